Context: an optimization exercise on an open-source flow, tuned for small area, a short achievable clock period and few clock cycles per item. The choices shown serve that exercise and are no tape-out recipe. Where RTL was checked, it was by simulation tests only, not by an equivalence proof against the original. Order is by start time. A run may have started before the one above it ended, and the first run may already hold edits. Not every run is shown, and edits may drop behaviour that the tests do not exercise. No functional check of the RTL was part of runs 5 and 6. No activity file was given, so power comes from the tool's default toggle rates.

`flow/run.sh`:
```
#!/bin/bash
# synth_recipe.tcl (not shown) runs the flow's synth.tcl, then flattens the netlist and writes it again
# the make line also repeats each setting of config.mk as NAME=value (left out here)
make -C /OpenROAD-flow-scripts/flow DESIGN_CONFIG=/design/flow/config.mk WORK_HOME=/design/flow/orfs CLKGATE_MAP_FILE= SYNTH_SCRIPT=/design/flow/synth_recipe.tcl finish
```
`flow/config.mk`:
```
export PLATFORM = sky130hd
export DESIGN_NAME = nse_mixer
export DESIGN_NICKNAME = nse_mixer
export VERILOG_FILES = /design/flow/design.v
export SDC_FILE = /design/flow/constraint.sdc
export NUM_CORES = 4
export LEC_CHECK = 0
export CAP_MARGIN = 20
export CORE_MARGIN = 2
export CORE_UTILIZATION = 40
export PLACE_DENSITY = 0.6
export SLEW_MARGIN = 20
```
`flow/constraint.sdc`:
```
create_clock -name core_clock -period 9.0 [get_ports {clk}]
set_input_delay 1.8000 -clock core_clock [delete_from_list [all_inputs] [get_ports {clk}]]
set_output_delay 1.8000 -clock core_clock [all_outputs]
set_load 0.01 [all_outputs]
```
`flow/design.v`:
```
module nse_mixer (
    input  wire        clk,
    input  wire        rst,
    input  wire        in_valid,
    output wire        in_ready,
    input  wire [1:0]  in_op,
    input  wire [1:0]  in_unit,
    input  wire        in_first,
    input  wire        in_pend,
    input  wire [31:0] in_dl,
    input  wire [31:0] in_dr,
    input  wire [31:0] in_dc,
    output reg         out_valid,
    input  wire        out_ready,
    output reg  [15:0] out_left,
    output reg  [15:0] out_right
);
    localparam OP_PAIR   = 2'd0;
    localparam OP_READ   = 2'd1;
    localparam OP_REMOVE = 2'd2;
    localparam OP_CONFIG = 2'd3;
    reg signed [31:0] acc_l, acc_r, acc_c;
    reg        [4:0]  bs_l, bs_r, bs_c;
    reg               stereo;
    wire fire = in_valid && in_ready;
    assign in_ready = !out_valid || out_ready;
    function [15:0] sat16;
        input signed [18:0] v;
        begin
            if (v > 19'sd32767)
                sat16 = 16'h7fff;
            else if (v < -19'sd32768)
                sat16 = 16'h8000;
            else
                sat16 = v[15:0];
        end
    endfunction
    wire signed [31:0] dl = in_dl;
    wire signed [31:0] dr = in_dr;
    wire signed [31:0] dc = in_dc;
    wire signed [31:0] step_l = acc_l + dl - (acc_l >>> bs_l);
    wire signed [31:0] step_r = acc_r + dr - (acc_r >>> bs_r);
    wire signed [31:0] step_c = acc_c + dc - (acc_c >>> bs_c);
    wire do_l = (in_op == OP_PAIR) || ((in_op == OP_READ || in_op == OP_REMOVE) && in_unit == 2'd0);
    wire do_r = (in_op == OP_PAIR) || ((in_op == OP_READ || in_op == OP_REMOVE) && in_unit == 2'd1);
    wire do_c = (in_op == OP_PAIR) || ((in_op == OP_READ || in_op == OP_REMOVE) && in_unit == 2'd2);
    wire side_loud  = (acc_l[31:14] != 18'd0) || (acc_r[31:14] != 18'd0);
    wire stereo_now = (in_op == OP_PAIR && in_first) ? (in_pend || side_loud) : stereo;
    wire signed [32:0] sum_cl = {step_c[31], step_c} + {step_l[31], step_l};
    wire signed [32:0] sum_cr = {step_c[31], step_c} + {step_r[31], step_r};
    wire signed [18:0] sh_cl  = sum_cl >>> 14;
    wire signed [18:0] sh_cr  = sum_cr >>> 14;
    wire signed [17:0] sh_l   = step_l >>> 14;
    wire signed [17:0] sh_r   = step_r >>> 14;
    wire signed [17:0] sh_c   = step_c >>> 14;
    wire [15:0] pcm_left  = sat16(sh_cl);
    wire [15:0] pcm_right = sat16(sh_cr);
    wire [15:0] pcm_mono  = sat16({sh_c[17], sh_c});
    wire [15:0] pcm_l     = sat16({sh_l[17], sh_l});
    wire [15:0] pcm_r     = sat16({sh_r[17], sh_r});
    reg [15:0] pcm_unit;
    always @(*) begin
        case (in_unit)
            2'd0:    pcm_unit = pcm_l;
            2'd1:    pcm_unit = pcm_r;
            default: pcm_unit = pcm_mono;
        endcase
    end
    wire cfg_l = (in_op == OP_CONFIG) && (in_unit == 2'd0 || in_unit == 2'd3);
    wire cfg_r = (in_op == OP_CONFIG) && (in_unit == 2'd1 || in_unit == 2'd3);
    wire cfg_c = (in_op == OP_CONFIG) && (in_unit == 2'd2 || in_unit == 2'd3);
    wire cfg_clear = in_dc[8];
    always @(posedge clk) begin
        if (rst) begin
            acc_l     <= 32'd0;
            acc_r     <= 32'd0;
            acc_c     <= 32'd0;
            bs_l      <= 5'd0;
            bs_r      <= 5'd0;
            bs_c      <= 5'd0;
            stereo    <= 1'b0;
            out_valid <= 1'b0;
            out_left  <= 16'd0;
            out_right <= 16'd0;
        end else begin
            if (out_valid && out_ready)
                out_valid <= 1'b0;
            if (fire) begin
                if (do_l) acc_l <= step_l;
                if (do_r) acc_r <= step_r;
                if (do_c) acc_c <= step_c;
                if (cfg_l) begin
                    bs_l <= in_dc[4:0];
                    if (cfg_clear) acc_l <= 32'd0;
                end
                if (cfg_r) begin
                    bs_r <= in_dc[4:0];
                    if (cfg_clear) acc_r <= 32'd0;
                end
                if (cfg_c) begin
                    bs_c <= in_dc[4:0];
                    if (cfg_clear) acc_c <= 32'd0;
                end
                if (in_op == OP_PAIR) begin
                    stereo    <= stereo_now;
                    out_valid <= 1'b1;
                    if (stereo_now) begin
                        out_left  <= pcm_left;
                        out_right <= pcm_right;
                    end else begin
                        out_left  <= pcm_mono;
                        out_right <= pcm_mono;
                    end
                end else if (in_op == OP_READ) begin
                    out_valid <= 1'b1;
                    out_left  <= pcm_unit;
                    out_right <= pcm_unit;
                end
            end
        end
    end
endmodule
```
==> results of run 1 <==
## cell usage after synthesis, types with 40 or more instances
master and count:
inv_1 363, nor2_1 289, nand2_1 268, a21oi_1 227, o21ai_0 220, ha_1 163, dfxtp_1 145, clkbuf_1 116
mux2i_1 98, fa_1 93, xnor2_1 82, a22oi_1 77, a21o_1 67, mux4_2 57, o21a_1 47, nand3_1 44
a211oi_1 40
## through the flow
| stage | util | hold slack, ps | cell area, sq um | std cells | worst slack [ps] |
|---|---|---|---|---|---|
| 6_report | 0.459 | 482 | 24700 | 3719 | 526 |
| 5_1_grt | 0.459 | 506 | 24700 | 3719 | 12.9 |
| 4_1_cts | 0.458 | 482 | 24700 | 3719 | 54.2 |
| 3_5_place_dp | 0.449 | 474 | 24100 | 3687 | 102 |
| 3_3_place_gp | 0.449 | 461 | 24100 | 3687 | 151 |
| 2_1_floorplan | - | 450 | 21800 | 2903 | 1070 |
## worst reg2reg max path: cells and delay by family, from the launching register on
family,cells,cell delay [ps]
compound gates,18,4380
simple gates,7,1580
fa+ha+maj,3,1100
mux,1,590
flops,1,370
buf+inv,1,220
xor+xnor,1,140
## area by class of cell
cell class | count | area [sq um]
timing repair buffer | 223 | 2030
multi-input combinational | 2252 | 16900
clock inverter | 13 | 103
fill | 5552 | 29100
inverter | 371 | 1400
clock buffer | 19 | 433
sequential | 145 | 2920
tap | 696 | 871
## sequential cells by signal, indices dropped and copies added, names as in the netlist
name       count
acc_c         32
acc_l         32
acc_r         32
bs_c           5
bs_l           5
bs_r           5
out_left      16
out_right     16
out_valid      1
stereo         1
## placed cells by master, fill, tap and decap left out, types with 9 or more instances in the layout
cell	n
nand2_1	268
nand2b_1	24
nor2b_1	12
o21a_1	47
mux2i_1	98
a211oi_1	40
dfxtp_1	141
nand3_1	44
xnor2_1	82
o211a_1	11
a21boi_0	11
o211ai_1	32
and3_1	13
fa_1	93
xor2_1	28
clkbuf_16	17
or2_2	11
o21ai_0	218
and2_1	22
a21oi_1	226
o31ai_1	17
ha_1	163
inv_1	362
nand4_1	31
nor2_1	289
nor3_1	32
clkdlybuf4s50_1	138
a22oi_1	77
buf_4	84
nor4_1	9
mux2_2	27
a31oi_1	29
a21o_1	67
o21bai_1	35
mux4_2	57
## logic make-up (layout without fill, tap and decap cells)
family,Yosys count,after routing
AO/OA/AOI/OAI,913,913
XOR/XNOR,110,110
adder cells (fa/ha/maj),260,260
buffers and inverters,506,626
flip-flops,145,145
multiplexers,182,182
AND/OR/NAND/NOR,787,787
## worst paths after layout
kind              slack (ps)                       end  depth (start not counted)
setup / recovery         530  out_left[4]$_SDFFE_PP0P_                         31
hold / removal           480       stereo$_SDFFE_PP0P_                          2
setup reg to reg         530  out_left[4]$_SDFFE_PP0P_                         31
hold reg to reg          480       stereo$_SDFFE_PP0P_                          2
## per-layer routing
layer  up-vias  share of wire  wire length, um  global-route usage
li1      10500              -                -                   -
met1     10700           0.44            37100               0.402
met2       906           0.46            38500               0.477
met3       141          0.064             5370              0.0370
met4         0          0.032             2670               0.101
met5         -              0                0                   0
## timing repair
action / in CTS / in global routing
endpoints found under the setup margin: 0 / 28
resized for setup: 0 / 11
endpoints found under the hold margin: 0 / 0
==> results.json, run 1 <==
{
  "die_area_sq_mm": 0.0563,
  "num-nets-final": 3372,
  "synthSimpleGateAreaFrac": 0.161,
  "drive_gt1_frac": 0.0857,
  "hold_class": "reg -> reg",
  "synth_fa_ha_area_frac": 0.181,
  "crit_path_top_delay_cell": "mux4_2",
  "cts-root-buf": "clkbuf_16",
  "ys_seq_area_frac": 0.133,
  "synthCells": 2903,
  "ant_nets": 0,
  "ys_types": 96,
  "grt_start_max_net_pins": 65,
  "synth_xor_area_frac": 0.0443,
  "fin_worst_skew_ps": 15.7,
  "hp-start": "stereo$_SDFFE_PP0P_",
  "setup_tns_ps": 0,
  "die_h_um": 237,
  "port_buffers": 139,
  "drv_slew": 0,
  "firstDrtPassIters": 5,
  "num_rows": 85,
  "slew_headroom": 0.299,
  "synth_comb_area_leader": "compound AO/OA/AOI/OAI gates",
  "io_pins": 140,
  "cts-hold-fix-buffers": 0,
  "synth_mux_area_frac": 0.118,
  "finalHoldViolCount": 0,
  "cts.sinks": 145,
  "gp_congestion": 0.960,
  "overflow": 0,
  "crit_fanout": 32,
  "drt_iter0_drc": 1975,
  "ys.flop_type": "dfxtp_1",
  "rsz0062_at_grt": "false",
  "h-tree-depth": 4,
  "cap_violations": 0,
  "areaGrowthSynthToFinish_pct": 13.5,
  "synth.cell_area_sq_mm": 0.0218,
  "yosys_warnings": 1,
  "cts_tree": "done",
  "core_sq_mm": 0.0538,
  "path_class": "reg -> reg",
  "track_usage": 0.293,
  "synth_top_cell_by_area": "dfxtp_1",
  "drt-total-wl_um": 83600,
  "arrival_ps": 8870,
  "postCtsSetupRepairBufs": 0,
  "antenna_found_initial": 0,
  "period_share": 0.942,
  "wl_per_cell_um": 22.5,
  "grt_pass1_wl_um": 127000,
  "setup_viol": 0,
  "clockBufferDepth": 2,
  "worstSetupStartpoint": "bs_l[0]$_SDFFE_PP0P_",
  "reg2reg_from": "bs_l[0]$_SDFFE_PP0P_",
  "synth_seq_cells": 145,
  "synth_compound_area_frac": 0.274,
  "insertion_delay_ps": 490,
  "syn_nets": 3265,
  "path_delay_family": "compound AO/OA/AOI/OAI gates",
  "min_period_ps": 8470,
  "start_kind": "flop",
  "num_vias": 22200,
  "dpl.hpwl_um": 68700,
  "path_common_cell": "o21ai_0",
  "grt_pass1_vias": 21100,
  "worstPathRequired_ps": 9390,
  "async_reset_ff_frac": 0,
  "vias_per_cell": 5.98,
  "yosys-top-cells-area": "dfxtp_1, ha_1, fa_1",
  "start_util": 0.404,
  "post_synth.cell_area_avg_sq_um": 7.50,
  "synth_edf_count": 0,
  "route.detailed.drc": 0,
  "run_status": "complete, no violations",
  "clkTransAtPathRegs_ps": 80,
  "antenna_cells": 0,
  "cp-end-kind": "flop",
  "cts_buffers": 17,
  "worstMarginPinSlew_ps": 1040,
  "cp_slowest_stage_delay_ps": 570,
  "fmax_mhz": 118,
  "yosysTopAreaCellShare": 0.133,
  "crit_buf_inv": 1,
  "die_width_um": 237
}
Testbench counts, summed over its fixed seeds: cycles 48,007, items 48,000.
Power of run 1 is left out: the tool's default activity adds up to more than one toggle a clock period on the data nets, which glitch-free logic cannot reach.
==> run 2: changes to the inputs <==
==> flow/design.v (replaced) <==
module nse_mixer (
    input  wire        clk,
    input  wire        rst,
    input  wire        in_valid,
    output wire        in_ready,
    input  wire [1:0]  in_op,
    input  wire [1:0]  in_unit,
    input  wire        in_first,
    input  wire        in_pend,
    input  wire [31:0] in_dl,
    input  wire [31:0] in_dr,
    input  wire [31:0] in_dc,
    output reg         out_valid,
    input  wire        out_ready,
    output wire [15:0] out_left,
    output wire [15:0] out_right
);
    localparam OP_PAIR   = 2'd0;
    localparam OP_READ   = 2'd1;
    localparam OP_REMOVE = 2'd2;
    localparam OP_CONFIG = 2'd3;
    reg signed [31:0] acc_l, acc_r, acc_c;
    reg        [4:0]  bs_l, bs_r, bs_c;
    reg               stereo;
    reg               o_st;       
    reg        [1:0]  o_sel;      
    wire fire = in_valid && in_ready;
    assign in_ready = !out_valid || out_ready;
    function [15:0] sat16;
        input signed [18:0] v;
        begin
            if (v > 19'sd32767)
                sat16 = 16'h7fff;
            else if (v < -19'sd32768)
                sat16 = 16'h8000;
            else
                sat16 = v[15:0];
        end
    endfunction
    wire signed [31:0] dl = in_dl;
    wire signed [31:0] dr = in_dr;
    wire signed [31:0] dc = in_dc;
    wire signed [31:0] step_l = acc_l + dl - (acc_l >>> bs_l);
    wire signed [31:0] step_r = acc_r + dr - (acc_r >>> bs_r);
    wire signed [31:0] step_c = acc_c + dc - (acc_c >>> bs_c);
    wire is_pair = (in_op == OP_PAIR);
    wire is_rr   = (in_op == OP_READ || in_op == OP_REMOVE);
    wire do_l = is_pair || (is_rr && in_unit == 2'd0);
    wire do_r = is_pair || (is_rr && in_unit == 2'd1);
    wire do_c = is_pair || (is_rr && in_unit == 2'd2);
    wire side_loud  = (acc_l[31:14] != 18'd0) || (acc_r[31:14] != 18'd0);
    wire stereo_now = (is_pair && in_first) ? (in_pend || side_loud) : stereo;
    wire cfg = (in_op == OP_CONFIG);
    wire cfg_l = cfg && (in_unit == 2'd0 || in_unit == 2'd3);
    wire cfg_r = cfg && (in_unit == 2'd1 || in_unit == 2'd3);
    wire cfg_c = cfg && (in_unit == 2'd2 || in_unit == 2'd3);
    wire cfg_clear = in_dc[8];
    wire signed [31:0] a_sel = (o_sel == 2'd0) ? acc_l : (o_sel == 2'd1) ? acc_r : acc_c;
    wire signed [32:0] sum_left  = {a_sel[31], a_sel} + (o_st ? {acc_l[31], acc_l} : 33'd0);
    wire signed [32:0] sum_right = {acc_c[31], acc_c} + {acc_r[31], acc_r};
    wire signed [18:0] sh_left  = sum_left >>> 14;
    wire signed [18:0] sh_right = sum_right >>> 14;
    wire [15:0] pcm_left  = sat16(sh_left);
    wire [15:0] pcm_right = sat16(sh_right);
    assign out_left  = pcm_left;
    assign out_right = o_st ? pcm_right : pcm_left;
    always @(posedge clk) begin
        if (rst) begin
            acc_l     <= 32'd0;
            acc_r     <= 32'd0;
            acc_c     <= 32'd0;
            bs_l      <= 5'd0;
            bs_r      <= 5'd0;
            bs_c      <= 5'd0;
            stereo    <= 1'b0;
            out_valid <= 1'b0;
        end else begin
            if (out_valid && out_ready)
                out_valid <= 1'b0;
            if (fire) begin
                if (do_l) acc_l <= step_l;
                if (do_r) acc_r <= step_r;
                if (do_c) acc_c <= step_c;
                if (cfg_l) begin
                    bs_l <= in_dc[4:0];
                    if (cfg_clear) acc_l <= 32'd0;
                end
                if (cfg_r) begin
                    bs_r <= in_dc[4:0];
                    if (cfg_clear) acc_r <= 32'd0;
                end
                if (cfg_c) begin
                    bs_c <= in_dc[4:0];
                    if (cfg_clear) acc_c <= 32'd0;
                end
                if (is_pair) begin
                    stereo    <= stereo_now;
                    out_valid <= 1'b1;
                end else if (in_op == OP_READ) begin
                    out_valid <= 1'b1;
                end
            end
        end
    end
    always @(posedge clk) begin
        if (fire) begin
            o_st  <= is_pair && stereo_now;
            o_sel <= is_pair ? 2'd2 : in_unit;
        end
    end
endmodule
==> run 2 against run 1 <==
Net effect: still clean on timing, DRC and antenna; critical path depth is 15 lower; synthesized area shrank 7.8%; register-to-register slack better by 2100 ps; synthesized cell count decreased by 9.6%; wire length is 19% lower; sequential share of layout area down 1.4 points; final cell count decreased by 9.3%; global-route usage down 3.5 points; design area fell by 8.5%; utilization decreased by 0.58 points; critical endpoint is now out_right[7]; highest routed layer unchanged.
==> results.json, run 2 <==
{
  "ys_types": 90,
  "path_class": "reg -> out",
  "grt_pass1_wl_um": 106000,
  "drt-total-wl_um": 67300,
  "hold_class": "reg -> reg",
  "final_cell_mix": "inv_1, nand2_1, nor2_1",
  "syn_nets": 2988,
  "die_h_um": 228,
  "antenna_found_initial": 0,
  "ff2ff_path_depth": 19,
  "worstSetupStartpoint": "o_sel[0]$_SDFFCE_PP0P_",
  "num_vias": 19200,
  "cp-end-kind": "output port",
  "worstPathRequired_ps": 7200,
  "yosysTopAreaCellShare": 0.113,
  "netlist_top_cells_count": "inv_1, nand2_1, nor2_1",
  "start_util": 0.402,
  "overflow": 0,
  "post_dp_cell_area_sq_mm": 0.0220,
  "synth_edf_count": 3,
  "vdd_ir_drop_max_uv": 268,
  "cts_buffers": 17,
  "period_share": 0.864,
  "rsz0062_at_grt": "false",
  "yosys_warnings": 1,
  "grt_pass1_vias": 18800,
  "worstMarginPinSlew_ps": 1130,
  "insertion_delay_ps": 470,
  "r2r-end": "acc_r[29]$_SDFFE_PP0P_",
  "die_width_um": 228,
  "cts-resized-gates": 0,
  "p_per_area_mw_per_mm2": 300,
  "yosys-top-cells-area": "dfxtp_1, ha_1, fa_1",
  "drv_slew": 0,
  "drive_gt1_frac": 0.0777,
  "firstDrtPassIters": 6,
  "dpl.hpwl_um": 53800,
  "synth_seq_cells": 116,
  "grt_start_max_net_pins": 47,
  "crit_fanout": 20,
  "cts-hold-fix-buffers": 0,
  "drt_iter0_drc": 1641,
  "setup_tns_ps": 0,
  "crit_end": "out_right[7]",
  "synth.cell_area_sq_mm": 0.0201,
  "cts-root-buf": "clkbuf_16",
  "final_common_cell": "inv_1",
  "die_area_sq_mm": 0.0520,
  "gp_congestion": 0.949,
  "multi_input_area_sq_mm": 0.0158,
  "min_path_cells": 2,
  "ant_nets": 0,
  "track_usage": 0.259,
  "setup_viol": 0,
  "synthCells": 2624,
  "port_buffers": 139,
  "finalHoldViolCount": 0,
  "areaGrowthSynthToFinish_pct": 12.6,
  "num-nets-final": 3053,
  "core_sq_mm": 0.0499,
  "clkTransAtPathRegs_ps": 70,
  "top_regs": "acc_c x32, acc_l x32, acc_r x32",
  "fill_cells": 5085,
  "cellLeakagePower_nw": 10.5,
  "ys_seq_area_frac": 0.117,
  "run_status": "complete, no violations",
  "synth_top_cell_by_area": "dfxtp_1",
  "route.detailed.drc": 0,
  "min_period_ps": 7780,
  "fin_worst_skew_ps": 12.2,
  "vias_per_cell": 5.71,
  "arrival_ps": 5980,
  "io_pins": 140,
  "reg2reg_from": "bs_r[1]$_SDFFE_PP0P_",
  "seq_area_sq_mm": 0.00236,
  "clockBufferDepth": 2,
  "start_kind": "flop",
  "ys.flop_type": "dfxtp_1",
  "cts_tree": "done",
  "h-tree-depth": 4,
  "num_rows": 82,
  "post_synth.cell_area_avg_sq_um": 7.65,
  "antenna_cells": 0,
  "wl_per_cell_um": 20.0,
  "fmax_mhz": 129,
  "r2r_slack_ps": 2660,
  "slew_headroom": 0.241,
  "postCtsSetupRepairBufs": 0,
  "synthMostInstantiatedCell": "inv_1",
  "cap_violations": 0,
  "finish.instance_area_sq_mm": 0.0226,
  "async_reset_ff_frac": 0,
  "cts.sinks": 116
}
[run 2: metrics by stage]
step | util | hold slack [ps] | total power, mW | std cells | setup slack, ps
after floorplan | - | 436 | 4.56 | 2624 | 3250
after CTS | 0.453 | 466 | 6.75 | 3373 | 1230
after global routing | 0.453 | 498 | 7.41 | 3373 | 841
final | 0.453 | 470 | 6.79 | 3373 | 1220
after global placement | 0.442 | 450 | 5.95 | 3342 | 1930
after detailed placement | 0.442 | 456 | 6.02 | 3342 | 1780
[run 2: final cells by class]
cell class / count / area share
timing repair buffer: 170 / 0.0716
sequential: 116 / 0.104
clock buffer: 17 / 0.0188
inverter: 386 / 0.0641
clock inverter: 14 / 0.00592
tap: 672 / 0.0372
multi-input combinational: 1998 / 0.698
[run 2: per-layer routing]
metal,global-route usage,up-vias,wire length (um),share of wire
li1,-,9249,-,-
met3,0.0415,95,4320,0.064
met5,0,-,0,0
met1,0.357,9223,30700,0.46
met4,0.0713,0,1520,0.023
met2,0.419,682,30800,0.46
[run 2: power breakdown]
group / internal (mW) / switching, mW / total (mW)
logic: 2.28 / 2.91 / 5.19
registers: 0.629 / 0.291 / 0.919
clock network: 0.379 / 0.301 / 0.679
total: 3.29 / 3.50 / 6.79
[run 2: cell families (layout without fill, tap and decap cells)]
group,after synthesis,after routing,share of synthesized area
compound gates,730,730,0.242
simple gates,689,689,0.160
buf+inv,510,587,0.0972
fa+ha+maj,258,258,0.196
mux,212,212,0.139
flops,116,116,0.117
xor+xnor,109,109,0.0489
[run 2: critical path, cell delays in order, from the launching register on]
cell	delay [ps]
edfxtp_1	1050
buf_4	350
mux2i_1	190
o21ai_0	100
ha_1	380
a21o_1	210
a21o_1	190
nand2_1	60
o21ai_0	250
o311ai_4	420
a21oi_2	130
o22ai_4	190
xor2_4	140
o311ai_4	760
nand4b_1	270
a22oi_1	230
clkdlybuf4s50_1	580
[run 2: worst min-delay path by stage]
stage	startpoint	slack, ps	endpoint
3_5_place_dp	stereo$_SDFFE_PP0P_	460	stereo$_SDFFE_PP0P_
3_3_place_gp	stereo$_SDFFE_PP0P_	450	stereo$_SDFFE_PP0P_
5_1_grt	stereo$_SDFFE_PP0P_	500	stereo$_SDFFE_PP0P_
6_report	stereo$_SDFFE_PP0P_	470	stereo$_SDFFE_PP0P_
4_1_cts	stereo$_SDFFE_PP0P_	470	stereo$_SDFFE_PP0P_
2_1_floorplan	stereo$_SDFFE_PP0P_	440	stereo$_SDFFE_PP0P_
Testbench counts for the RTL of run 2, summed over its fixed seeds: cycles 48,007, items 48,000.
==> run 3: changes to the inputs <==
--- a/flow/config.mk
+++ b/flow/config.mk
@@ -11,2 +11,3 @@
 export PLACE_DENSITY = 0.6
+export SETUP_SLACK_MARGIN = 4.5
 export SLEW_MARGIN = 20
==> run 3 against run 2 <==
Net effect: first-iteration DRC count down 15%; clock skew up 7.0 ps; design area up 16%; setup slack better by 1500 ps; critical path depth up 2; die area unchanged; largest cell class unchanged; largest power group unchanged.
==> results.json, run 3 <==
{
  "drt_iter0_drc": 1388,
  "p_per_area_mw_per_mm2": 320,
  "areaGrowthSynthToFinish_pct": 30.7,
  "syn_nets": 2988,
  "synth.cell_area_sq_mm": 0.0201,
  "p_switching_mw": 4.15,
  "num_vias": 20200,
  "intPower_mw": 4.25,
  "combPwrFrac": 0.791,
  "path_class": "reg -> out",
  "start_kind": "flop",
  "worstPathRequired_ps": 7200,
  "ant_nets": 0,
  "antenna_found_initial": 0,
  "fmax_mhz": 158,
  "rsz0062_at_grt": "true",
  "synth_top_cell_by_area": "dfxtp_1",
  "cts_tree": "done",
  "route.detailed.drc": 0,
  "vias_per_cell": 5.68,
  "io_pins": 140,
  "cp_slowest_stage_delay_ps": 420,
  "top_regs": "acc_c x32, acc_l x32, acc_r x32",
  "p_sw_frac": 0.495,
  "core_sq_mm": 0.0499,
  "antenna_cells": 0,
  "yosysTopAreaCellShare": 0.113,
  "hold_class": "reg -> reg",
  "cap_violations": 0,
  "cellLeakagePower_nw": 11.9,
  "run_status": "complete, no violations",
  "start_util": 0.402,
  "finalHoldViolCount": 0,
  "crit_path_top_delay_cell": "edfxtp_1",
  "ff2ff_path_depth": 19,
  "cp-end-kind": "output port",
  "min_period_ps": 6320,
  "synth_seq_cells": 116,
  "die_h_um": 228,
  "post_synth.cell_area_avg_sq_um": 7.65,
  "arrival_ps": 4520,
  "synth_edf_count": 3,
  "grt_start_max_net_pins": 49,
  "period_share": 0.702,
  "reg2reg_from": "bs_l[0]$_SDFFE_PP0P_",
  "path_common_cell": "buf_6",
  "final_cell_mix": "inv_1, nand2_1, nor2_1",
  "hp-start": "stereo$_SDFFE_PP0P_",
  "p_clk_frac": 0.094,
  "track_usage": 0.273,
  "insertion_delay_ps": 470,
  "synthMostInstantiatedCell": "inv_1",
  "fin_worst_skew_ps": 19.2,
  "final_common_cell": "inv_1",
  "ys_seq_area_frac": 0.117,
  "cts.sinks": 116,
  "grt_pass1_wl_um": 112000,
  "worstMarginPinSlew_ps": 998,
  "overflow": 0,
  "gp_congestion": 0.964,
  "dp.cells": 3335,
  "num_rows": 82,
  "vdd_ir_drop_max_uv": 240,
  "yosys-top-cells-area": "dfxtp_1, ha_1, fa_1",
  "drive_gt1_frac": 0.234,
  "synthCells": 2624,
  "drt-total-wl_um": 73100,
  "clkTransAtPathRegs_ps": 70,
  "firstDrtPassIters": 5,
  "drv_slew": 0,
  "async_reset_ff_frac": 0,
  "slew_headroom": 0.333,
  "r2r-end": "acc_l[30]$_SDFFE_PP0P_",
  "port_buffers": 139,
  "h-tree-depth": 4,
  "wl_per_cell_um": 20.6,
  "grt_pass1_vias": 19800,
  "die_area_sq_mm": 0.0520,
  "path_delay_family": "compound AO/OA/AOI/OAI gates",
  "cts-root-buf": "clkbuf_16",
  "netlist_top_cells_count": "inv_1, nand2_1, nor2_1",
  "dpl.hpwl_um": 53800,
  "r2r_slack_ps": 3880,
  "crit_buf_inv": 5,
  "setup_viol": 0,
  "cts-hold-fix-buffers": 0,
  "setup_tns_ps": 0,
  "cts_buffers": 17,
  "ys.flop_type": "dfxtp_1",
  "power.share.sequential": 0.114,
  "num-nets-final": 3229,
  "whs_endpoint": "stereo$_SDFFE_PP0P_",
  "finalNonFillerCells": 3550,
  "crit_path_cell_trace": "buf_6 -> mux2i_2 -> o21ai_1 -> ha_1 -> and4_1 -> nand4_1 -> a2111oi_4 -> o21ba_4 -> nor3_4 -> o31ai_4 -> xor2_2 -> inv_2 -> o311ai_4 -> buf_6 -> nand4b_1 -> buf_4 -> a22oi_2 -> buf_2",
  "min_path_cells": 2,
  "clockBufferDepth": 2,
  "die_width_um": 228,
  "crit_fanout": 7,
  "yosys_warnings": 1,
  "ys_types": 90
}
==> run 3: area by class of cell <==
class                      count  area, sq um
fill                        4767        23600
multi-input combinational   1998        17400
timing repair buffer         345         3400
sequential                   116         2400
inverter                     386         1530
tap                          672          841
clock buffer                  18          439
clock inverter                14          208
timing repair inverter         1         7.51
==> run 3: power by group through the flow <==
| stage | clock (mW) | sequential (mW) | combinational, mW |
|---|---|---|---|
| 2_1_floorplan | 0 | 0.777 | 3.92 |
| 3_3_place_gp | 0 | 0.961 | 5.16 |
| 3_5_place_dp | 0 | 0.958 | 5.22 |
| 4_1_cts | 0.799 | 0.949 | 5.95 |
| 5_1_grt | 0.816 | 0.967 | 7.25 |
| 6_report | 0.793 | 0.959 | 6.65 |
==> run 3: metrics by stage <==
step	setup slack [ps]	utilization	power (mW)	hold WS, ps	instance area (sq um)
after floorplan	3700	-	4.70	436	20500
after global placement	1890	0.447	6.12	448	22300
after detailed placement	1830	0.447	6.18	457	22300
after CTS	2800	0.506	7.69	468	25200
after global routing	2560	0.526	9.03	512	26200
final	2680	0.526	8.40	469	26200
==> run 3: timing repair <==
action	4_1_cts	5_1_grt
cloned	7	0
pin swaps	158	134
setup buffers	130	46
setup endpoints to repair	108	99
endpoints found under the hold margin	0	0
gates resized for setup	401	166
==> run 3: cells by family after synthesis <==
logic type | synth area share
mux | 0.139
compound gates | 0.242
xor+xnor | 0.0489
fa+ha+maj | 0.196
flops | 0.117
simple gates | 0.160
buf+inv | 0.0972
==> run 3: layer usage <==
metal,share of wire,GRT usage,up-vias
li1,-,-,9594
met1,0.43,0.363,9817
met3,0.054,0.0315,126
met2,0.48,0.459,643
met4,0.032,0.0905,0
met5,0,0,-
==> run 3: worst reg2reg max path, cell delays in order (launching register included) <==
cell,delay [ps]
dfxtp_4,400
buf_12,140
mux4_2,530
mux2_2,330
mux2i_4,190
a21oi_2,130
fa_1,520
inv_2,50
fa_2,350
a21o_1,200
a21o_4,220
a211oi_4,280
o31ai_4,150
a2111oi_4,430
nor4b_4,110
a21oi_2,190
nor3_1,60
or3_1,400
xor2_1,150
a22o_1,170
==> run 3: worst max-delay path by stage <==
stage | from | endpoint | slack [ps] | cells after the start
final | o_sel[0]$_SDFFCE_PP0P_ | out_right[7] | 2680 | 18
after global routing | o_sel[0]$_SDFFCE_PP0P_ | out_right[7] | 2560 | 18
after CTS | o_sel[0]$_SDFFCE_PP0P_ | out_right[15] | 2800 | 17
after detailed placement | o_sel[0]$_SDFFCE_PP0P_ | out_right[7] | 1830 | 15
after global placement | o_sel[0]$_SDFFCE_PP0P_ | out_right[7] | 1890 | 15
after floorplan | o_sel[0]$_SDFFCE_PP0P_ | out_right[10] | 3700 | 17
==> run 4: changes to the inputs <==
--- a/flow/config.mk
+++ b/flow/config.mk
@@ -11,3 +11,3 @@
 export PLACE_DENSITY = 0.6
-export SETUP_SLACK_MARGIN = 4.5
+export SETUP_SLACK_MARGIN = 3
 export SLEW_MARGIN = 20
==> run 4 against run 3 <==
Net effect: still clean; total power shrank 18%; wire length shrank 5.8%; via count shrank 2.9%; design area shrank 11%; maximum frequency shrank 1.7%; clock skew shrank 9.2 ps; register-to-register slack lost 690 ps; critical path depth grew 1; utilization shrank 5.8 points; final cell count shrank 3.5%; sequential power shrank 4.3%; critical endpoint is now out_right[1].
==> results.json, run 4 <==
{
  "power.share.sequential": 0.133,
  "finish.instance_area_sq_mm": 0.0233,
  "io_pins": 140,
  "ys.flop_type": "dfxtp_1",
  "synthCells": 2624,
  "gp_congestion": 0.949,
  "yosys-top-cells-area": "dfxtp_1, ha_1, fa_1",
  "dp_slack_ps": 1780,
  "p_clk_frac": 0.098,
  "netlist_top_cells_count": "inv_1, nand2_1, nor2_1",
  "core_sq_mm": 0.0499,
  "cts_buffers": 17,
  "yosysTopAreaCellShare": 0.113,
  "post_dp_cell_area_sq_mm": 0.0220,
  "combPwrFrac": 0.769,
  "die_width_um": 228,
  "top_regs": "acc_c x32, acc_l x32, acc_r x32",
  "reg2reg_from": "bs_r[1]$_SDFFE_PP0P_",
  "drive_gt1_frac": 0.120,
  "clkTransAtPathRegs_ps": 60,
  "h-tree-depth": 4,
  "clockBufferDepth": 2,
  "areaGrowthSynthToFinish_pct": 16.2,
  "syn_nets": 2988,
  "worstSetupStartpoint": "o_sel[0]$_SDFFCE_PP0P_",
  "min_period_ps": 6420,
  "run_status": "complete, no violations",
  "synth_edf_count": 3,
  "finalHoldViolCount": 0,
  "p_switching_mw": 3.59,
  "crit_fanout": 6,
  "num_rows": 82,
  "period_share": 0.714,
  "final_cell_mix": "inv_1, nand2_1, nor2_1",
  "yosys_warnings": 1,
  "start_util": 0.402,
  "synth_seq_cells": 116,
  "grt_start_max_net_pins": 47,
  "die_area_sq_mm": 0.0520,
  "hold_class": "reg -> reg",
  "synthMostInstantiatedCell": "inv_1",
  "setup_viol": 0,
  "vias_per_cell": 5.72,
  "cp-end-kind": "output port",
  "start_kind": "flop",
  "grt_pass1_vias": 19100,
  "fin_worst_skew_ps": 10.0,
  "p_per_area_mw_per_mm2": 296,
  "die_h_um": 228,
  "drv_slew": 0,
  "dpl.hpwl_um": 53800,
  "hp-start": "stereo$_SDFFE_PP0P_",
  "cts-hold-fix-buffers": 0,
  "cts-root-buf": "clkbuf_16",
  "intPower_mw": 3.32,
  "slew_headroom": 0.251,
  "vdd_ir_drop_max_uv": 234,
  "port_buffers": 139,
  "post_synth.cell_area_avg_sq_um": 7.65,
  "wl_per_cell_um": 20.1,
  "path_class": "reg -> out",
  "cap_violations": 0,
  "overflow": 0,
  "worstMarginPinSlew_ps": 1120,
  "insertion_delay_ps": 470,
  "num_vias": 19600,
  "num-nets-final": 3104,
  "arrival_ps": 4620,
  "firstDrtPassIters": 9,
  "setup_tns_ps": 0,
  "synth_top_cell_by_area": "dfxtp_1",
  "ys_types": 90,
  "rsz0062_at_grt": "true",
  "total_power_mw": 6.91,
  "track_usage": 0.261,
  "cts_tree": "done",
  "fin_ws_ps": 2580,
  "final_common_cell": "inv_1",
  "ys_seq_area_frac": 0.117,
  "cts.sinks": 116,
  "p_sw_frac": 0.519,
  "cellLeakagePower_nw": 10.9,
  "antenna_found_initial": 0,
  "route.detailed.drc": 0,
  "async_reset_ff_frac": 0,
  "worstPathRequired_ps": 7200,
  "drt-total-wl_um": 68800,
  "ant_nets": 0,
  "synth.cell_area_sq_mm": 0.0201,
  "grt_pass1_wl_um": 107000,
  "drt_iter0_drc": 1557,
  "antenna_cells": 0,
  "fmax_mhz": 156
}
## run 4: cell counts after synthesis
Identical to the previous run, type by type.
## run 4: metal layers
layer / track usage / part of all wire / up-vias
met5: 0 / 0 / -
met2: 0.425 / 0.46 / 794
met1: 0.357 / 0.44 / 9334
met4: 0.0784 / 0.026 / 0
li1: - / - / 9360
met3: 0.0414 / 0.072 / 112
## run 4: cells by family after synthesis
family / count (synthesis) / share of synthesized area
AOI/OAI and AO/OA: 730 / 0.242
xor gates and xnor gates: 109 / 0.0489
adders and majority gates: 258 / 0.196
buffers and inverters: 510 / 0.0972
DFF: 116 / 0.117
muxes: 212 / 0.139
and+or+nand+nor: 689 / 0.160
## run 4: stage by stage
step                      std cells  utilization  hold WS, ps
after floorplan                2624            -          436
after global placement         3342        0.442          450
after detailed placement       3342        0.442          456
after CTS                      3409        0.461          466
after global routing           3424        0.468          498
final                          3424        0.468          468
## run 4: repair_timing
item                                    CTS  global route
endpoints found under the setup margin   48            47
gates resized for setup                 149            65
gates cloned                              0             0
pin swaps                                21            27
setup buffers                            36            15
## run 4: layout make-up
| type | count | area, sq um |
|---|---|---|
| Fill cell | 5034 | 26500 |
| Multi-Input combinational cell | 1998 | 16100 |
| Sequential cell | 116 | 2380 |
| Timing Repair Buffer | 221 | 2030 |
| Inverter | 386 | 1450 |
| Tap cell | 672 | 841 |
| Clock buffer | 17 | 425 |
| Clock inverter | 14 | 134 |
## run 4: power by group through the flow
stage | sequential [mW] | clock, mW | combinational (mW)
after detailed placement | 0.927 | 0 | 5.09
after CTS | 0.911 | 0.688 | 5.13
after floorplan | 0.776 | 0 | 3.79
after global routing | 0.930 | 0.710 | 5.89
final | 0.918 | 0.677 | 5.32
after global placement | 0.926 | 0 | 5.02
## run 4: worst max-delay path, cell delays in order (launching register included)
cell and delay (ps):
edfxtp_1 440, buf_12 170, buf_8 120, mux2i_1 150, o21ai_1 80, ha_1 300, and4_1 200, nand4_1 170
a2111oi_4 450, o21ba_4 230, buf_6 120, o311ai_4 110, a21oi_2 220, o22ai_4 110, xor2_4 200, o311ai_4 370
buf_4 200, nand3_1 110, a22oi_1 240, buf_2 170
## run 4: final timing paths
check | end | slack, ps | cells past startpoint
min reg2reg | stereo$_SDFFE_PP0P_ | 470 | 2
max | out_right[1] | 2580 | 19
min | stereo$_SDFFE_PP0P_ | 470 | 2
max reg2reg | acc_r[29]$_SDFFE_PP0P_ | 3190 | 19
==> run 5: changes to the inputs <==
==> flow/design.v (replaced) <==
module nse_mixer (
    input  wire        clk,
    input  wire        rst,
    input  wire        in_valid,
    output wire        in_ready,
    input  wire [1:0]  in_op,
    input  wire [1:0]  in_unit,
    input  wire        in_first,
    input  wire        in_pend,
    input  wire [31:0] in_dl,
    input  wire [31:0] in_dr,
    input  wire [31:0] in_dc,
    output reg         out_valid,
    input  wire        out_ready,
    output reg  [15:0] out_left,
    output reg  [15:0] out_right
);
    reg [31:0] acc_l, acc_r, acc_c;
    reg [4:0]  bs_l, bs_r, bs_c;
    reg        stereo;
    reg        o_st;       
    reg [1:0]  o_sel;      
    reg        pend;       
    wire moving = !out_valid || out_ready;    
    assign in_ready = !pend || moving;
    wire fire = in_valid && in_ready;
    wire is_pair = (in_op == 2'd0);
    wire is_rr   = (in_op == 2'd1 || in_op == 2'd2);
    wire cfg     = (in_op == 2'd3);
    wire do_l = is_pair || (is_rr && in_unit == 2'd0);
    wire do_r = is_pair || (is_rr && in_unit == 2'd1);
    wire do_c = is_pair || (is_rr && in_unit == 2'd2);
    wire cfg_l = cfg && (in_unit == 2'd0 || in_unit == 2'd3);
    wire cfg_r = cfg && (in_unit == 2'd1 || in_unit == 2'd3);
    wire cfg_c = cfg && (in_unit == 2'd2 || in_unit == 2'd3);
    wire cfg_clear = in_dc[8];
    wire side_loud  = (acc_l[31:14] != 18'd0) || (acc_r[31:14] != 18'd0);
    wire stereo_now = (is_pair && in_first) ? (in_pend || side_loud) : stereo;
    wire [31:0] nacc_l = ~acc_l;
    wire [31:0] ns_l = $signed(nacc_l) >>> bs_l;
    wire [31:0] x_l = acc_l ^ in_dl ^ ns_l;
    wire [31:0] y_l = {(acc_l[30:0] & in_dl[30:0]) | (acc_l[30:0] & ns_l[30:0]) | (in_dl[30:0] & ns_l[30:0]), 1'b1};
    wire [31:0] al_a = x_l;
    wire [31:0] al_b = y_l;
    wire [31:0] al_p0 = al_a ^ al_b;
    wire [31:0] al_g0 = al_a & al_b;
    wire al_G0_1 = al_g0[1] | (al_p0[1] & al_g0[0]);
    wire al_P0_1 = al_p0[1] & al_p0[0];
    wire al_G0_3 = al_g0[3] | (al_p0[3] & al_g0[2]);
    wire al_P0_3 = al_p0[3] & al_p0[2];
    wire al_G0_5 = al_g0[5] | (al_p0[5] & al_g0[4]);
    wire al_P0_5 = al_p0[5] & al_p0[4];
    wire al_G0_7 = al_g0[7] | (al_p0[7] & al_g0[6]);
    wire al_P0_7 = al_p0[7] & al_p0[6];
    wire al_G0_9 = al_g0[9] | (al_p0[9] & al_g0[8]);
    wire al_P0_9 = al_p0[9] & al_p0[8];
    wire al_G0_11 = al_g0[11] | (al_p0[11] & al_g0[10]);
    wire al_P0_11 = al_p0[11] & al_p0[10];
    wire al_G0_13 = al_g0[13] | (al_p0[13] & al_g0[12]);
    wire al_P0_13 = al_p0[13] & al_p0[12];
    wire al_G0_15 = al_g0[15] | (al_p0[15] & al_g0[14]);
    wire al_P0_15 = al_p0[15] & al_p0[14];
    wire al_G0_17 = al_g0[17] | (al_p0[17] & al_g0[16]);
    wire al_P0_17 = al_p0[17] & al_p0[16];
    wire al_G0_19 = al_g0[19] | (al_p0[19] & al_g0[18]);
    wire al_P0_19 = al_p0[19] & al_p0[18];
    wire al_G0_21 = al_g0[21] | (al_p0[21] & al_g0[20]);
    wire al_P0_21 = al_p0[21] & al_p0[20];
    wire al_G0_23 = al_g0[23] | (al_p0[23] & al_g0[22]);
    wire al_P0_23 = al_p0[23] & al_p0[22];
    wire al_G0_25 = al_g0[25] | (al_p0[25] & al_g0[24]);
    wire al_P0_25 = al_p0[25] & al_p0[24];
    wire al_G0_27 = al_g0[27] | (al_p0[27] & al_g0[26]);
    wire al_P0_27 = al_p0[27] & al_p0[26];
    wire al_G0_29 = al_g0[29] | (al_p0[29] & al_g0[28]);
    wire al_P0_29 = al_p0[29] & al_p0[28];
    wire al_G0_31 = al_g0[31] | (al_p0[31] & al_g0[30]);
    wire al_P0_31 = al_p0[31] & al_p0[30];
    wire al_G1_2 = al_g0[2] | (al_p0[2] & al_G0_1);
    wire al_P1_2 = al_p0[2] & al_P0_1;
    wire al_G1_3 = al_G0_3 | (al_P0_3 & al_G0_1);
    wire al_P1_3 = al_P0_3 & al_P0_1;
    wire al_G1_6 = al_g0[6] | (al_p0[6] & al_G0_5);
    wire al_P1_6 = al_p0[6] & al_P0_5;
    wire al_G1_7 = al_G0_7 | (al_P0_7 & al_G0_5);
    wire al_P1_7 = al_P0_7 & al_P0_5;
    wire al_G1_10 = al_g0[10] | (al_p0[10] & al_G0_9);
    wire al_P1_10 = al_p0[10] & al_P0_9;
    wire al_G1_11 = al_G0_11 | (al_P0_11 & al_G0_9);
    wire al_P1_11 = al_P0_11 & al_P0_9;
    wire al_G1_14 = al_g0[14] | (al_p0[14] & al_G0_13);
    wire al_P1_14 = al_p0[14] & al_P0_13;
    wire al_G1_15 = al_G0_15 | (al_P0_15 & al_G0_13);
    wire al_P1_15 = al_P0_15 & al_P0_13;
    wire al_G1_18 = al_g0[18] | (al_p0[18] & al_G0_17);
    wire al_P1_18 = al_p0[18] & al_P0_17;
    wire al_G1_19 = al_G0_19 | (al_P0_19 & al_G0_17);
    wire al_P1_19 = al_P0_19 & al_P0_17;
    wire al_G1_22 = al_g0[22] | (al_p0[22] & al_G0_21);
    wire al_P1_22 = al_p0[22] & al_P0_21;
    wire al_G1_23 = al_G0_23 | (al_P0_23 & al_G0_21);
    wire al_P1_23 = al_P0_23 & al_P0_21;
    wire al_G1_26 = al_g0[26] | (al_p0[26] & al_G0_25);
    wire al_P1_26 = al_p0[26] & al_P0_25;
    wire al_G1_27 = al_G0_27 | (al_P0_27 & al_G0_25);
    wire al_P1_27 = al_P0_27 & al_P0_25;
    wire al_G1_30 = al_g0[30] | (al_p0[30] & al_G0_29);
    wire al_P1_30 = al_p0[30] & al_P0_29;
    wire al_G1_31 = al_G0_31 | (al_P0_31 & al_G0_29);
    wire al_P1_31 = al_P0_31 & al_P0_29;
    wire al_G2_4 = al_g0[4] | (al_p0[4] & al_G1_3);
    wire al_P2_4 = al_p0[4] & al_P1_3;
    wire al_G2_5 = al_G0_5 | (al_P0_5 & al_G1_3);
    wire al_P2_5 = al_P0_5 & al_P1_3;
    wire al_G2_6 = al_G1_6 | (al_P1_6 & al_G1_3);
    wire al_P2_6 = al_P1_6 & al_P1_3;
    wire al_G2_7 = al_G1_7 | (al_P1_7 & al_G1_3);
    wire al_P2_7 = al_P1_7 & al_P1_3;
    wire al_G2_12 = al_g0[12] | (al_p0[12] & al_G1_11);
    wire al_P2_12 = al_p0[12] & al_P1_11;
    wire al_G2_13 = al_G0_13 | (al_P0_13 & al_G1_11);
    wire al_P2_13 = al_P0_13 & al_P1_11;
    wire al_G2_14 = al_G1_14 | (al_P1_14 & al_G1_11);
    wire al_P2_14 = al_P1_14 & al_P1_11;
    wire al_G2_15 = al_G1_15 | (al_P1_15 & al_G1_11);
    wire al_P2_15 = al_P1_15 & al_P1_11;
    wire al_G2_20 = al_g0[20] | (al_p0[20] & al_G1_19);
    wire al_P2_20 = al_p0[20] & al_P1_19;
    wire al_G2_21 = al_G0_21 | (al_P0_21 & al_G1_19);
    wire al_P2_21 = al_P0_21 & al_P1_19;
    wire al_G2_22 = al_G1_22 | (al_P1_22 & al_G1_19);
    wire al_P2_22 = al_P1_22 & al_P1_19;
    wire al_G2_23 = al_G1_23 | (al_P1_23 & al_G1_19);
    wire al_P2_23 = al_P1_23 & al_P1_19;
    wire al_G2_28 = al_g0[28] | (al_p0[28] & al_G1_27);
    wire al_P2_28 = al_p0[28] & al_P1_27;
    wire al_G2_29 = al_G0_29 | (al_P0_29 & al_G1_27);
    wire al_P2_29 = al_P0_29 & al_P1_27;
    wire al_G2_30 = al_G1_30 | (al_P1_30 & al_G1_27);
    wire al_P2_30 = al_P1_30 & al_P1_27;
    wire al_G2_31 = al_G1_31 | (al_P1_31 & al_G1_27);
    wire al_P2_31 = al_P1_31 & al_P1_27;
    wire al_G3_8 = al_g0[8] | (al_p0[8] & al_G2_7);
    wire al_P3_8 = al_p0[8] & al_P2_7;
    wire al_G3_9 = al_G0_9 | (al_P0_9 & al_G2_7);
    wire al_P3_9 = al_P0_9 & al_P2_7;
    wire al_G3_10 = al_G1_10 | (al_P1_10 & al_G2_7);
    wire al_P3_10 = al_P1_10 & al_P2_7;
    wire al_G3_11 = al_G1_11 | (al_P1_11 & al_G2_7);
    wire al_P3_11 = al_P1_11 & al_P2_7;
    wire al_G3_12 = al_G2_12 | (al_P2_12 & al_G2_7);
    wire al_P3_12 = al_P2_12 & al_P2_7;
    wire al_G3_13 = al_G2_13 | (al_P2_13 & al_G2_7);
    wire al_P3_13 = al_P2_13 & al_P2_7;
    wire al_G3_14 = al_G2_14 | (al_P2_14 & al_G2_7);
    wire al_P3_14 = al_P2_14 & al_P2_7;
    wire al_G3_15 = al_G2_15 | (al_P2_15 & al_G2_7);
    wire al_P3_15 = al_P2_15 & al_P2_7;
    wire al_G3_24 = al_g0[24] | (al_p0[24] & al_G2_23);
    wire al_P3_24 = al_p0[24] & al_P2_23;
    wire al_G3_25 = al_G0_25 | (al_P0_25 & al_G2_23);
    wire al_P3_25 = al_P0_25 & al_P2_23;
    wire al_G3_26 = al_G1_26 | (al_P1_26 & al_G2_23);
    wire al_P3_26 = al_P1_26 & al_P2_23;
    wire al_G3_27 = al_G1_27 | (al_P1_27 & al_G2_23);
    wire al_P3_27 = al_P1_27 & al_P2_23;
    wire al_G3_28 = al_G2_28 | (al_P2_28 & al_G2_23);
    wire al_P3_28 = al_P2_28 & al_P2_23;
    wire al_G3_29 = al_G2_29 | (al_P2_29 & al_G2_23);
    wire al_P3_29 = al_P2_29 & al_P2_23;
    wire al_G3_30 = al_G2_30 | (al_P2_30 & al_G2_23);
    wire al_P3_30 = al_P2_30 & al_P2_23;
    wire al_G3_31 = al_G2_31 | (al_P2_31 & al_G2_23);
    wire al_P3_31 = al_P2_31 & al_P2_23;
    wire al_G4_16 = al_g0[16] | (al_p0[16] & al_G3_15);
    wire al_P4_16 = al_p0[16] & al_P3_15;
    wire al_G4_17 = al_G0_17 | (al_P0_17 & al_G3_15);
    wire al_P4_17 = al_P0_17 & al_P3_15;
    wire al_G4_18 = al_G1_18 | (al_P1_18 & al_G3_15);
    wire al_P4_18 = al_P1_18 & al_P3_15;
    wire al_G4_19 = al_G1_19 | (al_P1_19 & al_G3_15);
    wire al_P4_19 = al_P1_19 & al_P3_15;
    wire al_G4_20 = al_G2_20 | (al_P2_20 & al_G3_15);
    wire al_P4_20 = al_P2_20 & al_P3_15;
    wire al_G4_21 = al_G2_21 | (al_P2_21 & al_G3_15);
    wire al_P4_21 = al_P2_21 & al_P3_15;
    wire al_G4_22 = al_G2_22 | (al_P2_22 & al_G3_15);
    wire al_P4_22 = al_P2_22 & al_P3_15;
    wire al_G4_23 = al_G2_23 | (al_P2_23 & al_G3_15);
    wire al_P4_23 = al_P2_23 & al_P3_15;
    wire al_G4_24 = al_G3_24 | (al_P3_24 & al_G3_15);
    wire al_P4_24 = al_P3_24 & al_P3_15;
    wire al_G4_25 = al_G3_25 | (al_P3_25 & al_G3_15);
    wire al_P4_25 = al_P3_25 & al_P3_15;
    wire al_G4_26 = al_G3_26 | (al_P3_26 & al_G3_15);
    wire al_P4_26 = al_P3_26 & al_P3_15;
    wire al_G4_27 = al_G3_27 | (al_P3_27 & al_G3_15);
    wire al_P4_27 = al_P3_27 & al_P3_15;
    wire al_G4_28 = al_G3_28 | (al_P3_28 & al_G3_15);
    wire al_P4_28 = al_P3_28 & al_P3_15;
    wire al_G4_29 = al_G3_29 | (al_P3_29 & al_G3_15);
    wire al_P4_29 = al_P3_29 & al_P3_15;
    wire al_G4_30 = al_G3_30 | (al_P3_30 & al_G3_15);
    wire al_P4_30 = al_P3_30 & al_P3_15;
    wire al_G4_31 = al_G3_31 | (al_P3_31 & al_G3_15);
    wire al_P4_31 = al_P3_31 & al_P3_15;
    wire [31:0] al_c = {al_G4_30, al_G4_29, al_G4_28, al_G4_27, al_G4_26, al_G4_25, al_G4_24, al_G4_23, al_G4_22, al_G4_21, al_G4_20, al_G4_19, al_G4_18, al_G4_17, al_G4_16, al_G3_15, al_G3_14, al_G3_13, al_G3_12, al_G3_11, al_G3_10, al_G3_9, al_G3_8, al_G2_7, al_G2_6, al_G2_5, al_G2_4, al_G1_3, al_G1_2, al_G0_1, al_g0[0], 1'b0};
    wire [31:0] al_s = al_p0 ^ al_c;
    wire [31:0] step_l = al_s;
    wire [31:0] nacc_r = ~acc_r;
    wire [31:0] ns_r = $signed(nacc_r) >>> bs_r;
    wire [31:0] x_r = acc_r ^ in_dr ^ ns_r;
    wire [31:0] y_r = {(acc_r[30:0] & in_dr[30:0]) | (acc_r[30:0] & ns_r[30:0]) | (in_dr[30:0] & ns_r[30:0]), 1'b1};
    wire [31:0] ar_a = x_r;
    wire [31:0] ar_b = y_r;
    wire [31:0] ar_p0 = ar_a ^ ar_b;
    wire [31:0] ar_g0 = ar_a & ar_b;
    wire ar_G0_1 = ar_g0[1] | (ar_p0[1] & ar_g0[0]);
    wire ar_P0_1 = ar_p0[1] & ar_p0[0];
    wire ar_G0_3 = ar_g0[3] | (ar_p0[3] & ar_g0[2]);
    wire ar_P0_3 = ar_p0[3] & ar_p0[2];
    wire ar_G0_5 = ar_g0[5] | (ar_p0[5] & ar_g0[4]);
    wire ar_P0_5 = ar_p0[5] & ar_p0[4];
    wire ar_G0_7 = ar_g0[7] | (ar_p0[7] & ar_g0[6]);
    wire ar_P0_7 = ar_p0[7] & ar_p0[6];
    wire ar_G0_9 = ar_g0[9] | (ar_p0[9] & ar_g0[8]);
    wire ar_P0_9 = ar_p0[9] & ar_p0[8];
    wire ar_G0_11 = ar_g0[11] | (ar_p0[11] & ar_g0[10]);
    wire ar_P0_11 = ar_p0[11] & ar_p0[10];
    wire ar_G0_13 = ar_g0[13] | (ar_p0[13] & ar_g0[12]);
    wire ar_P0_13 = ar_p0[13] & ar_p0[12];
    wire ar_G0_15 = ar_g0[15] | (ar_p0[15] & ar_g0[14]);
    wire ar_P0_15 = ar_p0[15] & ar_p0[14];
    wire ar_G0_17 = ar_g0[17] | (ar_p0[17] & ar_g0[16]);
    wire ar_P0_17 = ar_p0[17] & ar_p0[16];
    wire ar_G0_19 = ar_g0[19] | (ar_p0[19] & ar_g0[18]);
    wire ar_P0_19 = ar_p0[19] & ar_p0[18];
    wire ar_G0_21 = ar_g0[21] | (ar_p0[21] & ar_g0[20]);
    wire ar_P0_21 = ar_p0[21] & ar_p0[20];
    wire ar_G0_23 = ar_g0[23] | (ar_p0[23] & ar_g0[22]);
    wire ar_P0_23 = ar_p0[23] & ar_p0[22];
    wire ar_G0_25 = ar_g0[25] | (ar_p0[25] & ar_g0[24]);
    wire ar_P0_25 = ar_p0[25] & ar_p0[24];
    wire ar_G0_27 = ar_g0[27] | (ar_p0[27] & ar_g0[26]);
    wire ar_P0_27 = ar_p0[27] & ar_p0[26];
    wire ar_G0_29 = ar_g0[29] | (ar_p0[29] & ar_g0[28]);
    wire ar_P0_29 = ar_p0[29] & ar_p0[28];
    wire ar_G0_31 = ar_g0[31] | (ar_p0[31] & ar_g0[30]);
    wire ar_P0_31 = ar_p0[31] & ar_p0[30];
    wire ar_G1_2 = ar_g0[2] | (ar_p0[2] & ar_G0_1);
    wire ar_P1_2 = ar_p0[2] & ar_P0_1;
    wire ar_G1_3 = ar_G0_3 | (ar_P0_3 & ar_G0_1);
    wire ar_P1_3 = ar_P0_3 & ar_P0_1;
    wire ar_G1_6 = ar_g0[6] | (ar_p0[6] & ar_G0_5);
    wire ar_P1_6 = ar_p0[6] & ar_P0_5;
    wire ar_G1_7 = ar_G0_7 | (ar_P0_7 & ar_G0_5);
    wire ar_P1_7 = ar_P0_7 & ar_P0_5;
    wire ar_G1_10 = ar_g0[10] | (ar_p0[10] & ar_G0_9);
    wire ar_P1_10 = ar_p0[10] & ar_P0_9;
    wire ar_G1_11 = ar_G0_11 | (ar_P0_11 & ar_G0_9);
    wire ar_P1_11 = ar_P0_11 & ar_P0_9;
    wire ar_G1_14 = ar_g0[14] | (ar_p0[14] & ar_G0_13);
    wire ar_P1_14 = ar_p0[14] & ar_P0_13;
    wire ar_G1_15 = ar_G0_15 | (ar_P0_15 & ar_G0_13);
    wire ar_P1_15 = ar_P0_15 & ar_P0_13;
    wire ar_G1_18 = ar_g0[18] | (ar_p0[18] & ar_G0_17);
    wire ar_P1_18 = ar_p0[18] & ar_P0_17;
    wire ar_G1_19 = ar_G0_19 | (ar_P0_19 & ar_G0_17);
    wire ar_P1_19 = ar_P0_19 & ar_P0_17;
    wire ar_G1_22 = ar_g0[22] | (ar_p0[22] & ar_G0_21);
    wire ar_P1_22 = ar_p0[22] & ar_P0_21;
    wire ar_G1_23 = ar_G0_23 | (ar_P0_23 & ar_G0_21);
    wire ar_P1_23 = ar_P0_23 & ar_P0_21;
    wire ar_G1_26 = ar_g0[26] | (ar_p0[26] & ar_G0_25);
    wire ar_P1_26 = ar_p0[26] & ar_P0_25;
    wire ar_G1_27 = ar_G0_27 | (ar_P0_27 & ar_G0_25);
    wire ar_P1_27 = ar_P0_27 & ar_P0_25;
    wire ar_G1_30 = ar_g0[30] | (ar_p0[30] & ar_G0_29);
    wire ar_P1_30 = ar_p0[30] & ar_P0_29;
    wire ar_G1_31 = ar_G0_31 | (ar_P0_31 & ar_G0_29);
    wire ar_P1_31 = ar_P0_31 & ar_P0_29;
    wire ar_G2_4 = ar_g0[4] | (ar_p0[4] & ar_G1_3);
    wire ar_P2_4 = ar_p0[4] & ar_P1_3;
    wire ar_G2_5 = ar_G0_5 | (ar_P0_5 & ar_G1_3);
    wire ar_P2_5 = ar_P0_5 & ar_P1_3;
    wire ar_G2_6 = ar_G1_6 | (ar_P1_6 & ar_G1_3);
    wire ar_P2_6 = ar_P1_6 & ar_P1_3;
    wire ar_G2_7 = ar_G1_7 | (ar_P1_7 & ar_G1_3);
    wire ar_P2_7 = ar_P1_7 & ar_P1_3;
    wire ar_G2_12 = ar_g0[12] | (ar_p0[12] & ar_G1_11);
    wire ar_P2_12 = ar_p0[12] & ar_P1_11;
    wire ar_G2_13 = ar_G0_13 | (ar_P0_13 & ar_G1_11);
    wire ar_P2_13 = ar_P0_13 & ar_P1_11;
    wire ar_G2_14 = ar_G1_14 | (ar_P1_14 & ar_G1_11);
    wire ar_P2_14 = ar_P1_14 & ar_P1_11;
    wire ar_G2_15 = ar_G1_15 | (ar_P1_15 & ar_G1_11);
    wire ar_P2_15 = ar_P1_15 & ar_P1_11;
    wire ar_G2_20 = ar_g0[20] | (ar_p0[20] & ar_G1_19);
    wire ar_P2_20 = ar_p0[20] & ar_P1_19;
    wire ar_G2_21 = ar_G0_21 | (ar_P0_21 & ar_G1_19);
    wire ar_P2_21 = ar_P0_21 & ar_P1_19;
    wire ar_G2_22 = ar_G1_22 | (ar_P1_22 & ar_G1_19);
    wire ar_P2_22 = ar_P1_22 & ar_P1_19;
    wire ar_G2_23 = ar_G1_23 | (ar_P1_23 & ar_G1_19);
    wire ar_P2_23 = ar_P1_23 & ar_P1_19;
    wire ar_G2_28 = ar_g0[28] | (ar_p0[28] & ar_G1_27);
    wire ar_P2_28 = ar_p0[28] & ar_P1_27;
    wire ar_G2_29 = ar_G0_29 | (ar_P0_29 & ar_G1_27);
    wire ar_P2_29 = ar_P0_29 & ar_P1_27;
    wire ar_G2_30 = ar_G1_30 | (ar_P1_30 & ar_G1_27);
    wire ar_P2_30 = ar_P1_30 & ar_P1_27;
    wire ar_G2_31 = ar_G1_31 | (ar_P1_31 & ar_G1_27);
    wire ar_P2_31 = ar_P1_31 & ar_P1_27;
    wire ar_G3_8 = ar_g0[8] | (ar_p0[8] & ar_G2_7);
    wire ar_P3_8 = ar_p0[8] & ar_P2_7;
    wire ar_G3_9 = ar_G0_9 | (ar_P0_9 & ar_G2_7);
    wire ar_P3_9 = ar_P0_9 & ar_P2_7;
    wire ar_G3_10 = ar_G1_10 | (ar_P1_10 & ar_G2_7);
    wire ar_P3_10 = ar_P1_10 & ar_P2_7;
    wire ar_G3_11 = ar_G1_11 | (ar_P1_11 & ar_G2_7);
    wire ar_P3_11 = ar_P1_11 & ar_P2_7;
    wire ar_G3_12 = ar_G2_12 | (ar_P2_12 & ar_G2_7);
    wire ar_P3_12 = ar_P2_12 & ar_P2_7;
    wire ar_G3_13 = ar_G2_13 | (ar_P2_13 & ar_G2_7);
    wire ar_P3_13 = ar_P2_13 & ar_P2_7;
    wire ar_G3_14 = ar_G2_14 | (ar_P2_14 & ar_G2_7);
    wire ar_P3_14 = ar_P2_14 & ar_P2_7;
    wire ar_G3_15 = ar_G2_15 | (ar_P2_15 & ar_G2_7);
    wire ar_P3_15 = ar_P2_15 & ar_P2_7;
    wire ar_G3_24 = ar_g0[24] | (ar_p0[24] & ar_G2_23);
    wire ar_P3_24 = ar_p0[24] & ar_P2_23;
    wire ar_G3_25 = ar_G0_25 | (ar_P0_25 & ar_G2_23);
    wire ar_P3_25 = ar_P0_25 & ar_P2_23;
    wire ar_G3_26 = ar_G1_26 | (ar_P1_26 & ar_G2_23);
    wire ar_P3_26 = ar_P1_26 & ar_P2_23;
    wire ar_G3_27 = ar_G1_27 | (ar_P1_27 & ar_G2_23);
    wire ar_P3_27 = ar_P1_27 & ar_P2_23;
    wire ar_G3_28 = ar_G2_28 | (ar_P2_28 & ar_G2_23);
    wire ar_P3_28 = ar_P2_28 & ar_P2_23;
    wire ar_G3_29 = ar_G2_29 | (ar_P2_29 & ar_G2_23);
    wire ar_P3_29 = ar_P2_29 & ar_P2_23;
    wire ar_G3_30 = ar_G2_30 | (ar_P2_30 & ar_G2_23);
    wire ar_P3_30 = ar_P2_30 & ar_P2_23;
    wire ar_G3_31 = ar_G2_31 | (ar_P2_31 & ar_G2_23);
    wire ar_P3_31 = ar_P2_31 & ar_P2_23;
    wire ar_G4_16 = ar_g0[16] | (ar_p0[16] & ar_G3_15);
    wire ar_P4_16 = ar_p0[16] & ar_P3_15;
    wire ar_G4_17 = ar_G0_17 | (ar_P0_17 & ar_G3_15);
    wire ar_P4_17 = ar_P0_17 & ar_P3_15;
    wire ar_G4_18 = ar_G1_18 | (ar_P1_18 & ar_G3_15);
    wire ar_P4_18 = ar_P1_18 & ar_P3_15;
    wire ar_G4_19 = ar_G1_19 | (ar_P1_19 & ar_G3_15);
    wire ar_P4_19 = ar_P1_19 & ar_P3_15;
    wire ar_G4_20 = ar_G2_20 | (ar_P2_20 & ar_G3_15);
    wire ar_P4_20 = ar_P2_20 & ar_P3_15;
    wire ar_G4_21 = ar_G2_21 | (ar_P2_21 & ar_G3_15);
    wire ar_P4_21 = ar_P2_21 & ar_P3_15;
    wire ar_G4_22 = ar_G2_22 | (ar_P2_22 & ar_G3_15);
    wire ar_P4_22 = ar_P2_22 & ar_P3_15;
    wire ar_G4_23 = ar_G2_23 | (ar_P2_23 & ar_G3_15);
    wire ar_P4_23 = ar_P2_23 & ar_P3_15;
    wire ar_G4_24 = ar_G3_24 | (ar_P3_24 & ar_G3_15);
    wire ar_P4_24 = ar_P3_24 & ar_P3_15;
    wire ar_G4_25 = ar_G3_25 | (ar_P3_25 & ar_G3_15);
    wire ar_P4_25 = ar_P3_25 & ar_P3_15;
    wire ar_G4_26 = ar_G3_26 | (ar_P3_26 & ar_G3_15);
    wire ar_P4_26 = ar_P3_26 & ar_P3_15;
    wire ar_G4_27 = ar_G3_27 | (ar_P3_27 & ar_G3_15);
    wire ar_P4_27 = ar_P3_27 & ar_P3_15;
    wire ar_G4_28 = ar_G3_28 | (ar_P3_28 & ar_G3_15);
    wire ar_P4_28 = ar_P3_28 & ar_P3_15;
    wire ar_G4_29 = ar_G3_29 | (ar_P3_29 & ar_G3_15);
    wire ar_P4_29 = ar_P3_29 & ar_P3_15;
    wire ar_G4_30 = ar_G3_30 | (ar_P3_30 & ar_G3_15);
    wire ar_P4_30 = ar_P3_30 & ar_P3_15;
    wire ar_G4_31 = ar_G3_31 | (ar_P3_31 & ar_G3_15);
    wire ar_P4_31 = ar_P3_31 & ar_P3_15;
    wire [31:0] ar_c = {ar_G4_30, ar_G4_29, ar_G4_28, ar_G4_27, ar_G4_26, ar_G4_25, ar_G4_24, ar_G4_23, ar_G4_22, ar_G4_21, ar_G4_20, ar_G4_19, ar_G4_18, ar_G4_17, ar_G4_16, ar_G3_15, ar_G3_14, ar_G3_13, ar_G3_12, ar_G3_11, ar_G3_10, ar_G3_9, ar_G3_8, ar_G2_7, ar_G2_6, ar_G2_5, ar_G2_4, ar_G1_3, ar_G1_2, ar_G0_1, ar_g0[0], 1'b0};
    wire [31:0] ar_s = ar_p0 ^ ar_c;
    wire [31:0] step_r = ar_s;
    wire [31:0] nacc_c = ~acc_c;
    wire [31:0] ns_c = $signed(nacc_c) >>> bs_c;
    wire [31:0] x_c = acc_c ^ in_dc ^ ns_c;
    wire [31:0] y_c = {(acc_c[30:0] & in_dc[30:0]) | (acc_c[30:0] & ns_c[30:0]) | (in_dc[30:0] & ns_c[30:0]), 1'b1};
    wire [31:0] ac_a = x_c;
    wire [31:0] ac_b = y_c;
    wire [31:0] ac_p0 = ac_a ^ ac_b;
    wire [31:0] ac_g0 = ac_a & ac_b;
    wire ac_G0_1 = ac_g0[1] | (ac_p0[1] & ac_g0[0]);
    wire ac_P0_1 = ac_p0[1] & ac_p0[0];
    wire ac_G0_3 = ac_g0[3] | (ac_p0[3] & ac_g0[2]);
    wire ac_P0_3 = ac_p0[3] & ac_p0[2];
    wire ac_G0_5 = ac_g0[5] | (ac_p0[5] & ac_g0[4]);
    wire ac_P0_5 = ac_p0[5] & ac_p0[4];
    wire ac_G0_7 = ac_g0[7] | (ac_p0[7] & ac_g0[6]);
    wire ac_P0_7 = ac_p0[7] & ac_p0[6];
    wire ac_G0_9 = ac_g0[9] | (ac_p0[9] & ac_g0[8]);
    wire ac_P0_9 = ac_p0[9] & ac_p0[8];
    wire ac_G0_11 = ac_g0[11] | (ac_p0[11] & ac_g0[10]);
    wire ac_P0_11 = ac_p0[11] & ac_p0[10];
    wire ac_G0_13 = ac_g0[13] | (ac_p0[13] & ac_g0[12]);
    wire ac_P0_13 = ac_p0[13] & ac_p0[12];
    wire ac_G0_15 = ac_g0[15] | (ac_p0[15] & ac_g0[14]);
    wire ac_P0_15 = ac_p0[15] & ac_p0[14];
    wire ac_G0_17 = ac_g0[17] | (ac_p0[17] & ac_g0[16]);
    wire ac_P0_17 = ac_p0[17] & ac_p0[16];
    wire ac_G0_19 = ac_g0[19] | (ac_p0[19] & ac_g0[18]);
    wire ac_P0_19 = ac_p0[19] & ac_p0[18];
    wire ac_G0_21 = ac_g0[21] | (ac_p0[21] & ac_g0[20]);
    wire ac_P0_21 = ac_p0[21] & ac_p0[20];
    wire ac_G0_23 = ac_g0[23] | (ac_p0[23] & ac_g0[22]);
    wire ac_P0_23 = ac_p0[23] & ac_p0[22];
    wire ac_G0_25 = ac_g0[25] | (ac_p0[25] & ac_g0[24]);
    wire ac_P0_25 = ac_p0[25] & ac_p0[24];
    wire ac_G0_27 = ac_g0[27] | (ac_p0[27] & ac_g0[26]);
    wire ac_P0_27 = ac_p0[27] & ac_p0[26];
    wire ac_G0_29 = ac_g0[29] | (ac_p0[29] & ac_g0[28]);
    wire ac_P0_29 = ac_p0[29] & ac_p0[28];
    wire ac_G0_31 = ac_g0[31] | (ac_p0[31] & ac_g0[30]);
    wire ac_P0_31 = ac_p0[31] & ac_p0[30];
    wire ac_G1_2 = ac_g0[2] | (ac_p0[2] & ac_G0_1);
    wire ac_P1_2 = ac_p0[2] & ac_P0_1;
    wire ac_G1_3 = ac_G0_3 | (ac_P0_3 & ac_G0_1);
    wire ac_P1_3 = ac_P0_3 & ac_P0_1;
    wire ac_G1_6 = ac_g0[6] | (ac_p0[6] & ac_G0_5);
    wire ac_P1_6 = ac_p0[6] & ac_P0_5;
    wire ac_G1_7 = ac_G0_7 | (ac_P0_7 & ac_G0_5);
    wire ac_P1_7 = ac_P0_7 & ac_P0_5;
    wire ac_G1_10 = ac_g0[10] | (ac_p0[10] & ac_G0_9);
    wire ac_P1_10 = ac_p0[10] & ac_P0_9;
    wire ac_G1_11 = ac_G0_11 | (ac_P0_11 & ac_G0_9);
    wire ac_P1_11 = ac_P0_11 & ac_P0_9;
    wire ac_G1_14 = ac_g0[14] | (ac_p0[14] & ac_G0_13);
    wire ac_P1_14 = ac_p0[14] & ac_P0_13;
    wire ac_G1_15 = ac_G0_15 | (ac_P0_15 & ac_G0_13);
    wire ac_P1_15 = ac_P0_15 & ac_P0_13;
    wire ac_G1_18 = ac_g0[18] | (ac_p0[18] & ac_G0_17);
    wire ac_P1_18 = ac_p0[18] & ac_P0_17;
    wire ac_G1_19 = ac_G0_19 | (ac_P0_19 & ac_G0_17);
    wire ac_P1_19 = ac_P0_19 & ac_P0_17;
    wire ac_G1_22 = ac_g0[22] | (ac_p0[22] & ac_G0_21);
    wire ac_P1_22 = ac_p0[22] & ac_P0_21;
    wire ac_G1_23 = ac_G0_23 | (ac_P0_23 & ac_G0_21);
    wire ac_P1_23 = ac_P0_23 & ac_P0_21;
    wire ac_G1_26 = ac_g0[26] | (ac_p0[26] & ac_G0_25);
    wire ac_P1_26 = ac_p0[26] & ac_P0_25;
    wire ac_G1_27 = ac_G0_27 | (ac_P0_27 & ac_G0_25);
    wire ac_P1_27 = ac_P0_27 & ac_P0_25;
    wire ac_G1_30 = ac_g0[30] | (ac_p0[30] & ac_G0_29);
    wire ac_P1_30 = ac_p0[30] & ac_P0_29;
    wire ac_G1_31 = ac_G0_31 | (ac_P0_31 & ac_G0_29);
    wire ac_P1_31 = ac_P0_31 & ac_P0_29;
    wire ac_G2_4 = ac_g0[4] | (ac_p0[4] & ac_G1_3);
    wire ac_P2_4 = ac_p0[4] & ac_P1_3;
    wire ac_G2_5 = ac_G0_5 | (ac_P0_5 & ac_G1_3);
    wire ac_P2_5 = ac_P0_5 & ac_P1_3;
    wire ac_G2_6 = ac_G1_6 | (ac_P1_6 & ac_G1_3);
    wire ac_P2_6 = ac_P1_6 & ac_P1_3;
    wire ac_G2_7 = ac_G1_7 | (ac_P1_7 & ac_G1_3);
    wire ac_P2_7 = ac_P1_7 & ac_P1_3;
    wire ac_G2_12 = ac_g0[12] | (ac_p0[12] & ac_G1_11);
    wire ac_P2_12 = ac_p0[12] & ac_P1_11;
    wire ac_G2_13 = ac_G0_13 | (ac_P0_13 & ac_G1_11);
    wire ac_P2_13 = ac_P0_13 & ac_P1_11;
    wire ac_G2_14 = ac_G1_14 | (ac_P1_14 & ac_G1_11);
    wire ac_P2_14 = ac_P1_14 & ac_P1_11;
    wire ac_G2_15 = ac_G1_15 | (ac_P1_15 & ac_G1_11);
    wire ac_P2_15 = ac_P1_15 & ac_P1_11;
    wire ac_G2_20 = ac_g0[20] | (ac_p0[20] & ac_G1_19);
    wire ac_P2_20 = ac_p0[20] & ac_P1_19;
    wire ac_G2_21 = ac_G0_21 | (ac_P0_21 & ac_G1_19);
    wire ac_P2_21 = ac_P0_21 & ac_P1_19;
    wire ac_G2_22 = ac_G1_22 | (ac_P1_22 & ac_G1_19);
    wire ac_P2_22 = ac_P1_22 & ac_P1_19;
    wire ac_G2_23 = ac_G1_23 | (ac_P1_23 & ac_G1_19);
    wire ac_P2_23 = ac_P1_23 & ac_P1_19;
    wire ac_G2_28 = ac_g0[28] | (ac_p0[28] & ac_G1_27);
    wire ac_P2_28 = ac_p0[28] & ac_P1_27;
    wire ac_G2_29 = ac_G0_29 | (ac_P0_29 & ac_G1_27);
    wire ac_P2_29 = ac_P0_29 & ac_P1_27;
    wire ac_G2_30 = ac_G1_30 | (ac_P1_30 & ac_G1_27);
    wire ac_P2_30 = ac_P1_30 & ac_P1_27;
    wire ac_G2_31 = ac_G1_31 | (ac_P1_31 & ac_G1_27);
    wire ac_P2_31 = ac_P1_31 & ac_P1_27;
    wire ac_G3_8 = ac_g0[8] | (ac_p0[8] & ac_G2_7);
    wire ac_P3_8 = ac_p0[8] & ac_P2_7;
    wire ac_G3_9 = ac_G0_9 | (ac_P0_9 & ac_G2_7);
    wire ac_P3_9 = ac_P0_9 & ac_P2_7;
    wire ac_G3_10 = ac_G1_10 | (ac_P1_10 & ac_G2_7);
    wire ac_P3_10 = ac_P1_10 & ac_P2_7;
    wire ac_G3_11 = ac_G1_11 | (ac_P1_11 & ac_G2_7);
    wire ac_P3_11 = ac_P1_11 & ac_P2_7;
    wire ac_G3_12 = ac_G2_12 | (ac_P2_12 & ac_G2_7);
    wire ac_P3_12 = ac_P2_12 & ac_P2_7;
    wire ac_G3_13 = ac_G2_13 | (ac_P2_13 & ac_G2_7);
    wire ac_P3_13 = ac_P2_13 & ac_P2_7;
    wire ac_G3_14 = ac_G2_14 | (ac_P2_14 & ac_G2_7);
    wire ac_P3_14 = ac_P2_14 & ac_P2_7;
    wire ac_G3_15 = ac_G2_15 | (ac_P2_15 & ac_G2_7);
    wire ac_P3_15 = ac_P2_15 & ac_P2_7;
    wire ac_G3_24 = ac_g0[24] | (ac_p0[24] & ac_G2_23);
    wire ac_P3_24 = ac_p0[24] & ac_P2_23;
    wire ac_G3_25 = ac_G0_25 | (ac_P0_25 & ac_G2_23);
    wire ac_P3_25 = ac_P0_25 & ac_P2_23;
    wire ac_G3_26 = ac_G1_26 | (ac_P1_26 & ac_G2_23);
    wire ac_P3_26 = ac_P1_26 & ac_P2_23;
    wire ac_G3_27 = ac_G1_27 | (ac_P1_27 & ac_G2_23);
    wire ac_P3_27 = ac_P1_27 & ac_P2_23;
    wire ac_G3_28 = ac_G2_28 | (ac_P2_28 & ac_G2_23);
    wire ac_P3_28 = ac_P2_28 & ac_P2_23;
    wire ac_G3_29 = ac_G2_29 | (ac_P2_29 & ac_G2_23);
    wire ac_P3_29 = ac_P2_29 & ac_P2_23;
    wire ac_G3_30 = ac_G2_30 | (ac_P2_30 & ac_G2_23);
    wire ac_P3_30 = ac_P2_30 & ac_P2_23;
    wire ac_G3_31 = ac_G2_31 | (ac_P2_31 & ac_G2_23);
    wire ac_P3_31 = ac_P2_31 & ac_P2_23;
    wire ac_G4_16 = ac_g0[16] | (ac_p0[16] & ac_G3_15);
    wire ac_P4_16 = ac_p0[16] & ac_P3_15;
    wire ac_G4_17 = ac_G0_17 | (ac_P0_17 & ac_G3_15);
    wire ac_P4_17 = ac_P0_17 & ac_P3_15;
    wire ac_G4_18 = ac_G1_18 | (ac_P1_18 & ac_G3_15);
    wire ac_P4_18 = ac_P1_18 & ac_P3_15;
    wire ac_G4_19 = ac_G1_19 | (ac_P1_19 & ac_G3_15);
    wire ac_P4_19 = ac_P1_19 & ac_P3_15;
    wire ac_G4_20 = ac_G2_20 | (ac_P2_20 & ac_G3_15);
    wire ac_P4_20 = ac_P2_20 & ac_P3_15;
    wire ac_G4_21 = ac_G2_21 | (ac_P2_21 & ac_G3_15);
    wire ac_P4_21 = ac_P2_21 & ac_P3_15;
    wire ac_G4_22 = ac_G2_22 | (ac_P2_22 & ac_G3_15);
    wire ac_P4_22 = ac_P2_22 & ac_P3_15;
    wire ac_G4_23 = ac_G2_23 | (ac_P2_23 & ac_G3_15);
    wire ac_P4_23 = ac_P2_23 & ac_P3_15;
    wire ac_G4_24 = ac_G3_24 | (ac_P3_24 & ac_G3_15);
    wire ac_P4_24 = ac_P3_24 & ac_P3_15;
    wire ac_G4_25 = ac_G3_25 | (ac_P3_25 & ac_G3_15);
    wire ac_P4_25 = ac_P3_25 & ac_P3_15;
    wire ac_G4_26 = ac_G3_26 | (ac_P3_26 & ac_G3_15);
    wire ac_P4_26 = ac_P3_26 & ac_P3_15;
    wire ac_G4_27 = ac_G3_27 | (ac_P3_27 & ac_G3_15);
    wire ac_P4_27 = ac_P3_27 & ac_P3_15;
    wire ac_G4_28 = ac_G3_28 | (ac_P3_28 & ac_G3_15);
    wire ac_P4_28 = ac_P3_28 & ac_P3_15;
    wire ac_G4_29 = ac_G3_29 | (ac_P3_29 & ac_G3_15);
    wire ac_P4_29 = ac_P3_29 & ac_P3_15;
    wire ac_G4_30 = ac_G3_30 | (ac_P3_30 & ac_G3_15);
    wire ac_P4_30 = ac_P3_30 & ac_P3_15;
    wire ac_G4_31 = ac_G3_31 | (ac_P3_31 & ac_G3_15);
    wire ac_P4_31 = ac_P3_31 & ac_P3_15;
    wire [31:0] ac_c = {ac_G4_30, ac_G4_29, ac_G4_28, ac_G4_27, ac_G4_26, ac_G4_25, ac_G4_24, ac_G4_23, ac_G4_22, ac_G4_21, ac_G4_20, ac_G4_19, ac_G4_18, ac_G4_17, ac_G4_16, ac_G3_15, ac_G3_14, ac_G3_13, ac_G3_12, ac_G3_11, ac_G3_10, ac_G3_9, ac_G3_8, ac_G2_7, ac_G2_6, ac_G2_5, ac_G2_4, ac_G1_3, ac_G1_2, ac_G0_1, ac_g0[0], 1'b0};
    wire [31:0] ac_s = ac_p0 ^ ac_c;
    wire [31:0] step_c = ac_s;
    wire [31:0] a_sel = (o_sel == 2'd0) ? acc_l : (o_sel == 2'd1) ? acc_r : acc_c;
    wire [31:0] b_sel = o_st ? acc_l : 32'd0;
    wire [32:0] ol_a = {a_sel[31], a_sel};
    wire [32:0] ol_b = {b_sel[31], b_sel};
    wire [32:0] ol_p0 = ol_a ^ ol_b;
    wire [32:0] ol_g0 = ol_a & ol_b;
    wire ol_G0_1 = ol_g0[1] | (ol_p0[1] & ol_g0[0]);
    wire ol_P0_1 = ol_p0[1] & ol_p0[0];
    wire ol_G0_3 = ol_g0[3] | (ol_p0[3] & ol_g0[2]);
    wire ol_P0_3 = ol_p0[3] & ol_p0[2];
    wire ol_G0_5 = ol_g0[5] | (ol_p0[5] & ol_g0[4]);
    wire ol_P0_5 = ol_p0[5] & ol_p0[4];
    wire ol_G0_7 = ol_g0[7] | (ol_p0[7] & ol_g0[6]);
    wire ol_P0_7 = ol_p0[7] & ol_p0[6];
    wire ol_G0_9 = ol_g0[9] | (ol_p0[9] & ol_g0[8]);
    wire ol_P0_9 = ol_p0[9] & ol_p0[8];
    wire ol_G0_11 = ol_g0[11] | (ol_p0[11] & ol_g0[10]);
    wire ol_P0_11 = ol_p0[11] & ol_p0[10];
    wire ol_G0_13 = ol_g0[13] | (ol_p0[13] & ol_g0[12]);
    wire ol_P0_13 = ol_p0[13] & ol_p0[12];
    wire ol_G0_15 = ol_g0[15] | (ol_p0[15] & ol_g0[14]);
    wire ol_P0_15 = ol_p0[15] & ol_p0[14];
    wire ol_G0_17 = ol_g0[17] | (ol_p0[17] & ol_g0[16]);
    wire ol_P0_17 = ol_p0[17] & ol_p0[16];
    wire ol_G0_19 = ol_g0[19] | (ol_p0[19] & ol_g0[18]);
    wire ol_P0_19 = ol_p0[19] & ol_p0[18];
    wire ol_G0_21 = ol_g0[21] | (ol_p0[21] & ol_g0[20]);
    wire ol_P0_21 = ol_p0[21] & ol_p0[20];
    wire ol_G0_23 = ol_g0[23] | (ol_p0[23] & ol_g0[22]);
    wire ol_P0_23 = ol_p0[23] & ol_p0[22];
    wire ol_G0_25 = ol_g0[25] | (ol_p0[25] & ol_g0[24]);
    wire ol_P0_25 = ol_p0[25] & ol_p0[24];
    wire ol_G0_27 = ol_g0[27] | (ol_p0[27] & ol_g0[26]);
    wire ol_P0_27 = ol_p0[27] & ol_p0[26];
    wire ol_G0_29 = ol_g0[29] | (ol_p0[29] & ol_g0[28]);
    wire ol_P0_29 = ol_p0[29] & ol_p0[28];
    wire ol_G0_31 = ol_g0[31] | (ol_p0[31] & ol_g0[30]);
    wire ol_P0_31 = ol_p0[31] & ol_p0[30];
    wire ol_G1_3 = ol_G0_3 | (ol_P0_3 & ol_G0_1);
    wire ol_P1_3 = ol_P0_3 & ol_P0_1;
    wire ol_G1_7 = ol_G0_7 | (ol_P0_7 & ol_G0_5);
    wire ol_P1_7 = ol_P0_7 & ol_P0_5;
    wire ol_G1_11 = ol_G0_11 | (ol_P0_11 & ol_G0_9);
    wire ol_P1_11 = ol_P0_11 & ol_P0_9;
    wire ol_G1_15 = ol_G0_15 | (ol_P0_15 & ol_G0_13);
    wire ol_P1_15 = ol_P0_15 & ol_P0_13;
    wire ol_G1_19 = ol_G0_19 | (ol_P0_19 & ol_G0_17);
    wire ol_P1_19 = ol_P0_19 & ol_P0_17;
    wire ol_G1_23 = ol_G0_23 | (ol_P0_23 & ol_G0_21);
    wire ol_P1_23 = ol_P0_23 & ol_P0_21;
    wire ol_G1_27 = ol_G0_27 | (ol_P0_27 & ol_G0_25);
    wire ol_P1_27 = ol_P0_27 & ol_P0_25;
    wire ol_G1_31 = ol_G0_31 | (ol_P0_31 & ol_G0_29);
    wire ol_P1_31 = ol_P0_31 & ol_P0_29;
    wire ol_G2_7 = ol_G1_7 | (ol_P1_7 & ol_G1_3);
    wire ol_P2_7 = ol_P1_7 & ol_P1_3;
    wire ol_G2_15 = ol_G1_15 | (ol_P1_15 & ol_G1_11);
    wire ol_P2_15 = ol_P1_15 & ol_P1_11;
    wire ol_G2_23 = ol_G1_23 | (ol_P1_23 & ol_G1_19);
    wire ol_P2_23 = ol_P1_23 & ol_P1_19;
    wire ol_G2_31 = ol_G1_31 | (ol_P1_31 & ol_G1_27);
    wire ol_P2_31 = ol_P1_31 & ol_P1_27;
    wire ol_G3_15 = ol_G2_15 | (ol_P2_15 & ol_G2_7);
    wire ol_P3_15 = ol_P2_15 & ol_P2_7;
    wire ol_G3_31 = ol_G2_31 | (ol_P2_31 & ol_G2_23);
    wire ol_P3_31 = ol_P2_31 & ol_P2_23;
    wire ol_G4_31 = ol_G3_31 | (ol_P3_31 & ol_G3_15);
    wire ol_P4_31 = ol_P3_31 & ol_P3_15;
    wire ol_G7_23 = ol_G2_23 | (ol_P2_23 & ol_G3_15);
    wire ol_P7_23 = ol_P2_23 & ol_P3_15;
    wire ol_G8_11 = ol_G1_11 | (ol_P1_11 & ol_G2_7);
    wire ol_P8_11 = ol_P1_11 & ol_P2_7;
    wire ol_G8_19 = ol_G1_19 | (ol_P1_19 & ol_G3_15);
    wire ol_P8_19 = ol_P1_19 & ol_P3_15;
    wire ol_G8_27 = ol_G1_27 | (ol_P1_27 & ol_G7_23);
    wire ol_P8_27 = ol_P1_27 & ol_P7_23;
    wire ol_G9_5 = ol_G0_5 | (ol_P0_5 & ol_G1_3);
    wire ol_P9_5 = ol_P0_5 & ol_P1_3;
    wire ol_G9_9 = ol_G0_9 | (ol_P0_9 & ol_G2_7);
    wire ol_P9_9 = ol_P0_9 & ol_P2_7;
    wire ol_G9_13 = ol_G0_13 | (ol_P0_13 & ol_G8_11);
    wire ol_P9_13 = ol_P0_13 & ol_P8_11;
    wire ol_G9_17 = ol_G0_17 | (ol_P0_17 & ol_G3_15);
    wire ol_P9_17 = ol_P0_17 & ol_P3_15;
    wire ol_G9_21 = ol_G0_21 | (ol_P0_21 & ol_G8_19);
    wire ol_P9_21 = ol_P0_21 & ol_P8_19;
    wire ol_G9_25 = ol_G0_25 | (ol_P0_25 & ol_G7_23);
    wire ol_P9_25 = ol_P0_25 & ol_P7_23;
    wire ol_G9_29 = ol_G0_29 | (ol_P0_29 & ol_G8_27);
    wire ol_P9_29 = ol_P0_29 & ol_P8_27;
    wire ol_G10_2 = ol_g0[2] | (ol_p0[2] & ol_G0_1);
    wire ol_P10_2 = ol_p0[2] & ol_P0_1;
    wire ol_G10_4 = ol_g0[4] | (ol_p0[4] & ol_G1_3);
    wire ol_P10_4 = ol_p0[4] & ol_P1_3;
    wire ol_G10_6 = ol_g0[6] | (ol_p0[6] & ol_G9_5);
    wire ol_P10_6 = ol_p0[6] & ol_P9_5;
    wire ol_G10_8 = ol_g0[8] | (ol_p0[8] & ol_G2_7);
    wire ol_P10_8 = ol_p0[8] & ol_P2_7;
    wire ol_G10_10 = ol_g0[10] | (ol_p0[10] & ol_G9_9);
    wire ol_P10_10 = ol_p0[10] & ol_P9_9;
    wire ol_G10_12 = ol_g0[12] | (ol_p0[12] & ol_G8_11);
    wire ol_P10_12 = ol_p0[12] & ol_P8_11;
    wire ol_G10_14 = ol_g0[14] | (ol_p0[14] & ol_G9_13);
    wire ol_P10_14 = ol_p0[14] & ol_P9_13;
    wire ol_G10_16 = ol_g0[16] | (ol_p0[16] & ol_G3_15);
    wire ol_P10_16 = ol_p0[16] & ol_P3_15;
    wire ol_G10_18 = ol_g0[18] | (ol_p0[18] & ol_G9_17);
    wire ol_P10_18 = ol_p0[18] & ol_P9_17;
    wire ol_G10_20 = ol_g0[20] | (ol_p0[20] & ol_G8_19);
    wire ol_P10_20 = ol_p0[20] & ol_P8_19;
    wire ol_G10_22 = ol_g0[22] | (ol_p0[22] & ol_G9_21);
    wire ol_P10_22 = ol_p0[22] & ol_P9_21;
    wire ol_G10_24 = ol_g0[24] | (ol_p0[24] & ol_G7_23);
    wire ol_P10_24 = ol_p0[24] & ol_P7_23;
    wire ol_G10_26 = ol_g0[26] | (ol_p0[26] & ol_G9_25);
    wire ol_P10_26 = ol_p0[26] & ol_P9_25;
    wire ol_G10_28 = ol_g0[28] | (ol_p0[28] & ol_G8_27);
    wire ol_P10_28 = ol_p0[28] & ol_P8_27;
    wire ol_G10_30 = ol_g0[30] | (ol_p0[30] & ol_G9_29);
    wire ol_P10_30 = ol_p0[30] & ol_P9_29;
    wire ol_G10_32 = ol_g0[32] | (ol_p0[32] & ol_G4_31);
    wire ol_P10_32 = ol_p0[32] & ol_P4_31;
    wire [32:0] ol_c = {ol_G4_31, ol_G10_30, ol_G9_29, ol_G10_28, ol_G8_27, ol_G10_26, ol_G9_25, ol_G10_24, ol_G7_23, ol_G10_22, ol_G9_21, ol_G10_20, ol_G8_19, ol_G10_18, ol_G9_17, ol_G10_16, ol_G3_15, ol_G10_14, ol_G9_13, ol_G10_12, ol_G8_11, ol_G10_10, ol_G9_9, ol_G10_8, ol_G2_7, ol_G10_6, ol_G9_5, ol_G10_4, ol_G1_3, ol_G10_2, ol_G0_1, ol_g0[0], 1'b0};
    wire [32:0] ol_s = ol_p0 ^ ol_c;
    wire [32:0] or_a = {acc_c[31], acc_c};
    wire [32:0] or_b = {acc_r[31], acc_r};
    wire [32:0] or_p0 = or_a ^ or_b;
    wire [32:0] or_g0 = or_a & or_b;
    wire or_G0_1 = or_g0[1] | (or_p0[1] & or_g0[0]);
    wire or_P0_1 = or_p0[1] & or_p0[0];
    wire or_G0_3 = or_g0[3] | (or_p0[3] & or_g0[2]);
    wire or_P0_3 = or_p0[3] & or_p0[2];
    wire or_G0_5 = or_g0[5] | (or_p0[5] & or_g0[4]);
    wire or_P0_5 = or_p0[5] & or_p0[4];
    wire or_G0_7 = or_g0[7] | (or_p0[7] & or_g0[6]);
    wire or_P0_7 = or_p0[7] & or_p0[6];
    wire or_G0_9 = or_g0[9] | (or_p0[9] & or_g0[8]);
    wire or_P0_9 = or_p0[9] & or_p0[8];
    wire or_G0_11 = or_g0[11] | (or_p0[11] & or_g0[10]);
    wire or_P0_11 = or_p0[11] & or_p0[10];
    wire or_G0_13 = or_g0[13] | (or_p0[13] & or_g0[12]);
    wire or_P0_13 = or_p0[13] & or_p0[12];
    wire or_G0_15 = or_g0[15] | (or_p0[15] & or_g0[14]);
    wire or_P0_15 = or_p0[15] & or_p0[14];
    wire or_G0_17 = or_g0[17] | (or_p0[17] & or_g0[16]);
    wire or_P0_17 = or_p0[17] & or_p0[16];
    wire or_G0_19 = or_g0[19] | (or_p0[19] & or_g0[18]);
    wire or_P0_19 = or_p0[19] & or_p0[18];
    wire or_G0_21 = or_g0[21] | (or_p0[21] & or_g0[20]);
    wire or_P0_21 = or_p0[21] & or_p0[20];
    wire or_G0_23 = or_g0[23] | (or_p0[23] & or_g0[22]);
    wire or_P0_23 = or_p0[23] & or_p0[22];
    wire or_G0_25 = or_g0[25] | (or_p0[25] & or_g0[24]);
    wire or_P0_25 = or_p0[25] & or_p0[24];
    wire or_G0_27 = or_g0[27] | (or_p0[27] & or_g0[26]);
    wire or_P0_27 = or_p0[27] & or_p0[26];
    wire or_G0_29 = or_g0[29] | (or_p0[29] & or_g0[28]);
    wire or_P0_29 = or_p0[29] & or_p0[28];
    wire or_G0_31 = or_g0[31] | (or_p0[31] & or_g0[30]);
    wire or_P0_31 = or_p0[31] & or_p0[30];
    wire or_G1_3 = or_G0_3 | (or_P0_3 & or_G0_1);
    wire or_P1_3 = or_P0_3 & or_P0_1;
    wire or_G1_7 = or_G0_7 | (or_P0_7 & or_G0_5);
    wire or_P1_7 = or_P0_7 & or_P0_5;
    wire or_G1_11 = or_G0_11 | (or_P0_11 & or_G0_9);
    wire or_P1_11 = or_P0_11 & or_P0_9;
    wire or_G1_15 = or_G0_15 | (or_P0_15 & or_G0_13);
    wire or_P1_15 = or_P0_15 & or_P0_13;
    wire or_G1_19 = or_G0_19 | (or_P0_19 & or_G0_17);
    wire or_P1_19 = or_P0_19 & or_P0_17;
    wire or_G1_23 = or_G0_23 | (or_P0_23 & or_G0_21);
    wire or_P1_23 = or_P0_23 & or_P0_21;
    wire or_G1_27 = or_G0_27 | (or_P0_27 & or_G0_25);
    wire or_P1_27 = or_P0_27 & or_P0_25;
    wire or_G1_31 = or_G0_31 | (or_P0_31 & or_G0_29);
    wire or_P1_31 = or_P0_31 & or_P0_29;
    wire or_G2_7 = or_G1_7 | (or_P1_7 & or_G1_3);
    wire or_P2_7 = or_P1_7 & or_P1_3;
    wire or_G2_15 = or_G1_15 | (or_P1_15 & or_G1_11);
    wire or_P2_15 = or_P1_15 & or_P1_11;
    wire or_G2_23 = or_G1_23 | (or_P1_23 & or_G1_19);
    wire or_P2_23 = or_P1_23 & or_P1_19;
    wire or_G2_31 = or_G1_31 | (or_P1_31 & or_G1_27);
    wire or_P2_31 = or_P1_31 & or_P1_27;
    wire or_G3_15 = or_G2_15 | (or_P2_15 & or_G2_7);
    wire or_P3_15 = or_P2_15 & or_P2_7;
    wire or_G3_31 = or_G2_31 | (or_P2_31 & or_G2_23);
    wire or_P3_31 = or_P2_31 & or_P2_23;
    wire or_G4_31 = or_G3_31 | (or_P3_31 & or_G3_15);
    wire or_P4_31 = or_P3_31 & or_P3_15;
    wire or_G7_23 = or_G2_23 | (or_P2_23 & or_G3_15);
    wire or_P7_23 = or_P2_23 & or_P3_15;
    wire or_G8_11 = or_G1_11 | (or_P1_11 & or_G2_7);
    wire or_P8_11 = or_P1_11 & or_P2_7;
    wire or_G8_19 = or_G1_19 | (or_P1_19 & or_G3_15);
    wire or_P8_19 = or_P1_19 & or_P3_15;
    wire or_G8_27 = or_G1_27 | (or_P1_27 & or_G7_23);
    wire or_P8_27 = or_P1_27 & or_P7_23;
    wire or_G9_5 = or_G0_5 | (or_P0_5 & or_G1_3);
    wire or_P9_5 = or_P0_5 & or_P1_3;
    wire or_G9_9 = or_G0_9 | (or_P0_9 & or_G2_7);
    wire or_P9_9 = or_P0_9 & or_P2_7;
    wire or_G9_13 = or_G0_13 | (or_P0_13 & or_G8_11);
    wire or_P9_13 = or_P0_13 & or_P8_11;
    wire or_G9_17 = or_G0_17 | (or_P0_17 & or_G3_15);
    wire or_P9_17 = or_P0_17 & or_P3_15;
    wire or_G9_21 = or_G0_21 | (or_P0_21 & or_G8_19);
    wire or_P9_21 = or_P0_21 & or_P8_19;
    wire or_G9_25 = or_G0_25 | (or_P0_25 & or_G7_23);
    wire or_P9_25 = or_P0_25 & or_P7_23;
    wire or_G9_29 = or_G0_29 | (or_P0_29 & or_G8_27);
    wire or_P9_29 = or_P0_29 & or_P8_27;
    wire or_G10_2 = or_g0[2] | (or_p0[2] & or_G0_1);
    wire or_P10_2 = or_p0[2] & or_P0_1;
    wire or_G10_4 = or_g0[4] | (or_p0[4] & or_G1_3);
    wire or_P10_4 = or_p0[4] & or_P1_3;
    wire or_G10_6 = or_g0[6] | (or_p0[6] & or_G9_5);
    wire or_P10_6 = or_p0[6] & or_P9_5;
    wire or_G10_8 = or_g0[8] | (or_p0[8] & or_G2_7);
    wire or_P10_8 = or_p0[8] & or_P2_7;
    wire or_G10_10 = or_g0[10] | (or_p0[10] & or_G9_9);
    wire or_P10_10 = or_p0[10] & or_P9_9;
    wire or_G10_12 = or_g0[12] | (or_p0[12] & or_G8_11);
    wire or_P10_12 = or_p0[12] & or_P8_11;
    wire or_G10_14 = or_g0[14] | (or_p0[14] & or_G9_13);
    wire or_P10_14 = or_p0[14] & or_P9_13;
    wire or_G10_16 = or_g0[16] | (or_p0[16] & or_G3_15);
    wire or_P10_16 = or_p0[16] & or_P3_15;
    wire or_G10_18 = or_g0[18] | (or_p0[18] & or_G9_17);
    wire or_P10_18 = or_p0[18] & or_P9_17;
    wire or_G10_20 = or_g0[20] | (or_p0[20] & or_G8_19);
    wire or_P10_20 = or_p0[20] & or_P8_19;
    wire or_G10_22 = or_g0[22] | (or_p0[22] & or_G9_21);
    wire or_P10_22 = or_p0[22] & or_P9_21;
    wire or_G10_24 = or_g0[24] | (or_p0[24] & or_G7_23);
    wire or_P10_24 = or_p0[24] & or_P7_23;
    wire or_G10_26 = or_g0[26] | (or_p0[26] & or_G9_25);
    wire or_P10_26 = or_p0[26] & or_P9_25;
    wire or_G10_28 = or_g0[28] | (or_p0[28] & or_G8_27);
    wire or_P10_28 = or_p0[28] & or_P8_27;
    wire or_G10_30 = or_g0[30] | (or_p0[30] & or_G9_29);
    wire or_P10_30 = or_p0[30] & or_P9_29;
    wire or_G10_32 = or_g0[32] | (or_p0[32] & or_G4_31);
    wire or_P10_32 = or_p0[32] & or_P4_31;
    wire [32:0] or_c = {or_G4_31, or_G10_30, or_G9_29, or_G10_28, or_G8_27, or_G10_26, or_G9_25, or_G10_24, or_G7_23, or_G10_22, or_G9_21, or_G10_20, or_G8_19, or_G10_18, or_G9_17, or_G10_16, or_G3_15, or_G10_14, or_G9_13, or_G10_12, or_G8_11, or_G10_10, or_G9_9, or_G10_8, or_G2_7, or_G10_6, or_G9_5, or_G10_4, or_G1_3, or_G10_2, or_G0_1, or_g0[0], 1'b0};
    wire [32:0] or_s = or_p0 ^ or_c;
    wire [18:0] hl = ol_s[32:14];
    wire [18:0] hr = or_s[32:14];
    wire ovl = !((hl[18:15] == 4'b0000) || (hl[18:15] == 4'b1111));
    wire ovr = !((hr[18:15] == 4'b0000) || (hr[18:15] == 4'b1111));
    wire [15:0] pcm_l = ovl ? {hl[18], {15{!hl[18]}}} : hl[15:0];
    wire [15:0] pcm_r = ovr ? {hr[18], {15{!hr[18]}}} : hr[15:0];
    always @(posedge clk) begin
        if (moving) begin
            out_left  <= pcm_l;
            out_right <= o_st ? pcm_r : pcm_l;
        end
    end
    always @(posedge clk) begin
        if (rst) begin
            acc_l     <= 32'd0;
            acc_r     <= 32'd0;
            acc_c     <= 32'd0;
            bs_l      <= 5'd0;
            bs_r      <= 5'd0;
            bs_c      <= 5'd0;
            stereo    <= 1'b0;
            pend      <= 1'b0;
            out_valid <= 1'b0;
        end else begin
            if (moving) begin
                out_valid <= pend;
                pend      <= 1'b0;
            end
            if (fire) begin
                if (do_l) acc_l <= step_l;
                if (do_r) acc_r <= step_r;
                if (do_c) acc_c <= step_c;
                if (cfg_l) begin
                    bs_l <= in_dc[4:0];
                    if (cfg_clear) acc_l <= 32'd0;
                end
                if (cfg_r) begin
                    bs_r <= in_dc[4:0];
                    if (cfg_clear) acc_r <= 32'd0;
                end
                if (cfg_c) begin
                    bs_c <= in_dc[4:0];
                    if (cfg_clear) acc_c <= 32'd0;
                end
                if (is_pair) begin
                    stereo <= stereo_now;
                    pend <= 1'b1;
                end else if (in_op == 2'd1) begin
                    pend <= 1'b1;
                end
            end
        end
    end
    always @(posedge clk) begin
        if (fire) begin
            o_st  <= is_pair && stereo_now;
            o_sel <= is_pair ? 2'd2 : in_unit;
        end
    end
endmodule
--- a/flow/config.mk
+++ b/flow/config.mk
@@ -11,3 +11,3 @@
 export PLACE_DENSITY = 0.6
-export SETUP_SLACK_MARGIN = 3
+export SETUP_SLACK_MARGIN = 4.5
 export SLEW_MARGIN = 20
==> run 5 against run 4 <==
Net effect: clock skew is 2.4 ps higher; critical endpoint is now acc_l[30]$_SDFFE_PP0P_; via count is 4.1% lower; still clean on timing, DRC and antenna; worst hold slack worse by 7.2 ps; first-iteration DRC count is 11% higher; clock power is 8.9% higher; critical path depth is 5 lower.
==> results.json, run 5 <==
{
  "firstDrtPassIters": 6,
  "combPwrFrac": 0.724,
  "io_pins": 140,
  "cp-end-kind": "flop",
  "antenna_cells": 0,
  "num_vias": 18800,
  "post-route-util": 0.509,
  "p_per_area_mw_per_mm2": 301,
  "path_class": "in -> reg",
  "start_kind": "primary input",
  "netlist_top_cells_count": "inv_1, nand2_1, o21ai_0",
  "fmax_mhz": 216,
  "synthMostInstantiatedCell": "inv_1",
  "port_buffers": 139,
  "start_util": 0.406,
  "dp_slack_ps": 3430,
  "synthCells": 2465,
  "cts_buffers": 17,
  "p_clk_frac": 0.098,
  "top_regs": "acc_c x32, acc_l x32, acc_r x32",
  "synth_top_cell_by_area": "fa_1",
  "ys_types": 75,
  "run_status": "complete, no violations",
  "wl_per_cell_um": 20.5,
  "die_area_sq_mm": 0.0515,
  "period_share": 0.515,
  "cts_tree": "done",
  "crit_buf_inv": 3,
  "min_period_ps": 4640,
  "grt_start_max_net_pins": 50,
  "async_reset_ff_frac": 0,
  "synth_edf_count": 35,
  "route.detailed.drc": 0,
  "yosysTopAreaCellShare": 0.127,
  "fin_worst_skew_ps": 12.4,
  "yosys-top-cells-area": "fa_1, dfxtp_1, ha_1",
  "path_common_cell": "inv_1",
  "fin_ws_ps": 4360,
  "setup_tns_ps": 0,
  "worstPathRequired_ps": 9390,
  "drt-total-wl_um": 68300,
  "crit_path_top_delay_cell": "fa_1",
  "track_usage": 0.263,
  "yosys_warnings": 1,
  "post_synth.cell_area_avg_sq_um": 8.07,
  "finalNonFillerCells": 3326,
  "p_switching_mw": 3.64,
  "path_delay_family": "compound AO/OA/AOI/OAI gates",
  "drv_slew": 0,
  "grt_pass1_vias": 18200,
  "cp_slowest_stage_delay_ps": 550,
  "arrival_ps": 5030,
  "final_common_cell": "inv_1",
  "vdd_ir_drop_max_uv": 147,
  "setup_viol": 0,
  "hold_class": "reg -> reg",
  "min_path_cells": 2,
  "total_power_mw": 7.51,
  "insertion_delay_ps": 500,
  "ys.flop_type": "dfxtp_1",
  "dp.cells": 3174,
  "p_sw_frac": 0.485,
  "antenna_found_initial": 1,
  "finalHoldViolCount": 0,
  "clkTransAtPathRegs_ps": 70,
  "vias_per_cell": 5.65,
  "synth.cell_area_sq_mm": 0.0199,
  "cts-root-buf": "clkbuf_16",
  "areaGrowthSynthToFinish_pct": 25.6,
  "ys_seq_area_frac": 0.168,
  "num_rows": 81,
  "slew_headroom": 0.273,
  "final_cell_mix": "inv_1, nand2_1, nor2_1",
  "die_h_um": 227,
  "clockBufferDepth": 2,
  "intPower_mw": 3.87,
  "rsz0062_at_grt": "true",
  "grt_pass1_wl_um": 103000,
  "crit_path_cell_trace": "clkdlybuf4s50_1 -> inv_1 -> fa_1 -> inv_1 -> ha_1 -> o21a_1 -> o211ai_1 -> a21oi_2 -> a211o_1 -> a31oi_4 -> o21ai_4 -> a221o_1 -> xor2_1 -> a22o_1",
  "cts-hold-fix-buffers": 0,
  "core_sq_mm": 0.0491,
  "num-nets-final": 3037,
  "overflow": 0,
  "drt_iter0_drc": 1723,
  "synth_seq_cells": 149,
  "cts.sinks": 149,
  "worstSetupPathDepth": 14,
  "h-tree-depth": 4,
  "cellLeakagePower_nw": 11.3,
  "dpl.hpwl_um": 50600,
  "ff2ff_path_depth": 19,
  "cap_violations": 0,
  "power.share.sequential": 0.178,
  "die_width_um": 227,
  "ant_nets": 0,
  "gp_congestion": 0.929,
  "crit_fanout": 5,
  "drive_gt1_frac": 0.202,
  "syn_nets": 2853,
  "worstMarginPinSlew_ps": 1090
}
==> run 5: changes by cell type after synthesis, sizes merged, moves of 14 or more <==
| cell | change |
|---|---|
| fa | +33 |
| nand3 | -31 |
| a22oi | -26 |
| edfxtp | +32 |
| xnor2 | -17 |
| nand2 | -14 |
| a21oi | -17 |
| a21o | -14 |
| nor2 | -25 |
| inv | +16 |
==> run 5: per-layer routing <==
| metal | part of all wire | vias to the layer above | global-route usage |
|---|---|---|---|
| li1 | - | 8813 | - |
| met2 | 0.47 | 712 | 0.434 |
| met5 | 0.00016 | - | 0 |
| met3 | 0.059 | 157 | 0.0405 |
| met4 | 0.040 | 2 | 0.108 |
| met1 | 0.43 | 9108 | 0.344 |
==> run 5: area by class of cell <==
| type | instances | area [sq um] |
|---|---|---|
| Inverter | 400 | 1550 |
| Clock buffer | 19 | 455 |
| Sequential cell | 149 | 3390 |
| Timing Repair inverter | 1 | 7.51 |
| Multi-Input combinational cell | 1802 | 15800 |
| Timing Repair Buffer | 278 | 2820 |
| Clock inverter | 13 | 111 |
| Tap cell | 664 | 831 |
| Fill cell | 4650 | 24100 |
==> run 5: power groups by stage <==
stage	clock (mW)	sequential (mW)	combinational [mW]
after global placement	0	1.33	4.24
after detailed placement	0	1.33	4.33
after CTS	0.751	1.32	4.75
after global routing	0.770	1.35	5.98
after floorplan	0	1.14	3.26
final	0.737	1.34	5.43
==> run 5: worst reg2reg max path, cell delays in order, from the launching register on <==
cell      delay, ps
dfxtp_4         410
buf_12          160
buf_4           130
mux2i_1         260
a21oi_1         150
nand2_1          80
o21ai_1         120
o21ai_1         310
mux2i_1         180
fa_1            510
inv_1            50
ha_2            170
or4_4           530
o21ai_4         220
o311ai_4        140
a31oi_4         310
o21ai_4         110
a221o_1         330
xor2_1          160
a22o_1          190
==> run 5: logic make-up after synthesis <==
kind of cell / count (synthesis) / share of synthesized area
AO/OA/AOI/OAI: 655 / 0.209
XOR/XNOR: 95 / 0.0418
adder cells (fa/ha/maj): 282 / 0.225
buffers and inverters: 514 / 0.0979
flip-flops: 149 / 0.168
multiplexers: 197 / 0.129
AND/OR/NAND/NOR: 573 / 0.129
==> run 5: path summary, 6_finish.rpt <==
kind | start | to | slack, ps
worst max-delay path | in_dl[21] | acc_l[30]$_SDFFE_PP0P_ | 4360
worst min-delay path | stereo$_SDFFE_PP0P_ | stereo$_SDFFE_PP0P_ | 460
worst max register to register | bs_l[1]$_SDFFE_PP0P_ | acc_l[30]$_SDFFE_PP0P_ | 4370
worst min register to register | stereo$_SDFFE_PP0P_ | stereo$_SDFFE_PP0P_ | 460
==> run 5: per-stage QoR <==
step	area [sq um]	hold WS, ps
global placement	21900	446
finish	25000	461
floorplan	20000	436
detailed placement	21900	451
global route	25000	493
CTS	23800	461
==> run 5: timing repair <==
action | CTS | global route
setup buffers | 64 | 44
endpoints found under the setup margin | 106 | 93
gates cloned | 9 | 2
gates resized for setup | 205 | 214
pin swaps | 79 | 140
==> run 6: changes to the inputs <==
--- a/flow/design.v
+++ b/flow/design.v
@@ -78,131 +78,131 @@
     wire al_P0_31 = al_p0[31] & al_p0[30];
-    wire al_G1_2 = al_g0[2] | (al_p0[2] & al_G0_1);
-    wire al_P1_2 = al_p0[2] & al_P0_1;
     wire al_G1_3 = al_G0_3 | (al_P0_3 & al_G0_1);
     wire al_P1_3 = al_P0_3 & al_P0_1;
-    wire al_G1_6 = al_g0[6] | (al_p0[6] & al_G0_5);
-    wire al_P1_6 = al_p0[6] & al_P0_5;
+    wire al_G1_5 = al_G0_5 | (al_P0_5 & al_G0_3);
+    wire al_P1_5 = al_P0_5 & al_P0_3;
     wire al_G1_7 = al_G0_7 | (al_P0_7 & al_G0_5);
     wire al_P1_7 = al_P0_7 & al_P0_5;
-    wire al_G1_10 = al_g0[10] | (al_p0[10] & al_G0_9);
-    wire al_P1_10 = al_p0[10] & al_P0_9;
+    wire al_G1_9 = al_G0_9 | (al_P0_9 & al_G0_7);
+    wire al_P1_9 = al_P0_9 & al_P0_7;
     wire al_G1_11 = al_G0_11 | (al_P0_11 & al_G0_9);
     wire al_P1_11 = al_P0_11 & al_P0_9;
-    wire al_G1_14 = al_g0[14] | (al_p0[14] & al_G0_13);
-    wire al_P1_14 = al_p0[14] & al_P0_13;
+    wire al_G1_13 = al_G0_13 | (al_P0_13 & al_G0_11);
+    wire al_P1_13 = al_P0_13 & al_P0_11;
     wire al_G1_15 = al_G0_15 | (al_P0_15 & al_G0_13);
     wire al_P1_15 = al_P0_15 & al_P0_13;
-    wire al_G1_18 = al_g0[18] | (al_p0[18] & al_G0_17);
-    wire al_P1_18 = al_p0[18] & al_P0_17;
+    wire al_G1_17 = al_G0_17 | (al_P0_17 & al_G0_15);
+    wire al_P1_17 = al_P0_17 & al_P0_15;
     wire al_G1_19 = al_G0_19 | (al_P0_19 & al_G0_17);
     wire al_P1_19 = al_P0_19 & al_P0_17;
-    wire al_G1_22 = al_g0[22] | (al_p0[22] & al_G0_21);
-    wire al_P1_22 = al_p0[22] & al_P0_21;
+    wire al_G1_21 = al_G0_21 | (al_P0_21 & al_G0_19);
+    wire al_P1_21 = al_P0_21 & al_P0_19;
     wire al_G1_23 = al_G0_23 | (al_P0_23 & al_G0_21);
     wire al_P1_23 = al_P0_23 & al_P0_21;
-    wire al_G1_26 = al_g0[26] | (al_p0[26] & al_G0_25);
-    wire al_P1_26 = al_p0[26] & al_P0_25;
+    wire al_G1_25 = al_G0_25 | (al_P0_25 & al_G0_23);
+    wire al_P1_25 = al_P0_25 & al_P0_23;
     wire al_G1_27 = al_G0_27 | (al_P0_27 & al_G0_25);
     wire al_P1_27 = al_P0_27 & al_P0_25;
-    wire al_G1_30 = al_g0[30] | (al_p0[30] & al_G0_29);
-    wire al_P1_30 = al_p0[30] & al_P0_29;
+    wire al_G1_29 = al_G0_29 | (al_P0_29 & al_G0_27);
+    wire al_P1_29 = al_P0_29 & al_P0_27;
     wire al_G1_31 = al_G0_31 | (al_P0_31 & al_G0_29);
     wire al_P1_31 = al_P0_31 & al_P0_29;
-    wire al_G2_4 = al_g0[4] | (al_p0[4] & al_G1_3);
-    wire al_P2_4 = al_p0[4] & al_P1_3;
-    wire al_G2_5 = al_G0_5 | (al_P0_5 & al_G1_3);
-    wire al_P2_5 = al_P0_5 & al_P1_3;
-    wire al_G2_6 = al_G1_6 | (al_P1_6 & al_G1_3);
-    wire al_P2_6 = al_P1_6 & al_P1_3;
+    wire al_G2_5 = al_G1_5 | (al_P1_5 & al_G0_1);
+    wire al_P2_5 = al_P1_5 & al_P0_1;
     wire al_G2_7 = al_G1_7 | (al_P1_7 & al_G1_3);
     wire al_P2_7 = al_P1_7 & al_P1_3;
-    wire al_G2_12 = al_g0[12] | (al_p0[12] & al_G1_11);
-    wire al_P2_12 = al_p0[12] & al_P1_11;
-    wire al_G2_13 = al_G0_13 | (al_P0_13 & al_G1_11);
-    wire al_P2_13 = al_P0_13 & al_P1_11;
-    wire al_G2_14 = al_G1_14 | (al_P1_14 & al_G1_11);
-    wire al_P2_14 = al_P1_14 & al_P1_11;
+    wire al_G2_9 = al_G1_9 | (al_P1_9 & al_G1_5);
+    wire al_P2_9 = al_P1_9 & al_P1_5;
+    wire al_G2_11 = al_G1_11 | (al_P1_11 & al_G1_7);
+    wire al_P2_11 = al_P1_11 & al_P1_7;
+    wire al_G2_13 = al_G1_13 | (al_P1_13 & al_G1_9);
+    wire al_P2_13 = al_P1_13 & al_P1_9;
     wire al_G2_15 = al_G1_15 | (al_P1_15 & al_G1_11);
     wire al_P2_15 = al_P1_15 & al_P1_11;
-    wire al_G2_20 = al_g0[20] | (al_p0[20] & al_G1_19);
-    wire al_P2_20 = al_p0[20] & al_P1_19;
-    wire al_G2_21 = al_G0_21 | (al_P0_21 & al_G1_19);
-    wire al_P2_21 = al_P0_21 & al_P1_19;
-    wire al_G2_22 = al_G1_22 | (al_P1_22 & al_G1_19);
-    wire al_P2_22 = al_P1_22 & al_P1_19;
+    wire al_G2_17 = al_G1_17 | (al_P1_17 & al_G1_13);
+    wire al_P2_17 = al_P1_17 & al_P1_13;
+    wire al_G2_19 = al_G1_19 | (al_P1_19 & al_G1_15);
+    wire al_P2_19 = al_P1_19 & al_P1_15;
+    wire al_G2_21 = al_G1_21 | (al_P1_21 & al_G1_17);
+    wire al_P2_21 = al_P1_21 & al_P1_17;
     wire al_G2_23 = al_G1_23 | (al_P1_23 & al_G1_19);
     wire al_P2_23 = al_P1_23 & al_P1_19;
-    wire al_G2_28 = al_g0[28] | (al_p0[28] & al_G1_27);
-    wire al_P2_28 = al_p0[28] & al_P1_27;
-    wire al_G2_29 = al_G0_29 | (al_P0_29 & al_G1_27);
-    wire al_P2_29 = al_P0_29 & al_P1_27;
-    wire al_G2_30 = al_G1_30 | (al_P1_30 & al_G1_27);
-    wire al_P2_30 = al_P1_30 & al_P1_27;
+    wire al_G2_25 = al_G1_25 | (al_P1_25 & al_G1_21);
+    wire al_P2_25 = al_P1_25 & al_P1_21;
+    wire al_G2_27 = al_G1_27 | (al_P1_27 & al_G1_23);
+    wire al_P2_27 = al_P1_27 & al_P1_23;
+    wire al_G2_29 = al_G1_29 | (al_P1_29 & al_G1_25);
+    wire al_P2_29 = al_P1_29 & al_P1_25;
     wire al_G2_31 = al_G1_31 | (al_P1_31 & al_G1_27);
     wire al_P2_31 = al_P1_31 & al_P1_27;
-    wire al_G3_8 = al_g0[8] | (al_p0[8] & al_G2_7);
-    wire al_P3_8 = al_p0[8] & al_P2_7;
-    wire al_G3_9 = al_G0_9 | (al_P0_9 & al_G2_7);
-    wire al_P3_9 = al_P0_9 & al_P2_7;
-    wire al_G3_10 = al_G1_10 | (al_P1_10 & al_G2_7);
-    wire al_P3_10 = al_P1_10 & al_P2_7;
-    wire al_G3_11 = al_G1_11 | (al_P1_11 & al_G2_7);
-    wire al_P3_11 = al_P1_11 & al_P2_7;
-    wire al_G3_12 = al_G2_12 | (al_P2_12 & al_G2_7);
-    wire al_P3_12 = al_P2_12 & al_P2_7;
-    wire al_G3_13 = al_G2_13 | (al_P2_13 & al_G2_7);
-    wire al_P3_13 = al_P2_13 & al_P2_7;
-    wire al_G3_14 = al_G2_14 | (al_P2_14 & al_G2_7);
-    wire al_P3_14 = al_P2_14 & al_P2_7;
+    wire al_G3_9 = al_G2_9 | (al_P2_9 & al_G0_1);
+    wire al_P3_9 = al_P2_9 & al_P0_1;
+    wire al_G3_11 = al_G2_11 | (al_P2_11 & al_G1_3);
+    wire al_P3_11 = al_P2_11 & al_P1_3;
+    wire al_G3_13 = al_G2_13 | (al_P2_13 & al_G2_5);
+    wire al_P3_13 = al_P2_13 & al_P2_5;
     wire al_G3_15 = al_G2_15 | (al_P2_15 & al_G2_7);
     wire al_P3_15 = al_P2_15 & al_P2_7;
-    wire al_G3_24 = al_g0[24] | (al_p0[24] & al_G2_23);
-    wire al_P3_24 = al_p0[24] & al_P2_23;
-    wire al_G3_25 = al_G0_25 | (al_P0_25 & al_G2_23);
-    wire al_P3_25 = al_P0_25 & al_P2_23;
-    wire al_G3_26 = al_G1_26 | (al_P1_26 & al_G2_23);
-    wire al_P3_26 = al_P1_26 & al_P2_23;
-    wire al_G3_27 = al_G1_27 | (al_P1_27 & al_G2_23);
-    wire al_P3_27 = al_P1_27 & al_P2_23;
-    wire al_G3_28 = al_G2_28 | (al_P2_28 & al_G2_23);
-    wire al_P3_28 = al_P2_28 & al_P2_23;
-    wire al_G3_29 = al_G2_29 | (al_P2_29 & al_G2_23);
-    wire al_P3_29 = al_P2_29 & al_P2_23;
-    wire al_G3_30 = al_G2_30 | (al_P2_30 & al_G2_23);
-    wire al_P3_30 = al_P2_30 & al_P2_23;
+    wire al_G3_17 = al_G2_17 | (al_P2_17 & al_G2_9);
+    wire al_P3_17 = al_P2_17 & al_P2_9;
+    wire al_G3_19 = al_G2_19 | (al_P2_19 & al_G2_11);
+    wire al_P3_19 = al_P2_19 & al_P2_11;
+    wire al_G3_21 = al_G2_21 | (al_P2_21 & al_G2_13);
+    wire al_P3_21 = al_P2_21 & al_P2_13;
+    wire al_G3_23 = al_G2_23 | (al_P2_23 & al_G2_15);
+    wire al_P3_23 = al_P2_23 & al_P2_15;
+    wire al_G3_25 = al_G2_25 | (al_P2_25 & al_G2_17);
+    wire al_P3_25 = al_P2_25 & al_P2_17;
+    wire al_G3_27 = al_G2_27 | (al_P2_27 & al_G2_19);
+    wire al_P3_27 = al_P2_27 & al_P2_19;
+    wire al_G3_29 = al_G2_29 | (al_P2_29 & al_G2_21);
+    wire al_P3_29 = al_P2_29 & al_P2_21;
     wire al_G3_31 = al_G2_31 | (al_P2_31 & al_G2_23);
     wire al_P3_31 = al_P2_31 & al_P2_23;
-    wire al_G4_16 = al_g0[16] | (al_p0[16] & al_G3_15);
-    wire al_P4_16 = al_p0[16] & al_P3_15;
-    wire al_G4_17 = al_G0_17 | (al_P0_17 & al_G3_15);
-    wire al_P4_17 = al_P0_17 & al_P3_15;
-    wire al_G4_18 = al_G1_18 | (al_P1_18 & al_G3_15);
-    wire al_P4_18 = al_P1_18 & al_P3_15;
-    wire al_G4_19 = al_G1_19 | (al_P1_19 & al_G3_15);
-    wire al_P4_19 = al_P1_19 & al_P3_15;
-    wire al_G4_20 = al_G2_20 | (al_P2_20 & al_G3_15);
-    wire al_P4_20 = al_P2_20 & al_P3_15;
-    wire al_G4_21 = al_G2_21 | (al_P2_21 & al_G3_15);
-    wire al_P4_21 = al_P2_21 & al_P3_15;
-    wire al_G4_22 = al_G2_22 | (al_P2_22 & al_G3_15);
-    wire al_P4_22 = al_P2_22 & al_P3_15;
-    wire al_G4_23 = al_G2_23 | (al_P2_23 & al_G3_15);
-    wire al_P4_23 = al_P2_23 & al_P3_15;
-    wire al_G4_24 = al_G3_24 | (al_P3_24 & al_G3_15);
-    wire al_P4_24 = al_P3_24 & al_P3_15;
-    wire al_G4_25 = al_G3_25 | (al_P3_25 & al_G3_15);
-    wire al_P4_25 = al_P3_25 & al_P3_15;
-    wire al_G4_26 = al_G3_26 | (al_P3_26 & al_G3_15);
-    wire al_P4_26 = al_P3_26 & al_P3_15;
-    wire al_G4_27 = al_G3_27 | (al_P3_27 & al_G3_15);
-    wire al_P4_27 = al_P3_27 & al_P3_15;
-    wire al_G4_28 = al_G3_28 | (al_P3_28 & al_G3_15);
-    wire al_P4_28 = al_P3_28 & al_P3_15;
-    wire al_G4_29 = al_G3_29 | (al_P3_29 & al_G3_15);
-    wire al_P4_29 = al_P3_29 & al_P3_15;
-    wire al_G4_30 = al_G3_30 | (al_P3_30 & al_G3_15);
-    wire al_P4_30 = al_P3_30 & al_P3_15;
+    wire al_G4_17 = al_G3_17 | (al_P3_17 & al_G0_1);
+    wire al_P4_17 = al_P3_17 & al_P0_1;
+    wire al_G4_19 = al_G3_19 | (al_P3_19 & al_G1_3);
+    wire al_P4_19 = al_P3_19 & al_P1_3;
+    wire al_G4_21 = al_G3_21 | (al_P3_21 & al_G2_5);
+    wire al_P4_21 = al_P3_21 & al_P2_5;
+    wire al_G4_23 = al_G3_23 | (al_P3_23 & al_G2_7);
+    wire al_P4_23 = al_P3_23 & al_P2_7;
+    wire al_G4_25 = al_G3_25 | (al_P3_25 & al_G3_9);
+    wire al_P4_25 = al_P3_25 & al_P3_9;
+    wire al_G4_27 = al_G3_27 | (al_P3_27 & al_G3_11);
+    wire al_P4_27 = al_P3_27 & al_P3_11;
+    wire al_G4_29 = al_G3_29 | (al_P3_29 & al_G3_13);
+    wire al_P4_29 = al_P3_29 & al_P3_13;
     wire al_G4_31 = al_G3_31 | (al_P3_31 & al_G3_15);
     wire al_P4_31 = al_P3_31 & al_P3_15;
-    wire [31:0] al_c = {al_G4_30, al_G4_29, al_G4_28, al_G4_27, al_G4_26, al_G4_25, al_G4_24, al_G4_23, al_G4_22, al_G4_21, al_G4_20, al_G4_19, al_G4_18, al_G4_17, al_G4_16, al_G3_15, al_G3_14, al_G3_13, al_G3_12, al_G3_11, al_G3_10, al_G3_9, al_G3_8, al_G2_7, al_G2_6, al_G2_5, al_G2_4, al_G1_3, al_G1_2, al_G0_1, al_g0[0], 1'b0};
+    wire al_G5_2 = al_g0[2] | (al_p0[2] & al_G0_1);
+    wire al_P5_2 = al_p0[2] & al_P0_1;
+    wire al_G5_4 = al_g0[4] | (al_p0[4] & al_G1_3);
+    wire al_P5_4 = al_p0[4] & al_P1_3;
+    wire al_G5_6 = al_g0[6] | (al_p0[6] & al_G2_5);
+    wire al_P5_6 = al_p0[6] & al_P2_5;
+    wire al_G5_8 = al_g0[8] | (al_p0[8] & al_G2_7);
+    wire al_P5_8 = al_p0[8] & al_P2_7;
+    wire al_G5_10 = al_g0[10] | (al_p0[10] & al_G3_9);
+    wire al_P5_10 = al_p0[10] & al_P3_9;
+    wire al_G5_12 = al_g0[12] | (al_p0[12] & al_G3_11);
+    wire al_P5_12 = al_p0[12] & al_P3_11;
+    wire al_G5_14 = al_g0[14] | (al_p0[14] & al_G3_13);
+    wire al_P5_14 = al_p0[14] & al_P3_13;
+    wire al_G5_16 = al_g0[16] | (al_p0[16] & al_G3_15);
+    wire al_P5_16 = al_p0[16] & al_P3_15;
+    wire al_G5_18 = al_g0[18] | (al_p0[18] & al_G4_17);
+    wire al_P5_18 = al_p0[18] & al_P4_17;
+    wire al_G5_20 = al_g0[20] | (al_p0[20] & al_G4_19);
+    wire al_P5_20 = al_p0[20] & al_P4_19;
+    wire al_G5_22 = al_g0[22] | (al_p0[22] & al_G4_21);
+    wire al_P5_22 = al_p0[22] & al_P4_21;
+    wire al_G5_24 = al_g0[24] | (al_p0[24] & al_G4_23);
+    wire al_P5_24 = al_p0[24] & al_P4_23;
+    wire al_G5_26 = al_g0[26] | (al_p0[26] & al_G4_25);
+    wire al_P5_26 = al_p0[26] & al_P4_25;
+    wire al_G5_28 = al_g0[28] | (al_p0[28] & al_G4_27);
+    wire al_P5_28 = al_p0[28] & al_P4_27;
+    wire al_G5_30 = al_g0[30] | (al_p0[30] & al_G4_29);
+    wire al_P5_30 = al_p0[30] & al_P4_29;
+    wire [31:0] al_c = {al_G5_30, al_G4_29, al_G5_28, al_G4_27, al_G5_26, al_G4_25, al_G5_24, al_G4_23, al_G5_22, al_G4_21, al_G5_20, al_G4_19, al_G5_18, al_G4_17, al_G5_16, al_G3_15, al_G5_14, al_G3_13, al_G5_12, al_G3_11, al_G5_10, al_G3_9, al_G5_8, al_G2_7, al_G5_6, al_G2_5, al_G5_4, al_G1_3, al_G5_2, al_G0_1, al_g0[0], 1'b0};
     wire [31:0] al_s = al_p0 ^ al_c;
@@ -249,131 +249,131 @@
     wire ar_P0_31 = ar_p0[31] & ar_p0[30];
-    wire ar_G1_2 = ar_g0[2] | (ar_p0[2] & ar_G0_1);
-    wire ar_P1_2 = ar_p0[2] & ar_P0_1;
     wire ar_G1_3 = ar_G0_3 | (ar_P0_3 & ar_G0_1);
     wire ar_P1_3 = ar_P0_3 & ar_P0_1;
-    wire ar_G1_6 = ar_g0[6] | (ar_p0[6] & ar_G0_5);
-    wire ar_P1_6 = ar_p0[6] & ar_P0_5;
+    wire ar_G1_5 = ar_G0_5 | (ar_P0_5 & ar_G0_3);
+    wire ar_P1_5 = ar_P0_5 & ar_P0_3;
     wire ar_G1_7 = ar_G0_7 | (ar_P0_7 & ar_G0_5);
     wire ar_P1_7 = ar_P0_7 & ar_P0_5;
-    wire ar_G1_10 = ar_g0[10] | (ar_p0[10] & ar_G0_9);
-    wire ar_P1_10 = ar_p0[10] & ar_P0_9;
+    wire ar_G1_9 = ar_G0_9 | (ar_P0_9 & ar_G0_7);
+    wire ar_P1_9 = ar_P0_9 & ar_P0_7;
     wire ar_G1_11 = ar_G0_11 | (ar_P0_11 & ar_G0_9);
     wire ar_P1_11 = ar_P0_11 & ar_P0_9;
-    wire ar_G1_14 = ar_g0[14] | (ar_p0[14] & ar_G0_13);
-    wire ar_P1_14 = ar_p0[14] & ar_P0_13;
+    wire ar_G1_13 = ar_G0_13 | (ar_P0_13 & ar_G0_11);
+    wire ar_P1_13 = ar_P0_13 & ar_P0_11;
     wire ar_G1_15 = ar_G0_15 | (ar_P0_15 & ar_G0_13);
     wire ar_P1_15 = ar_P0_15 & ar_P0_13;
-    wire ar_G1_18 = ar_g0[18] | (ar_p0[18] & ar_G0_17);
-    wire ar_P1_18 = ar_p0[18] & ar_P0_17;
+    wire ar_G1_17 = ar_G0_17 | (ar_P0_17 & ar_G0_15);
+    wire ar_P1_17 = ar_P0_17 & ar_P0_15;
     wire ar_G1_19 = ar_G0_19 | (ar_P0_19 & ar_G0_17);
     wire ar_P1_19 = ar_P0_19 & ar_P0_17;
-    wire ar_G1_22 = ar_g0[22] | (ar_p0[22] & ar_G0_21);
-    wire ar_P1_22 = ar_p0[22] & ar_P0_21;
+    wire ar_G1_21 = ar_G0_21 | (ar_P0_21 & ar_G0_19);
+    wire ar_P1_21 = ar_P0_21 & ar_P0_19;
     wire ar_G1_23 = ar_G0_23 | (ar_P0_23 & ar_G0_21);
     wire ar_P1_23 = ar_P0_23 & ar_P0_21;
-    wire ar_G1_26 = ar_g0[26] | (ar_p0[26] & ar_G0_25);
-    wire ar_P1_26 = ar_p0[26] & ar_P0_25;
+    wire ar_G1_25 = ar_G0_25 | (ar_P0_25 & ar_G0_23);
+    wire ar_P1_25 = ar_P0_25 & ar_P0_23;
     wire ar_G1_27 = ar_G0_27 | (ar_P0_27 & ar_G0_25);
     wire ar_P1_27 = ar_P0_27 & ar_P0_25;
-    wire ar_G1_30 = ar_g0[30] | (ar_p0[30] & ar_G0_29);
-    wire ar_P1_30 = ar_p0[30] & ar_P0_29;
+    wire ar_G1_29 = ar_G0_29 | (ar_P0_29 & ar_G0_27);
+    wire ar_P1_29 = ar_P0_29 & ar_P0_27;
     wire ar_G1_31 = ar_G0_31 | (ar_P0_31 & ar_G0_29);
     wire ar_P1_31 = ar_P0_31 & ar_P0_29;
-    wire ar_G2_4 = ar_g0[4] | (ar_p0[4] & ar_G1_3);
-    wire ar_P2_4 = ar_p0[4] & ar_P1_3;
-    wire ar_G2_5 = ar_G0_5 | (ar_P0_5 & ar_G1_3);
-    wire ar_P2_5 = ar_P0_5 & ar_P1_3;
-    wire ar_G2_6 = ar_G1_6 | (ar_P1_6 & ar_G1_3);
-    wire ar_P2_6 = ar_P1_6 & ar_P1_3;
+    wire ar_G2_5 = ar_G1_5 | (ar_P1_5 & ar_G0_1);
+    wire ar_P2_5 = ar_P1_5 & ar_P0_1;
     wire ar_G2_7 = ar_G1_7 | (ar_P1_7 & ar_G1_3);
     wire ar_P2_7 = ar_P1_7 & ar_P1_3;
-    wire ar_G2_12 = ar_g0[12] | (ar_p0[12] & ar_G1_11);
-    wire ar_P2_12 = ar_p0[12] & ar_P1_11;
-    wire ar_G2_13 = ar_G0_13 | (ar_P0_13 & ar_G1_11);
-    wire ar_P2_13 = ar_P0_13 & ar_P1_11;
-    wire ar_G2_14 = ar_G1_14 | (ar_P1_14 & ar_G1_11);
-    wire ar_P2_14 = ar_P1_14 & ar_P1_11;
+    wire ar_G2_9 = ar_G1_9 | (ar_P1_9 & ar_G1_5);
+    wire ar_P2_9 = ar_P1_9 & ar_P1_5;
+    wire ar_G2_11 = ar_G1_11 | (ar_P1_11 & ar_G1_7);
+    wire ar_P2_11 = ar_P1_11 & ar_P1_7;
+    wire ar_G2_13 = ar_G1_13 | (ar_P1_13 & ar_G1_9);
+    wire ar_P2_13 = ar_P1_13 & ar_P1_9;
     wire ar_G2_15 = ar_G1_15 | (ar_P1_15 & ar_G1_11);
     wire ar_P2_15 = ar_P1_15 & ar_P1_11;
-    wire ar_G2_20 = ar_g0[20] | (ar_p0[20] & ar_G1_19);
-    wire ar_P2_20 = ar_p0[20] & ar_P1_19;
-    wire ar_G2_21 = ar_G0_21 | (ar_P0_21 & ar_G1_19);
-    wire ar_P2_21 = ar_P0_21 & ar_P1_19;
-    wire ar_G2_22 = ar_G1_22 | (ar_P1_22 & ar_G1_19);
-    wire ar_P2_22 = ar_P1_22 & ar_P1_19;
+    wire ar_G2_17 = ar_G1_17 | (ar_P1_17 & ar_G1_13);
+    wire ar_P2_17 = ar_P1_17 & ar_P1_13;
+    wire ar_G2_19 = ar_G1_19 | (ar_P1_19 & ar_G1_15);
+    wire ar_P2_19 = ar_P1_19 & ar_P1_15;
+    wire ar_G2_21 = ar_G1_21 | (ar_P1_21 & ar_G1_17);
+    wire ar_P2_21 = ar_P1_21 & ar_P1_17;
     wire ar_G2_23 = ar_G1_23 | (ar_P1_23 & ar_G1_19);
     wire ar_P2_23 = ar_P1_23 & ar_P1_19;
-    wire ar_G2_28 = ar_g0[28] | (ar_p0[28] & ar_G1_27);
-    wire ar_P2_28 = ar_p0[28] & ar_P1_27;
-    wire ar_G2_29 = ar_G0_29 | (ar_P0_29 & ar_G1_27);
-    wire ar_P2_29 = ar_P0_29 & ar_P1_27;
-    wire ar_G2_30 = ar_G1_30 | (ar_P1_30 & ar_G1_27);
-    wire ar_P2_30 = ar_P1_30 & ar_P1_27;
+    wire ar_G2_25 = ar_G1_25 | (ar_P1_25 & ar_G1_21);
+    wire ar_P2_25 = ar_P1_25 & ar_P1_21;
+    wire ar_G2_27 = ar_G1_27 | (ar_P1_27 & ar_G1_23);
+    wire ar_P2_27 = ar_P1_27 & ar_P1_23;
+    wire ar_G2_29 = ar_G1_29 | (ar_P1_29 & ar_G1_25);
+    wire ar_P2_29 = ar_P1_29 & ar_P1_25;
     wire ar_G2_31 = ar_G1_31 | (ar_P1_31 & ar_G1_27);
     wire ar_P2_31 = ar_P1_31 & ar_P1_27;
-    wire ar_G3_8 = ar_g0[8] | (ar_p0[8] & ar_G2_7);
-    wire ar_P3_8 = ar_p0[8] & ar_P2_7;
-    wire ar_G3_9 = ar_G0_9 | (ar_P0_9 & ar_G2_7);
-    wire ar_P3_9 = ar_P0_9 & ar_P2_7;
-    wire ar_G3_10 = ar_G1_10 | (ar_P1_10 & ar_G2_7);
-    wire ar_P3_10 = ar_P1_10 & ar_P2_7;
-    wire ar_G3_11 = ar_G1_11 | (ar_P1_11 & ar_G2_7);
-    wire ar_P3_11 = ar_P1_11 & ar_P2_7;
-    wire ar_G3_12 = ar_G2_12 | (ar_P2_12 & ar_G2_7);
-    wire ar_P3_12 = ar_P2_12 & ar_P2_7;
-    wire ar_G3_13 = ar_G2_13 | (ar_P2_13 & ar_G2_7);
-    wire ar_P3_13 = ar_P2_13 & ar_P2_7;
-    wire ar_G3_14 = ar_G2_14 | (ar_P2_14 & ar_G2_7);
-    wire ar_P3_14 = ar_P2_14 & ar_P2_7;
+    wire ar_G3_9 = ar_G2_9 | (ar_P2_9 & ar_G0_1);
+    wire ar_P3_9 = ar_P2_9 & ar_P0_1;
+    wire ar_G3_11 = ar_G2_11 | (ar_P2_11 & ar_G1_3);
+    wire ar_P3_11 = ar_P2_11 & ar_P1_3;
+    wire ar_G3_13 = ar_G2_13 | (ar_P2_13 & ar_G2_5);
+    wire ar_P3_13 = ar_P2_13 & ar_P2_5;
     wire ar_G3_15 = ar_G2_15 | (ar_P2_15 & ar_G2_7);
     wire ar_P3_15 = ar_P2_15 & ar_P2_7;
-    wire ar_G3_24 = ar_g0[24] | (ar_p0[24] & ar_G2_23);
-    wire ar_P3_24 = ar_p0[24] & ar_P2_23;
-    wire ar_G3_25 = ar_G0_25 | (ar_P0_25 & ar_G2_23);
-    wire ar_P3_25 = ar_P0_25 & ar_P2_23;
-    wire ar_G3_26 = ar_G1_26 | (ar_P1_26 & ar_G2_23);
-    wire ar_P3_26 = ar_P1_26 & ar_P2_23;
-    wire ar_G3_27 = ar_G1_27 | (ar_P1_27 & ar_G2_23);
-    wire ar_P3_27 = ar_P1_27 & ar_P2_23;
-    wire ar_G3_28 = ar_G2_28 | (ar_P2_28 & ar_G2_23);
-    wire ar_P3_28 = ar_P2_28 & ar_P2_23;
-    wire ar_G3_29 = ar_G2_29 | (ar_P2_29 & ar_G2_23);
-    wire ar_P3_29 = ar_P2_29 & ar_P2_23;
-    wire ar_G3_30 = ar_G2_30 | (ar_P2_30 & ar_G2_23);
-    wire ar_P3_30 = ar_P2_30 & ar_P2_23;
+    wire ar_G3_17 = ar_G2_17 | (ar_P2_17 & ar_G2_9);
+    wire ar_P3_17 = ar_P2_17 & ar_P2_9;
+    wire ar_G3_19 = ar_G2_19 | (ar_P2_19 & ar_G2_11);
+    wire ar_P3_19 = ar_P2_19 & ar_P2_11;
+    wire ar_G3_21 = ar_G2_21 | (ar_P2_21 & ar_G2_13);
+    wire ar_P3_21 = ar_P2_21 & ar_P2_13;
+    wire ar_G3_23 = ar_G2_23 | (ar_P2_23 & ar_G2_15);
+    wire ar_P3_23 = ar_P2_23 & ar_P2_15;
+    wire ar_G3_25 = ar_G2_25 | (ar_P2_25 & ar_G2_17);
+    wire ar_P3_25 = ar_P2_25 & ar_P2_17;
+    wire ar_G3_27 = ar_G2_27 | (ar_P2_27 & ar_G2_19);
+    wire ar_P3_27 = ar_P2_27 & ar_P2_19;
+    wire ar_G3_29 = ar_G2_29 | (ar_P2_29 & ar_G2_21);
+    wire ar_P3_29 = ar_P2_29 & ar_P2_21;
     wire ar_G3_31 = ar_G2_31 | (ar_P2_31 & ar_G2_23);
     wire ar_P3_31 = ar_P2_31 & ar_P2_23;
-    wire ar_G4_16 = ar_g0[16] | (ar_p0[16] & ar_G3_15);
-    wire ar_P4_16 = ar_p0[16] & ar_P3_15;
-    wire ar_G4_17 = ar_G0_17 | (ar_P0_17 & ar_G3_15);
-    wire ar_P4_17 = ar_P0_17 & ar_P3_15;
-    wire ar_G4_18 = ar_G1_18 | (ar_P1_18 & ar_G3_15);
-    wire ar_P4_18 = ar_P1_18 & ar_P3_15;
-    wire ar_G4_19 = ar_G1_19 | (ar_P1_19 & ar_G3_15);
-    wire ar_P4_19 = ar_P1_19 & ar_P3_15;
-    wire ar_G4_20 = ar_G2_20 | (ar_P2_20 & ar_G3_15);
-    wire ar_P4_20 = ar_P2_20 & ar_P3_15;
-    wire ar_G4_21 = ar_G2_21 | (ar_P2_21 & ar_G3_15);
-    wire ar_P4_21 = ar_P2_21 & ar_P3_15;
-    wire ar_G4_22 = ar_G2_22 | (ar_P2_22 & ar_G3_15);
-    wire ar_P4_22 = ar_P2_22 & ar_P3_15;
-    wire ar_G4_23 = ar_G2_23 | (ar_P2_23 & ar_G3_15);
-    wire ar_P4_23 = ar_P2_23 & ar_P3_15;
-    wire ar_G4_24 = ar_G3_24 | (ar_P3_24 & ar_G3_15);
-    wire ar_P4_24 = ar_P3_24 & ar_P3_15;
-    wire ar_G4_25 = ar_G3_25 | (ar_P3_25 & ar_G3_15);
-    wire ar_P4_25 = ar_P3_25 & ar_P3_15;
-    wire ar_G4_26 = ar_G3_26 | (ar_P3_26 & ar_G3_15);
-    wire ar_P4_26 = ar_P3_26 & ar_P3_15;
-    wire ar_G4_27 = ar_G3_27 | (ar_P3_27 & ar_G3_15);
-    wire ar_P4_27 = ar_P3_27 & ar_P3_15;
-    wire ar_G4_28 = ar_G3_28 | (ar_P3_28 & ar_G3_15);
-    wire ar_P4_28 = ar_P3_28 & ar_P3_15;
-    wire ar_G4_29 = ar_G3_29 | (ar_P3_29 & ar_G3_15);
-    wire ar_P4_29 = ar_P3_29 & ar_P3_15;
-    wire ar_G4_30 = ar_G3_30 | (ar_P3_30 & ar_G3_15);
-    wire ar_P4_30 = ar_P3_30 & ar_P3_15;
+    wire ar_G4_17 = ar_G3_17 | (ar_P3_17 & ar_G0_1);
+    wire ar_P4_17 = ar_P3_17 & ar_P0_1;
+    wire ar_G4_19 = ar_G3_19 | (ar_P3_19 & ar_G1_3);
+    wire ar_P4_19 = ar_P3_19 & ar_P1_3;
+    wire ar_G4_21 = ar_G3_21 | (ar_P3_21 & ar_G2_5);
+    wire ar_P4_21 = ar_P3_21 & ar_P2_5;
+    wire ar_G4_23 = ar_G3_23 | (ar_P3_23 & ar_G2_7);
+    wire ar_P4_23 = ar_P3_23 & ar_P2_7;
+    wire ar_G4_25 = ar_G3_25 | (ar_P3_25 & ar_G3_9);
+    wire ar_P4_25 = ar_P3_25 & ar_P3_9;
+    wire ar_G4_27 = ar_G3_27 | (ar_P3_27 & ar_G3_11);
+    wire ar_P4_27 = ar_P3_27 & ar_P3_11;
+    wire ar_G4_29 = ar_G3_29 | (ar_P3_29 & ar_G3_13);
+    wire ar_P4_29 = ar_P3_29 & ar_P3_13;
     wire ar_G4_31 = ar_G3_31 | (ar_P3_31 & ar_G3_15);
     wire ar_P4_31 = ar_P3_31 & ar_P3_15;
-    wire [31:0] ar_c = {ar_G4_30, ar_G4_29, ar_G4_28, ar_G4_27, ar_G4_26, ar_G4_25, ar_G4_24, ar_G4_23, ar_G4_22, ar_G4_21, ar_G4_20, ar_G4_19, ar_G4_18, ar_G4_17, ar_G4_16, ar_G3_15, ar_G3_14, ar_G3_13, ar_G3_12, ar_G3_11, ar_G3_10, ar_G3_9, ar_G3_8, ar_G2_7, ar_G2_6, ar_G2_5, ar_G2_4, ar_G1_3, ar_G1_2, ar_G0_1, ar_g0[0], 1'b0};
+    wire ar_G5_2 = ar_g0[2] | (ar_p0[2] & ar_G0_1);
+    wire ar_P5_2 = ar_p0[2] & ar_P0_1;
+    wire ar_G5_4 = ar_g0[4] | (ar_p0[4] & ar_G1_3);
+    wire ar_P5_4 = ar_p0[4] & ar_P1_3;
+    wire ar_G5_6 = ar_g0[6] | (ar_p0[6] & ar_G2_5);
+    wire ar_P5_6 = ar_p0[6] & ar_P2_5;
+    wire ar_G5_8 = ar_g0[8] | (ar_p0[8] & ar_G2_7);
+    wire ar_P5_8 = ar_p0[8] & ar_P2_7;
+    wire ar_G5_10 = ar_g0[10] | (ar_p0[10] & ar_G3_9);
+    wire ar_P5_10 = ar_p0[10] & ar_P3_9;
+    wire ar_G5_12 = ar_g0[12] | (ar_p0[12] & ar_G3_11);
+    wire ar_P5_12 = ar_p0[12] & ar_P3_11;
+    wire ar_G5_14 = ar_g0[14] | (ar_p0[14] & ar_G3_13);
+    wire ar_P5_14 = ar_p0[14] & ar_P3_13;
+    wire ar_G5_16 = ar_g0[16] | (ar_p0[16] & ar_G3_15);
+    wire ar_P5_16 = ar_p0[16] & ar_P3_15;
+    wire ar_G5_18 = ar_g0[18] | (ar_p0[18] & ar_G4_17);
+    wire ar_P5_18 = ar_p0[18] & ar_P4_17;
+    wire ar_G5_20 = ar_g0[20] | (ar_p0[20] & ar_G4_19);
+    wire ar_P5_20 = ar_p0[20] & ar_P4_19;
+    wire ar_G5_22 = ar_g0[22] | (ar_p0[22] & ar_G4_21);
+    wire ar_P5_22 = ar_p0[22] & ar_P4_21;
+    wire ar_G5_24 = ar_g0[24] | (ar_p0[24] & ar_G4_23);
+    wire ar_P5_24 = ar_p0[24] & ar_P4_23;
+    wire ar_G5_26 = ar_g0[26] | (ar_p0[26] & ar_G4_25);
+    wire ar_P5_26 = ar_p0[26] & ar_P4_25;
+    wire ar_G5_28 = ar_g0[28] | (ar_p0[28] & ar_G4_27);
+    wire ar_P5_28 = ar_p0[28] & ar_P4_27;
+    wire ar_G5_30 = ar_g0[30] | (ar_p0[30] & ar_G4_29);
+    wire ar_P5_30 = ar_p0[30] & ar_P4_29;
+    wire [31:0] ar_c = {ar_G5_30, ar_G4_29, ar_G5_28, ar_G4_27, ar_G5_26, ar_G4_25, ar_G5_24, ar_G4_23, ar_G5_22, ar_G4_21, ar_G5_20, ar_G4_19, ar_G5_18, ar_G4_17, ar_G5_16, ar_G3_15, ar_G5_14, ar_G3_13, ar_G5_12, ar_G3_11, ar_G5_10, ar_G3_9, ar_G5_8, ar_G2_7, ar_G5_6, ar_G2_5, ar_G5_4, ar_G1_3, ar_G5_2, ar_G0_1, ar_g0[0], 1'b0};
     wire [31:0] ar_s = ar_p0 ^ ar_c;
@@ -420,131 +420,131 @@
     wire ac_P0_31 = ac_p0[31] & ac_p0[30];
-    wire ac_G1_2 = ac_g0[2] | (ac_p0[2] & ac_G0_1);
-    wire ac_P1_2 = ac_p0[2] & ac_P0_1;
     wire ac_G1_3 = ac_G0_3 | (ac_P0_3 & ac_G0_1);
     wire ac_P1_3 = ac_P0_3 & ac_P0_1;
-    wire ac_G1_6 = ac_g0[6] | (ac_p0[6] & ac_G0_5);
-    wire ac_P1_6 = ac_p0[6] & ac_P0_5;
+    wire ac_G1_5 = ac_G0_5 | (ac_P0_5 & ac_G0_3);
+    wire ac_P1_5 = ac_P0_5 & ac_P0_3;
     wire ac_G1_7 = ac_G0_7 | (ac_P0_7 & ac_G0_5);
     wire ac_P1_7 = ac_P0_7 & ac_P0_5;
-    wire ac_G1_10 = ac_g0[10] | (ac_p0[10] & ac_G0_9);
-    wire ac_P1_10 = ac_p0[10] & ac_P0_9;
+    wire ac_G1_9 = ac_G0_9 | (ac_P0_9 & ac_G0_7);
+    wire ac_P1_9 = ac_P0_9 & ac_P0_7;
     wire ac_G1_11 = ac_G0_11 | (ac_P0_11 & ac_G0_9);
     wire ac_P1_11 = ac_P0_11 & ac_P0_9;
-    wire ac_G1_14 = ac_g0[14] | (ac_p0[14] & ac_G0_13);
-    wire ac_P1_14 = ac_p0[14] & ac_P0_13;
+    wire ac_G1_13 = ac_G0_13 | (ac_P0_13 & ac_G0_11);
+    wire ac_P1_13 = ac_P0_13 & ac_P0_11;
     wire ac_G1_15 = ac_G0_15 | (ac_P0_15 & ac_G0_13);
     wire ac_P1_15 = ac_P0_15 & ac_P0_13;
-    wire ac_G1_18 = ac_g0[18] | (ac_p0[18] & ac_G0_17);
-    wire ac_P1_18 = ac_p0[18] & ac_P0_17;
+    wire ac_G1_17 = ac_G0_17 | (ac_P0_17 & ac_G0_15);
+    wire ac_P1_17 = ac_P0_17 & ac_P0_15;
     wire ac_G1_19 = ac_G0_19 | (ac_P0_19 & ac_G0_17);
     wire ac_P1_19 = ac_P0_19 & ac_P0_17;
-    wire ac_G1_22 = ac_g0[22] | (ac_p0[22] & ac_G0_21);
-    wire ac_P1_22 = ac_p0[22] & ac_P0_21;
+    wire ac_G1_21 = ac_G0_21 | (ac_P0_21 & ac_G0_19);
+    wire ac_P1_21 = ac_P0_21 & ac_P0_19;
     wire ac_G1_23 = ac_G0_23 | (ac_P0_23 & ac_G0_21);
     wire ac_P1_23 = ac_P0_23 & ac_P0_21;
-    wire ac_G1_26 = ac_g0[26] | (ac_p0[26] & ac_G0_25);
-    wire ac_P1_26 = ac_p0[26] & ac_P0_25;
+    wire ac_G1_25 = ac_G0_25 | (ac_P0_25 & ac_G0_23);
+    wire ac_P1_25 = ac_P0_25 & ac_P0_23;
     wire ac_G1_27 = ac_G0_27 | (ac_P0_27 & ac_G0_25);
     wire ac_P1_27 = ac_P0_27 & ac_P0_25;
-    wire ac_G1_30 = ac_g0[30] | (ac_p0[30] & ac_G0_29);
-    wire ac_P1_30 = ac_p0[30] & ac_P0_29;
+    wire ac_G1_29 = ac_G0_29 | (ac_P0_29 & ac_G0_27);
+    wire ac_P1_29 = ac_P0_29 & ac_P0_27;
     wire ac_G1_31 = ac_G0_31 | (ac_P0_31 & ac_G0_29);
     wire ac_P1_31 = ac_P0_31 & ac_P0_29;
-    wire ac_G2_4 = ac_g0[4] | (ac_p0[4] & ac_G1_3);
-    wire ac_P2_4 = ac_p0[4] & ac_P1_3;
-    wire ac_G2_5 = ac_G0_5 | (ac_P0_5 & ac_G1_3);
-    wire ac_P2_5 = ac_P0_5 & ac_P1_3;
-    wire ac_G2_6 = ac_G1_6 | (ac_P1_6 & ac_G1_3);
-    wire ac_P2_6 = ac_P1_6 & ac_P1_3;
+    wire ac_G2_5 = ac_G1_5 | (ac_P1_5 & ac_G0_1);
+    wire ac_P2_5 = ac_P1_5 & ac_P0_1;
     wire ac_G2_7 = ac_G1_7 | (ac_P1_7 & ac_G1_3);
     wire ac_P2_7 = ac_P1_7 & ac_P1_3;
-    wire ac_G2_12 = ac_g0[12] | (ac_p0[12] & ac_G1_11);
-    wire ac_P2_12 = ac_p0[12] & ac_P1_11;
-    wire ac_G2_13 = ac_G0_13 | (ac_P0_13 & ac_G1_11);
-    wire ac_P2_13 = ac_P0_13 & ac_P1_11;
-    wire ac_G2_14 = ac_G1_14 | (ac_P1_14 & ac_G1_11);
-    wire ac_P2_14 = ac_P1_14 & ac_P1_11;
+    wire ac_G2_9 = ac_G1_9 | (ac_P1_9 & ac_G1_5);
+    wire ac_P2_9 = ac_P1_9 & ac_P1_5;
+    wire ac_G2_11 = ac_G1_11 | (ac_P1_11 & ac_G1_7);
+    wire ac_P2_11 = ac_P1_11 & ac_P1_7;
+    wire ac_G2_13 = ac_G1_13 | (ac_P1_13 & ac_G1_9);
+    wire ac_P2_13 = ac_P1_13 & ac_P1_9;
     wire ac_G2_15 = ac_G1_15 | (ac_P1_15 & ac_G1_11);
     wire ac_P2_15 = ac_P1_15 & ac_P1_11;
-    wire ac_G2_20 = ac_g0[20] | (ac_p0[20] & ac_G1_19);
-    wire ac_P2_20 = ac_p0[20] & ac_P1_19;
-    wire ac_G2_21 = ac_G0_21 | (ac_P0_21 & ac_G1_19);
-    wire ac_P2_21 = ac_P0_21 & ac_P1_19;
-    wire ac_G2_22 = ac_G1_22 | (ac_P1_22 & ac_G1_19);
-    wire ac_P2_22 = ac_P1_22 & ac_P1_19;
+    wire ac_G2_17 = ac_G1_17 | (ac_P1_17 & ac_G1_13);
+    wire ac_P2_17 = ac_P1_17 & ac_P1_13;
+    wire ac_G2_19 = ac_G1_19 | (ac_P1_19 & ac_G1_15);
+    wire ac_P2_19 = ac_P1_19 & ac_P1_15;
+    wire ac_G2_21 = ac_G1_21 | (ac_P1_21 & ac_G1_17);
+    wire ac_P2_21 = ac_P1_21 & ac_P1_17;
     wire ac_G2_23 = ac_G1_23 | (ac_P1_23 & ac_G1_19);
     wire ac_P2_23 = ac_P1_23 & ac_P1_19;
-    wire ac_G2_28 = ac_g0[28] | (ac_p0[28] & ac_G1_27);
-    wire ac_P2_28 = ac_p0[28] & ac_P1_27;
-    wire ac_G2_29 = ac_G0_29 | (ac_P0_29 & ac_G1_27);
-    wire ac_P2_29 = ac_P0_29 & ac_P1_27;
-    wire ac_G2_30 = ac_G1_30 | (ac_P1_30 & ac_G1_27);
-    wire ac_P2_30 = ac_P1_30 & ac_P1_27;
+    wire ac_G2_25 = ac_G1_25 | (ac_P1_25 & ac_G1_21);
+    wire ac_P2_25 = ac_P1_25 & ac_P1_21;
+    wire ac_G2_27 = ac_G1_27 | (ac_P1_27 & ac_G1_23);
+    wire ac_P2_27 = ac_P1_27 & ac_P1_23;
+    wire ac_G2_29 = ac_G1_29 | (ac_P1_29 & ac_G1_25);
+    wire ac_P2_29 = ac_P1_29 & ac_P1_25;
     wire ac_G2_31 = ac_G1_31 | (ac_P1_31 & ac_G1_27);
     wire ac_P2_31 = ac_P1_31 & ac_P1_27;
-    wire ac_G3_8 = ac_g0[8] | (ac_p0[8] & ac_G2_7);
-    wire ac_P3_8 = ac_p0[8] & ac_P2_7;
-    wire ac_G3_9 = ac_G0_9 | (ac_P0_9 & ac_G2_7);
-    wire ac_P3_9 = ac_P0_9 & ac_P2_7;
-    wire ac_G3_10 = ac_G1_10 | (ac_P1_10 & ac_G2_7);
-    wire ac_P3_10 = ac_P1_10 & ac_P2_7;
-    wire ac_G3_11 = ac_G1_11 | (ac_P1_11 & ac_G2_7);
-    wire ac_P3_11 = ac_P1_11 & ac_P2_7;
-    wire ac_G3_12 = ac_G2_12 | (ac_P2_12 & ac_G2_7);
-    wire ac_P3_12 = ac_P2_12 & ac_P2_7;
-    wire ac_G3_13 = ac_G2_13 | (ac_P2_13 & ac_G2_7);
-    wire ac_P3_13 = ac_P2_13 & ac_P2_7;
-    wire ac_G3_14 = ac_G2_14 | (ac_P2_14 & ac_G2_7);
-    wire ac_P3_14 = ac_P2_14 & ac_P2_7;
+    wire ac_G3_9 = ac_G2_9 | (ac_P2_9 & ac_G0_1);
+    wire ac_P3_9 = ac_P2_9 & ac_P0_1;
+    wire ac_G3_11 = ac_G2_11 | (ac_P2_11 & ac_G1_3);
+    wire ac_P3_11 = ac_P2_11 & ac_P1_3;
+    wire ac_G3_13 = ac_G2_13 | (ac_P2_13 & ac_G2_5);
+    wire ac_P3_13 = ac_P2_13 & ac_P2_5;
     wire ac_G3_15 = ac_G2_15 | (ac_P2_15 & ac_G2_7);
     wire ac_P3_15 = ac_P2_15 & ac_P2_7;
-    wire ac_G3_24 = ac_g0[24] | (ac_p0[24] & ac_G2_23);
-    wire ac_P3_24 = ac_p0[24] & ac_P2_23;
-    wire ac_G3_25 = ac_G0_25 | (ac_P0_25 & ac_G2_23);
-    wire ac_P3_25 = ac_P0_25 & ac_P2_23;
-    wire ac_G3_26 = ac_G1_26 | (ac_P1_26 & ac_G2_23);
-    wire ac_P3_26 = ac_P1_26 & ac_P2_23;
-    wire ac_G3_27 = ac_G1_27 | (ac_P1_27 & ac_G2_23);
-    wire ac_P3_27 = ac_P1_27 & ac_P2_23;
-    wire ac_G3_28 = ac_G2_28 | (ac_P2_28 & ac_G2_23);
-    wire ac_P3_28 = ac_P2_28 & ac_P2_23;
-    wire ac_G3_29 = ac_G2_29 | (ac_P2_29 & ac_G2_23);
-    wire ac_P3_29 = ac_P2_29 & ac_P2_23;
-    wire ac_G3_30 = ac_G2_30 | (ac_P2_30 & ac_G2_23);
-    wire ac_P3_30 = ac_P2_30 & ac_P2_23;
+    wire ac_G3_17 = ac_G2_17 | (ac_P2_17 & ac_G2_9);
+    wire ac_P3_17 = ac_P2_17 & ac_P2_9;
+    wire ac_G3_19 = ac_G2_19 | (ac_P2_19 & ac_G2_11);
+    wire ac_P3_19 = ac_P2_19 & ac_P2_11;
+    wire ac_G3_21 = ac_G2_21 | (ac_P2_21 & ac_G2_13);
+    wire ac_P3_21 = ac_P2_21 & ac_P2_13;
+    wire ac_G3_23 = ac_G2_23 | (ac_P2_23 & ac_G2_15);
+    wire ac_P3_23 = ac_P2_23 & ac_P2_15;
+    wire ac_G3_25 = ac_G2_25 | (ac_P2_25 & ac_G2_17);
+    wire ac_P3_25 = ac_P2_25 & ac_P2_17;
+    wire ac_G3_27 = ac_G2_27 | (ac_P2_27 & ac_G2_19);
+    wire ac_P3_27 = ac_P2_27 & ac_P2_19;
+    wire ac_G3_29 = ac_G2_29 | (ac_P2_29 & ac_G2_21);
+    wire ac_P3_29 = ac_P2_29 & ac_P2_21;
     wire ac_G3_31 = ac_G2_31 | (ac_P2_31 & ac_G2_23);
     wire ac_P3_31 = ac_P2_31 & ac_P2_23;
-    wire ac_G4_16 = ac_g0[16] | (ac_p0[16] & ac_G3_15);
-    wire ac_P4_16 = ac_p0[16] & ac_P3_15;
-    wire ac_G4_17 = ac_G0_17 | (ac_P0_17 & ac_G3_15);
-    wire ac_P4_17 = ac_P0_17 & ac_P3_15;
-    wire ac_G4_18 = ac_G1_18 | (ac_P1_18 & ac_G3_15);
-    wire ac_P4_18 = ac_P1_18 & ac_P3_15;
-    wire ac_G4_19 = ac_G1_19 | (ac_P1_19 & ac_G3_15);
-    wire ac_P4_19 = ac_P1_19 & ac_P3_15;
-    wire ac_G4_20 = ac_G2_20 | (ac_P2_20 & ac_G3_15);
-    wire ac_P4_20 = ac_P2_20 & ac_P3_15;
-    wire ac_G4_21 = ac_G2_21 | (ac_P2_21 & ac_G3_15);
-    wire ac_P4_21 = ac_P2_21 & ac_P3_15;
-    wire ac_G4_22 = ac_G2_22 | (ac_P2_22 & ac_G3_15);
-    wire ac_P4_22 = ac_P2_22 & ac_P3_15;
-    wire ac_G4_23 = ac_G2_23 | (ac_P2_23 & ac_G3_15);
-    wire ac_P4_23 = ac_P2_23 & ac_P3_15;
-    wire ac_G4_24 = ac_G3_24 | (ac_P3_24 & ac_G3_15);
-    wire ac_P4_24 = ac_P3_24 & ac_P3_15;
-    wire ac_G4_25 = ac_G3_25 | (ac_P3_25 & ac_G3_15);
-    wire ac_P4_25 = ac_P3_25 & ac_P3_15;
-    wire ac_G4_26 = ac_G3_26 | (ac_P3_26 & ac_G3_15);
-    wire ac_P4_26 = ac_P3_26 & ac_P3_15;
-    wire ac_G4_27 = ac_G3_27 | (ac_P3_27 & ac_G3_15);
-    wire ac_P4_27 = ac_P3_27 & ac_P3_15;
-    wire ac_G4_28 = ac_G3_28 | (ac_P3_28 & ac_G3_15);
-    wire ac_P4_28 = ac_P3_28 & ac_P3_15;
-    wire ac_G4_29 = ac_G3_29 | (ac_P3_29 & ac_G3_15);
-    wire ac_P4_29 = ac_P3_29 & ac_P3_15;
-    wire ac_G4_30 = ac_G3_30 | (ac_P3_30 & ac_G3_15);
-    wire ac_P4_30 = ac_P3_30 & ac_P3_15;
+    wire ac_G4_17 = ac_G3_17 | (ac_P3_17 & ac_G0_1);
+    wire ac_P4_17 = ac_P3_17 & ac_P0_1;
+    wire ac_G4_19 = ac_G3_19 | (ac_P3_19 & ac_G1_3);
+    wire ac_P4_19 = ac_P3_19 & ac_P1_3;
+    wire ac_G4_21 = ac_G3_21 | (ac_P3_21 & ac_G2_5);
+    wire ac_P4_21 = ac_P3_21 & ac_P2_5;
+    wire ac_G4_23 = ac_G3_23 | (ac_P3_23 & ac_G2_7);
+    wire ac_P4_23 = ac_P3_23 & ac_P2_7;
+    wire ac_G4_25 = ac_G3_25 | (ac_P3_25 & ac_G3_9);
+    wire ac_P4_25 = ac_P3_25 & ac_P3_9;
+    wire ac_G4_27 = ac_G3_27 | (ac_P3_27 & ac_G3_11);
+    wire ac_P4_27 = ac_P3_27 & ac_P3_11;
+    wire ac_G4_29 = ac_G3_29 | (ac_P3_29 & ac_G3_13);
+    wire ac_P4_29 = ac_P3_29 & ac_P3_13;
     wire ac_G4_31 = ac_G3_31 | (ac_P3_31 & ac_G3_15);
     wire ac_P4_31 = ac_P3_31 & ac_P3_15;
-    wire [31:0] ac_c = {ac_G4_30, ac_G4_29, ac_G4_28, ac_G4_27, ac_G4_26, ac_G4_25, ac_G4_24, ac_G4_23, ac_G4_22, ac_G4_21, ac_G4_20, ac_G4_19, ac_G4_18, ac_G4_17, ac_G4_16, ac_G3_15, ac_G3_14, ac_G3_13, ac_G3_12, ac_G3_11, ac_G3_10, ac_G3_9, ac_G3_8, ac_G2_7, ac_G2_6, ac_G2_5, ac_G2_4, ac_G1_3, ac_G1_2, ac_G0_1, ac_g0[0], 1'b0};
+    wire ac_G5_2 = ac_g0[2] | (ac_p0[2] & ac_G0_1);
+    wire ac_P5_2 = ac_p0[2] & ac_P0_1;
+    wire ac_G5_4 = ac_g0[4] | (ac_p0[4] & ac_G1_3);
+    wire ac_P5_4 = ac_p0[4] & ac_P1_3;
+    wire ac_G5_6 = ac_g0[6] | (ac_p0[6] & ac_G2_5);
+    wire ac_P5_6 = ac_p0[6] & ac_P2_5;
+    wire ac_G5_8 = ac_g0[8] | (ac_p0[8] & ac_G2_7);
+    wire ac_P5_8 = ac_p0[8] & ac_P2_7;
+    wire ac_G5_10 = ac_g0[10] | (ac_p0[10] & ac_G3_9);
+    wire ac_P5_10 = ac_p0[10] & ac_P3_9;
+    wire ac_G5_12 = ac_g0[12] | (ac_p0[12] & ac_G3_11);
+    wire ac_P5_12 = ac_p0[12] & ac_P3_11;
+    wire ac_G5_14 = ac_g0[14] | (ac_p0[14] & ac_G3_13);
+    wire ac_P5_14 = ac_p0[14] & ac_P3_13;
+    wire ac_G5_16 = ac_g0[16] | (ac_p0[16] & ac_G3_15);
+    wire ac_P5_16 = ac_p0[16] & ac_P3_15;
+    wire ac_G5_18 = ac_g0[18] | (ac_p0[18] & ac_G4_17);
+    wire ac_P5_18 = ac_p0[18] & ac_P4_17;
+    wire ac_G5_20 = ac_g0[20] | (ac_p0[20] & ac_G4_19);
+    wire ac_P5_20 = ac_p0[20] & ac_P4_19;
+    wire ac_G5_22 = ac_g0[22] | (ac_p0[22] & ac_G4_21);
+    wire ac_P5_22 = ac_p0[22] & ac_P4_21;
+    wire ac_G5_24 = ac_g0[24] | (ac_p0[24] & ac_G4_23);
+    wire ac_P5_24 = ac_p0[24] & ac_P4_23;
+    wire ac_G5_26 = ac_g0[26] | (ac_p0[26] & ac_G4_25);
+    wire ac_P5_26 = ac_p0[26] & ac_P4_25;
+    wire ac_G5_28 = ac_g0[28] | (ac_p0[28] & ac_G4_27);
+    wire ac_P5_28 = ac_p0[28] & ac_P4_27;
+    wire ac_G5_30 = ac_g0[30] | (ac_p0[30] & ac_G4_29);
+    wire ac_P5_30 = ac_p0[30] & ac_P4_29;
+    wire [31:0] ac_c = {ac_G5_30, ac_G4_29, ac_G5_28, ac_G4_27, ac_G5_26, ac_G4_25, ac_G5_24, ac_G4_23, ac_G5_22, ac_G4_21, ac_G5_20, ac_G4_19, ac_G5_18, ac_G4_17, ac_G5_16, ac_G3_15, ac_G5_14, ac_G3_13, ac_G5_12, ac_G3_11, ac_G5_10, ac_G3_9, ac_G5_8, ac_G2_7, ac_G5_6, ac_G2_5, ac_G5_4, ac_G1_3, ac_G5_2, ac_G0_1, ac_g0[0], 1'b0};
     wire [31:0] ac_s = ac_p0 ^ ac_c;
==> run 6 against run 5 <==
Net effect: critical path depth grew 10; clock power grew 9.0%; first-iteration DRC count shrank 0.23%; clock-buffer cell count is the same; register-to-register slack lost 860 ps; largest power group unchanged; critical endpoint is now acc_c[31]$_SDFFE_PP0P_; worst hold slack gained 17 ps; highest routed layer unchanged; design area grew 5.8%; die area grew 1.9%; sequential power shrank 19%; still clean on timing, DRC and antenna; maximum frequency shrank 16%.
==> results.json, run 6 <==
{
  "crit_fanout": 10,
  "areaGrowthSynthToFinish_pct": 30.3,
  "ys.flop_type": "dfxtp_1",
  "yosys-top-cells-area": "fa_1, dfxtp_1, ha_1",
  "insertion_delay_ps": 510,
  "setup_viol": 0,
  "vdd_ir_drop_max_uv": 160,
  "die_area_sq_mm": 0.0525,
  "cellLeakagePower_nw": 11.4,
  "drv_slew": 0,
  "drt_iter0_drc": 1719,
  "path_class": "reg -> reg",
  "cts.sinks": 149,
  "final_common_cell": "inv_1",
  "reg2reg_from": "bs_c[0]$_SDFFE_PP0P_",
  "core_sq_mm": 0.0501,
  "antenna_cells": 0,
  "rsz0062_at_grt": "true",
  "firstDrtPassIters": 6,
  "hold_class": "reg -> reg",
  "slew_headroom": 0.282,
  "die_h_um": 229,
  "port_buffers": 139,
  "num_vias": 19500,
  "fmax_mhz": 182,
  "total_power_mw": 5.55,
  "p_per_area_mw_per_mm2": 210,
  "r2r-end": "acc_c[31]$_SDFFE_PP0P_",
  "io_pins": 140,
  "die_width_um": 229,
  "min_period_ps": 5490,
  "yosys_warnings": 1,
  "cts-root-buf": "clkbuf_16",
  "synth.cell_area_sq_mm": 0.0203,
  "cap_violations": 0,
  "setup_tns_ps": 0,
  "netlist_top_cells_count": "inv_1, nand2_1, nor2_1",
  "grt_pass1_wl_um": 108000,
  "dpl.hpwl_um": 51000,
  "post_synth.cell_area_avg_sq_um": 7.90,
  "fin_worst_skew_ps": 14.3,
  "run_status": "complete, no violations",
  "async_reset_ff_frac": 0,
  "top_regs": "acc_c x32, acc_l x32, acc_r x32",
  "ff2ff_path_depth": 24,
  "synth_top_cell_by_area": "fa_1",
  "overflow": 0,
  "clockBufferDepth": 2,
  "grt_pass1_vias": 18900,
  "hp-start": "acc_l[0]$_SDFFE_PP0P_",
  "syn_nets": 2985,
  "antenna_found_initial": 3,
  "h-tree-depth": 4,
  "arrival_ps": 5880,
  "vias_per_cell": 5.63,
  "synthCells": 2567,
  "gp_congestion": 0.968,
  "period_share": 0.610,
  "start_util": 0.405,
  "cts_buffers": 17,
  "track_usage": 0.265,
  "synthMostInstantiatedCell": "inv_1",
  "start_kind": "flop",
  "worstMarginPinSlew_ps": 1070,
  "cts_tree": "done",
  "ys_seq_area_frac": 0.164,
  "finalHoldViolCount": 0,
  "crit_end": "acc_c[31]$_SDFFE_PP0P_",
  "num-nets-final": 3191,
  "cp-end-kind": "flop",
  "synth_seq_cells": 149,
  "wl_per_cell_um": 20.6,
  "drt-total-wl_um": 71300,
  "ant_nets": 0,
  "drive_gt1_frac": 0.266,
  "yosysTopAreaCellShare": 0.157,
  "worstSetupStartpoint": "bs_c[0]$_SDFFE_PP0P_",
  "route.detailed.drc": 0,
  "final_cell_mix": "inv_1, nand2_1, nor2_1",
  "grt_start_max_net_pins": 65,
  "ys_types": 76,
  "clkTransAtPathRegs_ps": 80,
  "worstPathRequired_ps": 9390,
  "r2r_slack_ps": 3510,
  "synth_edf_count": 35,
  "num_rows": 82
}
==> run 6: changes by cell type after synthesis, sizes merged, moves of 11 or more <==
cell	change
clkbuf	+19
nand2b	+14
nor2	+13
a21oi	+11
xor2	-26
a22o	-26
a22oi	-17
fa	+33
mux2i	-23
nand2	+131
a211oi	+34
a21o	-29
mux2	-19
==> run 6: cells by family after synthesis <==
| family | Yosys count | synth area share |
|---|---|---|
| AND/OR/NAND/NOR | 712 | 0.151 |
| AO/OA/AOI/OAI | 629 | 0.194 |
| buffers and inverters | 540 | 0.101 |
| adder cells (fa/ha/maj) | 312 | 0.251 |
| multiplexers | 159 | 0.109 |
| flip-flops | 149 | 0.164 |
| XOR/XNOR | 66 | 0.0285 |
==> run 6: area by class of cell <==
| type | count | area [sq um] |
|---|---|---|
| clock buffer | 19 | 444 |
| clock inverter | 13 | 174 |
| fill | 4687 | 23600 |
| inverter | 409 | 1630 |
| multi-input combinational | 1880 | 16700 |
| sequential | 149 | 3450 |
| tap | 672 | 841 |
| timing repair buffer | 316 | 3220 |
==> run 6: how the worst min path moves through the flow <==
stage	slack, ps	end	cells past startpoint
floorplan	440	stereo$_SDFFE_PP0P_	2
global placement	440	stereo$_SDFFE_PP0P_	2
detailed placement	460	stereo$_SDFFE_PP0P_	2
CTS	470	stereo$_SDFFE_PP0P_	2
global route	500	stereo$_SDFFE_PP0P_	2
finish	480	acc_l[0]$_SDFFE_PP0P_	2
==> run 6: worst max-delay path, cell delays in order (launching register included) <==
cell and delay [ps]:
dfxtp_4 390, buf_6 150, mux4_2 520, nand2_1 80, nand2_1 110, o211ai_1 200
o21ai_2 100, fa_1 550, inv_2 70, ha_4 260, o211ai_1 150, a211oi_4 320
o21ai_4 120, a211oi_2 270, o31a_1 250, o31ai_4 80, a211oi_2 300, a41oi_2 160
a211o_1 340, fa_2 360, xnor2_2 140, xnor2_1 160, nor2_1 60, a22oi_1 190
nor2_1 60
==> run 6: layer usage <==
metal | GRT usage | vias up | part of all wire
met5 | 0 | - | 0.00017
met4 | 0.115 | 2 | 0.041
met3 | 0.0570 | 163 | 0.068
met2 | 0.437 | 759 | 0.48
met1 | 0.334 | 9489 | 0.41
li1 | - | 9051 | -
==> run 6: per-stage QoR <==
stage               setup WS, ps  utilization  cells  hold slack, ps  cell area [sq um]
floorplan                   3720            -   2567             436              20600
global route                3250        0.528   3458             498              26400
finish                      3510        0.528   3458             478              26400
CTS                         3510        0.498   3396             473              24900
global placement            2610        0.448   3265             443              22400
detailed placement          2600        0.448   3265             462              22500
==> run 6: timing repair <==
| action | CTS | global route |
|---|---|---|
| gates resized for setup | 333 | 285 |
| hold buffers | 0 | 0 |
| gates cloned | 6 | 6 |
| endpoints found under the hold margin | 0 | 0 |
| pin swaps | 120 | 153 |
| setup endpoints to repair | 114 | 100 |
| setup buffers | 93 | 56 |
==> run 6: power by group <==
group | switching [mW] | total (mW) | leakage (nW) | internal [mW]
sequential | 0.223 | 1.08 | 1.34 | 0.852
combinational | 1.86 | 3.68 | 9.73 | 1.82
clock | 0.356 | 0.803 | 0.300 | 0.448

[what the ideal ports hide]
Ports are ideal in the flow. The routed layouts listed here were re-timed in OpenROAD. Step 1, drivers: a clkbuf_16 drives clk and a buf_2 each remaining input, both assumed. Step 2 adds t to the input delays and takes it off the output delays; t is the mean of the earliest and latest rising clock arrival at the registers after step 1. Input paths then give back, and output paths get back, about the clock's delay inside the block. Slacks: ideal / step 1 / step 2; pairs: ideal / step 1.
| run | t, ns | setup slack, ns | worst data-port slew with drivers (ns) | cell pins on the clock port's net |
|---|---|---|---|---|
| run 1 | 0.544 | 0.526 / 0.526 / 0.158 | 0.05 | 1 |
| run 2 | 0.523 | 1.222 / 1.164 / 1.687 | 0.05 | 1 |
| run 3 | 0.518 | 2.685 / 2.629 / 3.146 | 0.04 | 1 |
| run 4 | 0.524 | 2.577 / 2.518 / 2.681 | 0.05 | 1 |
| run 5 | 0.548 | 4.362 / 4.375 / 3.844 | 0.09 | 1 |
| run 6 | 0.565 | 3.511 / 3.511 / 2.980 | 0.07 | 1 |
After both steps setup and hold are still met in every run listed. For run 6, which loses most, drivers alone change the setup slack by 0.000 ns; drivers and shift together by -0.531 ns.
